Context: an optimization exercise on an open-source flow, tuned for small area. The choices shown serve that exercise and are no tape-out recipe.
At most, simulation tests tie the RTL to the original design; equivalence was not proved.
Order is by start time. A run may have started before the one above it ended, and the first run may already hold edits.
Not every run is shown, and edits may drop behaviour that the tests do not exercise.
For runs 5 to 10, 15, 19, 22, 23 and 25, only the layout was checked, not whether the RTL still works.

[flow/design.v]
module solar16_core (
    input  wire        clk,
    input  wire        rst,           
    input  wire [16:0] prog_len,      
    output wire        imem_req,
    output wire [15:0] imem_addr,
    input  wire        imem_ack,
    input  wire [31:0] imem_rdata,
    output wire        dmem_req,
    output wire        dmem_we,
    output wire [15:0] dmem_addr,
    output wire [7:0]  dmem_wdata,
    input  wire        dmem_ack,
    input  wire [7:0]  dmem_rdata,
    output wire        in_req,
    input  wire        in_ack,
    input  wire        in_eof,
    input  wire [20:0] in_char,
    output wire        out_valid,
    output wire [7:0]  out_data,
    output wire [1:0]  run_state,     
    output wire [2:0]  fault_cause,
    output wire [16:0] fault_pc,
    output wire [7:0]  fault_opcode,
    output wire [7:0]  fault_operand,
    output wire [16:0] pc_out,
    output wire        z_out,
    input  wire [3:0]  dbg_sel,
    output wire [15:0] dbg_reg
);
    localparam S_CLEAR = 5'd0,    
               S_FETCH = 5'd1,    
               S_FWAIT = 5'd2,    
               S_EXEC  = 5'd3,    
               S_RS    = 5'd4,    
               S_RD    = 5'd5,    
               S_CAPA  = 5'd6,    
               S_MUL   = 5'd7,    
               S_SH    = 5'd8,    
               S_MQ1   = 5'd9,    
               S_MW1   = 5'd10,
               S_MQ2   = 5'd11,   
               S_MW2   = 5'd12,
               S_INQ   = 5'd13,   
               S_INW   = 5'd14,
               S_HALT  = 5'd15,
               S_F1    = 5'd16,   
               S_F2    = 5'd17,
               S_F3    = 5'd18,
               S_F4    = 5'd19;
    localparam O_ADD = 4'd0, O_SUB = 4'd1, O_MUL = 4'd2, O_MOV = 4'd3,
               O_LD  = 4'd4, O_ST  = 4'd5, O_CLR = 4'd6, O_CMP = 4'd7,
               O_AND = 4'd8, O_NOT = 4'd9, O_OR  = 4'd10, O_XOR = 4'd11,
               O_SHL = 4'd12, O_SHR = 4'd13;
    reg [4:0]   state;
    reg [3:0]   opc;
    reg [3:0]   rdr;
    reg [3:0]   cnt;
    reg [16:0]  pc;
    reg         zf;
    reg [31:0]  ir;
    reg [255:0] ring;
    wire [15:0] A  = ir[15:0];
    wire [15:0] B  = ir[31:16];
    wire [15:0] w0 = ring[15:0];
    wire [7:0] op  = A[7:0];
    reg legal, uses1, uses2;
    always @(*) begin
        legal = 1'b1; uses1 = 1'b0; uses2 = 1'b0;
        case (op)
            8'h00, 8'h01, 8'h02, 8'h11, 8'h12, 8'h13, 8'h41, 8'h44, 8'h45:
                uses1 = 1'b1;
            8'h03, 8'h04, 8'h05, 8'h10, 8'h30, 8'h40, 8'h42, 8'h43: begin
                uses1 = 1'b1; uses2 = 1'b1;
            end
            8'h20, 8'h21, 8'h22, 8'h23, 8'hF0, 8'hFF: ;
            default: legal = 1'b0;
        endcase
    end
    wire bad1 = uses1 && (A[15:12] != 4'd0);
    wire bad2 = uses2 && (B[7:4] != 4'd0);
    reg [3:0] dec_opc;
    always @(*) begin
        case (op)
            8'h00, 8'h03: dec_opc = O_ADD;
            8'h01, 8'h04: dec_opc = O_SUB;
            8'h02, 8'h05: dec_opc = O_MUL;
            8'h10:        dec_opc = O_MOV;
            8'h11:        dec_opc = O_LD;
            8'h12:        dec_opc = O_ST;
            8'h13:        dec_opc = O_CLR;
            8'h30:        dec_opc = O_CMP;
            8'h40:        dec_opc = O_AND;
            8'h41:        dec_opc = O_NOT;
            8'h42:        dec_opc = O_OR;
            8'h43:        dec_opc = O_XOR;
            8'h44:        dec_opc = O_SHL;
            default:      dec_opc = O_SHR;
        endcase
    end
    wire hit_rd = (cnt == rdr);
    wire hit_rs = (cnt == B[3:0]);
    wire [3:0] jd = cnt - rdr;               
    wire [3:0] km = jd - 4'd1;               
    wire sh_on = (jd != 4'd0) && (jd <= A[3:0]);
    wire st_rd  = (state == S_RD);
    wire st_mul = (state == S_MUL);
    wire st_sh  = (state == S_SH);
    wire [16:0] mask;
    genvar gi;
    generate
        for (gi = 0; gi < 16; gi = gi + 1) begin : g_mask
            assign mask[gi] = !st_mul || (gi <= km);
        end
    endgenerate
    assign mask[16] = 1'b0;
    wire xw  = st_rd;                         
    wire xb  = st_mul || st_sh;               
    wire sub = st_rd && (opc == O_SUB);
    wire [15:0] ax = (w0 & {16{xw}}) | ({B[14:0], 1'b0} & {16{xb}});
    wire [15:0] ay = st_mul ? (A & mask[15:0] & {16{B[15]}}) :
                     st_sh  ? 16'd0 : (B ^ {16{sub}});
    wire        cin = sub || (state == S_MQ2);
    wire [16:0] cy;
    wire [15:0] sum;
    assign cy[0] = cin;
    generate
        for (gi = 0; gi < 16; gi = gi + 1) begin : g_add
            assign sum[gi] = ax[gi] ^ ay[gi] ^ cy[gi];
            assign cy[gi+1] = ((ax[gi] & ay[gi]) | (cy[gi] & (ax[gi] ^ ay[gi]))) & (mask[gi+1] | !st_mul);
        end
    endgenerate
    reg [3:0] lut;
    always @(*) begin
        case (state)
            S_CLEAR:        lut = 4'b0000;
            S_RS, S_CAPA:   lut = 4'b1100;           
            S_RD: case (opc)
                O_AND:      lut = 4'b1000;
                O_OR:       lut = 4'b1110;
                O_XOR, O_CMP: lut = 4'b0110;
                O_NOT:      lut = 4'b0011;
                O_CLR:      lut = 4'b0000;
                default:    lut = 4'b1010;           
            endcase
            default:        lut = 4'b1010;           
        endcase
    end
    wire [15:0] lres = (w0 & B & {16{lut[3]}}) | (w0 & ~B & {16{lut[2]}}) |
                       (~w0 & B & {16{lut[1]}}) | (~w0 & ~B & {16{lut[0]}});
    wire [15:0] in_value = (in_eof || in_char == 21'd10) ? 16'd0 : in_char[15:0];
    wire [15:0] ldv = {dmem_rdata, A[15:8]};
    wire use_sum = (st_rd && (opc == O_ADD || opc == O_SUB)) || st_mul ||
                   (st_sh && !hit_rd && opc == O_SHL);
    wire use_shr = st_sh && !hit_rd && opc == O_SHR;
    wire use_ld  = (state == S_MW1) || (state == S_MW2);
    wire use_in  = (state == S_INW);
    wire [15:0] bus = use_sum ? sum :
                      use_shr ? {1'b0, B[15:1]} :
                      use_ld  ? ldv :
                      use_in  ? in_value : lres;
    wire bus_zero = (bus == 16'd0);
    wire we = (state == S_CLEAR) ||
              (hit_rd && ((st_rd && opc != O_CMP) || st_mul || st_sh));
    always @(posedge clk)
        ring <= {we ? bus : w0, ring[255:16]};
    wire [16:0] pc_next = pc + 17'd4;
    wire pc_ok = (pc[1:0] == 2'b00) && (pc_next <= prog_len);
    assign imem_req  = (state == S_FETCH) && pc_ok;
    assign imem_addr = pc[15:0];
    assign dmem_req  = (state == S_MQ1) || (state == S_MQ2);
    assign dmem_we   = (opc == O_ST);
    assign dmem_addr = sum;
    assign dmem_wdata = (state == S_MQ2) ? A[15:8] : A[7:0];
    assign in_req    = (state == S_INQ);
    assign out_valid = (state == S_MQ1) && (opc == O_ST) && (B == 16'hFF00);
    assign out_data  = A[7:0];
    wire faulted = (state == S_F1) || (state == S_F2) || (state == S_F3) || (state == S_F4);
    assign run_state   = faulted ? 2'd2 : (state == S_HALT) ? 2'd1 : 2'd0;
    assign fault_cause = (state == S_F1) ? 3'd1 : (state == S_F2) ? 3'd2 :
                         (state == S_F3) ? 3'd3 : (state == S_F4) ? 3'd4 : 3'd0;
    assign fault_pc    = faulted ? pc : 17'd0;
    assign fault_opcode  = (state == S_F1 || state == S_F4) ? A[7:0] : 8'd0;
    assign fault_operand = (state == S_F4) ? ((A[15:12] != 4'd0) ? A[15:8] : B[7:0]) : 8'd0;
    assign pc_out  = pc;
    assign z_out   = zf;
    wire [3:0] dpos = dbg_sel - cnt;
    assign dbg_reg = ring[16 * dpos +: 16];
    reg        done;      
    always @(*) begin
        done = 1'b0;
        case (state)
            S_RD, S_MUL, S_SH: done = hit_rd;
            S_MW2:             done = dmem_ack && (opc == O_ST);
            default: ;
        endcase
    end
    always @(posedge clk) begin
        if (rst) begin
            state <= S_CLEAR;
            cnt   <= 4'd0;
            pc    <= 17'd0;
            zf    <= 1'b0;
        end else begin
            cnt <= cnt + 4'd1;
            if (done) begin
                pc    <= pc_next;
                state <= S_FETCH;
            end
            if (hit_rd && ((st_rd && opc != O_MOV && opc != O_LD) || st_mul || st_sh))
                zf <= bus_zero;
            case (state)
                S_CLEAR: if (cnt == 4'd15) state <= S_FETCH;
                S_FETCH: begin
                    if (pc[1:0] != 2'b00)  state <= S_F2;
                    else if (!pc_ok)       state <= S_F3;
                    else                   state <= S_FWAIT;
                end
                S_FWAIT: if (imem_ack) begin
                    ir    <= imem_rdata;
                    state <= S_EXEC;
                end
                S_EXEC: begin
                    rdr <= A[11:8];
                    opc <= dec_opc;
                    if (!legal)                state <= S_F1;
                    else if (bad1 || bad2)     state <= S_F4;
                    else case (op)
                        8'h00, 8'h01, 8'h13, 8'h41: state <= S_RD;
                        8'h02, 8'h12:               state <= S_CAPA;
                        8'h44, 8'h45: begin
                            ir[15:0] <= bus;        
                            state    <= S_CAPA;
                        end
                        8'h11: state <= (B == 16'hFF10) ? S_INQ : S_MQ1;
                        8'h20: begin pc <= {1'b0, B}; state <= S_FETCH; end
                        8'h21: begin pc <= zf ? {1'b0, B} : pc_next; state <= S_FETCH; end
                        8'h22: begin pc <= zf ? pc_next : {1'b0, B}; state <= S_FETCH; end
                        8'h23: state <= S_HALT;
                        8'hF0: begin zf <= 1'b0; pc <= pc_next; state <= S_FETCH; end
                        8'hFF: begin pc <= pc_next; state <= S_FETCH; end
                        default: state <= S_RS;     
                    endcase
                end
                S_RS: if (hit_rs) begin
                    ir[31:16] <= bus;
                    state     <= (opc == O_MUL) ? S_CAPA : S_RD;
                end
                S_CAPA: if (hit_rd) begin
                    if (opc == O_SHL || opc == O_SHR) ir[31:16] <= bus;
                    else                              ir[15:0]  <= bus;
                    state    <= (opc == O_MUL) ? S_MUL : (opc == O_ST) ? S_MQ1 : S_SH;
                end
                S_MUL: ir[31:16] <= bus;
                S_SH:  if (sh_on) ir[31:16] <= bus;
                S_MQ1: state <= S_MW1;
                S_MW1: if (dmem_ack) begin
                    if (opc == O_LD) ir[15:0] <= bus;
                    state <= S_MQ2;
                end
                S_MQ2: state <= S_MW2;
                S_MW2: if (dmem_ack && opc == O_LD) begin
                    ir[31:16] <= bus;
                    state     <= S_RD;
                end
                S_INQ: state <= S_INW;
                S_INW: if (in_ack) begin
                    ir[31:16] <= bus;
                    state     <= S_RD;
                end
                default: ;   
            endcase
        end
    end
endmodule
[flow/run.sh]
#!/bin/bash
# synth_recipe.tcl (not shown) runs the flow's synth.tcl, then flattens the netlist and writes it again
# the make line also repeats each setting of config.mk as NAME=value (left out here)
make -C /OpenROAD-flow-scripts/flow DESIGN_CONFIG=/design/flow/config.mk WORK_HOME=/design/flow/orfs CLKGATE_MAP_FILE= SYNTH_SCRIPT=/design/flow/synth_recipe.tcl finish
[flow/config.mk]
export PLATFORM = sky130hd
export DESIGN_NAME = solar16_core
export DESIGN_NICKNAME = solar16_core
export VERILOG_FILES = /design/flow/design.v
export SDC_FILE = /design/flow/constraint.sdc
export NUM_CORES = 4
export LEC_CHECK = 0
export CAP_MARGIN = 20
export CORE_MARGIN = 2
export CORE_UTILIZATION = 40
export PLACE_DENSITY = 0.6
export SLEW_MARGIN = 20
[flow/constraint.sdc]
create_clock -name core_clock -period 10.0 [get_ports {clk}]
set_input_delay 2.0000 -clock core_clock [delete_from_list [all_inputs] [get_ports {clk}]]
set_output_delay 2.0000 -clock core_clock [all_outputs]
set_load 0.01 [all_outputs]
==> results.yml, run 1 <==
floorplan:
  io_pins: 213
  start_util_pct: 40.6
  num_rows: 72
  die_w_um: 202
  die_h_um: 202
  dieArea_um2: 40900
  core_region_area_um2: 38700
logic_synthesis:
  syn_area_per_cell_um2: 10.1
  ys.flop_type: "dfxtp_1"
  ys_ff_latch: 323
  synthArstFlopShare_pct: 0
  synth_edf_count: 40
  yosysTopAreaCell: "dfxtp_1"
  synth_cells: 1551
  yosys_warnings: 1
  ys_types: 86
  yosys-top-cells-count: "dfxtp_1 (283), nand2_1 (115), nor2_1 (86), o21ai_0 (81), inv_1 (80)"
  synth_top_area_share_pct: 36.0
  ys_seq_area_share_pct: 43.6
  yosysMostFrequentCell: "dfxtp_1"
  synth_nets: 1688
  synth_area_leaders: "dfxtp_1 (36%), mux4_2 (9.6%), edfxtp_1 (7.6%), nand2_1 (2.7%), o21ai_0 (2.6%)"
  syn_area_um2: 15700
cells_and_area:
  area_delta_synth_final_pct: 28.5
  fill_cells: 3534
  final_nets: 1914
  drive_gt1_share_pct: 18.7
  utilization_pct: 52.2
  num_antenna_cells: 0
timing:
  fmax_ghz: 0.0865
  fin_ws_ns: -1.56
  worst_pin_slew_ns: 1.09
  period_needed_ns: 11.56
  relSlewSlack_pct: 27.0
  rsz0062_at_grt: "true"
  setup_viol: 4
  skew_ns: 0.0167
  period_share_pct: 116
  finalMaxSlewViolations: 0
  hold_violations: 0
routing:
  ant_nets: 0
  first_pass_iters: 5
  drtIter0Drc: 1136
  routed_via_density: 5.72
  routed_wirelength_mm: 54.3
  post-route-drc-count: 0
  wl_per_cell_um: 23.4
  num_vias: 13300
cts:
  hold_buffers: 0
  cts.clk_slew.worst_paths_ns: 0.06
  cts_root_buffer: "clkbuf_16"
  clock_latency_ns: 0.52
  htree_levels: 2
  cts_buffers: 35
  clk_path_buf_depth: 3
  tritoncts: "built"
  cts_num_sinks: 323
worst_setup_path:
  rrSetupSlack_ns: 0.32
  startpoint_type: "register"
  crit_type: "reg2out"
  reg2reg_from: "rdr[0]"
  worst_ep_arrival_time_ns: 9.56
  endpoint: "dmem_addr[15]"
  worst-path-max-fanout: 3
  cp-startpoint: "rdr[0]"
  critPathRequiredTime_ns: 8.00
  r2r_end: "ring[254]"
  cp-end-kind: "output pin"
  worst_r2r_path_depth: 41
  cpMaxStageDelayCell: "fa_2"
  max_stage_delay_ns: 0.45
  cpMostUsedCell: "fa_2"
min_path:
  hp-start: "ring[66]"
  hold_depth: 0
  holdCritPathClass: "reg2reg"
place:
  place_congestion: 0.946
  hpwl_mm: 40.5
  io_buffer_count: 212
  dp_slack_ns: -1.58
status:
  failed_checks: "negative setup slack"
  status: "complete, but fails checks"
global_route:
  grt_max_degree: 37
  antenna_found_initial: 1
  grt_overflow: 0
  track_usage_pct: 26.0
  grt_pass1_vias: 13200
  grt_pass1_wl_mm: 81.3
job:
  maxCapViolCount: 0
## worst max-delay path, delay by kind of cell (launching register included)
kind | cells | cell delay [ns]
simple gates | 16 | 2.05
flops | 1 | 0.41
xor+xnor | 2 | 0.25
compound gates | 4 | 0.73
fa+ha+maj | 16 | 5.22
buf+inv | 3 | 0.34
## kinds of logic after synthesis
kind of cell	after synthesis	share of synthesized area [%]
buf+inv	217	6.02
compound gates	362	15.6
simple gates	441	14.6
mux	104	12.1
xor+xnor	55	3.32
fa+ha+maj	49	4.71
flops	323	43.6
## state kept, by name, indices dropped and copies added, names as in the netlist
name / count
ring: 256
ir: 32
pc: 17
state: 5
cnt: 4
opc: 4
rdr: 4
zf: 1
## through the flow
stage	instance area (µm²)	hold slack, ns	instances	setup TNS, ns
2_1_floorplan	15900	0.326	1551	-1.24
3_3_place_gp	18900	0.329	2248	-3.21
3_5_place_dp	18900	0.331	2250	-3.34
4_1_cts	20200	0.342	2315	-3.71
5_1_grt	20200	0.347	2320	-4.66
6_report	20200	0.342	2320	-3.65
## worst min path at each step
stage / endpoint / slack, ns
6_report: ring[50] / 0.34
3_5_place_dp: ring[135] / 0.33
3_3_place_gp: ring[26] / 0.33
4_1_cts: ring[46] / 0.34
5_1_grt: ring[186] / 0.35
2_1_floorplan: ring[0] / 0.33
## what timing repair did
item                                    in CTS  in global routing
setup buffers                                3                  5
endpoints found under the setup margin       5                  7
pin swaps                                   15                  1
resized for setup                           22                  7
## layout by cell type, fill, tap and decap left out, types with 16 or more instances in the layout
cell               n
a211oi_1          23
a21oi_1           77
a22oi_1           20
a32oi_1           16
and3_1            37
buf_4            111
clkbuf_16         37
clkdlybuf4s50_1  207
dfxtp_1          281
edfxtp_1          40
fa_2              16
ha_1              28
inv_1             74
mux2i_1           22
mux4_2            67
nand2_1          113
nand3_1           35
nand4_1           19
nor2_1            84
nor2b_1           29
nor3_1            21
o211ai_1          25
o21ai_0           81
xnor2_1           37
## final cells by class
| class | instances | area (µm²) | share of cell area (%) |
|---|---|---|---|
| well taps | 518 | 648 | 3.21 |
| clock inverters | 11 | 104 | 0.514 |
| flip-flops and latches | 323 | 6870 | 34.0 |
| inverters | 80 | 300 | 1.49 |
| multi-input cells | 1011 | 8220 | 40.7 |
| repair buffers | 326 | 3000 | 14.8 |
| clock buffers | 51 | 1070 | 5.29 |
## routing by layer
layer  vias to the layer above  GRT usage, %  share of wire [%]
li1                       6141             -                  -
met1                      6462          33.4                 42
met2                       531          43.2                 47
met3                       135          3.18                5.7
met4                         2          13.1                5.4
met5                         -             0              0.029
Power of run 1 is not shown: the default activity estimate is doubtful for this run.
==> run 2, diff against run 1 <==
--- a/flow/design.v
+++ b/flow/design.v
@@ -46,6 +46,7 @@
                S_HALT  = 5'd15,
-               S_F1    = 5'd16,   
-               S_F2    = 5'd17,
-               S_F3    = 5'd18,
-               S_F4    = 5'd19;
+               S_SHX   = 5'd16,   
+               S_F1    = 5'd17,   
+               S_F2    = 5'd18,
+               S_F3    = 5'd19,
+               S_F4    = 5'd20;
     localparam O_ADD = 4'd0, O_SUB = 4'd1, O_MUL = 4'd2, O_MOV = 4'd3,
@@ -81,2 +82,3 @@
     wire bad2 = uses2 && (B[7:4] != 4'd0);
+    wire ok   = legal && !bad1 && !bad2;
     reg [3:0] dec_opc;
@@ -100,2 +102,3 @@
     end
+    wire jump = (op == 8'h20) || (op == 8'h21 && zf) || (op == 8'h22 && !zf);
     wire hit_rd = (cnt == rdr);
@@ -104,7 +107,11 @@
     wire [3:0] km = jd - 4'd1;               
-    wire sh_on = (jd != 4'd0) && (jd <= A[3:0]);
-    wire st_rd  = (state == S_RD);
-    wire st_mul = (state == S_MUL);
-    wire st_sh  = (state == S_SH);
-    wire [16:0] mask;
+    wire st_rd   = (state == S_RD);
+    wire st_mul  = (state == S_MUL);
+    wire st_sh   = (state == S_SH);
+    wire st_exec = (state == S_EXEC);
+    wire is_shr  = (opc == O_SHR);
+    wire [3:0] sh_lim = is_shr ? ~A[3:0] : A[3:0];
+    wire sh_on = (jd != 4'd0) && (jd <= sh_lim);
+    wire [3:0] kin = st_mul ? km : (st_sh && is_shr && hit_rd) ? ~A[3:0] : 4'hF;
+    wire [15:0] mask;
     genvar gi;
@@ -112,6 +119,5 @@
         for (gi = 0; gi < 16; gi = gi + 1) begin : g_mask
-            assign mask[gi] = !st_mul || (gi <= km);
+            assign mask[gi] = (gi <= kin);
         end
     endgenerate
-    assign mask[16] = 1'b0;
     wire xw  = st_rd;                         
@@ -119,8 +125,10 @@
     wire sub = st_rd && (opc == O_SUB);
-    wire [15:0] ax = (w0 & {16{xw}}) | ({B[14:0], 1'b0} & {16{xb}});
-    wire [15:0] ay = st_mul ? (A & mask[15:0] & {16{B[15]}}) :
-                     st_sh  ? 16'd0 : (B ^ {16{sub}});
-    wire        cin = sub || (state == S_MQ2);
+    wire [15:0] bsh = {B[14:0], 1'b0};
+    wire [15:0] ax = (w0 & {16{xw}}) | (bsh & {16{xb}}) | (pc[15:0] & {16{st_exec}});
+    wire [15:0] ay = st_mul  ? (A & mask & {16{B[15]}}) :
+                     st_sh   ? 16'd0 :
+                     st_exec ? 16'd4 : (B ^ {16{sub}});
+    wire        cin = sub || (state == S_MQ1) || (st_sh && is_shr && B[15]);
     wire [16:0] cy;
-    wire [15:0] sum;
+    wire [16:0] asum;
     assign cy[0] = cin;
@@ -128,6 +136,8 @@
         for (gi = 0; gi < 16; gi = gi + 1) begin : g_add
-            assign sum[gi] = ax[gi] ^ ay[gi] ^ cy[gi];
-            assign cy[gi+1] = ((ax[gi] & ay[gi]) | (cy[gi] & (ax[gi] ^ ay[gi]))) & (mask[gi+1] | !st_mul);
+            assign asum[gi] = ax[gi] ^ ay[gi] ^ cy[gi];
+            assign cy[gi+1] = (ax[gi] & ay[gi]) | (cy[gi] & (ax[gi] ^ ay[gi]));
         end
     endgenerate
+    assign asum[16] = cy[16];
+    wire [15:0] msum = (asum[15:0] & mask) | (bsh & ~mask & {16{st_mul}});
     reg [3:0] lut;
@@ -151,12 +161,8 @@
     wire [15:0] in_value = (in_eof || in_char == 21'd10) ? 16'd0 : in_char[15:0];
-    wire [15:0] ldv = {dmem_rdata, A[15:8]};
+    wire [15:0] ext = (state == S_INW) ? in_value : {dmem_rdata, A[15:8]};
     wire use_sum = (st_rd && (opc == O_ADD || opc == O_SUB)) || st_mul ||
-                   (st_sh && !hit_rd && opc == O_SHL);
-    wire use_shr = st_sh && !hit_rd && opc == O_SHR;
-    wire use_ld  = (state == S_MW1) || (state == S_MW2);
-    wire use_in  = (state == S_INW);
-    wire [15:0] bus = use_sum ? sum :
-                      use_shr ? {1'b0, B[15:1]} :
-                      use_ld  ? ldv :
-                      use_in  ? in_value : lres;
+                   (st_sh && !(hit_rd && !is_shr)) || (state == S_MQ1) ||
+                   (st_exec && !jump);
+    wire use_ext = (state == S_MW1) || (state == S_MW2) || (state == S_INW);
+    wire [15:0] bus = use_sum ? msum : use_ext ? ext : lres;
     wire bus_zero = (bus == 16'd0);
@@ -166,4 +172,3 @@
         ring <= {we ? bus : w0, ring[255:16]};
-    wire [16:0] pc_next = pc + 17'd4;
-    wire pc_ok = (pc[1:0] == 2'b00) && (pc_next <= prog_len);
+    wire pc_ok = (pc[1:0] == 2'b00) && (pc[16:2] < prog_len[16:2]);
     assign imem_req  = (state == S_FETCH) && pc_ok;
@@ -172,4 +177,4 @@
     assign dmem_we   = (opc == O_ST);
-    assign dmem_addr = sum;
-    assign dmem_wdata = (state == S_MQ2) ? A[15:8] : A[7:0];
+    assign dmem_addr = B;
+    assign dmem_wdata = A[7:0];
     assign in_req    = (state == S_INQ);
@@ -188,11 +193,2 @@
     assign dbg_reg = ring[16 * dpos +: 16];
-    reg        done;      
-    always @(*) begin
-        done = 1'b0;
-        case (state)
-            S_RD, S_MUL, S_SH: done = hit_rd;
-            S_MW2:             done = dmem_ack && (opc == O_ST);
-            default: ;
-        endcase
-    end
     always @(posedge clk) begin
@@ -205,6 +201,2 @@
             cnt <= cnt + 4'd1;
-            if (done) begin
-                pc    <= pc_next;
-                state <= S_FETCH;
-            end
             if (hit_rd && ((st_rd && opc != O_MOV && opc != O_LD) || st_mul || st_sh))
@@ -225,2 +217,4 @@
                     opc <= dec_opc;
+                    if (ok && op != 8'h23)
+                        pc <= {use_sum & asum[16], bus};
                     if (!legal)                state <= S_F1;
@@ -230,15 +224,13 @@
                         8'h02, 8'h12:               state <= S_CAPA;
-                        8'h44, 8'h45: begin
-                            ir[15:0] <= bus;        
-                            state    <= S_CAPA;
-                        end
+                        8'h44, 8'h45:               state <= S_SHX;
                         8'h11: state <= (B == 16'hFF10) ? S_INQ : S_MQ1;
-                        8'h20: begin pc <= {1'b0, B}; state <= S_FETCH; end
-                        8'h21: begin pc <= zf ? {1'b0, B} : pc_next; state <= S_FETCH; end
-                        8'h22: begin pc <= zf ? pc_next : {1'b0, B}; state <= S_FETCH; end
+                        8'h20, 8'h21, 8'h22, 8'hFF: state <= S_FETCH;
                         8'h23: state <= S_HALT;
-                        8'hF0: begin zf <= 1'b0; pc <= pc_next; state <= S_FETCH; end
-                        8'hFF: begin pc <= pc_next; state <= S_FETCH; end
+                        8'hF0: begin zf <= 1'b0; state <= S_FETCH; end
                         default: state <= S_RS;     
                     endcase
+                end
+                S_SHX: begin
+                    ir[15:0] <= bus;                
+                    state    <= S_CAPA;
                 end
@@ -251,15 +243,25 @@
                     else                              ir[15:0]  <= bus;
-                    state    <= (opc == O_MUL) ? S_MUL : (opc == O_ST) ? S_MQ1 : S_SH;
-                end
-                S_MUL: ir[31:16] <= bus;
-                S_SH:  if (sh_on) ir[31:16] <= bus;
-                S_MQ1: state <= S_MW1;
+                    state <= (opc == O_MUL) ? S_MUL : (opc == O_ST) ? S_MQ1 : S_SH;
+                end
+                S_RD:  if (hit_rd) state <= S_FETCH;
+                S_MUL: begin
+                    ir[31:16] <= bus;
+                    if (hit_rd) state <= S_FETCH;
+                end
+                S_SH: begin
+                    if (sh_on) ir[31:16] <= bus;
+                    if (hit_rd) state <= S_FETCH;
+                end
+                S_MQ1: begin
+                    ir[31:16] <= bus;               
+                    state     <= S_MW1;
+                end
                 S_MW1: if (dmem_ack) begin
-                    if (opc == O_LD) ir[15:0] <= bus;
-                    state <= S_MQ2;
+                    ir[15:0] <= bus;                
+                    state    <= S_MQ2;
                 end
                 S_MQ2: state <= S_MW2;
-                S_MW2: if (dmem_ack && opc == O_LD) begin
-                    ir[31:16] <= bus;
-                    state     <= S_RD;
+                S_MW2: if (dmem_ack) begin
+                    ir[31:16] <= bus;
+                    state     <= (opc == O_LD) ? S_RD : S_FETCH;
                 end
--- a/flow/config.mk
+++ b/flow/config.mk
@@ -10,2 +10,4 @@
 export CORE_UTILIZATION = 40
+export CTS_BUF_LIST = sky130_fd_sc_hd__clkbuf_4
+export GPL_TIMING_DRIVEN = 0
 export PLACE_DENSITY = 0.6
==> run 2 against run 1 <==
Compared with the run above: the run now finishes clean; non-clock buffer count is 25 higher; clock skew is 0.041 ns higher; wire length is 6.1% higher; hold slack worse by 0.019 ns; register-to-register slack better by 0.06 ns; via count is 1.9% higher; sequential share of layout area is 1.6 points higher; critical path type is now reg2reg.
==> results.yml, run 2 <==
worst_setup_path:
  cpMaxStageDelayCell: "or4_1"
  worst-path-max-fanout: 9
  max_stage_delay_ns: 0.54
  worst_ep_arrival_time_ns: 10.25
  cp-end-kind: "register"
  cpMostUsedCell: "fa_1"
  crit_type: "reg2reg"
  startpoint_type: "register"
  critPathRequiredTime_ns: 10.63
  worst_r2r_path_depth: 32
cts:
  cts.clk_slew.worst_paths_ns: 0.07
  hold_buffers: 0
  clock_latency_ns: 0.80
  cts_num_sinks: 323
  cts_root_buffer: "clkbuf_4"
  clk_path_buf_depth: 3
  cts_buffers: 82
  tritoncts: "built"
  htree_levels: 3
timing:
  hold_violations: 0
  period_share_pct: 96.2
  skew_ns: 0.0581
  finalMaxSlewViolations: 0
  period_needed_ns: 9.62
  fmax_ghz: 0.104
  setup_viol: 0
  rsz0062_at_grt: "false"
  worst_pin_slew_ns: 1.19
  holdWs_ns: 0.324
  relSlewSlack_pct: 20.4
cells_and_area:
  utilization_pct: 51.4
  instances_no_fill: 2353
  multi_input_area_um2: 7670
  largest_register_ffs: 256
  area_delta_synth_final_pct: 26.6
  drive_gt1_share_pct: 17.4
  top_regs: "ring x256, ir x32, pc x17"
  layout_commonest_cell: "dfxtp_1"
  fin_area_um2: 19300
  layout_common_cells: "dfxtp_1 (280), clkdlybuf4s50_1 (210), nor2_1 (131)"
  final_nets: 1912
  fill_cells: 3540
  top_register: "ring"
  seq_area_um2: 6870
global_route:
  grt_pass1_wl_mm: 84.0
  grt_pass1_vias: 13100
  antenna_found_initial: 2
  track_usage_pct: 28.9
  grt_max_degree: 14
  grt_overflow: 0
routing:
  first_pass_iters: 7
  ant_nets: 0
  drtIter0Drc: 1208
  wl_per_cell_um: 24.5
  routed_wirelength_mm: 57.6
  num_vias: 13500
  routed_via_density: 5.75
  post-route-drc-count: 0
floorplan:
  num_rows: 71
  core_region_area_um2: 37600
  die_h_um: 199
  dieArea_um2: 39700
  io_pins: 213
  start_util_pct: 40.6
  die_w_um: 199
logic_synthesis:
  syn_area_per_cell_um2: 10.4
  synth_nets: 1603
  syn_area_um2: 15300
  yosys-top-cells-count: "dfxtp_1 (283), nor2_1 (134), a21oi_1 (103), clkbuf_1 (74), nand2_1 (69)"
  yosys_warnings: 1
  yosysTopAreaCell: "dfxtp_1"
  ys_types: 88
  synth_edf_count: 40
  ys.flop_type: "dfxtp_1"
  synth_area_leaders: "dfxtp_1 (37%), mux4_2 (9.7%), edfxtp_1 (7.9%), a21oi_1 (3.4%), nor2_1 (3.3%)"
  synthArstFlopShare_pct: 0
  synth_top_area_share_pct: 37.1
  ys_seq_area_share_pct: 45.0
  ys_ff_latch: 323
  yosysMostFrequentCell: "dfxtp_1"
  synth_cells: 1470
place:
  io_buffer_count: 210
  post-place-cells: 2198
  hpwl_mm: 43.7
  dpl-instance-area_um2: 18100
  place_congestion: 1.02
min_path:
  hold_depth: 0
  holdCritPathClass: "reg2reg"
status:
  status: "complete, no violations"
job:
  maxCapViolCount: 0
run 2: cells by family (layout without fill, tap and decap cells):
family | count (synthesis) | after routing | synth area share (%)
AND/OR/NAND/NOR | 436 | 436 | 14.7
buffers and inverters | 189 | 559 | 5.52
XOR/XNOR | 39 | 39 | 2.58
adder cells (fa/ha/maj) | 45 | 45 | 4.57
AO/OA/AOI/OAI | 318 | 318 | 14.2
multiplexers | 120 | 120 | 13.4
other | 0 | 2 | 0
flip-flops | 323 | 323 | 45.0
run 2: area by class of cell:
cell class | instances | share of cell area (%)
inverter | 63 | 1.22
tap | 511 | 3.31
clock inverter | 26 | 0.894
sequential | 323 | 35.6
timing repair buffer | 226 | 11.5
buffer | 125 | 3.17
multi-input combinational | 958 | 39.7
antenna | 2 | 0.0259
clock buffer | 119 | 4.62
run 2: layer usage:
metal	share of wire (%)	up-vias	track usage (%)
met5	0	-	0
met4	3.8	0	12.5
met3	7.4	132	5.16
met2	47	648	46.0
met1	42	6688	38.7
li1	-	6051	-
run 2: worst max-delay path, delay by kind of cell (launching register included):
kind / cells / cell delay [ns]
fa+ha+maj: 17 / 6.10
simple gates: 7 / 1.62
xor+xnor: 2 / 0.64
compound gates: 3 / 0.51
flops: 1 / 0.37
buf+inv: 3 / 0.19
run 2: worst paths after layout:
check	slack, ns	startpoint	endpoint
setup / recovery	0.38	cnt[0]	zf
hold / removal	0.32	ring[86]	ring[70]
setup reg to reg	0.38	cnt[0]	zf
hold reg to reg	0.32	ring[86]	ring[70]
run 2: stage by stage:
step / setup slack (ns) / setup TNS [ns]
6_report: 0.376 / 0
5_1_grt: 0.0203 / 0
4_1_cts: 0.0200 / 0
3_5_place_dp: -0.399 / -0.776
3_3_place_gp: -0.335 / -0.532
2_1_floorplan: 0.840 / 0
run 2: what timing repair did:
action / in CTS / in global routing
pin swaps: 1 / 5
endpoints found under the setup margin: 5 / 8
setup buffers: 1 / 8
cloned: 0 / 0
gates resized for setup: 9 / 20
Power of run 2 is not shown: the default activity estimate is doubtful for this run.
==> run 3, diff against run 2 <==
--- a/flow/config.mk
+++ b/flow/config.mk
@@ -10,4 +10,2 @@
 export CORE_UTILIZATION = 40
-export CTS_BUF_LIST = sky130_fd_sc_hd__clkbuf_4
-export GPL_TIMING_DRIVEN = 0
 export PLACE_DENSITY = 0.6
==> run 3 against run 2 <==
Compared with the run above: critical path depth is 2 higher; sequential share of layout area is 0.30 points higher; die area stayed put; synthesized area stayed put; critical path type unchanged; largest cell class unchanged; highest routed layer unchanged.
==> results.yml, run 3 <==
cts:
  clk_path_buf_depth: 3
  cts_root_buffer: "clkbuf_16"
  cts_num_sinks: 323
  cts_buffers: 35
  tritoncts: "built"
  clock_latency_ns: 0.54
  htree_levels: 2
  cts.clk_slew.worst_paths_ns: 0.06
worst_setup_path:
  cpMaxStageDelayCell: "or4_1"
  cp-startpoint: "cnt[0]"
  path_delay_family: "adder cells"
  cp-end-kind: "register"
  critPathRequiredTime_ns: 10.39
  worst_r2r_path_depth: 34
  crit_type: "reg2reg"
  reg2reg_from: "cnt[0]"
  rrSetupSlack_ns: 0.40
  worst_ep_arrival_time_ns: 9.99
  max_stage_delay_ns: 0.56
  cpMostUsedCell: "fa_1"
  endpoint: "zf"
  r2r_end: "zf"
  worst-path-max-fanout: 3
  cp.depth: 34
  startpoint_type: "register"
  crit_buf_inv: 4
cells_and_area:
  layout_commonest_cell: "dfxtp_1"
  top_register: "ring"
  fin_area_um2: 19100
  num_antenna_cells: 0
  largest_register_ffs: 256
  final_nets: 1788
  drive_gt1_share_pct: 14.7
  area_delta_synth_final_pct: 25.4
  top_regs: "ring x256, ir x32, pc x17"
  layout_common_cells: "dfxtp_1 (283), clkdlybuf4s50_1 (210), nor2_1 (131)"
  fill_cells: 3519
routing:
  routed_via_density: 5.64
  num_vias: 12400
  drtIter0Drc: 911
  first_pass_iters: 7
  wl_per_cell_um: 24.0
  ant_nets: 0
  post-route-drc-count: 0
  routed_wirelength_mm: 52.6
timing:
  period_needed_ns: 9.60
  holdWs_ns: 0.341
  fmax_ghz: 0.104
  skew_ns: 0.0221
  relSlewSlack_pct: 25.5
  rsz0062_at_grt: "false"
  fin_setup_tns_ns: 0
  setup_viol: 0
  fin_ws_ns: 0.395
  hold_violations: 0
  worst_pin_slew_ns: 1.11
  finalMaxSlewViolations: 0
  period_share_pct: 96.0
logic_synthesis:
  yosysMostFrequentCell: "dfxtp_1"
  synthArstFlopShare_pct: 0
  ys_seq_area_share_pct: 45.0
  synth_cells: 1470
  ys_ff_latch: 323
  syn_area_per_cell_um2: 10.4
  syn_area_um2: 15300
  ys.flop_type: "dfxtp_1"
  synth_nets: 1603
  ys_types: 88
  synth_edf_count: 40
  synth_area_leaders: "dfxtp_1 (37%), mux4_2 (9.7%), edfxtp_1 (7.9%), a21oi_1 (3.4%), nor2_1 (3.3%)"
  yosys_warnings: 1
  yosysTopAreaCell: "dfxtp_1"
  synth_top_area_share_pct: 37.1
  yosys-top-cells-count: "dfxtp_1 (283), nor2_1 (134), a21oi_1 (103), clkbuf_1 (74), nand2_1 (69)"
floorplan:
  dieArea_um2: 39700
  num_rows: 71
  die_w_um: 199
  start_util_pct: 40.6
  die_h_um: 199
  io_pins: 213
  core_region_area_um2: 37600
place:
  io_buffer_count: 210
  hpwl_mm: 39.3
  dpl-instance-area_um2: 17900
  dp_slack_ns: 0.220
  place_congestion: 0.994
global_route:
  grt_overflow: 0
  grt_max_degree: 45
  grt_pass1_wl_mm: 77.9
  antenna_found_initial: 0
  grt_pass1_vias: 12200
  track_usage_pct: 26.6
status:
  status: "complete, no violations"
job:
  maxCapViolCount: 0
min_path:
  holdCritPathClass: "reg2reg"
-- run 3: worst register-to-register path, delay by kind of cell, from the launching register on --
family	cells	cell delay, ns
compound gates	3	0.26
xor+xnor	1	0.37
fa+ha+maj	18	6.62
buf+inv	4	0.26
flops	1	0.31
simple gates	8	1.65
-- run 3: worst min path at each step --
stage,slack (ns),start,endpoint,cells after the start
after global placement,0.33,ring[94],ring[78],0
after CTS,0.34,ring[212],ring[196],0
after global routing,0.35,ring[212],ring[196],0
final,0.34,ring[52],ring[36],0
after floorplan,0.33,ring[16],ring[0],0
after detailed placement,0.33,ring[149],ring[133],0
-- run 3: cell type report --
class	instances	area, µm²	share of cell area, %
clock inverter	14	163	0.850
inverter	63	236	1.24
clock buffer	48	1010	5.26
sequential	323	6870	35.9
tap	511	639	3.34
timing repair buffer	274	2580	13.5
multi-input combinational	958	7650	40.0
-- run 3: cell families (layout without fill, tap and decap cells) --
family | count (synthesis) | count (layout) | synth area share (%)
flip-flops | 323 | 323 | 45.0
buffers and inverters | 189 | 399 | 5.52
AND/OR/NAND/NOR | 436 | 436 | 14.7
XOR/XNOR | 39 | 39 | 2.58
AO/OA/AOI/OAI | 318 | 318 | 14.2
multiplexers | 120 | 120 | 13.4
adder cells (fa/ha/maj) | 45 | 45 | 4.57
-- run 3: timing repair --
action | CTS | global route
gates resized for setup | 0 | 6
hold buffers | 0 | 0
setup buffers | 0 | 1
setup endpoints to repair | 0 | 2
-- run 3: stage by stage --
stage                     cells  utilization (%)
final                      2191             50.9
after global routing       2191             50.9
after CTS                  2190             50.9
after detailed placement   2128             47.7
after global placement     2127             47.7
after floorplan            1470                -
-- run 3: metal layers --
layer  part of all wire (%)  vias to the layer above  track usage, %
met5                      0                        -               0
met4                    3.6                        0            9.92
met2                     48                      432            43.9
met1                     42                     6083            35.0
met3                    6.2                       95            4.24
li1                       -                     5746               -
Power of run 3 is not shown: the default activity estimate is doubtful for this run.
==> run 4, diff against run 3 <==
==> flow/flow/run.sh (new file) <==
#!/bin/bash
# Standard layout, with the port buffers made of the smallest buffer cell.
set -euo pipefail
bash standard.sh 'BUFFER_PORTS_ARGS=-buffer_cell sky130_fd_sc_hd__buf_1' finish > flow_make.log 2>&1
==> flow/standard.sh (new file) <==
#!/bin/bash
# synth_recipe.tcl (not shown) runs the flow's synth.tcl, then flattens the netlist and writes it again
# the make line also repeats each setting of config.mk as NAME=value (left out here)
make -C /OpenROAD-flow-scripts/flow DESIGN_CONFIG=/design/flow/config.mk WORK_HOME=/design/flow/orfs CLKGATE_MAP_FILE= SYNTH_SCRIPT=/design/flow/synth_recipe.tcl "${@:-finish}"
removed: flow/run.sh
==> run 4 against run 3 <==
Compared with the run above: synthesized cell count unchanged; critical endpoint unchanged; clock-buffer cell count increased by 2; non-clock buffer count decreased by 14.
==> results.yml, run 4 <==
place:
  place_congestion: 1.05
  dpl-instance-area_um2: 16500
  hpwl_mm: 37.3
  io_buffer_count: 210
  post-place-cells: 2114
global_route:
  grt_overflow: 0
  track_usage_pct: 25.0
  grt_pass1_wl_mm: 74.1
  antenna_found_initial: 0
  grt_max_degree: 65
  grt_pass1_vias: 11900
min_path:
  holdCritPathClass: "reg2reg"
cells_and_area:
  top_regs: "ring x256, ir x32, pc x17"
  utilization_pct: 47.2
  num_antenna_cells: 0
  area_delta_synth_final_pct: 16.1
  final_nets: 1774
  fin_area_um2: 17700
  largest_register_ffs: 256
  top_register: "ring"
  layout_common_cells: "dfxtp_1 (283), buf_1 (210), nor2_1 (131)"
  layout_commonest_cell: "dfxtp_1"
  instances_no_fill: 2177
  drive_gt1_share_pct: 13.7
worst_setup_path:
  max_stage_delay_ns: 0.54
  cpMostUsedCell: "fa_1"
  worst_ep_arrival_time_ns: 10.05
  worst-path-max-fanout: 3
  critPathRequiredTime_ns: 10.40
  startpoint_type: "register"
  cpMaxStageDelayCell: "fa_1"
  cp-end-kind: "register"
  crit_type: "reg2reg"
floorplan:
  dieArea_um2: 39700
  start_util_pct: 40.6
  num_rows: 71
  die_h_um: 199
  die_w_um: 199
  io_pins: 213
  core_region_area_um2: 37600
timing:
  period_needed_ns: 9.66
  worst_pin_slew_ns: 1.07
  hold_violations: 0
  setup_viol: 0
  relSlewSlack_pct: 27.6
  period_share_pct: 96.6
  skew_ns: 0.0191
  finalMaxSlewViolations: 0
  fmax_ghz: 0.104
logic_synthesis:
  synth_nets: 1603
  syn_area_um2: 15300
  synth_cells: 1470
  synth_edf_count: 40
  yosysMostFrequentCell: "dfxtp_1"
  yosys-top-cells-count: "dfxtp_1 (283), nor2_1 (134), a21oi_1 (103), clkbuf_1 (74), nand2_1 (69)"
  syn_area_per_cell_um2: 10.4
  synth_comb_area_leader: "simple AND/OR/NAND/NOR gates"
  synth.area.mux_share_pct: 13.4
  ys_ff_latch: 323
  ys_types: 88
  ys_seq_area_share_pct: 45.0
  yosysTopAreaCell: "dfxtp_1"
  synthArstFlopShare_pct: 0
  synth_compound_area_share_pct: 14.2
  synth_xor_area_share_pct: 2.58
  synth_top_area_share_pct: 37.1
  yosys_warnings: 1
  synth_simple_gate_area_share_pct: 14.7
  synth-adder-area-share_pct: 4.57
  synth_area_leaders: "dfxtp_1 (37%), mux4_2 (9.7%), edfxtp_1 (7.9%), a21oi_1 (3.4%), nor2_1 (3.3%)"
  ys.flop_type: "dfxtp_1"
routing:
  drtIter0Drc: 873
  ant_nets: 0
  first_pass_iters: 7
  wl_per_cell_um: 23.1
  routed_wirelength_mm: 50.2
  routed_via_density: 5.72
  num_vias: 12500
  post-route-drc-count: 0
status:
  status: "complete, no violations"
cts:
  cts_root_buffer: "clkbuf_16"
  tritoncts: "built"
  cts.clk_slew.worst_paths_ns: 0.06
  clk_path_buf_depth: 3
  clock_latency_ns: 0.54
  cts_buffers: 35
  hold_buffers: 0
  htree_levels: 2
  cts_num_sinks: 323
job:
  maxCapViolCount: 0
[run 4: cell counts after synthesis]
No cell type changed its count.
[run 4: per-layer routing]
metal,up-vias,global-route usage (%),wire [µm]
met3,108,3.11,3090
met2,496,40.5,23700
met5,-,0,0
li1,5734,-,-
met1,6112,33.6,21200
met4,0,11.3,2170
[run 4: final timing paths]
check            from        to  slack (ns)  cells past startpoint
max            cnt[0]        zf        0.34                     34
min          ring[52]  ring[36]        0.33                      0
max reg2reg    cnt[0]        zf        0.34                     34
min reg2reg  ring[52]  ring[36]        0.33                      0
[run 4: metrics by stage]
step	setup TNS [ns]	worst slack (ns)	hold WS, ns
floorplan	0	0.840	0.326
CTS	0	0.171	0.333
finish	0	0.342	0.330
detailed placement	0	0.186	0.331
global placement	0	0.368	0.329
global route	-0.00449	-0.00449	0.339
[run 4: what timing repair did]
| action | CTS | global route |
|---|---|---|
| setup endpoints to repair | 0 | 3 |
| setup buffers | 0 | 1 |
| gates resized for setup | 0 | 4 |
[run 4: worst max-delay path, delay by kind of cell, from the launching register on]
family / cells / cell delay (ns)
adders and majority gates: 18 / 6.61
and+or+nand+nor: 8 / 1.69
xor gates and xnor gates: 1 / 0.37
DFF: 1 / 0.31
buffers and inverters: 4 / 0.30
AOI/OAI and AO/OA: 3 / 0.25
[run 4: final cells by class]
| type | count | area [µm²] |
|---|---|---|
| Multi-Input combinational cell | 958 | 7650 |
| Tap cell | 511 | 639 |
| Fill cell | 3554 | 19900 |
| Clock inverter | 12 | 143 |
| Inverter | 63 | 236 |
| Timing Repair Buffer | 260 | 1160 |
| Clock buffer | 50 | 1020 |
| Sequential cell | 323 | 6870 |
[run 4: kinds of logic (layout without fill, tap and decap cells)]
kind of cell | Yosys count | in the layout
compound gates | 318 | 318
xor+xnor | 39 | 39
fa+ha+maj | 45 | 45
buf+inv | 189 | 385
flops | 323 | 323
mux | 120 | 120
simple gates | 436 | 436
Power of run 4 is not shown: the default activity estimate is doubtful for this run.
==> run 5, diff against run 4 <==
--- a/flow/design.v
+++ b/flow/design.v
@@ -192,3 +192,10 @@
     wire [3:0] dpos = dbg_sel - cnt;
-    assign dbg_reg = ring[16 * dpos +: 16];
+    reg [15:0] dbg_or;
+    integer di;
+    always @(*) begin
+        dbg_or = 16'd0;
+        for (di = 0; di < 16; di = di + 1)
+            dbg_or = dbg_or | (ring[16 * di +: 16] & {16{dpos == di}});
+    end
+    assign dbg_reg = dbg_or;
     always @(posedge clk) begin
==> run 5 against run 4 <==
Compared with the run above: still clean; wire length grew 1.8%; clock-buffer cell count is 7 lower; cell count shrank 3.9%; hold slack better by 0.012 ns; critical path type unchanged.
==> results.yml, run 5 <==
cts:
  clock_latency_ns: 0.58
  tritoncts: "built"
  cts.clk_slew.worst_paths_ns: 0.07
  cts_num_sinks: 323
  cts_buffers: 31
  cts_root_buffer: "clkbuf_16"
  htree_levels: 1
  hold_buffers: 0
  clk_path_buf_depth: 3
cells_and_area:
  layout_commonest_cell: "dfxtp_1"
  final_nets: 1744
  layout_common_cells: "dfxtp_1 (283), buf_1 (210), nor2_1 (103)"
  top_register: "ring"
  num_antenna_cells: 0
  largest_register_ffs: 256
  top_regs: "ring x256, ir x32, pc x17"
  area_delta_synth_final_pct: 16.0
  drive_gt1_share_pct: 12.0
global_route:
  grt_max_degree: 33
  track_usage_pct: 26.2
  grt_pass1_vias: 12100
  grt_overflow: 0
  antenna_found_initial: 0
  grt_pass1_wl_mm: 76.3
worst_setup_path:
  crit_type: "reg2reg"
  cpMostUsedCell: "fa_1"
  worst_r2r_path_depth: 33
  startpoint_type: "register"
  rrSetupSlack_ns: 0.38
  cp-end-kind: "register"
  path_delay_family: "adder cells"
  cpMaxStageDelayCell: "fa_1"
  max_stage_delay_ns: 0.54
  worst-path-max-fanout: 4
  crit_buf_inv: 5
  worst_ep_arrival_time_ns: 10.13
  reg2reg_from: "cnt[0]"
  critPathRequiredTime_ns: 10.51
  r2r_end: "pc[15]"
floorplan:
  core_region_area_um2: 35700
  num_rows: 69
  die_h_um: 195
  die_w_um: 195
  start_util_pct: 40.7
  io_pins: 213
  dieArea_um2: 37800
timing:
  skew_ns: 0.0163
  fmax_ghz: 0.104
  finalMaxSlewViolations: 0
  period_needed_ns: 9.62
  hold_violations: 0
  period_share_pct: 96.2
  rsz0062_at_grt: "false"
  fin_ws_ns: 0.378
  relSlewSlack_pct: 23.1
  holdWs_ns: 0.342
  setup_viol: 0
  worst_pin_slew_ns: 1.15
  fin_setup_tns_ns: 0
logic_synthesis:
  ys_ff_latch: 323
  synth_nets: 1573
  yosysMostFrequentCell: "dfxtp_1"
  yosys_warnings: 1
  synth_area_leaders: "dfxtp_1 (39%), edfxtp_1 (8.3%), a22o_1 (3.6%), a221oi_1 (3.6%), mux2_2 (3.0%)"
  synth_top_area_share_pct: 39.0
  synthArstFlopShare_pct: 0
  synth_edf_count: 40
  ys_types: 84
  syn_area_per_cell_um2: 10.1
  ys_seq_area_share_pct: 47.3
  yosysTopAreaCell: "dfxtp_1"
  syn_area_um2: 14500
  ys.flop_type: "dfxtp_1"
  yosys-top-cells-count: "dfxtp_1 (283), nor2_1 (115), clkbuf_1 (79), a21oi_1 (71), a22o_1 (60)"
  synth_cells: 1440
min_path:
  hold_end: "ring[109]"
  hold_depth: 0
  hp-start: "ring[125]"
  holdCritPathClass: "reg2reg"
routing:
  num_vias: 12700
  post-route-drc-count: 0
  routed_wirelength_mm: 51.1
  routed_via_density: 6.06
  wl_per_cell_um: 24.4
  ant_nets: 0
  drtIter0Drc: 1399
  first_pass_iters: 9
place:
  dp_slack_ns: 0.0872
  io_buffer_count: 210
  hpwl_mm: 36.5
  place_congestion: 0.980
job:
  maxCapViolCount: 0
status:
  status: "complete, no violations"
## run 5: area by class of cell
type                            instances  area (µm²)
Fill cell                            3440       18800
Multi-Input combinational cell        930        6960
Sequential cell                       323        6870
Timing Repair Buffer                  266        1210
Clock buffer                           43         902
Tap cell                              461         577
Inverter                               59         221
Clock inverter                         11         111
## run 5: routing by layer
metal / routed length (µm) / share of wire, % / GRT usage (%) / vias to the layer above
met1: 23300 / 46 / 38.3 / 6243
met2: 22500 / 44 / 40.5 / 634
met3: 4070 / 8.0 / 3.54 / 101
li1: - / - / - / 5716
met4: 1280 / 2.5 / 7.52 / 0
met5: 0 / 0 / 0 / -
## run 5: worst register-to-register path, delay by kind of cell (launching register included)
kind / cells / cell delay [ns]
and+or+nand+nor: 5 / 0.48
xor gates and xnor gates: 1 / 0.19
buffers and inverters: 5 / 0.50
DFF: 1 / 0.32
adders and majority gates: 18 / 7.39
AOI/OAI and AO/OA: 4 / 0.66
## run 5: kinds of logic (layout without fill, tap and decap cells)
logic type / count (synthesis) / in the layout / synth area share [%]
flops: 323 / 323 / 47.3
simple gates: 400 / 400 / 14.3
xor+xnor: 39 / 39 / 2.45
mux: 60 / 60 / 5.07
buf+inv: 187 / 379 / 5.86
compound gates: 386 / 386 / 20.2
fa+ha+maj: 45 / 45 / 4.81
## run 5: repair_timing
item,in CTS,in global routing
endpoints found under the setup margin,0,9
gates resized for setup,0,12
setup buffers,0,1
## run 5: how the worst max path moves through the flow
stage,startpoint,to,slack [ns],cells past startpoint
floorplan,state[4],zf,0.25,31
global placement,state[3],zf,0.18,28
detailed placement,state[3],zf,0.09,28
CTS,state[3],zf,0.08,28
global route,cnt[0],pc[15],0.02,33
finish,cnt[0],pc[15],0.38,33
## run 5: through the flow
step                util [%]  cells  area [µm²]
global route            47.2   2093       16800
detailed placement      44.2   2038       15800
finish                  47.2   2093       16800
floorplan                  -   1440       14500
CTS                     47.0   2092       16800
global placement        44.2   2037       15800
Power of run 5 is not shown: the default activity estimate is doubtful for this run.
==> run 6, diff against run 5 <==
--- a/flow/design.v
+++ b/flow/design.v
@@ -57,3 +57,3 @@
     reg [3:0]   opc;
-    reg [3:0]   rdr;
+    reg [3:0]   kr;          
     reg [3:0]   cnt;
@@ -103,6 +103,4 @@
     wire jump = (op == 8'h20) || (op == 8'h21 && zf) || (op == 8'h22 && !zf);
-    wire hit_rd = (cnt == rdr);
+    wire hit_rd = (kr == 4'd15);             
     wire hit_rs = (cnt == B[3:0]);
-    wire [3:0] jd = cnt - rdr;               
-    wire [3:0] km = jd - 4'd1;               
     wire st_rd   = (state == S_RD);
@@ -113,4 +111,4 @@
     wire [3:0] sh_lim = is_shr ? ~A[3:0] : A[3:0];
-    wire sh_on = (jd != 4'd0) && (jd <= sh_lim);
-    wire [3:0] kin = st_mul ? km : (st_sh && is_shr && hit_rd) ? ~A[3:0] : 4'hF;
+    wire sh_on = (kr < sh_lim);
+    wire [3:0] kin = st_mul ? kr : (st_sh && is_shr && hit_rd) ? ~A[3:0] : 4'hF;
     wire [15:0] mask;
@@ -208,2 +206,3 @@
             cnt <= cnt + 4'd1;
+            kr  <= st_exec ? cnt - A[11:8] : kr + 4'd1;
             if (hit_rd && ((st_rd && opc != O_MOV && opc != O_LD) || st_mul || st_sh))
@@ -222,3 +221,2 @@
                 S_EXEC: begin
-                    rdr <= A[11:8];
                     opc <= dec_opc;
==> run 6 against run 5 <==
Compared with the run above: largest cell class unchanged; synthesized cell count rose by 3.4%; fmax up 0.70%; clock skew is 0.017 ns higher; wire length grew 7.0%; cell count rose by 2.8%; highest routed layer unchanged; die area hardly changed; sequential share of layout area fell by 0.29 points.
==> results.yml, run 6 <==
cts:
  clk_path_buf_depth: 3
  cts.clk_slew.worst_paths_ns: 0.07
  cts_num_sinks: 323
  post_cts_buffers: 0
  htree_levels: 1
  cts_buffers: 31
  tritoncts: "built"
  cts_root_buffer: "clkbuf_16"
  hold_buffers: 0
  clock_latency_ns: 0.60
global_route:
  antenna_found_initial: 0
  grt_pass1_wl_mm: 80.2
  grt_overflow: 0
  grt_pass1_vias: 12400
  track_usage_pct: 27.9
  grt_max_degree: 32
cells_and_area:
  seq_area_um2: 6870
  fill_cells: 3411
  layout_commonest_cell: "dfxtp_1"
  drive_gt1_share_pct: 11.4
  layout_common_cells: "dfxtp_1 (283), buf_1 (210), nor2_1 (123)"
  num_antenna_cells: 0
  top_regs: "ring x256, ir x32, pc x17"
  top_register: "ring"
  area_delta_synth_final_pct: 16.8
  final_nets: 1796
  largest_register_ffs: 256
  multi_input_area_um2: 6930
logic_synthesis:
  ys_ff_latch: 323
  synth_edf_count: 40
  ys_seq_area_share_pct: 47.3
  synth_nets: 1620
  synthArstFlopShare_pct: 0
  syn_area_um2: 14500
  synth_cells: 1489
  ys.flop_type: "dfxtp_1"
  yosysTopAreaCell: "dfxtp_1"
  yosys_warnings: 1
  synth_top_area_share_pct: 39.0
  yosys-top-cells-count: "dfxtp_1 (283), nor2_1 (138), a21oi_1 (87), nand2_1 (74), clkbuf_1 (72)"
  ys_types: 82
  yosysMostFrequentCell: "dfxtp_1"
  synth_area_leaders: "dfxtp_1 (39%), edfxtp_1 (8.3%), a221oi_1 (3.6%), a22o_1 (3.6%), nor2_1 (3.6%)"
  syn_area_per_cell_um2: 9.75
worst_setup_path:
  cp-end-kind: "register"
  worst_ep_arrival_time_ns: 10.01
  startpoint_type: "register"
  crit_type: "reg2reg"
  critPathRequiredTime_ns: 10.46
  worst-path-max-fanout: 5
routing:
  routed_wirelength_mm: 54.7
  first_pass_iters: 9
  routed_via_density: 6.09
  num_vias: 13100
  ant_nets: 0
  drtIter0Drc: 1292
  post-route-drc-count: 0
  wl_per_cell_um: 25.4
timing:
  period_needed_ns: 9.55
  fmax_ghz: 0.105
  skew_ns: 0.0332
  hold_violations: 0
  setup_viol: 0
  rsz0062_at_grt: "false"
  fin_setup_tns_ns: 0
  period_share_pct: 95.5
  relSlewSlack_pct: 20.2
  worst_pin_slew_ns: 1.20
  finalMaxSlewViolations: 0
floorplan:
  num_rows: 69
  io_pins: 213
  start_util_pct: 40.7
  core_region_area_um2: 35700
  die_h_um: 195
  die_w_um: 195
  dieArea_um2: 37800
place:
  hpwl_mm: 38.7
  io_buffer_count: 210
  place_congestion: 0.979
job:
  maxCapViolCount: 0
status:
  status: "complete, no violations"
min_path:
  holdCritPathClass: "reg2reg"
==> run 6: cell count changes in the layout (fill, tap and decap cells not counted), moves of 7 or more <==
cell	before	now
a21oi_1	71	86
o211ai_1	21	14
mux2_2	39	26
nor2_1	103	123
mux2i_1	14	22
nand2_1	56	74
a22oi_1	13	21
buf_4	55	65
==> run 6: worst paths after layout <==
check / start / end / slack, ns / cells after the start
worst max register to register: opc[1] / zf / 0.45 / 25
worst min register to register: ring[41] / ring[25] / 0.33 / 0
worst max-delay path: opc[1] / zf / 0.45 / 25
worst min-delay path: ring[41] / ring[25] / 0.33 / 0
==> run 6: stage by stage <==
| stage | util, % | hold WS, ns | setup WS [ns] | cell area, µm² | cells |
|---|---|---|---|---|---|
| floorplan | - | 0.331 | 0.528 | 14500 | 1489 |
| global placement | 44.4 | 0.332 | 0.355 | 15800 | 2093 |
| detailed placement | 44.4 | 0.337 | 0.335 | 15800 | 2093 |
| CTS | 47.5 | 0.339 | 0.295 | 16900 | 2151 |
| global route | 47.6 | 0.342 | 0.0192 | 17000 | 2151 |
| finish | 47.6 | 0.329 | 0.445 | 17000 | 2151 |
==> run 6: worst max-delay path, stage by stage, from the launching register on <==
cell	delay (ns)
edfxtp_1	0.41
nand2b_1	0.22
or4_1	0.56
xor2_1	0.16
o21ai_0	0.13
fa_1	0.45
fa_1	0.48
fa_1	0.47
fa_1	0.46
fa_1	0.46
fa_1	0.46
fa_1	0.46
fa_1	0.48
fa_1	0.46
fa_1	0.46
fa_1	0.46
fa_1	0.46
fa_1	0.47
fa_1	0.43
inv_1	0.09
fa_1	0.21
fa_1	0.43
o41ai_2	0.38
a21oi_2	0.14
nand2b_1	0.15
o41ai_2	0.08
==> run 6: layer usage <==
layer	wire, µm	track usage, %
met4	2710	12.5
met3	4250	3.78
met5	0	0
met2	26000	46.6
met1	21800	36.1
==> run 6: area by class of cell <==
class | instances | area share, %
multi-input combinational | 975 | 40.8
clock inverter | 17 | 1.20
tap | 461 | 3.40
timing repair buffer | 276 | 7.59
clock buffer | 41 | 5.21
inverter | 58 | 1.28
sequential | 323 | 40.5
==> run 6: timing repair <==
item | CTS | global route
setup endpoints to repair | 0 | 5
hold endpoints to repair | 0 | 0
resized for setup | 0 | 4
==> run 6: cell families (layout without fill, tap and decap cells) <==
family | count (synthesis) | count (layout) | share of synthesized area (%)
adders and majority gates | 43 | 43 | 4.63
DFF | 323 | 323 | 47.3
muxes | 50 | 50 | 3.76
AOI/OAI and AO/OA | 411 | 411 | 21.0
and+or+nand+nor | 433 | 433 | 15.1
xor gates and xnor gates | 38 | 38 | 2.29
buffers and inverters | 191 | 392 | 5.97
Power of run 6 is not shown: the default activity estimate is doubtful for this run.
==> run 7, diff against run 6 <==
--- a/flow/config.mk
+++ b/flow/config.mk
@@ -10,2 +10,4 @@
 export CORE_UTILIZATION = 40
+export CTS_CLUSTER_DIAMETER = 100
+export CTS_CLUSTER_SIZE = 20
 export PLACE_DENSITY = 0.6
==> run 7 against run 6 <==
Compared with the run above: fmax down 0.15%; first-iteration DRC count up 16%; setup slack worse by 0.014 ns; die area unchanged; global-route usage down 0.26 points; critical path depth unchanged; core utilization down 1.4 points; sequential share of layout area up 1.2 points; register-to-register slack about the same.
==> results.yml, run 7 <==
status:
  status: "complete, no violations"
cts:
  cts.clk_slew.worst_paths_ns: 0.08
  htree_levels: 1
  clock_latency_ns: 0.54
  cts_buffers: 21
  tritoncts: "built"
  cts_root_buffer: "clkbuf_16"
  hold_buffers: 0
  clk_path_buf_depth: 3
  cts_num_sinks: 323
cells_and_area:
  layout_common_cells: "dfxtp_1 (283), buf_1 (210), nor2_1 (123)"
  top_register: "ring"
  top_regs: "ring x256, ir x32, pc x17"
  drive_gt1_share_pct: 9.87
  final_nets: 1786
  fin_area_um2: 16500
  num_antenna_cells: 0
  fill_cells: 3465
  area_delta_synth_final_pct: 13.4
  layout_commonest_cell: "dfxtp_1"
  largest_register_ffs: 256
floorplan:
  die_h_um: 195
  start_util_pct: 40.7
  core_region_area_um2: 35700
  num_rows: 69
  io_pins: 213
  die_w_um: 195
  dieArea_um2: 37800
logic_synthesis:
  ys_ff_latch: 323
  yosys-top-cells-count: "dfxtp_1 (283), nor2_1 (138), a21oi_1 (87), nand2_1 (74), clkbuf_1 (72)"
  syn_area_per_cell_um2: 9.75
  synth_cells: 1489
  yosysMostFrequentCell: "dfxtp_1"
  synth_area_leaders: "dfxtp_1 (39%), edfxtp_1 (8.3%), a221oi_1 (3.6%), a22o_1 (3.6%), nor2_1 (3.6%)"
  ys.flop_type: "dfxtp_1"
  synth_top_area_share_pct: 39.0
  synthArstFlopShare_pct: 0
  yosysTopAreaCell: "dfxtp_1"
  syn_area_um2: 14500
  ys_seq_area_share_pct: 47.3
  ys_types: 82
  synth_edf_count: 40
  synth_nets: 1620
  yosys_warnings: 1
timing:
  finalMaxSlewViolations: 0
  skew_ns: 0.0229
  setup_viol: 0
  rsz0062_at_grt: "false"
  period_needed_ns: 9.57
  worst_pin_slew_ns: 1.20
  hold_violations: 0
  fmax_ghz: 0.105
  fin_setup_tns_ns: 0
  holdWs_ns: 0.338
  period_share_pct: 95.7
  relSlewSlack_pct: 19.8
worst_setup_path:
  critPathRequiredTime_ns: 10.40
  startpoint_type: "register"
  worst-path-max-fanout: 5
  worst_ep_arrival_time_ns: 9.97
  rrSetupSlack_ns: 0.43
  cp-end-kind: "register"
  crit_type: "reg2reg"
routing:
  wl_per_cell_um: 25.6
  routed_via_density: 6.12
  post-route-drc-count: 0
  ant_nets: 0
  first_pass_iters: 9
  num_vias: 13000
  drtIter0Drc: 1493
  routed_wirelength_mm: 54.3
place:
  dpl-instance-area_um2: 15800
  io_buffer_count: 210
  place_congestion: 0.979
  hpwl_mm: 38.7
job:
  maxCapViolCount: 0
global_route:
  grt_max_degree: 32
  grt_pass1_vias: 12200
  grt_overflow: 0
  grt_pass1_wl_mm: 79.3
  antenna_found_initial: 1
  track_usage_pct: 27.7
min_path:
  holdCritPathClass: "reg2reg"
## run 7: area by class of cell
cell class | instances | area (µm²) | share of cell area, %
clock buffers | 25 | 541 | 3.28
clock inverters | 5 | 56.3 | 0.342
inverters | 58 | 218 | 1.32
multi-input cells | 975 | 6930 | 42.1
flip-flops and latches | 323 | 6870 | 41.7
well taps | 461 | 577 | 3.50
repair buffers | 276 | 1290 | 7.82
## run 7: metrics by stage
step | cells | worst slack [ns] | util (%)
final | 2123 | 0.431 | 46.2
after global routing | 2123 | 0.00512 | 46.2
after CTS | 2123 | 0.302 | 46.1
after detailed placement | 2093 | 0.335 | 44.4
after global placement | 2093 | 0.355 | 44.4
after floorplan | 1489 | 0.528 | -
## run 7: logic make-up (layout without fill, tap and decap cells)
group	Yosys count	after routing	synth area share (%)
fa+ha+maj	43	43	4.63
xor+xnor	38	38	2.29
flops	323	323	47.3
compound gates	411	411	21.0
simple gates	433	433	15.1
buf+inv	191	364	5.97
mux	50	50	3.76
## run 7: repair_timing
action	4_1_cts	5_1_grt
gates resized for setup	0	4
setup buffers	0	0
setup endpoints to repair	0	5
hold endpoints to repair	0	0
## run 7: critical path, cell delays in order (launching register included)
cell      delay, ns
edfxtp_1       0.42
nand2b_1       0.22
or4_1          0.57
xor2_1         0.16
o21ai_0        0.12
fa_1           0.44
fa_1           0.48
fa_1           0.47
fa_1           0.46
fa_1           0.46
fa_1           0.46
fa_1           0.46
fa_1           0.47
fa_1           0.46
fa_1           0.46
fa_1           0.46
fa_1           0.46
fa_1           0.47
fa_1           0.43
inv_1          0.09
fa_1           0.21
fa_1           0.43
o41ai_2        0.38
a21oi_2        0.14
nand2b_1       0.16
o41ai_2        0.08
## run 7: final timing paths
path / startpoint / to / cells after the start
min: ring[220] / ring[204] / 0
max: opc[1] / zf / 25
min reg2reg: ring[220] / ring[204] / 0
max reg2reg: opc[1] / zf / 25
## run 7: metal layers
metal	track usage, %	up-vias	wire length (µm)
li1	-	5836	-
met1	35.6	6386	22100
met2	46.0	622	25600
met3	3.75	149	3670
met4	13.1	2	2930
met5	0	-	15
Power of run 7 is not shown: the default activity estimate is doubtful for this run.
==> run 8, diff against run 7 <==
--- a/flow/config.mk
+++ b/flow/config.mk
@@ -10,4 +10,4 @@
 export CORE_UTILIZATION = 40
-export CTS_CLUSTER_DIAMETER = 100
-export CTS_CLUSTER_SIZE = 20
+export CTS_CLUSTER_DIAMETER = 120
+export CTS_CLUSTER_SIZE = 28
 export PLACE_DENSITY = 0.6
==> run 8 against run 7 <==
Compared with the run above: still clean on timing, DRC and antenna; cell count is 0.14% lower; core utilization down 0.24 points; setup slack improved by 0.022 ns; die area unchanged; synthesized area is the same; via count down 0.53%; flip-flop and latch count stayed put; critical path depth unchanged.
==> results.yml, run 8 <==
cts:
  cts_num_sinks: 323
  htree_levels: 1
  hold_buffers: 0
  clk_path_buf_depth: 3
  tritoncts: "built"
  cts.clk_slew.worst_paths_ns: 0.11
  clock_latency_ns: 0.52
  post_cts_buffers: 0
  cts_root_buffer: "clkbuf_16"
  cts_buffers: 16
timing:
  hold_violations: 0
  skew_ns: 0.0230
  worst_pin_slew_ns: 1.16
  fin_setup_tns_ns: 0
  period_share_pct: 95.5
  setup_viol: 0
  fmax_ghz: 0.105
  finalMaxSlewViolations: 0
  relSlewSlack_pct: 22.7
  rsz0062_at_grt: "false"
  period_needed_ns: 9.55
routing:
  first_pass_iters: 7
  ant_nets: 0
  wl_met2_mm: 25.6
  drtIter0Drc: 1325
  wl_met1_mm: 21.8
  wl_per_cell_um: 25.5
  num_vias: 12900
  topRoutingLayerUsed: "met4"
  routed_wirelength_mm: 54.0
  routed_via_density: 6.10
  met3_length_mm: 3.76
  post-route-drc-count: 0
cells_and_area:
  layout_commonest_cell: "dfxtp_1"
  final_nets: 1782
  top_register: "ring"
  top_regs: "ring x256, ir x32, pc x17"
  instances_no_fill: 2120
  utilization_pct: 46.0
  largest_register_ffs: 256
  fin_area_um2: 16400
  area_delta_synth_final_pct: 12.8
  drive_gt1_share_pct: 9.71
  layout_common_cells: "dfxtp_1 (283), buf_1 (210), nor2_1 (123)"
worst_setup_path:
  crit_type: "reg2reg"
  worst_r2r_path_depth: 25
  worst_ep_arrival_time_ns: 9.94
  cpMaxStageDelayCell: "or4_1"
  max_stage_delay_ns: 0.56
  worst-path-max-fanout: 5
  critPathRequiredTime_ns: 10.39
  startpoint_type: "register"
  cpMostUsedCell: "fa_1"
  cp-end-kind: "register"
place:
  dpl-instance-area_um2: 15800
  post-place-cells: 2093
  hpwl_mm: 38.7
  place_congestion: 0.979
  io_buffer_count: 210
floorplan:
  die_w_um: 195
  io_pins: 213
  die_h_um: 195
  num_rows: 69
  core_region_area_um2: 35700
  start_util_pct: 40.7
  dieArea_um2: 37800
logic_synthesis:
  synth_area_leaders: "dfxtp_1 (39%), edfxtp_1 (8.3%), a221oi_1 (3.6%), a22o_1 (3.6%), nor2_1 (3.6%)"
  ys_seq_area_share_pct: 47.3
  synthArstFlopShare_pct: 0
  yosysMostFrequentCell: "dfxtp_1"
  yosys_warnings: 1
  ys.flop_type: "dfxtp_1"
  yosysTopAreaCell: "dfxtp_1"
  synth_top_area_share_pct: 39.0
  synth_edf_count: 40
  synth_nets: 1620
  synth_cells: 1489
  ys_types: 82
  yosys-top-cells-count: "dfxtp_1 (283), nor2_1 (138), a21oi_1 (87), nand2_1 (74), clkbuf_1 (72)"
  syn_area_um2: 14500
  syn_area_per_cell_um2: 9.75
  ys_ff_latch: 323
min_path:
  holdCritPathClass: "reg2reg"
  hold_depth: 0
global_route:
  track_usage_pct: 27.5
  grt_pass1_vias: 12200
  grt_pass1_wl_mm: 78.8
  antenna_found_initial: 0
  grt_max_degree: 32
  grt_overflow: 0
job:
  maxCapViolCount: 0
status:
  status: "complete, no violations"
[run 8: cell counts after synthesis]
Identical to the previous run, type by type.
[run 8: cell families after synthesis]
logic type,Yosys count,share of synthesized area (%)
multiplexers,50,3.76
XOR/XNOR,38,2.29
AO/OA/AOI/OAI,411,21.0
flip-flops,323,47.3
buffers and inverters,191,5.97
adder cells (fa/ha/maj),43,4.63
AND/OR/NAND/NOR,433,15.1
[run 8: cell type report]
class	instances	area, µm²
Clock inverter	4	53.8
Tap cell	461	577
Sequential cell	323	6870
Multi-Input combinational cell	975	6930
Inverter	58	218
Timing Repair Buffer	277	1300
Fill cell	3484	19300
Clock buffer	21	440
Antenna cell	1	2.50
[run 8: critical path, delay by kind of cell (launching register included)]
| family | cells | cell delay (ns) |
|---|---|---|
| AND/OR/NAND/NOR | 3 | 0.94 |
| XOR/XNOR | 1 | 0.16 |
| buffers and inverters | 1 | 0.09 |
| flip-flops | 1 | 0.43 |
| AO/OA/AOI/OAI | 4 | 0.72 |
| adder cells (fa/ha/maj) | 16 | 7.09 |
[run 8: repair_timing]
item / 4_1_cts / 5_1_grt
setup endpoints to repair: 0 / 5
gates resized for setup: 0 / 5
endpoints found under the hold margin: 0 / 0
[run 8: worst paths after layout]
check / from / endpoint / slack, ns
worst max-delay path: opc[1] / zf / 0.45
worst max register to register: opc[1] / zf / 0.45
worst min register to register: ring[66] / ring[50] / 0.35
worst min-delay path: ring[66] / ring[50] / 0.35
[run 8: layer usage]
metal | global-route usage (%) | vias up
met5 | 0 | -
met4 | 12.8 | 0
met3 | 3.47 | 139
met2 | 46.0 | 658
met1 | 35.5 | 6313
li1 | - | 5816
[run 8: metrics by stage]
stage	hold WS, ns	setup slack, ns
global placement	0.332	0.355
floorplan	0.331	0.528
global route	0.351	0.0128
detailed placement	0.337	0.335
finish	0.349	0.453
CTS	0.347	0.292
Power of run 8 is not shown: the default activity estimate is doubtful for this run.
==> run 9, diff against run 8 <==
--- a/flow/config.mk
+++ b/flow/config.mk
@@ -10,4 +10,5 @@
 export CORE_UTILIZATION = 40
-export CTS_CLUSTER_DIAMETER = 120
-export CTS_CLUSTER_SIZE = 28
+export CTS_CLUSTER_DIAMETER = 100
+export CTS_CLUSTER_SIZE = 20
+export GPL_TIMING_DRIVEN = 0
 export PLACE_DENSITY = 0.6
==> run 9 against run 8 <==
Compared with the run above: synthesized area stayed put; hold slack got worse by 0.019 ns; final area grew 2.8%; clock-buffer cell count grew 7; synthesized cell count stayed put; wire length is 4.1% higher; critical path depth rose by 4; critical endpoint unchanged.
==> results.yml, run 9 <==
logic_synthesis:
  yosysTopAreaCell: "dfxtp_1"
  syn_area_per_cell_um2: 9.75
  synth_nets: 1620
  synth_area_leaders: "dfxtp_1 (39%), edfxtp_1 (8.3%), a221oi_1 (3.6%), a22o_1 (3.6%), nor2_1 (3.6%)"
  yosys-top-cells-count: "dfxtp_1 (283), nor2_1 (138), a21oi_1 (87), nand2_1 (74), clkbuf_1 (72)"
  yosys_warnings: 1
  ys.flop_type: "dfxtp_1"
  synth_cells: 1489
  ys_ff_latch: 323
  ys_types: 82
  syn_area_um2: 14500
  synth_edf_count: 40
  yosysMostFrequentCell: "dfxtp_1"
  ys_seq_area_share_pct: 47.3
  synth_top_area_share_pct: 39.0
  synthArstFlopShare_pct: 0
global_route:
  grt_pass1_vias: 12800
  grt_max_degree: 22
  grt_overflow: 0
  grt_pass1_wl_mm: 82.1
  track_usage_pct: 28.8
  antenna_found_initial: 0
status:
  status: "complete, no violations"
routing:
  met3_length_mm: 3.66
  wl_met2_mm: 27.0
  post-route-drc-count: 0
  routed_wirelength_mm: 56.2
  routed_via_density: 6.02
  ant_nets: 0
  topRoutingLayerUsed: "met4"
  num_vias: 13300
  wl_per_cell_um: 25.5
  wl_met1_mm: 22.4
  first_pass_iters: 8
  drtIter0Drc: 1304
cts:
  tritoncts: "built"
  cts_buffers: 21
  clk_path_buf_depth: 3
  cts_num_sinks: 323
  clock_latency_ns: 0.56
  cts.clk_slew.worst_paths_ns: 0.09
  htree_levels: 1
  hold_buffers: 0
  cts_root_buffer: "clkbuf_16"
timing:
  fin_setup_tns_ns: 0
  period_needed_ns: 9.63
  worst_pin_slew_ns: 1.21
  relSlewSlack_pct: 18.3
  skew_ns: 0.0285
  fmax_ghz: 0.104
  period_share_pct: 96.3
  rsz0062_at_grt: "false"
  finalMaxSlewViolations: 0
  fin_ws_ns: 0.369
  setup_viol: 0
  hold_violations: 0
place:
  hpwl_mm: 42.7
  io_buffer_count: 210
  place_congestion: 0.992
  dp_slack_ns: -0.606
cells_and_area:
  num_antenna_cells: 0
  area_delta_synth_final_pct: 16.0
  drive_gt1_share_pct: 10.1
  final_nets: 1870
  layout_common_cells: "dfxtp_1 (282), buf_1 (221), nor2_1 (133)"
  top_register: "ring"
  layout_commonest_cell: "dfxtp_1"
  largest_register_ffs: 256
  top_regs: "ring x256, ir x32, pc x17"
worst_setup_path:
  worst-path-max-fanout: 10
  cp-end-kind: "register"
  worst_ep_arrival_time_ns: 10.04
  crit_type: "reg2reg"
  max_stage_delay_ns: 0.48
  startpoint_type: "register"
  cpMostUsedCell: "fa_1"
  critPathRequiredTime_ns: 10.41
  cpMaxStageDelayCell: "fa_1"
floorplan:
  start_util_pct: 40.7
  die_h_um: 195
  io_pins: 213
  core_region_area_um2: 35700
  dieArea_um2: 37800
  num_rows: 69
  die_w_um: 195
job:
  maxCapViolCount: 0
min_path:
  holdCritPathClass: "reg2reg"
run 9: cell count changes in the layout (fill, tap and decap cells not counted), sizes merged:
cell / delta
buf: +16
clkbuf: +74
clkinv: -3
clkinvlp: +1
diode: -1
inv: +1
run 9: layout make-up:
type	instances	area, µm²
clock inverter	3	45.0
clock buffer	28	572
timing repair buffer	233	957
buffer	127	636
tap	461	577
sequential	323	6870
multi-input combinational	975	6980
inverter	58	221
fill	3510	18800
run 9: worst paths after layout:
path	from	endpoint	slack, ns	depth (start not counted)
setup / recovery	opc[1]	zf	0.37	29
hold / removal	ring[123]	ring[107]	0.33	0
setup reg to reg	opc[1]	zf	0.37	29
hold reg to reg	ring[123]	ring[107]	0.33	0
run 9: kinds of logic after synthesis:
logic type      synth area share (%)
flops                           47.3
simple gates                    15.1
mux                             3.76
fa+ha+maj                       4.63
xor+xnor                        2.29
compound gates                  21.0
buf+inv                         5.97
run 9: stage by stage:
stage	utilization, %	instances	hold WS, ns	instance area [µm²]
finish	47.3	2208	0.330	16900
CTS	46.7	2197	0.334	16600
global route	47.3	2208	0.341	16900
detailed placement	44.8	2166	0.336	16000
floorplan	-	1489	0.331	14500
global placement	44.6	2160	0.331	15900
run 9: timing repair:
action,CTS,global route
setup buffers,3,14
resized for setup,15,26
endpoints found under the hold margin,0,0
pin swaps,1,6
setup endpoints to repair,9,8
run 9: worst max-delay path, delay by kind of cell (launching register included):
| kind | cells | cell delay [ns] |
|---|---|---|
| simple gates | 5 | 0.93 |
| compound gates | 5 | 0.90 |
| fa+ha+maj | 15 | 6.65 |
| buf+inv | 4 | 0.62 |
| flops | 1 | 0.40 |
run 9: metal layers:
| metal | track usage [%] | up-vias |
|---|---|---|
| li1 | - | 5999 |
| met1 | 35.7 | 6526 |
| met2 | 48.7 | 623 |
| met3 | 4.37 | 149 |
| met4 | 14.8 | 0 |
| met5 | 0 | - |
Power of run 9 is not shown: the default activity estimate is doubtful for this run.
==> run 10, diff against run 9 <==
--- a/flow/design.v
+++ b/flow/design.v
@@ -120,10 +120,29 @@
     endgenerate
-    wire xw  = st_rd;                         
-    wire xb  = st_mul || st_sh;               
+    reg [3:0] lut;
+    always @(*) begin
+        case (state)
+            S_CLEAR, S_MQ1: lut = 4'b0000;
+            S_RS, S_CAPA:   lut = 4'b1100;           
+            S_RD: case (opc)
+                O_ADD, O_SUB: lut = 4'b1100;         
+                O_AND:      lut = 4'b1000;
+                O_OR:       lut = 4'b1110;
+                O_XOR, O_CMP: lut = 4'b0110;
+                O_NOT:      lut = 4'b0011;
+                O_CLR:      lut = 4'b0000;
+                default:    lut = 4'b1010;           
+            endcase
+            default:        lut = 4'b1010;           
+        endcase
+    end
+    wire [15:0] lres = (w0 & B & {16{lut[3]}}) | (w0 & ~B & {16{lut[2]}}) |
+                       (~w0 & B & {16{lut[1]}}) | (~w0 & ~B & {16{lut[0]}});
+    wire xb  = st_mul || (st_sh && !(hit_rd && !is_shr));
+    wire xp  = st_exec && !jump;
     wire sub = st_rd && (opc == O_SUB);
+    wire yb  = (st_rd && (opc == O_ADD || opc == O_SUB)) || (state == S_MQ1);
     wire [15:0] bsh = {B[14:0], 1'b0};
-    wire [15:0] ax = (w0 & {16{xw}}) | (bsh & {16{xb}}) | (pc[15:0] & {16{st_exec}});
-    wire [15:0] ay = st_mul  ? (A & mask & {16{B[15]}}) :
-                     st_sh   ? 16'd0 :
-                     st_exec ? 16'd4 : (B ^ {16{sub}});
+    wire [15:0] ax = xb ? bsh : xp ? pc[15:0] : lres;
+    wire [15:0] ay = ((B ^ {16{sub}}) & {16{yb}}) | (A & mask & {16{B[15] & st_mul}}) |
+                     {13'd0, xp, 2'd0};
     wire        cin = sub || (state == S_MQ1) || (st_sh && is_shr && B[15]);
@@ -140,27 +159,7 @@
     wire [15:0] msum = (asum[15:0] & mask) | (bsh & ~mask & {16{st_mul}});
-    reg [3:0] lut;
-    always @(*) begin
-        case (state)
-            S_CLEAR:        lut = 4'b0000;
-            S_RS, S_CAPA:   lut = 4'b1100;           
-            S_RD: case (opc)
-                O_AND:      lut = 4'b1000;
-                O_OR:       lut = 4'b1110;
-                O_XOR, O_CMP: lut = 4'b0110;
-                O_NOT:      lut = 4'b0011;
-                O_CLR:      lut = 4'b0000;
-                default:    lut = 4'b1010;           
-            endcase
-            default:        lut = 4'b1010;           
-        endcase
-    end
-    wire [15:0] lres = (w0 & B & {16{lut[3]}}) | (w0 & ~B & {16{lut[2]}}) |
-                       (~w0 & B & {16{lut[1]}}) | (~w0 & ~B & {16{lut[0]}});
     wire [15:0] in_value = (in_eof || in_char == 21'd10) ? 16'd0 : in_char[15:0];
     wire [15:0] ext = (state == S_INW) ? in_value : {dmem_rdata, A[15:8]};
-    wire use_sum = (st_rd && (opc == O_ADD || opc == O_SUB)) || st_mul ||
-                   (st_sh && !(hit_rd && !is_shr)) || (state == S_MQ1) ||
-                   (st_exec && !jump);
+    wire use_sum = 1'b1;
     wire use_ext = (state == S_MW1) || (state == S_MW2) || (state == S_INW);
-    wire [15:0] bus = use_sum ? msum : use_ext ? ext : lres;
+    wire [15:0] bus = use_ext ? ext : msum;
     wire bus_zero = (bus == 16'd0);
@@ -170,2 +169,4 @@
         ring <= {we ? bus : w0, ring[255:16]};
+    always @(posedge clk)
+        kr <= st_exec ? cnt - A[11:8] : kr + 4'd1;
     wire pc_ok = (pc[1:0] == 2'b00) && (pc[16:2] < prog_len[16:2]);
@@ -206,3 +207,2 @@
             cnt <= cnt + 4'd1;
-            kr  <= st_exec ? cnt - A[11:8] : kr + 4'd1;
             if (hit_rd && ((st_rd && opc != O_MOV && opc != O_LD) || st_mul || st_sh))
--- a/flow/config.mk
+++ b/flow/config.mk
@@ -10,5 +10,4 @@
 export CORE_UTILIZATION = 40
-export CTS_CLUSTER_DIAMETER = 100
-export CTS_CLUSTER_SIZE = 20
-export GPL_TIMING_DRIVEN = 0
+export CTS_CLUSTER_DIAMETER = 110
+export CTS_CLUSTER_SIZE = 24
 export PLACE_DENSITY = 0.6
==> run 10 against run 9 <==
Compared with the run above: synthesized cell count decreased by 3.0%; largest cell class unchanged; sequential share of layout area down 0.46 points; global-route usage shrank 2.4 points; critical path type unchanged.
==> results.yml, run 10 <==
logic_synthesis:
  synth_nets: 1576
  ys_seq_area_share_pct: 46.2
  yosysTopAreaCell: "dfxtp_1"
  synthArstFlopShare_pct: 0
  ys_ff_latch: 327
  syn_area_per_cell_um2: 10.3
  yosys-top-cells-count: "dfxtp_1 (291), nor2_1 (93), nand2_1 (81), a221oi_1 (66), a22o_1 (65)"
  synth_area_leaders: "dfxtp_1 (39%), edfxtp_1 (7.2%), a221oi_1 (3.9%), a22o_1 (3.8%), mux2_2 (2.9%)"
  yosysMostFrequentCell: "dfxtp_1"
  ys.flop_type: "dfxtp_1"
  ys_types: 95
  synth_top_area_share_pct: 39.0
  synth_cells: 1445
  syn_area_um2: 14900
  synth_edf_count: 36
  yosys_warnings: 1
timing:
  relSlewSlack_pct: 22.6
  fin_setup_tns_ns: 0
  worst_pin_slew_ns: 1.16
  setup_viol: 0
  period_needed_ns: 9.67
  fmax_ghz: 0.103
  skew_ns: 0.0207
  finalMaxSlewViolations: 0
  hold_violations: 0
  rsz0062_at_grt: "false"
  period_share_pct: 96.7
cells_and_area:
  fin_area_um2: 17200
  largest_register_ffs: 256
  final_nets: 1775
  num_antenna_cells: 0
  fill_cells: 3480
  layout_commonest_cell: "dfxtp_1"
  top_regs: "ring x256, ir x32, pc x17"
  drive_gt1_share_pct: 15.3
  utilization_pct: 46.7
  area_delta_synth_final_pct: 14.8
  top_register: "ring"
  layout_common_cells: "dfxtp_1 (289), buf_1 (210), buf_4 (96)"
global_route:
  grt_pass1_vias: 12100
  antenna_found_initial: 0
  grt_pass1_wl_mm: 77.0
  track_usage_pct: 26.4
  grt_max_degree: 33
  grt_overflow: 0
floorplan:
  dieArea_um2: 38900
  core_region_area_um2: 36700
  start_util_pct: 40.7
  die_h_um: 197
  io_pins: 213
  die_w_um: 197
  num_rows: 70
cts:
  hold_buffers: 0
  cts.clk_slew.worst_paths_ns: 0.10
  htree_levels: 1
  clock_latency_ns: 0.53
  tritoncts: "built"
  cts_num_sinks: 327
  clk_path_buf_depth: 3
  cts_root_buffer: "clkbuf_16"
  cts_buffers: 18
worst_setup_path:
  cpMostUsedCell: "fa_2"
  crit_type: "reg2reg"
  startpoint_type: "register"
  cp-end-kind: "register"
  worst-path-max-fanout: 6
  max_stage_delay_ns: 0.56
  critPathRequiredTime_ns: 10.47
  reg2reg_from: "state[3]"
  cpMaxStageDelayCell: "or4_4"
  rrSetupSlack_ns: 0.33
  cp-startpoint: "state[3]"
  worst_ep_arrival_time_ns: 10.14
routing:
  routed_via_density: 5.94
  wl_per_cell_um: 24.8
  routed_wirelength_mm: 52.6
  num_vias: 12600
  ant_nets: 0
  first_pass_iters: 7
  post-route-drc-count: 0
  drtIter0Drc: 936
place:
  io_buffer_count: 210
  place_congestion: 0.946
  hpwl_mm: 38.6
  dpl-instance-area_um2: 16500
job:
  maxCapViolCount: 0
min_path:
  hp-start: "ring[48]"
  holdCritPathClass: "reg2reg"
status:
  status: "complete, no violations"
## run 10: changes by cell type after synthesis, moves of 11 or more
cell       change
a2111oi_0     -11
mux2i_1       +20
inv_1         -17
mux4_2        +15
a222oi_1      -15
mux2_2        +13
nor2_1        -45
a21oi_1       -49
o21ai_1       +11
o21ai_0       +12
a22oi_1       -14
## run 10: repair_timing
item | CTS | global route
setup endpoints to repair | 3 | 3
gates resized for setup | 4 | 12
setup buffers | 0 | 1
pin swaps | 0 | 3
## run 10: through the flow
stage,hold slack [ns],instances,setup slack (ns)
finish,0.338,2119,0.328
global route,0.354,2119,0.0450
CTS,0.343,2118,0.0289
detailed placement,0.337,2091,-0.217
global placement,0.331,2091,-0.195
floorplan,0.331,1445,0.0516
## run 10: path summary, 6_finish.rpt
path | endpoint | cells after the start
hold reg to reg | ring[32] | 0
setup / recovery | zf | 29
setup reg to reg | zf | 29
hold / removal | ring[32] | 0
## run 10: cells by family (layout without fill, tap and decap cells)
group | after synthesis | count (layout) | share of synthesized area [%]
and+or+nand+nor | 411 | 411 | 15.1
AOI/OAI and AO/OA | 367 | 367 | 18.3
buffers and inverters | 169 | 375 | 5.71
xor gates and xnor gates | 29 | 29 | 1.75
adders and majority gates | 43 | 43 | 4.51
DFF | 327 | 327 | 46.2
muxes | 99 | 99 | 8.32
## run 10: critical path, delay by kind of cell, from the launching register on
| kind | cells | cell delay [ns] |
|---|---|---|
| fa+ha+maj | 16 | 6.47 |
| simple gates | 5 | 1.13 |
| compound gates | 4 | 0.80 |
| mux | 2 | 0.71 |
| flops | 1 | 0.36 |
| buf+inv | 2 | 0.13 |
## run 10: layout make-up
class                           count  area, µm²  area share (%)
Clock buffer                       22        465            2.71
Inverter                           40        150           0.875
Tap cell                          468        586            3.41
Sequential cell                   327       6910            40.3
Timing Repair Buffer              308       1540            8.98
Clock inverter                      5       83.8           0.489
Multi-Input combinational cell    949       7410            43.2
## run 10: metal layers
metal | track usage, % | vias to the layer above | share of wire (%)
li1 | - | 5779 | -
met3 | 4.34 | 100 | 7.1
met2 | 43.6 | 516 | 46
met5 | 0 | - | 0
met1 | 35.1 | 6194 | 43
met4 | 9.05 | 0 | 3.5
Power of run 10 is not shown: the default activity estimate is doubtful for this run.
==> run 11, diff against run 10 <==
--- a/flow/design.v
+++ b/flow/design.v
@@ -120,29 +120,10 @@
     endgenerate
-    reg [3:0] lut;
-    always @(*) begin
-        case (state)
-            S_CLEAR, S_MQ1: lut = 4'b0000;
-            S_RS, S_CAPA:   lut = 4'b1100;           
-            S_RD: case (opc)
-                O_ADD, O_SUB: lut = 4'b1100;         
-                O_AND:      lut = 4'b1000;
-                O_OR:       lut = 4'b1110;
-                O_XOR, O_CMP: lut = 4'b0110;
-                O_NOT:      lut = 4'b0011;
-                O_CLR:      lut = 4'b0000;
-                default:    lut = 4'b1010;           
-            endcase
-            default:        lut = 4'b1010;           
-        endcase
-    end
-    wire [15:0] lres = (w0 & B & {16{lut[3]}}) | (w0 & ~B & {16{lut[2]}}) |
-                       (~w0 & B & {16{lut[1]}}) | (~w0 & ~B & {16{lut[0]}});
-    wire xb  = st_mul || (st_sh && !(hit_rd && !is_shr));
-    wire xp  = st_exec && !jump;
+    wire xw  = st_rd;                         
+    wire xb  = st_mul || st_sh;               
     wire sub = st_rd && (opc == O_SUB);
-    wire yb  = (st_rd && (opc == O_ADD || opc == O_SUB)) || (state == S_MQ1);
     wire [15:0] bsh = {B[14:0], 1'b0};
-    wire [15:0] ax = xb ? bsh : xp ? pc[15:0] : lres;
-    wire [15:0] ay = ((B ^ {16{sub}}) & {16{yb}}) | (A & mask & {16{B[15] & st_mul}}) |
-                     {13'd0, xp, 2'd0};
+    wire [15:0] ax = (w0 & {16{xw}}) | (bsh & {16{xb}}) | (pc[15:0] & {16{st_exec}});
+    wire [15:0] ay = st_mul  ? (A & mask & {16{B[15]}}) :
+                     st_sh   ? 16'd0 :
+                     st_exec ? 16'd4 : (B ^ {16{sub}});
     wire        cin = sub || (state == S_MQ1) || (st_sh && is_shr && B[15]);
@@ -159,7 +140,27 @@
     wire [15:0] msum = (asum[15:0] & mask) | (bsh & ~mask & {16{st_mul}});
+    reg [3:0] lut;
+    always @(*) begin
+        case (state)
+            S_CLEAR:        lut = 4'b0000;
+            S_RS, S_CAPA:   lut = 4'b1100;           
+            S_RD: case (opc)
+                O_AND:      lut = 4'b1000;
+                O_OR:       lut = 4'b1110;
+                O_XOR, O_CMP: lut = 4'b0110;
+                O_NOT:      lut = 4'b0011;
+                O_CLR:      lut = 4'b0000;
+                default:    lut = 4'b1010;           
+            endcase
+            default:        lut = 4'b1010;           
+        endcase
+    end
+    wire [15:0] lres = (w0 & B & {16{lut[3]}}) | (w0 & ~B & {16{lut[2]}}) |
+                       (~w0 & B & {16{lut[1]}}) | (~w0 & ~B & {16{lut[0]}});
     wire [15:0] in_value = (in_eof || in_char == 21'd10) ? 16'd0 : in_char[15:0];
     wire [15:0] ext = (state == S_INW) ? in_value : {dmem_rdata, A[15:8]};
-    wire use_sum = 1'b1;
+    wire use_sum = (st_rd && (opc == O_ADD || opc == O_SUB)) || st_mul ||
+                   (st_sh && !(hit_rd && !is_shr)) || (state == S_MQ1) ||
+                   (st_exec && !jump);
     wire use_ext = (state == S_MW1) || (state == S_MW2) || (state == S_INW);
-    wire [15:0] bus = use_ext ? ext : msum;
+    wire [15:0] bus = use_sum ? msum : use_ext ? ext : lres;
     wire bus_zero = (bus == 16'd0);
==> run 11 against run 10 <==
Compared with the run above: fmax up 0.82%; flip-flop and latch count down 4; first-iteration DRC count grew 36%; core utilization shrank 1.2 points; final area shrank 5.6%; non-clock buffer count down 47; critical endpoint is now ir[15].
==> results.yml, run 11 <==
status:
  status: "complete, no violations"
routing:
  routed_via_density: 6.03
  num_vias: 12400
  routed_wirelength_mm: 51.9
  drtIter0Drc: 1273
  first_pass_iters: 11
  wl_per_cell_um: 25.3
  ant_nets: 0
  post-route-drc-count: 0
timing:
  finalMaxSlewViolations: 0
  rsz0062_at_grt: "false"
  worst_pin_slew_ns: 1.14
  fin_setup_tns_ns: 0
  relSlewSlack_pct: 23.6
  setup_viol: 0
  period_share_pct: 95.9
  hold_violations: 0
  fmax_ghz: 0.104
  skew_ns: 0.0177
  holdWs_ns: 0.343
  period_needed_ns: 9.59
place:
  hpwl_mm: 37.4
  post-place-cells: 2023
  place_congestion: 0.967
  dpl-instance-area_um2: 15700
  io_buffer_count: 210
global_route:
  grt_pass1_vias: 11800
  grt_pass1_wl_mm: 76.1
  grt_overflow: 0
  antenna_found_initial: 1
  grt_max_degree: 31
  track_usage_pct: 26.5
worst_setup_path:
  reg2reg_from: "state[3]"
  critPathRequiredTime_ns: 10.27
  r2r_end: "ir[15]"
  worst-path-max-fanout: 16
  crit_type: "reg2reg"
  worst_ep_arrival_time_ns: 9.86
  worst_r2r_path_depth: 25
  startpoint_type: "register"
  cp-startpoint: "state[3]"
  cp-end-kind: "register"
  rrSetupSlack_ns: 0.41
logic_synthesis:
  synth_area_leaders: "dfxtp_1 (40%), edfxtp_1 (7.5%), a221oi_1 (3.7%), a22o_1 (3.6%), nor2_1 (3.2%)"
  yosysMostFrequentCell: "dfxtp_1"
  synth_edf_count: 36
  synth_top_area_share_pct: 39.7
  syn_area_um2: 14500
  yosysTopAreaCell: "dfxtp_1"
  ys_seq_area_share_pct: 47.2
  ys_types: 93
  syn_area_per_cell_um2: 10.2
  synthArstFlopShare_pct: 0
  yosys-top-cells-count: "dfxtp_1 (287), nor2_1 (122), clkbuf_1 (62), a221oi_1 (61), a21oi_1 (60)"
  synth_nets: 1557
  ys_ff_latch: 323
  synth_cells: 1426
  ys.flop_type: "dfxtp_1"
  yosys_warnings: 1
cells_and_area:
  fin_area_um2: 16200
  multi_input_area_um2: 6920
  top_register: "ring"
  drive_gt1_share_pct: 10.6
  seq_area_um2: 6830
  layout_common_cells: "dfxtp_1 (287), buf_1 (210), nor2_1 (110)"
  largest_register_ffs: 256
  area_delta_synth_final_pct: 11.8
  top_regs: "ring x256, ir x32, pc x17"
  layout_commonest_cell: "dfxtp_1"
  instances_no_fill: 2050
  fill_cells: 3477
  final_nets: 1714
  num_antenna_cells: 0
min_path:
  hold_depth: 0
  hold_end: "ring[100]"
  holdCritPathClass: "reg2reg"
  hp-start: "ring[116]"
floorplan:
  start_util_pct: 40.7
  num_rows: 69
  die_h_um: 194
  core_region_area_um2: 35600
  die_w_um: 194
  dieArea_um2: 37700
  io_pins: 213
cts:
  clk_path_buf_depth: 3
  clock_latency_ns: 0.52
  cts_root_buffer: "clkbuf_16"
  cts_buffers: 17
  cts.clk_slew.worst_paths_ns: 0.10
  cts_num_sinks: 323
  cts_resized: 0
  post_cts_buffers: 0
  tritoncts: "built"
  htree_levels: 1
  hold_buffers: 0
job:
  maxCapViolCount: 0
-- run 11: cells by family (layout without fill, tap and decap cells) --
kind of cell | after synthesis | in the layout | synth area share, %
AND/OR/NAND/NOR | 387 | 387 | 13.9
adder cells (fa/ha/maj) | 43 | 43 | 4.65
buffers and inverters | 176 | 339 | 5.76
AO/OA/AOI/OAI | 385 | 385 | 20.2
multiplexers | 74 | 74 | 6.05
XOR/XNOR | 38 | 38 | 2.30
flip-flops | 323 | 323 | 47.2
-- run 11: stage by stage --
stage / setup slack (ns) / utilization [%]
3_3_place_gp: 0.367 / 44.1
4_1_cts: 0.276 / 45.4
5_1_grt: 0.0165 / 45.5
2_1_floorplan: 0.447 / -
3_5_place_dp: 0.296 / 44.1
6_report: 0.406 / 45.5
-- run 11: metal layers --
metal / wire length, µm / vias up / GRT usage, %
met5: 12 / - / 0
met4: 2370 / 2 / 10.7
met3: 3980 / 138 / 3.62
met2: 24700 / 586 / 44.6
met1: 20900 / 6040 / 34.4
li1: - / 5595 / -
-- run 11: critical path, stage by stage (launching register included) --
cell     delay [ns]
dfxtp_1        0.51
or3b_1         0.31
nor3_1         0.09
nand2_1        0.13
buf_4          0.31
o21ai_0        0.20
fa_1           0.48
fa_1           0.46
fa_1           0.46
fa_1           0.48
fa_1           0.47
fa_1           0.48
fa_1           0.46
fa_1           0.48
fa_1           0.47
fa_1           0.46
fa_1           0.46
fa_1           0.46
fa_1           0.48
fa_1           0.42
inv_1          0.09
fa_1           0.20
fa_1           0.16
nor2_1         0.04
a221o_1        0.47
mux2_2         0.31
-- run 11: cell type report --
cell class | instances | share of cell area [%]
multi-input cells | 927 | 42.8
flip-flops and latches | 323 | 42.2
repair buffers | 261 | 7.31
well taps | 461 | 3.56
clock buffers | 23 | 2.83
inverters | 53 | 1.23
clock inverters | 2 | 0.124
-- run 11: worst max path at each step --
stage                        end
after detailed placement  ir[15]
after global placement        zf
after floorplan           ir[15]
after global routing          zf
after CTS                 ir[31]
final                     ir[15]
Power of run 11 is not shown: the default activity estimate is doubtful for this run.
==> run 12, diff against run 11 <==
==> flow/flow/run.sh (replaced) <==
#!/bin/bash
# Standard layout, with the port buffers made of the smallest buffer cell and
# non-critical cells downsized again after global routing.
set -euo pipefail
bash standard.sh 'BUFFER_PORTS_ARGS=-buffer_cell sky130_fd_sc_hd__buf_1' 'RECOVER_POWER=100' finish > flow_make.log 2>&1
==> run 12 against run 11 <==
Compared with the run above: the layout now fails its checks (max-capacitance violations, max-slew violations); global-route usage unchanged; non-clock buffer count unchanged; final area fell by 0.77%; core utilization fell by 0.35 points; clock-buffer cell count unchanged; wire length hardly changed; fmax grew 0.20%; first-iteration DRC count down 6.4%; hold slack worse by 0.0026 ns; clock skew is 0.0030 ns higher; synthesized cell count unchanged; critical endpoint unchanged; largest cell class unchanged.
==> results.yml, run 12 <==
worst_setup_path:
  cp-end-kind: "register"
  critPathRequiredTime_ns: 10.27
  path_delay_family: "adder cells"
  max_stage_delay_ns: 0.53
  crit_buf_inv: 2
  worst_ep_arrival_time_ns: 9.84
  cpMostUsedCell: "fa_1"
  startpoint_type: "register"
  worst-path-max-fanout: 9
  cpMaxStageDelayCell: "or3b_1"
  crit_type: "reg2reg"
logic_synthesis:
  yosysMostFrequentCell: "dfxtp_1"
  synthArstFlopShare_pct: 0
  ys.flop_type: "dfxtp_1"
  yosys_warnings: 1
  ys_types: 93
  synth_cells: 1426
  ys_ff_latch: 323
  syn_area_um2: 14500
  synth_top_area_share_pct: 39.7
  syn_area_per_cell_um2: 10.2
  yosysTopAreaCell: "dfxtp_1"
  synth_edf_count: 36
  synth_nets: 1557
  yosys-top-cells-count: "dfxtp_1 (287), nor2_1 (122), clkbuf_1 (62), a221oi_1 (61), a21oi_1 (60)"
  ys_seq_area_share_pct: 47.2
  synth_area_leaders: "dfxtp_1 (40%), edfxtp_1 (7.5%), a221oi_1 (3.7%), a22o_1 (3.6%), nor2_1 (3.2%)"
cells_and_area:
  largest_register_ffs: 256
  top_register: "ring"
  multi_input_area_um2: 6860
  num_antenna_cells: 0
  seq_area_um2: 6830
  area_delta_synth_final_pct: 10.9
  fill_cells: 3509
  layout_common_cells: "dfxtp_1 (287), buf_1 (209), nor2_1 (111)"
  fin_area_um2: 16100
  utilization_pct: 45.1
  top_regs: "ring x256, ir x32, pc x17"
  final_nets: 1714
  drive_gt1_share_pct: 8.75
  layout_commonest_cell: "dfxtp_1"
timing:
  relSlewSlack_pct: -71.8
  worst_pin_slew_ns: 2.54
  hold_violations: 0
  fmax_ghz: 0.104
  fin_setup_tns_ns: 0
  period_needed_ns: 9.57
  setup_viol: 0
  period_share_pct: 95.7
  finalMaxSlewViolations: 74
  rsz0062_at_grt: "false"
  skew_ns: 0.0208
  holdWs_ns: 0.340
floorplan:
  dieArea_um2: 37700
  die_w_um: 194
  core_region_area_um2: 35600
  num_rows: 69
  start_util_pct: 40.7
  die_h_um: 194
  io_pins: 213
routing:
  num_vias: 12300
  first_pass_iters: 6
  routed_wirelength_mm: 51.9
  wl_per_cell_um: 25.3
  post-route-drc-count: 0
  drtIter0Drc: 1192
  routed_via_density: 6.00
  ant_nets: 0
cts:
  tritoncts: "built"
  clock_latency_ns: 0.52
  cts_root_buffer: "clkbuf_16"
  cts.clk_slew.worst_paths_ns: 0.10
  post_cts_buffers: 0
  htree_levels: 1
  clk_path_buf_depth: 3
  cts_buffers: 17
  cts_num_sinks: 323
place:
  io_buffer_count: 210
  hpwl_mm: 37.4
  place_congestion: 0.967
  dpl-instance-area_um2: 15700
global_route:
  grt_max_degree: 31
  track_usage_pct: 26.5
  grt_pass1_vias: 11800
  antenna_found_initial: 1
  grt_overflow: 0
  grt_pass1_wl_mm: 76.1
status:
  status: "complete, but fails checks"
  failed_checks: "max-capacitance violations, max-slew violations"
min_path:
  holdCritPathClass: "reg2reg"
job:
  maxCapViolCount: 5
[run 12: cell counts after synthesis]
Identical to the previous run, type by type.
[run 12: cell type report]
cell class | count | share of cell area, %
multi-input cells | 927 | 42.7
flip-flops and latches | 323 | 42.5
repair buffers | 261 | 6.94
well taps | 461 | 3.59
clock buffers | 23 | 2.85
inverters | 53 | 1.24
clock inverters | 2 | 0.125
[run 12: cell families (layout without fill, tap and decap cells)]
| group | count (synthesis) | after routing | synth area share, % |
|---|---|---|---|
| and+or+nand+nor | 387 | 387 | 13.9 |
| adders and majority gates | 43 | 43 | 4.65 |
| buffers and inverters | 176 | 339 | 5.76 |
| xor gates and xnor gates | 38 | 38 | 2.30 |
| muxes | 74 | 74 | 6.05 |
| AOI/OAI and AO/OA | 385 | 385 | 20.2 |
| DFF | 323 | 323 | 47.2 |
[run 12: through the flow]
| stage | std cells | setup slack [ns] |
|---|---|---|
| final | 2050 | 0.425 |
| after global routing | 2050 | 0.0246 |
| after CTS | 2048 | 0.276 |
| after detailed placement | 2023 | 0.296 |
| after global placement | 2023 | 0.367 |
| after floorplan | 1426 | 0.447 |
[run 12: final timing paths]
check	from	to	slack (ns)	depth (start not counted)
worst max-delay path	state[3]	ir[15]	0.43	25
worst min-delay path	ring[64]	ring[48]	0.34	0
worst max register to register	state[3]	ir[15]	0.43	25
worst min register to register	ring[64]	ring[48]	0.34	0
[run 12: what timing repair did]
item / 4_1_cts / 5_1_grt
resized for setup: 0 / 2
setup endpoints to repair: 0 / 4
hold buffers: 0 / 0
endpoints found under the hold margin: 0 / 0
[run 12: per-layer routing]
metal / up-vias / wire [µm] / part of all wire [%] / track usage, %
li1: 5596 / - / - / -
met1: 6027 / 21100 / 41 / 34.4
met2: 553 / 24700 / 48 / 44.6
met3: 128 / 3680 / 7.1 / 3.62
met4: 2 / 2370 / 4.6 / 10.7
met5: - / 12 / 0.023 / 0
Power of run 12 is not shown: the default activity estimate is doubtful for this run.
==> run 13, diff against run 12 <==
==> flow/flow/run.sh (replaced) <==
#!/bin/bash
# Standard layout, with the port buffers made of the smallest buffer cell and
# the resizer kept to small signal buffers.
set -euo pipefail
T=$PWD/flow/small_bufs.tcl
bash standard.sh 'BUFFER_PORTS_ARGS=-buffer_cell sky130_fd_sc_hd__buf_1' \
  "PRE_FLOORPLAN_TCL=$T" "PRE_GLOBAL_PLACE_TCL=$T" "PRE_RESIZE_TCL=$T" \
  "PRE_REPAIR_TIMING_POST_PLACE_TCL=$T" "PRE_GLOBAL_ROUTE_TCL=$T" finish > flow_make.log 2>&1
==> flow/flow/small_bufs.tcl (new file) <==
# Keep the resizer's buffers small: signal buffers up to drive strength 2.
set_dont_use {sky130_fd_sc_hd__buf_4 sky130_fd_sc_hd__buf_6 sky130_fd_sc_hd__buf_8 sky130_fd_sc_hd__buf_12 sky130_fd_sc_hd__buf_16 sky130_fd_sc_hd__bufbuf_8 sky130_fd_sc_hd__bufbuf_16}
==> run 13 against run 12 <==
Compared with the run above: now clean on timing, DRC and antenna; flip-flop and latch count unchanged; non-clock buffer count down 1; register-to-register slack better by 0.05 ns; die area unchanged; hold slack better by 0.0016 ns; critical path type unchanged.
==> results.yml, run 13 <==
global_route:
  grt_overflow: 0
  met2_usage_pct: 44.0
  track_usage_pct: 26.4
  grt_util_met1_pct: 33.9
  grt_max_degree: 31
  antenna_found_initial: 3
  grt_use_met3_pct: 4.02
  grt-busiest-layer: "met2"
  grt_pass1_vias: 11800
  grt_pass1_wl_mm: 76.1
logic_synthesis:
  ys_seq_area_share_pct: 47.2
  synth_area_leaders: "dfxtp_1 (40%), edfxtp_1 (7.5%), a221oi_1 (3.7%), a22o_1 (3.6%), nor2_1 (3.2%)"
  syn_area_per_cell_um2: 10.2
  synth_edf_count: 36
  syn_area_um2: 14500
  synth_top_area_share_pct: 39.7
  yosys-top-cells-count: "dfxtp_1 (287), nor2_1 (122), clkbuf_1 (62), a221oi_1 (61), a21oi_1 (60)"
  ys_ff_latch: 323
  synthArstFlopShare_pct: 0
  synth_cells: 1426
  ys.flop_type: "dfxtp_1"
  yosys_warnings: 1
  ys_types: 93
  yosysMostFrequentCell: "dfxtp_1"
  synth_nets: 1557
  yosysTopAreaCell: "dfxtp_1"
worst_setup_path:
  cpMaxStageDelayCell: "or3b_4"
  critPathRequiredTime_ns: 10.46
  endpoint: "zf"
  reg2reg_from: "state[2]"
  rrSetupSlack_ns: 0.47
  worst_ep_arrival_time_ns: 9.99
  crit_type: "reg2reg"
  path_delay_family: "adder cells"
  r2r_end: "zf"
  cp-startpoint: "state[2]"
  startpoint_type: "register"
  worst_r2r_path_depth: 27
  max_stage_delay_ns: 0.48
  worst-path-max-fanout: 10
  cp-end-kind: "register"
  cpMostUsedCell: "fa_1"
  cp.depth: 27
  crit_buf_inv: 1
cts:
  clock_latency_ns: 0.52
  tritoncts: "built"
  clk_path_buf_depth: 3
  cts_root_buffer: "clkbuf_16"
  htree_levels: 1
  cts_num_sinks: 323
  cts_buffers: 17
  cts.clk_slew.worst_paths_ns: 0.10
cells_and_area:
  top_register: "ring"
  final_nets: 1713
  layout_commonest_cell: "dfxtp_1"
  largest_register_ffs: 256
  top_regs: "ring x256, ir x32, pc x17"
  drive_gt1_share_pct: 8.44
  area_delta_synth_final_pct: 10.7
  layout_common_cells: "dfxtp_1 (283), buf_1 (250), nor2_1 (109)"
place:
  io_buffer_count: 210
  hpwl_mm: 38.5
  place_congestion: 1.00
timing:
  skew_ns: 0.0242
  period_needed_ns: 9.53
  worst_pin_slew_ns: 1.14
  period_share_pct: 95.3
  relSlewSlack_pct: 23.9
  rsz0062_at_grt: "false"
  fmax_ghz: 0.105
  setup_viol: 0
  fin_setup_tns_ns: 0
  finalMaxSlewViolations: 0
  hold_violations: 0
routing:
  wl_per_cell_um: 25.4
  routed_via_density: 6.04
  first_pass_iters: 8
  drtIter0Drc: 1128
  num_vias: 12400
  ant_nets: 0
  post-route-drc-count: 0
  routed_wirelength_mm: 52.1
floorplan:
  num_rows: 69
  io_pins: 213
  die_h_um: 194
  core_region_area_um2: 35600
  dieArea_um2: 37700
  start_util_pct: 40.7
  die_w_um: 194
status:
  status: "complete, no violations"
min_path:
  hp-start: "ring[48]"
  holdCritPathClass: "reg2reg"
job:
  maxCapViolCount: 0
[run 13: how the worst min path moves through the flow]
stage	end	slack [ns]	cells past startpoint
2_1_floorplan	ring[110]	0.33	0
5_1_grt	ring[175]	0.35	0
3_3_place_gp	ring[141]	0.33	0
3_5_place_dp	ring[223]	0.34	0
6_report	ring[32]	0.34	0
4_1_cts	ring[32]	0.34	0
[run 13: final cells by class]
cell class	count	area, µm²
Antenna cell	1	2.50
Clock buffer	22	475
Clock inverter	2	17.5
Fill cell	3475	19500
Inverter	53	199
Multi-Input combinational cell	927	6940
Sequential cell	323	6830
Tap cell	461	577
Timing Repair Buffer	260	988
[run 13: logic make-up (layout without fill, tap and decap cells)]
group | count (synthesis) | count (layout) | synth area share (%)
compound gates | 385 | 385 | 20.2
simple gates | 387 | 387 | 13.9
fa+ha+maj | 43 | 43 | 4.65
buf+inv | 176 | 337 | 5.76
mux | 74 | 74 | 6.05
flops | 323 | 323 | 47.2
xor+xnor | 38 | 38 | 2.30
other cells | 0 | 1 | 0
[run 13: worst reg2reg max path: cells and delay by family, from the launching register on]
family / cells / cell delay, ns
adders and majority gates: 16 / 6.83
and+or+nand+nor: 6 / 1.24
AOI/OAI and AO/OA: 3 / 0.71
DFF: 1 / 0.43
xor gates and xnor gates: 1 / 0.14
buffers and inverters: 1 / 0.09
[run 13: metrics by stage]
| step | area [µm²] | setup WS, ns | util (%) | instances | hold WS (ns) |
|---|---|---|---|---|---|
| after floorplan | 14500 | 0.447 | - | 1426 | 0.331 |
| after global placement | 15500 | 0.402 | 43.6 | 2024 | 0.333 |
| after detailed placement | 15500 | 0.349 | 43.6 | 2024 | 0.336 |
| after CTS | 16000 | 0.300 | 45.0 | 2048 | 0.341 |
| after global routing | 16000 | 0.0199 | 45.1 | 2048 | 0.350 |
| final | 16000 | 0.472 | 45.1 | 2049 | 0.342 |
[run 13: timing repair]
action | in CTS | in global routing
hold buffers | 0 | 0
setup buffers | 0 | 0
endpoints found under the setup margin | 0 | 8
gates resized for setup | 0 | 7
[run 13: metal layers]
metal,wire (µm),share of wire (%),vias to the layer above
met5,12,0.023,-
met4,2650,5.1,2
met3,3690,7.1,151
met2,24900,48,553
met1,20800,40,6072
li1,-,-,5602
Power of run 13 is not shown: the default activity estimate is doubtful for this run.
==> run 14, diff against run 13 <==
==> flow/flow/run.sh (replaced) <==
#!/bin/bash
# Standard layout, with the port buffers made of the smallest buffer cell.
set -euo pipefail
bash standard.sh 'BUFFER_PORTS_ARGS=-buffer_cell sky130_fd_sc_hd__buf_1' finish > flow_make.log 2>&1
--- a/flow/config.mk
+++ b/flow/config.mk
@@ -9,6 +9,6 @@
 export CORE_MARGIN = 2
-export CORE_UTILIZATION = 40
+export CORE_UTILIZATION = 55
 export CTS_CLUSTER_DIAMETER = 110
 export CTS_CLUSTER_SIZE = 24
-export PLACE_DENSITY = 0.6
+export PLACE_DENSITY = 0.7
 export SLEW_MARGIN = 20
removed: flow/flow/small_bufs.tcl
==> run 14 against run 13 <==
Compared with the run above: setup slack worse by 0.057 ns; register-to-register slack worse by 0.06 ns; first-iteration DRC count up 39%; clock skew down 0.0076 ns; synthesized area unchanged; flip-flop and latch count unchanged; core utilization up 16 points; non-clock buffer count down 2; cell count down 6.2%; clock-buffer cell count unchanged; via count up 1.6%; largest cell class unchanged.
==> results.yml, run 14 <==
status:
  status: "complete, no violations"
cells_and_area:
  top_regs: "ring x256, ir x32, pc x17"
  fin_area_um2: 16000
  seq_area_um2: 6830
  multi_input_area_um2: 6940
  area_delta_synth_final_pct: 10.5
  layout_common_cells: "dfxtp_1 (287), buf_1 (210), nor2_1 (108)"
  layout_commonest_cell: "dfxtp_1"
  largest_register_ffs: 256
  final_nets: 1711
  drive_gt1_share_pct: 10.5
  fill_cells: 2283
  top_register: "ring"
logic_synthesis:
  synth_edf_count: 36
  synth_cells: 1426
  yosysTopAreaCell: "dfxtp_1"
  syn_area_um2: 14500
  yosys_warnings: 1
  ys_types: 93
  synth_area_leaders: "dfxtp_1 (40%), edfxtp_1 (7.5%), a221oi_1 (3.7%), a22o_1 (3.6%), nor2_1 (3.2%)"
  synth_top_area_share_pct: 39.7
  yosys-top-cells-count: "dfxtp_1 (287), nor2_1 (122), clkbuf_1 (62), a221oi_1 (61), a21oi_1 (60)"
  synth_nets: 1557
  ys_ff_latch: 323
  yosysMostFrequentCell: "dfxtp_1"
  syn_area_per_cell_um2: 10.2
  ys_seq_area_share_pct: 47.2
  synthArstFlopShare_pct: 0
  ys.flop_type: "dfxtp_1"
timing:
  worst_pin_slew_ns: 1.14
  skew_ns: 0.0166
  fin_setup_tns_ns: 0
  rsz0062_at_grt: "false"
  setup_viol: 0
  hold_violations: 0
  finalMaxSlewViolations: 0
  period_needed_ns: 9.59
  period_share_pct: 95.9
  fmax_ghz: 0.104
  relSlewSlack_pct: 23.7
worst_setup_path:
  cpMostUsedCell: "fa_1"
  crit_buf_inv: 2
  crit_type: "reg2reg"
  path_delay_family: "adder cells"
  max_stage_delay_ns: 0.49
  cpMaxStageDelayCell: "fa_1"
  critPathRequiredTime_ns: 10.44
  worst_ep_arrival_time_ns: 10.03
  worst-path-max-fanout: 21
  cp-end-kind: "register"
  startpoint_type: "register"
global_route:
  grt_pass1_wl_mm: 74.0
  grt_pass1_vias: 12200
  antenna_found_initial: 1
  track_usage_pct: 34.6
  grt_max_degree: 31
  grt_overflow: 0
cts:
  cts_buffers: 17
  cts.clk_slew.worst_paths_ns: 0.10
  clk_path_buf_depth: 3
  htree_levels: 1
  tritoncts: "built"
  clock_latency_ns: 0.50
  cts_root_buffer: "clkbuf_16"
  cts_num_sinks: 323
  hold_buffers: 0
routing:
  num_vias: 12600
  routed_wirelength_mm: 49.5
  wl_per_cell_um: 25.8
  routed_via_density: 6.55
  drtIter0Drc: 1566
  ant_nets: 0
  first_pass_iters: 8
  post-route-drc-count: 0
floorplan:
  start_util_pct: 55.7
  die_h_um: 166
  dieArea_um2: 27600
  num_rows: 59
  die_w_um: 166
  core_region_area_um2: 26000
  io_pins: 213
place:
  place_congestion: 0.994
  dpl-instance-area_um2: 15500
  hpwl_mm: 35.0
  io_buffer_count: 210
job:
  maxCapViolCount: 0
min_path:
  holdCritPathClass: "reg2reg"
run 14: cell counts after synthesis:
Identical to the previous run, type by type.
run 14: what timing repair did:
item | CTS | global route
setup endpoints to repair | 0 | 3
setup buffers | 0 | 1
gates resized for setup | 0 | 2
run 14: final cells by class:
type | instances | share of cell area, %
well taps | 335 | 2.62
inverters | 53 | 1.24
diodes | 1 | 0.0156
clock inverters | 2 | 0.102
multi-input cells | 927 | 43.4
clock buffers | 22 | 2.78
flip-flops and latches | 323 | 42.7
repair buffers | 258 | 7.18
run 14: cell families (layout without fill, tap and decap cells):
logic type	count (synthesis)	in the layout	synth area share [%]
simple gates	387	387	13.9
compound gates	385	385	20.2
flops	323	323	47.2
buf+inv	176	335	5.76
mux	74	74	6.05
fa+ha+maj	43	43	4.65
xor+xnor	38	38	2.30
other cells	0	1	0
run 14: final timing paths:
| check | startpoint | end | slack (ns) | cells past startpoint |
|---|---|---|---|---|
| worst max-delay path | state[4] | zf | 0.41 | 27 |
| worst min-delay path | ring[63] | ring[47] | 0.34 | 0 |
| worst max register to register | state[4] | zf | 0.41 | 27 |
| worst min register to register | ring[63] | ring[47] | 0.34 | 0 |
run 14: layer usage:
metal / vias to the layer above / global-route usage, % / routed length [µm]
li1: 5597 / - / -
met1: 6082 / 44.7 / 19300
met2: 731 / 55.7 / 22800
met3: 171 / 5.03 / 4140
met4: 0 / 19.7 / 3240
met5: - / 0 / 0
run 14: metrics by stage:
stage	instances	worst slack (ns)	util, %	hold slack [ns]
floorplan	1426	0.447	-	0.331
global placement	1895	0.438	59.6	0.332
detailed placement	1895	0.397	59.6	0.337
CTS	1919	0.360	61.4	0.340
global route	1920	0.0129	61.5	0.350
finish	1921	0.415	61.5	0.336
Power of run 14 is not shown: the default activity estimate is doubtful for this run.
==> run 15, diff against run 14 <==
--- a/flow/design.v
+++ b/flow/design.v
@@ -54,3 +54,3 @@
                O_AND = 4'd8, O_NOT = 4'd9, O_OR  = 4'd10, O_XOR = 4'd11,
-               O_SHL = 4'd12, O_SHR = 4'd13;
+               O_SHL = 4'd12, O_SHR = 4'd13, O_IN = 4'd14;
     reg [4:0]   state;
@@ -90,3 +90,3 @@
             8'h10:        dec_opc = O_MOV;
-            8'h11:        dec_opc = O_LD;
+            8'h11:        dec_opc = (B == 16'hFF10) ? O_IN : O_LD;
             8'h12:        dec_opc = O_ST;
@@ -151,2 +151,3 @@
                 O_CLR:      lut = 4'b0000;
+                O_IN:       lut = A[0] ? 4'b0000 : 4'b1010;    
                 default:    lut = 4'b1010;           
@@ -158,4 +159,4 @@
                        (~w0 & B & {16{lut[1]}}) | (~w0 & ~B & {16{lut[0]}});
-    wire [15:0] in_value = (in_eof || in_char == 21'd10) ? 16'd0 : in_char[15:0];
-    wire [15:0] ext = (state == S_INW) ? in_value : {dmem_rdata, A[15:8]};
+    wire        in_zero = in_eof || (in_char == 21'd10);
+    wire [15:0] ext = (state == S_INW) ? in_char[15:0] : {dmem_rdata, A[15:8]};
     wire use_sum = (st_rd && (opc == O_ADD || opc == O_SUB)) || st_mul ||
@@ -170,2 +171,5 @@
         ring <= {we ? bus : w0, ring[255:16]};
+    always @(posedge clk)
+        if (state == S_CLEAR || (st_exec && ok && op != 8'h23))
+            pc <= {use_sum & asum[16], bus};
     always @(posedge clk)
@@ -204,10 +208,11 @@
             cnt   <= 4'd0;
-            pc    <= 17'd0;
-            zf    <= 1'b0;
         end else begin
             cnt <= cnt + 4'd1;
-            if (hit_rd && ((st_rd && opc != O_MOV && opc != O_LD) || st_mul || st_sh))
+            if (hit_rd && ((st_rd && opc != O_MOV && opc != O_LD && opc != O_IN) || st_mul || st_sh))
                 zf <= bus_zero;
             case (state)
-                S_CLEAR: if (cnt == 4'd15) state <= S_FETCH;
+                S_CLEAR: begin
+                    zf <= 1'b0;
+                    if (cnt == 4'd15) state <= S_FETCH;
+                end
                 S_FETCH: begin
@@ -223,4 +228,2 @@
                     opc <= dec_opc;
-                    if (ok && op != 8'h23)
-                        pc <= {use_sum & asum[16], bus};
                     if (!legal)                state <= S_F1;
@@ -276,2 +279,3 @@
                     ir[31:16] <= bus;
+                    ir[0]     <= in_zero;
                     state     <= S_RD;
==> flow/flow/run.sh (replaced) <==
#!/bin/bash
# Standard layout, with the port buffers made of the smallest buffer cell and
# the resizer kept to small signal buffers.
set -euo pipefail
T=$PWD/flow/small_bufs.tcl
bash standard.sh 'BUFFER_PORTS_ARGS=-buffer_cell sky130_fd_sc_hd__buf_1' \
  "PRE_FLOORPLAN_TCL=$T" "PRE_GLOBAL_PLACE_TCL=$T" "PRE_RESIZE_TCL=$T" \
  "PRE_REPAIR_TIMING_POST_PLACE_TCL=$T" "PRE_GLOBAL_ROUTE_TCL=$T" finish > flow_make.log 2>&1
==> flow/flow/small_bufs.tcl (new file) <==
# Keep the resizer's buffers small: signal buffers up to drive strength 2.
set_dont_use {sky130_fd_sc_hd__buf_4 sky130_fd_sc_hd__buf_6 sky130_fd_sc_hd__buf_8 sky130_fd_sc_hd__buf_12 sky130_fd_sc_hd__buf_16 sky130_fd_sc_hd__bufbuf_8 sky130_fd_sc_hd__bufbuf_16}
==> run 15 against run 14 <==
Compared with the run above: clock-buffer cell count grew 1; synthesized area grew 0.24%; critical path depth shrank 1; wire length grew 1.4%; critical endpoint is now zf.
==> results.yml, run 15 <==
status:
  status: "complete, no violations"
floorplan:
  io_pins: 213
  core_region_area_um2: 26000
  num_rows: 59
  die_h_um: 166
  start_util_pct: 55.8
  die_w_um: 166
  dieArea_um2: 27700
cells_and_area:
  fin_area_um2: 15900
  final_nets: 1705
  top_regs: "ring x256, ir x32, pc x17"
  layout_commonest_cell: "dfxtp_1"
  drive_gt1_share_pct: 9.05
  instances_no_fill: 1915
  area_delta_synth_final_pct: 9.90
  num_antenna_cells: 0
  top_register: "ring"
  layout_common_cells: "dfxtp_1 (269), buf_1 (259), nor2_1 (86)"
  largest_register_ffs: 256
worst_setup_path:
  max_stage_delay_ns: 0.49
  critPathRequiredTime_ns: 10.35
  cpMaxStageDelayCell: "fa_1"
  crit_type: "reg2reg"
  path_delay_family: "adder cells"
  cp-end-kind: "register"
  worst_ep_arrival_time_ns: 9.98
  worst-path-max-fanout: 3
  crit_buf_inv: 2
  startpoint_type: "register"
  cpMostUsedCell: "fa_1"
cts:
  htree_levels: 1
  cts.clk_slew.worst_paths_ns: 0.10
  tritoncts: "built"
  cts_buffers: 17
  cts_num_sinks: 323
  clk_path_buf_depth: 3
  clock_latency_ns: 0.52
  cts_root_buffer: "clkbuf_16"
  hold_buffers: 0
place:
  dp_slack_ns: -0.0258
  io_buffer_count: 210
  dpl-instance-area_um2: 15400
  post-place-cells: 1888
  place_congestion: 1.04
  hpwl_mm: 37.1
job:
  maxCapViolCount: 0
timing:
  relSlewSlack_pct: 22.4
  hold_violations: 0
  skew_ns: 0.0150
  fmax_ghz: 0.104
  fin_ws_ns: 0.367
  rsz0062_at_grt: "false"
  setup_viol: 0
  period_needed_ns: 9.63
  worst_pin_slew_ns: 1.16
  finalMaxSlewViolations: 0
  holdWs_ns: 0.345
  period_share_pct: 96.3
logic_synthesis:
  synth_nets: 1545
  ys_seq_area_share_pct: 48.3
  syn_area_um2: 14500
  ys_types: 90
  yosysMostFrequentCell: "dfxtp_1"
  yosysTopAreaCell: "dfxtp_1"
  yosys_warnings: 1
  synth_cells: 1414
  syn_area_per_cell_um2: 10.3
  ys.flop_type: "dfxtp_1"
  synth_edf_count: 54
  synth_top_area_share_pct: 37.1
  synthArstFlopShare_pct: 0
  yosys-top-cells-count: "dfxtp_1 (269), nor2_1 (99), nand2_1 (77), a22o_1 (68), clkbuf_1 (68)"
  ys_ff_latch: 323
  synth_area_leaders: "dfxtp_1 (37%), edfxtp_1 (11%), a22o_1 (4.1%), a221oi_1 (3.9%), mux2_2 (3.6%)"
min_path:
  holdCritPathClass: "reg2reg"
routing:
  drtIter0Drc: 1720
  wl_per_cell_um: 26.2
  first_pass_iters: 7
  routed_wirelength_mm: 50.2
  ant_nets: 0
  routed_via_density: 6.55
  num_vias: 12600
  post-route-drc-count: 0
global_route:
  antenna_found_initial: 1
  track_usage_pct: 35.1
  grt_overflow: 0
  grt_pass1_wl_mm: 74.3
  grt_max_degree: 30
  grt_pass1_vias: 11900
[run 15: cell types whose count changed in the layout (fill, tap and decap cells not counted), sizes merged, moves of 11 or more]
cell and delta:
edfxtp +18, dfxtp -18, o211ai -11, nor2 -24, a22oi -12, a21oi -11, nor3 +13, inv -11
a31oi +11, a2111oi -11, nand2 +18
[run 15: metrics by stage]
stage	setup TNS, ns	util [%]
after detailed placement	-0.0258	59.3
after global placement	0	59.3
after global routing	0	61.4
final	0	61.4
after CTS	0	61.2
after floorplan	0	-
[run 15: layer usage]
metal  wire [µm]  track usage (%)  vias to the layer above
met3        4360             5.56                      154
met2       22500             54.5                      753
met1       20500             47.9                     6027
met4        2860             17.8                        0
li1            -                -                     5617
met5           0                0                        -
[run 15: final timing paths]
| kind | slack [ns] | startpoint | depth (start not counted) | to |
|---|---|---|---|---|
| min | 0.34 | ring[243] | 0 | ring[227] |
| max reg2reg | 0.37 | state[4] | 26 | zf |
| max | 0.37 | state[4] | 26 | zf |
| min reg2reg | 0.34 | ring[243] | 0 | ring[227] |
[run 15: final cells by class]
type                            instances  area (µm²)
Fill cell                            2272       10000
Sequential cell                       323        7010
Multi-Input combinational cell        918        6830
Timing Repair Buffer                  273        1050
Clock buffer                           23         469
Tap cell                              335         419
Inverter                               41         154
Clock inverter                          2        17.5
[run 15: kinds of logic after synthesis]
family / synth area share [%]
flops: 48.3
compound gates: 20.1
buf+inv: 5.65
mux: 5.25
xor+xnor: 2.17
fa+ha+maj: 4.64
simple gates: 13.9
[run 15: timing repair]
action | 4_1_cts | 5_1_grt
pin swaps | 0 | 1
resized for setup | 1 | 12
gates cloned | 0 | 0
endpoints found under the setup margin | 1 | 4
setup buffers | 0 | 2
[run 15: worst register-to-register path: cells and delay by family (launching register included)]
family,cells,cell delay [ns]
XOR/XNOR,1,0.15
buffers and inverters,2,0.32
AO/OA/AOI/OAI,3,0.64
adder cells (fa/ha/maj),15,6.72
flip-flops,1,0.31
AND/OR/NAND/NOR,5,1.37
Power of run 15 is not shown: the default activity estimate is doubtful for this run.
==> run 16, diff against run 15 <==
--- a/flow/design.v
+++ b/flow/design.v
@@ -54,3 +54,3 @@
                O_AND = 4'd8, O_NOT = 4'd9, O_OR  = 4'd10, O_XOR = 4'd11,
-               O_SHL = 4'd12, O_SHR = 4'd13, O_IN = 4'd14;
+               O_SHL = 4'd12, O_SHR = 4'd13;
     reg [4:0]   state;
@@ -90,3 +90,3 @@
             8'h10:        dec_opc = O_MOV;
-            8'h11:        dec_opc = (B == 16'hFF10) ? O_IN : O_LD;
+            8'h11:        dec_opc = O_LD;
             8'h12:        dec_opc = O_ST;
@@ -151,3 +151,2 @@
                 O_CLR:      lut = 4'b0000;
-                O_IN:       lut = A[0] ? 4'b0000 : 4'b1010;    
                 default:    lut = 4'b1010;           
@@ -159,4 +158,4 @@
                        (~w0 & B & {16{lut[1]}}) | (~w0 & ~B & {16{lut[0]}});
-    wire        in_zero = in_eof || (in_char == 21'd10);
-    wire [15:0] ext = (state == S_INW) ? in_char[15:0] : {dmem_rdata, A[15:8]};
+    wire [15:0] in_value = (in_eof || in_char == 21'd10) ? 16'd0 : in_char[15:0];
+    wire [15:0] ext = (state == S_INW) ? in_value : {dmem_rdata, A[15:8]};
     wire use_sum = (st_rd && (opc == O_ADD || opc == O_SUB)) || st_mul ||
@@ -171,5 +170,2 @@
         ring <= {we ? bus : w0, ring[255:16]};
-    always @(posedge clk)
-        if (state == S_CLEAR || (st_exec && ok && op != 8'h23))
-            pc <= {use_sum & asum[16], bus};
     always @(posedge clk)
@@ -208,11 +204,10 @@
             cnt   <= 4'd0;
+            pc    <= 17'd0;
+            zf    <= 1'b0;
         end else begin
             cnt <= cnt + 4'd1;
-            if (hit_rd && ((st_rd && opc != O_MOV && opc != O_LD && opc != O_IN) || st_mul || st_sh))
+            if (hit_rd && ((st_rd && opc != O_MOV && opc != O_LD) || st_mul || st_sh))
                 zf <= bus_zero;
             case (state)
-                S_CLEAR: begin
-                    zf <= 1'b0;
-                    if (cnt == 4'd15) state <= S_FETCH;
-                end
+                S_CLEAR: if (cnt == 4'd15) state <= S_FETCH;
                 S_FETCH: begin
@@ -228,2 +223,4 @@
                     opc <= dec_opc;
+                    if (ok && op != 8'h23)
+                        pc <= {use_sum & asum[16], bus};
                     if (!legal)                state <= S_F1;
@@ -279,3 +276,2 @@
                     ir[31:16] <= bus;
-                    ir[0]     <= in_zero;
                     state     <= S_RD;
==> run 16 against run 15 <==
Compared with the run above: still clean; via count increased by 0.15%; core utilization decreased by 0.41 points; global-route usage decreased by 1.0 points; synthesized area decreased by 0.24%; register-to-register slack improved by 0.04 ns; sequential share of layout area decreased by 0.82 points; critical path depth decreased by 1; die area decreased by 0.23%.
==> results.yml, run 16 <==
status:
  status: "complete, no violations"
global_route:
  grt_max_degree: 26
  track_usage_pct: 34.1
  grt_pass1_vias: 11900
  antenna_found_initial: 2
  grt_overflow: 0
  grt_pass1_wl_mm: 72.8
cts:
  clk_path_buf_depth: 3
  clock_latency_ns: 0.51
  post_cts_buffers: 0
  hold_buffers: 0
  tritoncts: "built"
  cts_num_sinks: 323
  htree_levels: 1
  cts_root_buffer: "clkbuf_16"
  cts_buffers: 17
  cts.clk_slew.worst_paths_ns: 0.09
  cts_resized: 0
worst_setup_path:
  cpMostUsedCell: "fa_1"
  critPathRequiredTime_ns: 10.25
  cp-end-kind: "register"
  worst-path-max-fanout: 9
  startpoint_type: "register"
  cpMaxStageDelayCell: "or3b_4"
  max_stage_delay_ns: 0.51
  crit_type: "reg2reg"
  crit_buf_inv: 1
  path_delay_family: "adder cells"
  worst_ep_arrival_time_ns: 9.84
logic_synthesis:
  yosysMostFrequentCell: "dfxtp_1"
  ys_types: 93
  yosysTopAreaCell: "dfxtp_1"
  ys_ff_latch: 323
  synth_top_area_share_pct: 39.7
  ys.flop_type: "dfxtp_1"
  yosys_warnings: 1
  ys_seq_area_share_pct: 47.2
  synth_edf_count: 36
  yosys-top-cells-count: "dfxtp_1 (287), nor2_1 (122), clkbuf_1 (62), a221oi_1 (61), a21oi_1 (60)"
  syn_area_um2: 14500
  synth_cells: 1426
  synthArstFlopShare_pct: 0
  syn_area_per_cell_um2: 10.2
  synth_nets: 1557
  synth_area_leaders: "dfxtp_1 (40%), edfxtp_1 (7.5%), a221oi_1 (3.7%), a22o_1 (3.6%), nor2_1 (3.2%)"
cells_and_area:
  top_register: "ring"
  drive_gt1_share_pct: 8.14
  seq_area_um2: 6830
  layout_common_cells: "dfxtp_1 (285), buf_1 (251), nor2_1 (107)"
  top_regs: "ring x256, ir x32, pc x17"
  layout_commonest_cell: "dfxtp_1"
  multi_input_area_um2: 6940
  fill_cells: 2269
  final_nets: 1711
  area_delta_synth_final_pct: 9.42
  largest_register_ffs: 256
  instances_no_fill: 1922
  utilization_pct: 61.0
timing:
  period_share_pct: 95.9
  holdWs_ns: 0.344
  setup_viol: 0
  hold_violations: 0
  worst_pin_slew_ns: 1.17
  skew_ns: 0.0222
  fmax_ghz: 0.104
  relSlewSlack_pct: 21.7
  period_needed_ns: 9.59
  finalMaxSlewViolations: 0
floorplan:
  die_w_um: 166
  dieArea_um2: 27600
  num_rows: 59
  core_region_area_um2: 26000
  start_util_pct: 55.7
  die_h_um: 166
  io_pins: 213
place:
  hpwl_mm: 35.2
  place_congestion: 1.07
  post-place-cells: 1896
  io_buffer_count: 210
job:
  maxCapViolCount: 0
routing:
  routed_wirelength_mm: 49.1
  post-route-drc-count: 0
  num_vias: 12600
  routed_via_density: 6.54
  ant_nets: 0
  drtIter0Drc: 1596
  wl_per_cell_um: 25.5
  first_pass_iters: 8
min_path:
  holdCritPathClass: "reg2reg"
run 16: changes by cell type in the layout (fill, tap and decap cells not counted), sizes merged, moves of 12 or more:
cell / previous run / this run
nor3: 44 / 31
a22oi: 6 / 18
buf: 268 / 255
nor2: 100 / 124
nand2: 77 / 59
dfxtp: 269 / 287
edfxtp: 54 / 36
run 16: cell type report:
cell class	instances	share of cell area, %
inverters	53	1.26
clock inverters	1	0.103
diodes	2	0.0316
flip-flops and latches	323	43.1
clock buffers	23	2.89
well taps	335	2.65
repair buffers	258	6.17
multi-input cells	927	43.8
run 16: metal layers:
layer  routed length, µm  global-route usage, %  vias to the layer above
met1               19200                   43.8                     6008
li1                    -                      -                     5611
met5                   0                      0                        -
met4                3150                   20.3                        0
met3                4680                   6.58                      169
met2               22100                   53.6                      782
run 16: through the flow:
step | setup WS (ns) | area [µm²] | setup TNS [ns]
finish | 0.410 | 15800 | 0
global placement | 0.405 | 15300 | 0
floorplan | 0.447 | 14500 | 0
detailed placement | 0.305 | 15300 | 0
CTS | 0.295 | 15800 | 0
global route | -0.000844 | 15800 | -0.000844
run 16: path summary, 6_finish.rpt:
check / slack (ns) / to / depth (start not counted) / startpoint
setup / recovery: 0.41 / ir[15] / 25 / state[3]
hold / removal: 0.34 / ring[114] / 0 / ring[130]
setup reg to reg: 0.41 / ir[15] / 25 / state[3]
hold reg to reg: 0.34 / ring[114] / 0 / ring[130]
run 16: kinds of logic after synthesis:
kind of cell	Yosys count	share of synthesized area [%]
flops	323	47.2
simple gates	387	13.9
fa+ha+maj	43	4.65
mux	74	6.05
xor+xnor	38	2.30
buf+inv	176	5.76
compound gates	385	20.2
Power of run 16 is not shown: the default activity estimate is doubtful for this run.
==> run 17, diff against run 16 <==
==> flow/flow/small_bufs.tcl (replaced) <==
# Keep the resizer to small cells: no drive strength above 2 outside the clock tree.
set_dont_use {sky130_fd_sc_hd__a2111o_4 sky130_fd_sc_hd__a2111oi_4 sky130_fd_sc_hd__a211o_4 sky130_fd_sc_hd__a211oi_4 sky130_fd_sc_hd__a21bo_4 sky130_fd_sc_hd__a21boi_4 sky130_fd_sc_hd__a21o_4 sky130_fd_sc_hd__a21oi_4 sky130_fd_sc_hd__a221o_4 sky130_fd_sc_hd__a221oi_4 sky130_fd_sc_hd__a22o_4 sky130_fd_sc_hd__a22oi_4 sky130_fd_sc_hd__a2bb2o_4 sky130_fd_sc_hd__a2bb2oi_4 sky130_fd_sc_hd__a311o_4 sky130_fd_sc_hd__a311oi_4 sky130_fd_sc_hd__a31o_4 sky130_fd_sc_hd__a31oi_4 sky130_fd_sc_hd__a32o_4 sky130_fd_sc_hd__a32oi_4 sky130_fd_sc_hd__a41o_4 sky130_fd_sc_hd__a41oi_4 sky130_fd_sc_hd__and2_4 sky130_fd_sc_hd__and2b_4 sky130_fd_sc_hd__and3_4 sky130_fd_sc_hd__and3b_4 sky130_fd_sc_hd__and4_4 sky130_fd_sc_hd__and4b_4 sky130_fd_sc_hd__and4bb_4 sky130_fd_sc_hd__buf_12 sky130_fd_sc_hd__buf_16 sky130_fd_sc_hd__buf_4 sky130_fd_sc_hd__buf_6 sky130_fd_sc_hd__buf_8 sky130_fd_sc_hd__bufbuf_16 sky130_fd_sc_hd__bufbuf_8 sky130_fd_sc_hd__bufinv_16 sky130_fd_sc_hd__bufinv_8 sky130_fd_sc_hd__dfrtp_4 sky130_fd_sc_hd__dfstp_4 sky130_fd_sc_hd__dfxtp_4 sky130_fd_sc_hd__dlclkp_4 sky130_fd_sc_hd__dlrtn_4 sky130_fd_sc_hd__dlrtp_4 sky130_fd_sc_hd__dlxtn_4 sky130_fd_sc_hd__ebufn_4 sky130_fd_sc_hd__ebufn_8 sky130_fd_sc_hd__einvn_4 sky130_fd_sc_hd__einvn_8 sky130_fd_sc_hd__einvp_4 sky130_fd_sc_hd__einvp_8 sky130_fd_sc_hd__fa_4 sky130_fd_sc_hd__ha_4 sky130_fd_sc_hd__inv_12 sky130_fd_sc_hd__inv_16 sky130_fd_sc_hd__inv_4 sky130_fd_sc_hd__inv_6 sky130_fd_sc_hd__inv_8 sky130_fd_sc_hd__maj3_4 sky130_fd_sc_hd__mux2_4 sky130_fd_sc_hd__mux2_8 sky130_fd_sc_hd__mux2i_4 sky130_fd_sc_hd__mux4_4 sky130_fd_sc_hd__nand2_4 sky130_fd_sc_hd__nand2_8 sky130_fd_sc_hd__nand2b_4 sky130_fd_sc_hd__nand3_4 sky130_fd_sc_hd__nand3b_4 sky130_fd_sc_hd__nand4_4 sky130_fd_sc_hd__nand4b_4 sky130_fd_sc_hd__nand4bb_4 sky130_fd_sc_hd__nor2_4 sky130_fd_sc_hd__nor2_8 sky130_fd_sc_hd__nor2b_4 sky130_fd_sc_hd__nor3_4 sky130_fd_sc_hd__nor3b_4 sky130_fd_sc_hd__nor4_4 sky130_fd_sc_hd__nor4b_4 sky130_fd_sc_hd__nor4bb_4 sky130_fd_sc_hd__o2111a_4 sky130_fd_sc_hd__o2111ai_4 sky130_fd_sc_hd__o211a_4 sky130_fd_sc_hd__o211ai_4 sky130_fd_sc_hd__o21a_4 sky130_fd_sc_hd__o21ai_4 sky130_fd_sc_hd__o21ba_4 sky130_fd_sc_hd__o21bai_4 sky130_fd_sc_hd__o221a_4 sky130_fd_sc_hd__o221ai_4 sky130_fd_sc_hd__o22a_4 sky130_fd_sc_hd__o22ai_4 sky130_fd_sc_hd__o2bb2a_4 sky130_fd_sc_hd__o2bb2ai_4 sky130_fd_sc_hd__o311a_4 sky130_fd_sc_hd__o311ai_4 sky130_fd_sc_hd__o31a_4 sky130_fd_sc_hd__o31ai_4 sky130_fd_sc_hd__o32a_4 sky130_fd_sc_hd__o32ai_4 sky130_fd_sc_hd__o41a_4 sky130_fd_sc_hd__o41ai_4 sky130_fd_sc_hd__or2_4 sky130_fd_sc_hd__or2b_4 sky130_fd_sc_hd__or3_4 sky130_fd_sc_hd__or3b_4 sky130_fd_sc_hd__or4_4 sky130_fd_sc_hd__or4b_4 sky130_fd_sc_hd__or4bb_4 sky130_fd_sc_hd__sdfrtp_4 sky130_fd_sc_hd__sdfstp_4 sky130_fd_sc_hd__sdfxtp_4 sky130_fd_sc_hd__sdlclkp_4 sky130_fd_sc_hd__sedfxtp_4 sky130_fd_sc_hd__xnor2_4 sky130_fd_sc_hd__xnor3_4 sky130_fd_sc_hd__xor2_4 sky130_fd_sc_hd__xor3_4}
==> run 17 against run 16 <==
Compared with the run above: flip-flop and latch count is the same; wire length up 1.3%; hold slack got worse by 0.0011 ns; critical endpoint is now zf.
==> results.yml, run 17 <==
floorplan:
  dieArea_um2: 27600
  io_pins: 213
  num_rows: 59
  die_h_um: 166
  start_util_pct: 55.7
  die_w_um: 166
  core_region_area_um2: 26000
worst_setup_path:
  r2r_end: "zf"
  rrSetupSlack_ns: 0.39
  cp-startpoint: "state[2]"
  worst-path-max-fanout: 7
  critPathRequiredTime_ns: 10.40
  crit_type: "reg2reg"
  startpoint_type: "register"
  cp-end-kind: "register"
  cpMaxStageDelayCell: "or3b_1"
  reg2reg_from: "state[2]"
  cpMostUsedCell: "fa_1"
  worst_r2r_path_depth: 28
  endpoint: "zf"
  max_stage_delay_ns: 0.53
  worst_ep_arrival_time_ns: 10.00
routing:
  ant_nets: 0
  drtIter0Drc: 1653
  routed_via_density: 6.55
  first_pass_iters: 8
  routed_wirelength_mm: 49.7
  wl_per_cell_um: 25.8
  post-route-drc-count: 0
  num_vias: 12600
cts:
  cts_num_sinks: 323
  hold_buffers: 0
  tritoncts: "built"
  cts_root_buffer: "clkbuf_16"
  clk_path_buf_depth: 3
  cts.clk_slew.worst_paths_ns: 0.10
  cts_buffers: 17
  htree_levels: 1
  clock_latency_ns: 0.50
min_path:
  holdCritPathClass: "reg2reg"
logic_synthesis:
  yosys_warnings: 1
  synth_edf_count: 36
  synth_nets: 1557
  synthArstFlopShare_pct: 0
  ys_ff_latch: 323
  syn_area_per_cell_um2: 10.2
  synth_cells: 1426
  ys_types: 93
  synth_top_area_share_pct: 39.7
  yosysTopAreaCell: "dfxtp_1"
  yosysMostFrequentCell: "dfxtp_1"
  ys.flop_type: "dfxtp_1"
  syn_area_um2: 14500
  ys_seq_area_share_pct: 47.2
  yosys-top-cells-count: "dfxtp_1 (287), nor2_1 (122), clkbuf_1 (62), a221oi_1 (61), a21oi_1 (60)"
  synth_area_leaders: "dfxtp_1 (40%), edfxtp_1 (7.5%), a221oi_1 (3.7%), a22o_1 (3.6%), nor2_1 (3.2%)"
global_route:
  grt_overflow: 0
  track_usage_pct: 34.5
  grt_max_degree: 26
  antenna_found_initial: 2
  grt_pass1_wl_mm: 73.4
  grt_pass1_vias: 11900
cells_and_area:
  top_register: "ring"
  top_regs: "ring x256, ir x32, pc x17"
  drive_gt1_share_pct: 8.16
  final_nets: 1719
  layout_commonest_cell: "dfxtp_1"
  largest_register_ffs: 256
  layout_common_cells: "dfxtp_1 (286), buf_1 (257), nor2_1 (107)"
  area_delta_synth_final_pct: 9.45
timing:
  setup_viol: 0
  worst_pin_slew_ns: 1.22
  holdWs_ns: 0.343
  fin_setup_tns_ns: 0
  fmax_ghz: 0.104
  fin_ws_ns: 0.394
  period_needed_ns: 9.61
  hold_violations: 0
  relSlewSlack_pct: 18.5
  finalMaxSlewViolations: 0
  skew_ns: 0.0179
  period_share_pct: 96.1
place:
  dp_slack_ns: 0.295
  hpwl_mm: 35.4
  io_buffer_count: 210
  place_congestion: 1.07
status:
  status: "complete, no violations"
job:
  maxCapViolCount: 0
## run 17: cell counts after synthesis
Identical to the previous run, type by type.
## run 17: critical path: cells and delay by family (launching register included)
| family | cells | cell delay, ns |
|---|---|---|
| buf+inv | 2 | 0.26 |
| simple gates | 6 | 1.11 |
| fa+ha+maj | 16 | 7.15 |
| compound gates | 4 | 0.58 |
| flops | 1 | 0.41 |
## run 17: through the flow
step | std cells | utilization [%] | area, µm²
2_1_floorplan | 1426 | - | 14500
3_3_place_gp | 1898 | 59.0 | 15300
3_5_place_dp | 1899 | 59.0 | 15300
4_1_cts | 1924 | 60.8 | 15800
5_1_grt | 1929 | 61.0 | 15800
6_report | 1930 | 61.0 | 15800
## run 17: cell type report
| class | count | area, µm² |
|---|---|---|
| Antenna cell | 1 | 2.50 |
| Clock buffer | 23 | 448 |
| Clock inverter | 2 | 17.5 |
| Fill cell | 2242 | 10100 |
| Inverter | 53 | 199 |
| Multi-Input combinational cell | 927 | 6920 |
| Sequential cell | 323 | 6830 |
| Tap cell | 335 | 419 |
| Timing Repair Buffer | 266 | 1010 |
## run 17: cells by family after synthesis
kind of cell | after synthesis | share of synthesized area, %
simple gates | 387 | 13.9
compound gates | 385 | 20.2
flops | 323 | 47.2
buf+inv | 176 | 5.76
mux | 74 | 6.05
fa+ha+maj | 43 | 4.65
xor+xnor | 38 | 2.30
## run 17: what timing repair did
item,in CTS,in global routing
setup buffers,0,5
gates resized for setup,0,4
setup endpoints to repair,0,7
## run 17: how the worst min path moves through the flow
stage / start / end / slack, ns / cells after the start
after floorplan: ring[126] / ring[110] / 0.33 / 0
after global placement: ring[161] / ring[145] / 0.33 / 0
after CTS: ring[191] / ring[175] / 0.35 / 0
final: ring[191] / ring[175] / 0.34 / 0
after global routing: ring[95] / ring[79] / 0.35 / 0
after detailed placement: ring[63] / ring[47] / 0.34 / 0
## run 17: layer usage
metal | up-vias | global-route usage [%] | wire, µm
met4 | 2 | 17.6 | 2810
met1 | 6090 | 45.3 | 19500
met5 | - | 0 | 13
met2 | 760 | 55.4 | 22700
met3 | 174 | 5.55 | 4680
li1 | 5612 | - | -
Power of run 17 is not shown: the default activity estimate is doubtful for this run.
==> run 18, diff against run 17 <==
==> flow/flow/small_bufs.tcl (replaced) <==
# Keep the resizer's buffers small: signal buffers up to drive strength 2.
set_dont_use {sky130_fd_sc_hd__buf_4 sky130_fd_sc_hd__buf_6 sky130_fd_sc_hd__buf_8 sky130_fd_sc_hd__buf_12 sky130_fd_sc_hd__buf_16 sky130_fd_sc_hd__bufbuf_8 sky130_fd_sc_hd__bufbuf_16}
--- a/flow/config.mk
+++ b/flow/config.mk
@@ -10,4 +10,5 @@
 export CORE_UTILIZATION = 55
-export CTS_CLUSTER_DIAMETER = 110
-export CTS_CLUSTER_SIZE = 24
+export CTS_BUF_LIST = sky130_fd_sc_hd__clkbuf_8
+export CTS_CLUSTER_DIAMETER = 80
+export CTS_CLUSTER_SIZE = 14
 export PLACE_DENSITY = 0.7
==> run 18 against run 17 <==
Compared with the run above: cell count is 0.16% higher; clock skew is 0.028 ns higher; non-clock buffer count is 8 lower; global-route usage is 0.30 points lower; via count is 0.49% lower; synthesized cell count stayed put; flip-flop and latch count stayed put; final area is 0.24% lower; setup slack better by 0.0092 ns; critical path type unchanged; critical endpoint unchanged; largest cell class unchanged.
==> results.yml, run 18 <==
worst_setup_path:
  startpoint_type: "register"
  cp-startpoint: "state[3]"
  cp-end-kind: "register"
  worst-path-max-fanout: 9
  worst_ep_arrival_time_ns: 10.08
  critPathRequiredTime_ns: 10.49
  crit_type: "reg2reg"
  reg2reg_from: "state[3]"
routing:
  wl_met2_mm: 22.2
  met3_length_mm: 4.24
  wl_per_cell_um: 25.5
  wl_met1_mm: 19.5
  ant_nets: 0
  drtIter0Drc: 1626
  routed_wirelength_mm: 49.2
  post-route-drc-count: 0
  topRoutingLayerUsed: "met4"
  routed_via_density: 6.51
  first_pass_iters: 8
  num_vias: 12600
global_route:
  grt_pass1_wl_mm: 73.2
  grt_pass1_vias: 12000
  antenna_found_initial: 1
  grt_overflow: 0
  grt_max_degree: 22
  track_usage_pct: 34.2
cts:
  hold_buffers: 0
  clock_latency_ns: 0.59
  htree_levels: 1
  cts.clk_slew.worst_paths_ns: 0.09
  cts_num_sinks: 323
  cts_root_buffer: "clkbuf_8"
  clk_path_buf_depth: 3
  cts_buffers: 27
  post_cts_buffers: 0
  tritoncts: "built"
logic_synthesis:
  yosys_warnings: 1
  synth_cells: 1426
  synth_top_area_share_pct: 39.7
  yosysTopAreaCell: "dfxtp_1"
  yosys-top-cells-count: "dfxtp_1 (287), nor2_1 (122), clkbuf_1 (62), a221oi_1 (61), a21oi_1 (60)"
  ys.flop_type: "dfxtp_1"
  synthArstFlopShare_pct: 0
  syn_area_per_cell_um2: 10.2
  synth_area_leaders: "dfxtp_1 (40%), edfxtp_1 (7.5%), a221oi_1 (3.7%), a22o_1 (3.6%), nor2_1 (3.2%)"
  ys_types: 93
  syn_area_um2: 14500
  synth_nets: 1557
  ys_ff_latch: 323
  ys_seq_area_share_pct: 47.2
  yosysMostFrequentCell: "dfxtp_1"
  synth_edf_count: 36
cells_and_area:
  fill_cells: 2308
  final_nets: 1721
  drive_gt1_share_pct: 8.77
  top_regs: "ring x256, ir x32, pc x17"
  top_register: "ring"
  layout_commonest_cell: "dfxtp_1"
  area_delta_synth_final_pct: 9.19
  largest_register_ffs: 256
  layout_common_cells: "dfxtp_1 (285), buf_1 (251), nor2_1 (107)"
floorplan:
  num_rows: 59
  io_pins: 213
  core_region_area_um2: 26000
  die_w_um: 166
  dieArea_um2: 27600
  die_h_um: 166
  start_util_pct: 55.7
timing:
  setup_viol: 0
  skew_ns: 0.0461
  fmax_ghz: 0.104
  finalMaxSlewViolations: 0
  worst_pin_slew_ns: 1.19
  period_share_pct: 96.0
  hold_violations: 0
  relSlewSlack_pct: 20.8
  period_needed_ns: 9.60
  fin_setup_tns_ns: 0
job:
  maxCapViolCount: 0
place:
  hpwl_mm: 35.2
  io_buffer_count: 210
  place_congestion: 1.07
min_path:
  hp-start: "ring[200]"
  holdCritPathClass: "reg2reg"
status:
  status: "complete, no violations"
## run 18: what timing repair did
item | 4_1_cts | 5_1_grt
endpoints found under the hold margin | 0 | 0
gates resized for setup | 0 | 6
setup endpoints to repair | 0 | 5
## run 18: cell type report
type	instances	area, µm²	share of cell area (%)
flip-flops and latches	323	6830	43.2
clock buffers	28	385	2.44
repair buffers	258	977	6.18
multi-input cells	927	6930	43.8
well taps	335	419	2.65
diodes	1	2.50	0.0158
clock inverters	8	65.1	0.412
inverters	53	199	1.26
## run 18: routing by layer
metal	track usage, %	vias up
met1	44.3	5984
li1	-	5621
met2	54.0	774
met3	6.20	197
met4	19.8	0
met5	0	-
## run 18: stage by stage
stage | worst slack, ns | util (%) | instances | instance area (µm²) | hold WS (ns)
2_1_floorplan | 0.447 | - | 1426 | 14500 | 0.331
3_3_place_gp | 0.405 | 59.0 | 1896 | 15300 | 0.333
3_5_place_dp | 0.305 | 59.0 | 1896 | 15300 | 0.336
4_1_cts | 0.310 | 60.7 | 1932 | 15800 | 0.319
5_1_grt | -0.00954 | 60.8 | 1932 | 15800 | 0.325
6_report | 0.403 | 60.8 | 1933 | 15800 | 0.324
## run 18: kinds of logic after synthesis
family | Yosys count | share of synthesized area (%)
simple gates | 387 | 13.9
compound gates | 385 | 20.2
flops | 323 | 47.2
buf+inv | 176 | 5.76
mux | 74 | 6.05
fa+ha+maj | 43 | 4.65
xor+xnor | 38 | 2.30
## run 18: worst paths after layout
path	to	cells after the start	slack (ns)
worst min-delay path	ring[184]	0	0.32
worst min register to register	ring[184]	0	0.32
worst max-delay path	zf	27	0.40
worst max register to register	zf	27	0.40
## run 18: worst max-delay path: stages (launching register included)
cell and delay [ns]:
dfxtp_1 0.40, or3b_4 0.51, nor3_1 0.21, nand2_1 0.14, xor2_1 0.15, o21ai_0 0.12, fa_1 0.43, fa_1 0.46
fa_1 0.48, fa_1 0.48, fa_1 0.49, fa_1 0.47, fa_1 0.48, fa_1 0.47, fa_1 0.47, fa_1 0.47
fa_1 0.47, fa_1 0.48, fa_1 0.46, fa_1 0.42, inv_1 0.08, fa_1 0.39, inv_1 0.06, a32oi_1 0.06
o32ai_1 0.50, nor4_2 0.13, nand4b_1 0.15, o21ai_1 0.06
Power of run 18 is not shown: the default activity estimate is doubtful for this run.
==> run 19, diff against run 18 <==
--- a/flow/design.v
+++ b/flow/design.v
@@ -54,3 +54,3 @@
                O_AND = 4'd8, O_NOT = 4'd9, O_OR  = 4'd10, O_XOR = 4'd11,
-               O_SHL = 4'd12, O_SHR = 4'd13;
+               O_SHL = 4'd12, O_SHR = 4'd13, O_IN = 4'd14;
     reg [4:0]   state;
@@ -90,3 +90,3 @@
             8'h10:        dec_opc = O_MOV;
-            8'h11:        dec_opc = O_LD;
+            8'h11:        dec_opc = (B == 16'hFF10) ? O_IN : O_LD;
             8'h12:        dec_opc = O_ST;
@@ -151,2 +151,3 @@
                 O_CLR:      lut = 4'b0000;
+                O_IN:       lut = A[0] ? 4'b0000 : 4'b1010;    
                 default:    lut = 4'b1010;           
@@ -158,4 +159,4 @@
                        (~w0 & B & {16{lut[1]}}) | (~w0 & ~B & {16{lut[0]}});
-    wire [15:0] in_value = (in_eof || in_char == 21'd10) ? 16'd0 : in_char[15:0];
-    wire [15:0] ext = (state == S_INW) ? in_value : {dmem_rdata, A[15:8]};
+    wire        in_zero = in_eof || (in_char == 21'd10);
+    wire [15:0] ext = (state == S_INW) ? in_char[15:0] : {dmem_rdata, A[15:8]};
     wire use_sum = (st_rd && (opc == O_ADD || opc == O_SUB)) || st_mul ||
@@ -170,2 +171,5 @@
         ring <= {we ? bus : w0, ring[255:16]};
+    always @(posedge clk)
+        if (state == S_CLEAR || (st_exec && ok && op != 8'h23))
+            pc <= {use_sum & asum[16], bus};
     always @(posedge clk)
@@ -204,10 +208,11 @@
             cnt   <= 4'd0;
-            pc    <= 17'd0;
-            zf    <= 1'b0;
         end else begin
             cnt <= cnt + 4'd1;
-            if (hit_rd && ((st_rd && opc != O_MOV && opc != O_LD) || st_mul || st_sh))
+            if (hit_rd && ((st_rd && opc != O_MOV && opc != O_LD && opc != O_IN) || st_mul || st_sh))
                 zf <= bus_zero;
             case (state)
-                S_CLEAR: if (cnt == 4'd15) state <= S_FETCH;
+                S_CLEAR: begin
+                    zf <= 1'b0;
+                    if (cnt == 4'd15) state <= S_FETCH;
+                end
                 S_FETCH: begin
@@ -223,4 +228,2 @@
                     opc <= dec_opc;
-                    if (ok && op != 8'h23)
-                        pc <= {use_sum & asum[16], bus};
                     if (!legal)                state <= S_F1;
@@ -276,2 +279,3 @@
                     ir[31:16] <= bus;
+                    ir[0]     <= in_zero;
                     state     <= S_RD;
==> run 19 against run 18 <==
Compared with the run above: register-to-register slack worse by 0.04 ns; still clean; global-route usage up 0.90 points; fmax down 0.38%; setup slack worse by 0.036 ns; non-clock buffer count up 15.
==> results.yml, run 19 <==
status:
  status: "complete, no violations"
cts:
  clock_latency_ns: 0.61
  tritoncts: "built"
  cts_buffers: 27
  cts_root_buffer: "clkbuf_8"
  cts.clk_slew.worst_paths_ns: 0.11
  hold_buffers: 0
  clk_path_buf_depth: 3
  htree_levels: 1
  cts_num_sinks: 323
timing:
  skew_ns: 0.0316
  period_share_pct: 96.3
  period_needed_ns: 9.63
  worst_pin_slew_ns: 1.15
  holdWs_ns: 0.336
  hold_violations: 0
  fmax_ghz: 0.104
  setup_viol: 0
  relSlewSlack_pct: 22.9
  finalMaxSlewViolations: 0
  fin_ws_ns: 0.367
logic_synthesis:
  synth_simple_gate_area_share_pct: 13.9
  syn_area_per_cell_um2: 10.3
  ys_seq_area_share_pct: 48.3
  synth_xor_area_share_pct: 2.17
  ys.flop_type: "dfxtp_1"
  synth-adder-area-share_pct: 4.64
  synth_area_leaders: "dfxtp_1 (37%), edfxtp_1 (11%), a22o_1 (4.1%), a221oi_1 (3.9%), mux2_2 (3.6%)"
  synth_top_area_share_pct: 37.1
  yosysTopAreaCell: "dfxtp_1"
  yosysMostFrequentCell: "dfxtp_1"
  synth_edf_count: 54
  synth_comb_area_leader: "compound AO/OA/AOI/OAI gates"
  synthArstFlopShare_pct: 0
  syn_area_um2: 14500
  ys_ff_latch: 323
  synth_cells: 1414
  synth_compound_area_share_pct: 20.1
  synth.area.mux_share_pct: 5.25
  synth_nets: 1545
  ys_types: 90
  yosys_warnings: 1
  yosys-top-cells-count: "dfxtp_1 (269), nor2_1 (99), nand2_1 (77), a22o_1 (68), clkbuf_1 (68)"
place:
  io_buffer_count: 210
  place_congestion: 1.04
  post-place-cells: 1888
  hpwl_mm: 37.1
  dp_slack_ns: -0.0258
routing:
  wl_per_cell_um: 26.1
  post-route-drc-count: 0
  routed_wirelength_mm: 50.2
  num_vias: 12600
  first_pass_iters: 8
  ant_nets: 0
  drtIter0Drc: 1667
  routed_via_density: 6.55
cells_and_area:
  area_delta_synth_final_pct: 9.60
  top_register: "ring"
  drive_gt1_share_pct: 9.67
  top_regs: "ring x256, ir x32, pc x17"
  final_nets: 1715
  largest_register_ffs: 256
  num_antenna_cells: 0
  layout_commonest_cell: "dfxtp_1"
  instances_no_fill: 1927
  multi_input_area_um2: 6830
  layout_common_cells: "dfxtp_1 (269), buf_1 (259), nor2_1 (86)"
  seq_area_um2: 7010
  fill_cells: 2295
worst_setup_path:
  worst_r2r_path_depth: 26
  critPathRequiredTime_ns: 10.45
  worst_ep_arrival_time_ns: 10.09
  startpoint_type: "register"
  crit_type: "reg2reg"
  cp-end-kind: "register"
  worst-path-max-fanout: 3
min_path:
  hold_depth: 0
  holdCritPathClass: "reg2reg"
global_route:
  grt_pass1_wl_mm: 74.3
  grt_overflow: 0
  grt_max_degree: 30
  antenna_found_initial: 1
  grt_pass1_vias: 11900
  track_usage_pct: 35.1
floorplan:
  die_w_um: 166
  dieArea_um2: 27700
  core_region_area_um2: 26000
  start_util_pct: 55.8
  io_pins: 213
  die_h_um: 166
  num_rows: 59
job:
  maxCapViolCount: 0
-- run 19: cell types whose count changed in the layout (fill, tap and decap cells not counted), moves of 11 or more --
cell,change
a22oi_1,-11
nor3_1,+12
edfxtp_1,+18
nand2_1,+18
nor2_1,-21
inv_1,-13
dfxtp_1,-16
o211ai_1,-11
-- run 19: per-stage QoR --
step                instance area, µm²  setup TNS, ns  util, %
finish                           15900              0     61.2
global route                     15900       -0.00273     61.2
CTS                              15900              0     61.0
detailed placement               15400        -0.0258     59.3
global placement                 15400              0     59.3
floorplan                        14500              0        -
-- run 19: routing by layer --
layer | global-route usage [%] | share of wire (%) | up-vias | wire (µm)
li1 | - | - | 5628 | -
met1 | 48.1 | 41 | 6099 | 20500
met2 | 54.8 | 45 | 743 | 22700
met3 | 5.96 | 8.8 | 144 | 4440
met4 | 15.9 | 5.1 | 0 | 2550
met5 | 0 | 0 | - | 0
-- run 19: timing repair --
item                                    CTS  global route
endpoints found under the setup margin    1             4
pin swaps                                 0             1
setup buffers                             0             2
gates resized for setup                   1            12
-- run 19: kinds of logic (layout without fill, tap and decap cells) --
| group | count (synthesis) | in the layout |
|---|---|---|
| simple gates | 389 | 389 |
| mux | 69 | 69 |
| fa+ha+maj | 43 | 43 |
| flops | 323 | 323 |
| xor+xnor | 36 | 36 |
| compound gates | 381 | 381 |
| buf+inv | 173 | 351 |
-- run 19: worst paths after layout --
kind,start,to,slack (ns)
max reg2reg,state[4],zf,0.37
max,state[4],zf,0.37
min,ring[147],ring[131],0.34
min reg2reg,ring[147],ring[131],0.34
-- run 19: area by class of cell --
class	count	area share, %
clock buffers	28	2.42
multi-input cells	918	43.0
well taps	335	2.64
clock inverters	9	0.299
flip-flops and latches	323	44.1
repair buffers	273	6.66
inverters	41	0.968
-- run 19: critical path: stages (launching register included) --
cell and delay [ns]:
dfxtp_1 0.31, nand2b_2 0.20, or3_4 0.41, nor4_4 0.24, clkbuf_8 0.19, buf_2 0.13, xor2_1 0.15, a32oi_1 0.10
fa_1 0.46, fa_2 0.41, fa_1 0.45, fa_1 0.46, fa_1 0.47, fa_2 0.41, fa_2 0.40, fa_1 0.47
fa_2 0.41, fa_1 0.46, fa_2 0.41, fa_1 0.45, fa_1 0.47, fa_1 0.46, fa_1 0.50, nor2_1 0.05
o32a_1 0.34, or4_1 0.49, o31ai_2 0.18
Power of run 19 is not shown: the default activity estimate is doubtful for this run.
==> run 20, diff against run 19 <==
--- a/flow/design.v
+++ b/flow/design.v
@@ -54,3 +54,3 @@
                O_AND = 4'd8, O_NOT = 4'd9, O_OR  = 4'd10, O_XOR = 4'd11,
-               O_SHL = 4'd12, O_SHR = 4'd13, O_IN = 4'd14;
+               O_SHL = 4'd12, O_SHR = 4'd13;
     reg [4:0]   state;
@@ -90,3 +90,3 @@
             8'h10:        dec_opc = O_MOV;
-            8'h11:        dec_opc = (B == 16'hFF10) ? O_IN : O_LD;
+            8'h11:        dec_opc = O_LD;
             8'h12:        dec_opc = O_ST;
@@ -151,3 +151,2 @@
                 O_CLR:      lut = 4'b0000;
-                O_IN:       lut = A[0] ? 4'b0000 : 4'b1010;    
                 default:    lut = 4'b1010;           
@@ -159,4 +158,4 @@
                        (~w0 & B & {16{lut[1]}}) | (~w0 & ~B & {16{lut[0]}});
-    wire        in_zero = in_eof || (in_char == 21'd10);
-    wire [15:0] ext = (state == S_INW) ? in_char[15:0] : {dmem_rdata, A[15:8]};
+    wire [15:0] in_value = (in_eof || in_char == 21'd10) ? 16'd0 : in_char[15:0];
+    wire [15:0] ext = (state == S_INW) ? in_value : {dmem_rdata, A[15:8]};
     wire use_sum = (st_rd && (opc == O_ADD || opc == O_SUB)) || st_mul ||
@@ -171,5 +170,2 @@
         ring <= {we ? bus : w0, ring[255:16]};
-    always @(posedge clk)
-        if (state == S_CLEAR || (st_exec && ok && op != 8'h23))
-            pc <= {use_sum & asum[16], bus};
     always @(posedge clk)
@@ -208,11 +204,10 @@
             cnt   <= 4'd0;
+            pc    <= 17'd0;
+            zf    <= 1'b0;
         end else begin
             cnt <= cnt + 4'd1;
-            if (hit_rd && ((st_rd && opc != O_MOV && opc != O_LD && opc != O_IN) || st_mul || st_sh))
+            if (hit_rd && ((st_rd && opc != O_MOV && opc != O_LD) || st_mul || st_sh))
                 zf <= bus_zero;
             case (state)
-                S_CLEAR: begin
-                    zf <= 1'b0;
-                    if (cnt == 4'd15) state <= S_FETCH;
-                end
+                S_CLEAR: if (cnt == 4'd15) state <= S_FETCH;
                 S_FETCH: begin
@@ -228,2 +223,4 @@
                     opc <= dec_opc;
+                    if (ok && op != 8'h23)
+                        pc <= {use_sum & asum[16], bus};
                     if (!legal)                state <= S_F1;
@@ -279,3 +276,2 @@
                     ir[31:16] <= bus;
-                    ir[0]     <= in_zero;
                     state     <= S_RD;
--- a/flow/config.mk
+++ b/flow/config.mk
@@ -10,5 +10,5 @@
 export CORE_UTILIZATION = 55
-export CTS_BUF_LIST = sky130_fd_sc_hd__clkbuf_8
-export CTS_CLUSTER_DIAMETER = 80
-export CTS_CLUSTER_SIZE = 14
+export CTS_BUF_LIST = sky130_fd_sc_hd__clkbuf_4 sky130_fd_sc_hd__clkbuf_8
+export CTS_CLUSTER_DIAMETER = 60
+export CTS_CLUSTER_SIZE = 10
 export PLACE_DENSITY = 0.7
==> run 20 against run 19 <==
Compared with the run above: hold slack improved by 0.0022 ns; register-to-register slack better by 0.09 ns; wire length decreased by 1.4%; still clean on timing, DRC and antenna; die area fell by 0.23%; setup slack gained 0.093 ns.
==> results.yml, run 20 <==
logic_synthesis:
  synth_simple_gate_area_share_pct: 13.9
  synth_compound_area_share_pct: 20.2
  yosysMostFrequentCell: "dfxtp_1"
  ys_types: 93
  synth_comb_area_leader: "compound AO/OA/AOI/OAI gates"
  synth.area.mux_share_pct: 6.05
  syn_area_per_cell_um2: 10.2
  synth_xor_area_share_pct: 2.30
  synth_top_area_share_pct: 39.7
  synth_cells: 1426
  synth_edf_count: 36
  syn_area_um2: 14500
  ys_ff_latch: 323
  ys.flop_type: "dfxtp_1"
  yosys_warnings: 1
  synth_nets: 1557
  ys_seq_area_share_pct: 47.2
  yosysTopAreaCell: "dfxtp_1"
  synth_area_leaders: "dfxtp_1 (40%), edfxtp_1 (7.5%), a221oi_1 (3.7%), a22o_1 (3.6%), nor2_1 (3.2%)"
  synthArstFlopShare_pct: 0
  synth-adder-area-share_pct: 4.65
  yosys-top-cells-count: "dfxtp_1 (287), nor2_1 (122), clkbuf_1 (62), a221oi_1 (61), a21oi_1 (60)"
global_route:
  track_usage_pct: 34.7
  grt_pass1_vias: 12100
  grt_max_degree: 22
  grt_overflow: 0
  antenna_found_initial: 2
  grt_pass1_wl_mm: 73.7
cells_and_area:
  instances_no_fill: 1949
  final_nets: 1733
  largest_register_ffs: 256
  top_regs: "ring x256, ir x32, pc x17"
  utilization_pct: 61.6
  drive_gt1_share_pct: 9.98
  layout_commonest_cell: "dfxtp_1"
  area_delta_synth_final_pct: 10.7
  layout_common_cells: "dfxtp_1 (286), buf_1 (251), nor2_1 (107)"
  top_register: "ring"
routing:
  first_pass_iters: 6
  num_vias: 12600
  post-route-drc-count: 0
  drtIter0Drc: 1654
  wl_per_cell_um: 25.4
  routed_via_density: 6.48
  ant_nets: 0
  routed_wirelength_mm: 49.5
timing:
  period_needed_ns: 9.54
  finalMaxSlewViolations: 0
  worst_pin_slew_ns: 1.18
  fmax_ghz: 0.105
  holdWs_ns: 0.339
  period_share_pct: 95.4
  setup_viol: 0
  relSlewSlack_pct: 21.0
  fin_setup_tns_ns: 0
  hold_violations: 0
  skew_ns: 0.0361
floorplan:
  io_pins: 213
  dieArea_um2: 27600
  core_region_area_um2: 26000
  start_util_pct: 55.7
  num_rows: 59
  die_h_um: 166
  die_w_um: 166
place:
  hpwl_mm: 35.2
  place_congestion: 1.07
  post-place-cells: 1896
  io_buffer_count: 210
cts:
  cts_buffers: 39
  cts_root_buffer: "clkbuf_8"
  tritoncts: "built"
  cts_num_sinks: 323
  clock_latency_ns: 0.57
  hold_buffers: 0
  cts.clk_slew.worst_paths_ns: 0.07
  htree_levels: 2
  clk_path_buf_depth: 3
job:
  maxCapViolCount: 0
worst_setup_path:
  startpoint_type: "register"
  worst-path-max-fanout: 9
  cp-end-kind: "register"
  crit_type: "reg2reg"
  critPathRequiredTime_ns: 10.31
  worst_ep_arrival_time_ns: 9.85
status:
  status: "complete, no violations"
min_path:
  holdCritPathClass: "reg2reg"
==> run 20: cell count changes after synthesis, sizes merged, moves of 13 or more <==
cell	before	now
nor3	44	31
nor2	100	124
edfxtp	54	36
nand2	77	59
dfxtp	269	287
==> run 20: final timing paths <==
path	from	endpoint	slack, ns	cells past startpoint
min	ring[64]	ring[48]	0.34	0
min reg2reg	ring[64]	ring[48]	0.34	0
max	kr[1]	ir[31]	0.46	25
max reg2reg	kr[1]	ir[31]	0.46	25
==> run 20: final cells by class <==
cell class              instances  area [µm²]
fillers                      2286        9970
clock inverters                 4        47.5
diodes                          1        2.50
clock buffers                  48         611
inverters                      53         199
well taps                     335         419
flip-flops and latches        323        6830
repair buffers                258         977
multi-input cells             927        6940
==> run 20: worst max-delay path, cell delays in order (launching register included) <==
cell and delay (ns):
dfxtp_1 0.51, ha_1 0.26, and3_1 0.27, and4b_1 0.38, o22ai_1 0.17, o211ai_1 0.23
o21ai_0 0.16, fa_1 0.45, fa_1 0.49, fa_1 0.48, fa_1 0.49, fa_1 0.47
fa_1 0.48, fa_1 0.47, fa_1 0.47, fa_1 0.46, fa_1 0.46, fa_1 0.48
fa_1 0.46, fa_1 0.42, inv_1 0.08, fa_1 0.18, fa_1 0.16, nor2_1 0.04
a221o_1 0.46, mux2_2 0.29
==> run 20: metal layers <==
metal / share of wire, % / vias to the layer above / track usage [%]
li1: - / 5641 / -
met1: 39 / 6066 / 44.3
met2: 45 / 742 / 53.7
met3: 8.7 / 181 / 7.39
met4: 6.7 / 0 / 21.9
met5: 0 / - / 0
==> run 20: logic make-up (layout without fill, tap and decap cells) <==
| group | Yosys count | after routing |
|---|---|---|
| adders and majority gates | 43 | 43 |
| buffers and inverters | 176 | 363 |
| xor gates and xnor gates | 38 | 38 |
| AOI/OAI and AO/OA | 385 | 385 |
| and+or+nand+nor | 387 | 387 |
| muxes | 74 | 74 |
| DFF | 323 | 323 |
| other | 0 | 1 |
==> run 20: what timing repair did <==
action,CTS,global route
endpoints found under the hold margin,0,0
gates resized for setup,0,6
setup buffers,0,0
setup endpoints to repair,0,5
==> run 20: metrics by stage <==
step	area, µm²	setup WS [ns]
global route	16000	-0.00119
finish	16000	0.460
detailed placement	15300	0.305
floorplan	14500	0.447
CTS	16000	0.305
global placement	15300	0.405
Power of run 20 is not shown: the default activity estimate is doubtful for this run.
==> run 21, diff against run 20 <==
--- a/flow/config.mk
+++ b/flow/config.mk
@@ -10,5 +10,5 @@
 export CORE_UTILIZATION = 55
-export CTS_BUF_LIST = sky130_fd_sc_hd__clkbuf_4 sky130_fd_sc_hd__clkbuf_8
-export CTS_CLUSTER_DIAMETER = 60
-export CTS_CLUSTER_SIZE = 10
+export CTS_BUF_LIST = sky130_fd_sc_hd__clkbuf_4
+export CTS_CLUSTER_DIAMETER = 50
+export CTS_CLUSTER_SIZE = 8
 export PLACE_DENSITY = 0.7
==> run 21 against run 20 <==
Compared with the run above: global-route usage down 0.10 points; cell count up 0.62%; setup slack worse by 0.10 ns; die area unchanged; core utilization down 0.79 points.
==> results.yml, run 21 <==
timing:
  period_needed_ns: 9.64
  setup_viol: 0
  fin_setup_tns_ns: 0
  relSlewSlack_pct: 21.5
  worst_pin_slew_ns: 1.18
  hold_violations: 0
  period_share_pct: 96.4
  finalMaxSlewViolations: 0
  skew_ns: 0.0510
  holdWs_ns: 0.337
  fmax_ghz: 0.104
cts:
  clock_latency_ns: 0.70
  cts_buffers: 47
  htree_levels: 2
  clk_path_buf_depth: 3
  post_cts_buffers: 0
  cts.clk_slew.worst_paths_ns: 0.09
  cts_num_sinks: 323
  cts_root_buffer: "clkbuf_4"
  tritoncts: "built"
logic_synthesis:
  syn_area_per_cell_um2: 10.2
  synth_top_area_share_pct: 39.7
  synth_edf_count: 36
  yosys_warnings: 1
  ys_seq_area_share_pct: 47.2
  synth-adder-area-share_pct: 4.65
  ys_ff_latch: 323
  synth_comb_area_leader: "compound AO/OA/AOI/OAI gates"
  syn_area_um2: 14500
  synth.area.mux_share_pct: 6.05
  yosysMostFrequentCell: "dfxtp_1"
  synth_nets: 1557
  synth_area_leaders: "dfxtp_1 (40%), edfxtp_1 (7.5%), a221oi_1 (3.7%), a22o_1 (3.6%), nor2_1 (3.2%)"
  ys.flop_type: "dfxtp_1"
  ys_types: 93
  yosysTopAreaCell: "dfxtp_1"
  synth_xor_area_share_pct: 2.30
  synth_compound_area_share_pct: 20.2
  yosys-top-cells-count: "dfxtp_1 (287), nor2_1 (122), clkbuf_1 (62), a221oi_1 (61), a21oi_1 (60)"
  synth_cells: 1426
  synth_simple_gate_area_share_pct: 13.9
  synthArstFlopShare_pct: 0
place:
  hpwl_mm: 35.2
  io_buffer_count: 210
  place_congestion: 1.07
worst_setup_path:
  max_stage_delay_ns: 0.51
  path_delay_family: "adder cells"
  startpoint_type: "register"
  cp-startpoint: "state[3]"
  crit_type: "reg2reg"
  endpoint: "ir[30]"
  reg2reg_from: "state[3]"
  cpMostUsedCell: "fa_1"
  rrSetupSlack_ns: 0.36
  worst_ep_arrival_time_ns: 10.16
  critPathRequiredTime_ns: 10.52
  worst-path-max-fanout: 9
  r2r_end: "ir[30]"
  worst_r2r_path_depth: 25
  cp.depth: 25
  cpMaxStageDelayCell: "or3b_4"
  cp-end-kind: "register"
  crit_buf_inv: 2
global_route:
  grt_max_degree: 22
  antenna_found_initial: 3
  grt_util_met1_pct: 44.1
  track_usage_pct: 34.6
  met2_usage_pct: 54.2
  grt_use_met3_pct: 7.36
  grt-busiest-layer: "met2"
  grt_pass1_vias: 12100
  grt_overflow: 0
  grt_pass1_wl_mm: 73.5
routing:
  drtIter0Drc: 1666
  routed_wirelength_mm: 49.4
  post-route-drc-count: 0
  routed_via_density: 6.49
  wl_per_cell_um: 25.2
  num_vias: 12700
  ant_nets: 0
  first_pass_iters: 8
floorplan:
  io_pins: 213
  die_h_um: 166
  num_rows: 59
  start_util_pct: 55.7
  core_region_area_um2: 26000
  die_w_um: 166
  dieArea_um2: 27600
cells_and_area:
  area_delta_synth_final_pct: 9.24
  largest_register_ffs: 256
  layout_commonest_cell: "dfxtp_1"
  final_nets: 1741
  fill_cells: 2324
  top_register: "ring"
  layout_common_cells: "dfxtp_1 (285), buf_1 (251), nor2_1 (107)"
  top_regs: "ring x256, ir x32, pc x17"
  drive_gt1_share_pct: 10.4
  seq_area_um2: 6830
  multi_input_area_um2: 6930
status:
  status: "complete, no violations"
job:
  maxCapViolCount: 0
min_path:
  holdCritPathClass: "reg2reg"
==> run 21: cell counts after synthesis <==
Identical to the previous run, type by type.
==> run 21: through the flow <==
step	instance area (µm²)	cells	util, %	worst slack [ns]
after floorplan	14500	1426	-	0.447
after global placement	15300	1896	59.0	0.405
after detailed placement	15300	1896	59.0	0.305
after CTS	15800	1957	60.7	0.328
after global routing	15800	1959	60.8	-0.0254
final	15800	1961	60.9	0.357
==> run 21: cell type report <==
cell class              instances  area share (%)
well taps                     335            2.65
clock buffers                  55            2.61
multi-input cells             927            43.8
inverters                      53            1.26
flip-flops and latches        323            43.2
diodes                          4          0.0633
clock inverters                 6           0.237
repair buffers                258            6.18
==> run 21: cell families after synthesis <==
| kind of cell | after synthesis |
|---|---|
| compound gates | 385 |
| xor+xnor | 38 |
| fa+ha+maj | 43 |
| buf+inv | 176 |
| flops | 323 |
| mux | 74 |
| simple gates | 387 |
==> run 21: per-layer routing <==
metal	share of wire (%)	up-vias	routed length (µm)
li1	-	5685	-
met1	39	6075	19300
met2	45	765	22400
met3	9.2	193	4540
met4	6.5	0	3220
met5	0	-	0
==> run 21: worst min-delay path by stage <==
stage	from	endpoint	slack (ns)	cells past startpoint
detailed placement	ring[137]	ring[121]	0.34	0
global route	ring[193]	ring[177]	0.35	0
floorplan	ring[126]	ring[110]	0.33	0
finish	ring[145]	ring[129]	0.34	0
CTS	ring[145]	ring[129]	0.33	0
global placement	ring[125]	ring[109]	0.33	0
==> run 21: worst register-to-register path: stages (launching register included) <==
cell and delay, ns:
dfxtp_1 0.40, or3b_4 0.51, nor3_1 0.23, nand2_1 0.13, xor2_1 0.15, o21ai_0 0.12, fa_1 0.43, fa_1 0.47
fa_1 0.49, fa_1 0.49, fa_1 0.49, fa_1 0.47, fa_1 0.48, fa_1 0.47, fa_1 0.47, fa_1 0.47
fa_1 0.47, fa_1 0.48, fa_1 0.47, fa_1 0.42, inv_1 0.08, fa_1 0.40, inv_1 0.06, a32oi_1 0.06
o32ai_1 0.50, mux2_2 0.29
==> run 21: timing repair <==
| item | CTS | global route |
|---|---|---|
| hold buffers | 0 | 0 |
| resized for setup | 0 | 6 |
| endpoints found under the setup margin | 0 | 6 |
Power of run 21 is not shown: the default activity estimate is doubtful for this run.
==> run 22, diff against run 21 <==
--- a/flow/design.v
+++ b/flow/design.v
@@ -50,3 +50,4 @@
                S_F3    = 5'd19,
-               S_F4    = 5'd20;
+               S_F4    = 5'd20,
+               S_NEG   = 5'd21;   
     localparam O_ADD = 4'd0, O_SUB = 4'd1, O_MUL = 4'd2, O_MOV = 4'd3,
@@ -54,3 +55,3 @@
                O_AND = 4'd8, O_NOT = 4'd9, O_OR  = 4'd10, O_XOR = 4'd11,
-               O_SHL = 4'd12, O_SHR = 4'd13;
+               O_SHL = 4'd12, O_SHR = 4'd13, O_IN = 4'd14;
     reg [4:0]   state;
@@ -90,3 +91,3 @@
             8'h10:        dec_opc = O_MOV;
-            8'h11:        dec_opc = O_LD;
+            8'h11:        dec_opc = (B == 16'hFF10) ? O_IN : O_LD;
             8'h12:        dec_opc = O_ST;
@@ -127,3 +128,3 @@
                      st_sh   ? 16'd0 :
-                     st_exec ? 16'd4 : (B ^ {16{sub}});
+                     st_exec ? 16'd4 : B;       
     wire        cin = sub || (state == S_MQ1) || (st_sh && is_shr && B[15]);
@@ -144,3 +145,5 @@
             S_CLEAR:        lut = 4'b0000;
-            S_RS, S_CAPA:   lut = 4'b1100;           
+            S_RS:           lut = (opc == O_SUB) ? 4'b0011 : 4'b1100;   
+            S_CAPA:         lut = 4'b1100;           
+            S_NEG:          lut = 4'b0101;           
             S_RD: case (opc)
@@ -151,2 +154,3 @@
                 O_CLR:      lut = 4'b0000;
+                O_IN:       lut = A[0] ? 4'b0000 : 4'b1010;    
                 default:    lut = 4'b1010;           
@@ -158,4 +162,4 @@
                        (~w0 & B & {16{lut[1]}}) | (~w0 & ~B & {16{lut[0]}});
-    wire [15:0] in_value = (in_eof || in_char == 21'd10) ? 16'd0 : in_char[15:0];
-    wire [15:0] ext = (state == S_INW) ? in_value : {dmem_rdata, A[15:8]};
+    wire        in_zero = in_eof || (in_char == 21'd10);
+    wire [15:0] ext = (state == S_INW) ? in_char[15:0] : {dmem_rdata, A[15:8]};
     wire use_sum = (st_rd && (opc == O_ADD || opc == O_SUB)) || st_mul ||
@@ -170,2 +174,5 @@
         ring <= {we ? bus : w0, ring[255:16]};
+    always @(posedge clk)
+        if (state == S_CLEAR || (st_exec && ok && op != 8'h23))
+            pc <= {use_sum & asum[16], bus};
     always @(posedge clk)
@@ -204,10 +211,11 @@
             cnt   <= 4'd0;
-            pc    <= 17'd0;
-            zf    <= 1'b0;
         end else begin
             cnt <= cnt + 4'd1;
-            if (hit_rd && ((st_rd && opc != O_MOV && opc != O_LD) || st_mul || st_sh))
+            if (hit_rd && ((st_rd && opc != O_MOV && opc != O_LD && opc != O_IN) || st_mul || st_sh))
                 zf <= bus_zero;
             case (state)
-                S_CLEAR: if (cnt == 4'd15) state <= S_FETCH;
+                S_CLEAR: begin
+                    zf <= 1'b0;
+                    if (cnt == 4'd15) state <= S_FETCH;
+                end
                 S_FETCH: begin
@@ -223,4 +231,2 @@
                     opc <= dec_opc;
-                    if (ok && op != 8'h23)
-                        pc <= {use_sum & asum[16], bus};
                     if (!legal)                state <= S_F1;
@@ -228,3 +234,4 @@
                     else case (op)
-                        8'h00, 8'h01, 8'h13, 8'h41: state <= S_RD;
+                        8'h00, 8'h13, 8'h41:        state <= S_RD;
+                        8'h01:                      state <= S_NEG;
                         8'h02, 8'h12:               state <= S_CAPA;
@@ -238,2 +245,6 @@
                 end
+                S_NEG: begin
+                    ir[31:16] <= bus;               
+                    state     <= S_RD;
+                end
                 S_SHX: begin
@@ -276,2 +287,3 @@
                     ir[31:16] <= bus;
+                    ir[0]     <= in_zero;
                     state     <= S_RD;
--- a/flow/config.mk
+++ b/flow/config.mk
@@ -10,5 +10,5 @@
 export CORE_UTILIZATION = 55
-export CTS_BUF_LIST = sky130_fd_sc_hd__clkbuf_4
-export CTS_CLUSTER_DIAMETER = 50
-export CTS_CLUSTER_SIZE = 8
+export CTS_BUF_LIST = sky130_fd_sc_hd__clkbuf_8
+export CTS_CLUSTER_DIAMETER = 80
+export CTS_CLUSTER_SIZE = 14
 export PLACE_DENSITY = 0.7
==> run 22 against run 21 <==
Compared with the run above: clock skew down 0.018 ns; synthesized cell count down 1.3%; hold slack worse by 0.011 ns; clock-buffer cell count down 26; sequential share of layout area up 0.50 points; fmax down 0.55%; first-iteration DRC count up 11%; critical path type unchanged; die area up 1.4%; flip-flop and latch count unchanged.
==> results.yml, run 22 <==
floorplan:
  die_h_um: 167
  start_util_pct: 56.2
  die_w_um: 167
  core_region_area_um2: 26100
  io_pins: 213
  num_rows: 59
  dieArea_um2: 28000
cts:
  hold_buffers: 0
  clock_latency_ns: 0.60
  htree_levels: 1
  cts_root_buffer: "clkbuf_8"
  cts.clk_slew.worst_paths_ns: 0.10
  cts_buffers: 28
  clk_path_buf_depth: 3
  cts_num_sinks: 323
  tritoncts: "built"
logic_synthesis:
  synth_top_area_share_pct: 36.7
  synthArstFlopShare_pct: 0
  synth_nets: 1539
  ys_seq_area_share_pct: 47.7
  synth_comb_area_leader: "compound AO/OA/AOI/OAI gates"
  synth_simple_gate_area_share_pct: 14.5
  ys_types: 97
  synth_xor_area_share_pct: 1.43
  synth_cells: 1408
  synth.area.mux_share_pct: 4.88
  synth_area_leaders: "dfxtp_1 (37%), edfxtp_1 (11%), a221oi_1 (4.1%), a22o_1 (3.9%), mux2_2 (3.6%)"
  synth_edf_count: 54
  ys_ff_latch: 323
  synth_compound_area_share_pct: 21.3
  ys.flop_type: "dfxtp_1"
  syn_area_per_cell_um2: 10.4
  yosysTopAreaCell: "dfxtp_1"
  synth-adder-area-share_pct: 4.58
  yosys_warnings: 1
  syn_area_um2: 14700
  yosys-top-cells-count: "dfxtp_1 (269), nor2_1 (92), nand2_1 (75), a221oi_1 (68), a22o_1 (66)"
  yosysMostFrequentCell: "dfxtp_1"
cells_and_area:
  fin_area_um2: 16000
  top_register: "ring"
  layout_commonest_cell: "dfxtp_1"
  area_delta_synth_final_pct: 9.18
  num_antenna_cells: 0
  instances_no_fill: 1918
  final_nets: 1705
  top_regs: "ring x256, ir x32, pc x17"
  drive_gt1_share_pct: 9.98
  layout_common_cells: "dfxtp_1 (269), buf_1 (249), nor2_1 (78)"
  largest_register_ffs: 256
worst_setup_path:
  max_stage_delay_ns: 0.55
  cp-end-kind: "register"
  startpoint_type: "register"
  worst_r2r_path_depth: 24
  cpMostUsedCell: "fa_1"
  cp.depth: 24
  crit_type: "reg2reg"
  critPathRequiredTime_ns: 10.45
  worst-path-max-fanout: 8
  cpMaxStageDelayCell: "or3b_2"
  path_delay_family: "adder cells"
  reg2reg_from: "state[1]"
  worst_ep_arrival_time_ns: 10.14
  rrSetupSlack_ns: 0.30
  cp_cell_sequence: "or3b_2 -> nor2_1 -> a221o_1 -> fa_1 -> inv_1 -> fa_1 -> fa_1 -> fa_1 -> fa_1 -> fa_1 -> fa_1 -> fa_1 -> fa_1 -> fa_1 -> fa_1 -> fa_1 -> fa_1 -> fa_1 -> fa_1 -> fa_1 -> mux2_2 -> o22ai_2 -> buf_1 -> mux2_2"
  crit_buf_inv: 2
  r2r_end: "ir[31]"
timing:
  fin_ws_ns: 0.303
  rsz0062_at_grt: "false"
  relSlewSlack_pct: 25.8
  period_share_pct: 97.0
  period_needed_ns: 9.70
  fmax_ghz: 0.103
  skew_ns: 0.0329
  setup_viol: 0
  fin_setup_tns_ns: 0
  hold_violations: 0
  worst_pin_slew_ns: 1.11
  finalMaxSlewViolations: 0
place:
  hpwl_mm: 39.0
  post-place-cells: 1876
  dp_slack_ns: 0.381
  dpl-instance-area_um2: 15500
  place_congestion: 1.04
  io_buffer_count: 210
routing:
  routed_wirelength_mm: 53.7
  post-route-drc-count: 0
  ant_nets: 0
  num_vias: 13100
  drtIter0Drc: 1850
  first_pass_iters: 26
  wl_per_cell_um: 28.0
  routed_via_density: 6.81
global_route:
  grt_pass1_wl_mm: 78.7
  track_usage_pct: 37.2
  antenna_found_initial: 0
  grt_max_degree: 31
  grt_overflow: 0
  grt_pass1_vias: 12500
status:
  status: "complete, no violations"
min_path:
  hp-start: "ring[156]"
  hold_depth: 0
  hold_end: "ring[140]"
  holdCritPathClass: "reg2reg"
job:
  maxCapViolCount: 0
[run 22: metrics by stage]
step	util [%]	hold slack (ns)
2_1_floorplan	-	0.331
3_3_place_gp	59.4	0.333
3_5_place_dp	59.4	0.337
4_1_cts	61.3	0.314
5_1_grt	61.4	0.315
6_report	61.4	0.326
[run 22: routing by layer]
layer	routed length (µm)	vias up	share of wire [%]	global-route usage, %
li1	-	5675	-	-
met1	20400	6191	38	47.7
met2	23500	932	44	57.9
met3	6010	263	11	8.04
met4	3700	0	6.9	22.6
met5	0	-	0	0
[run 22: worst max path at each step]
| stage | start | endpoint |
|---|---|---|
| detailed placement | state[1] | ir[15] |
| floorplan | state[3] | zf |
| global placement | state[1] | ir[15] |
| finish | state[1] | ir[31] |
| CTS | state[1] | ir[31] |
| global route | state[1] | ir[31] |
[run 22: timing repair]
| item | in CTS | in global routing |
|---|---|---|
| setup buffers | 0 | 3 |
| setup endpoints to repair | 0 | 2 |
| gates resized for setup | 0 | 0 |
[run 22: area by class of cell]
class                   instances  area [µm²]
inverters                      45         169
multi-input cells             918        6980
flip-flops and latches        323        7010
clock buffers                  29         399
well taps                     335         419
repair buffers                258         980
fillers                      2290       10100
clock inverters                10        81.3
[run 22: kinds of logic after synthesis]
logic type,count (synthesis)
compound gates,398
buf+inv,167
simple gates,391
mux,62
flops,323
fa+ha+maj,43
xor+xnor,24
Power of run 22 is not shown: the default activity estimate is doubtful for this run.
==> run 23, diff against run 22 <==
--- a/flow/design.v
+++ b/flow/design.v
@@ -111,5 +111,4 @@
     wire is_shr  = (opc == O_SHR);
-    wire [3:0] sh_lim = is_shr ? ~A[3:0] : A[3:0];
-    wire sh_on = (kr < sh_lim);
-    wire [3:0] kin = st_mul ? kr : (st_sh && is_shr && hit_rd) ? ~A[3:0] : 4'hF;
+    wire sh_on = (kr < A[3:0]);
+    wire [3:0] kin = st_mul ? kr : (st_sh && is_shr && hit_rd) ? A[3:0] : 4'hF;
     wire [15:0] mask;
@@ -148,2 +147,3 @@
             S_NEG:          lut = 4'b0101;           
+            S_SHX:          lut = is_shr ? 4'b0101 : 4'b1010;   
             S_RD: case (opc)
==> run 23 against run 22 <==
Compared with the run above: still clean on timing, DRC and antenna; final area barely moved; cell count is 0.47% lower; flip-flop and latch count is the same; wire length decreased by 5.8%; clock-buffer cell count down 1; clock skew is 0.015 ns lower; register-to-register slack worse by 0.02 ns; sequential share of layout area is essentially flat; synthesized area down 0.37%; first-iteration DRC count shrank 4.3%; setup slack worse by 0.015 ns; die area down 0.36%; critical path type unchanged; critical endpoint is now zf; highest routed layer unchanged.
==> results.yml, run 23 <==
cells_and_area:
  final_nets: 1695
  area_delta_synth_final_pct: 9.57
  top_register: "ring"
  layout_common_cells: "buf_1 (272), dfxtp_1 (269), nand2_1 (72)"
  fin_area_um2: 16000
  num_antenna_cells: 0
  largest_register_ffs: 256
  drive_gt1_share_pct: 11.1
  layout_commonest_cell: "buf_1"
  top_regs: "ring x256, ir x32, pc x17"
logic_synthesis:
  syn_area_per_cell_um2: 10.7
  synth_comb_area_leader: "compound AO/OA/AOI/OAI gates"
  synth-adder-area-share_pct: 4.60
  ys_types: 100
  ys_ff_latch: 323
  yosysMostFrequentCell: "dfxtp_1"
  synth.area.mux_share_pct: 4.98
  yosysTopAreaCell: "dfxtp_1"
  synthArstFlopShare_pct: 0
  synth_area_leaders: "dfxtp_1 (37%), edfxtp_1 (11%), a22o_1 (3.8%), a221oi_1 (3.7%), mux2_2 (2.9%)"
  synth_edf_count: 54
  yosys_warnings: 1
  ys.flop_type: "dfxtp_1"
  syn_area_um2: 14600
  synth_compound_area_share_pct: 21.4
  yosys-top-cells-count: "dfxtp_1 (269), nor2_1 (82), nand2_1 (72), a22o_1 (64), a221oi_1 (62)"
  synth_simple_gate_area_share_pct: 14.0
  synth_xor_area_share_pct: 1.20
  synth_cells: 1371
  synth_top_area_share_pct: 36.8
  ys_seq_area_share_pct: 47.9
  synth_nets: 1502
routing:
  first_pass_iters: 10
  routed_via_density: 6.68
  post-route-drc-count: 0
  ant_nets: 0
  wl_per_cell_um: 26.5
  num_vias: 12700
  drtIter0Drc: 1771
  routed_wirelength_mm: 50.5
cts:
  cts_root_buffer: "clkbuf_8"
  cts_num_sinks: 323
  cts.clk_slew.worst_paths_ns: 0.10
  clock_latency_ns: 0.62
  cts_buffers: 28
  htree_levels: 1
  tritoncts: "built"
  clk_path_buf_depth: 3
timing:
  hold_violations: 0
  setup_viol: 0
  skew_ns: 0.0178
  relSlewSlack_pct: 25.6
  fmax_ghz: 0.103
  period_share_pct: 97.1
  period_needed_ns: 9.71
  finalMaxSlewViolations: 0
  worst_pin_slew_ns: 1.10
min_path:
  holdCritPathClass: "reg2reg"
global_route:
  grt_pass1_vias: 12100
  grt_overflow: 0
  grt_pass1_wl_mm: 74.8
  antenna_found_initial: 0
  track_usage_pct: 34.8
  grt_max_degree: 29
place:
  hpwl_mm: 36.9
  dpl-instance-area_um2: 15500
  io_buffer_count: 210
  place_congestion: 1.03
floorplan:
  start_util_pct: 56.2
  die_w_um: 167
  dieArea_um2: 27900
  die_h_um: 167
  core_region_area_um2: 26100
  io_pins: 213
  num_rows: 59
worst_setup_path:
  worst_ep_arrival_time_ns: 10.17
  startpoint_type: "register"
  cp-end-kind: "register"
  crit_buf_inv: 1
  worst-path-max-fanout: 3
  crit_type: "reg2reg"
  max_stage_delay_ns: 0.50
  critPathRequiredTime_ns: 10.45
  cpMaxStageDelayCell: "fa_1"
  path_delay_family: "adder cells"
job:
  maxCapViolCount: 0
status:
  status: "complete, no violations"
## run 23: cells by family after synthesis
family | count (synthesis)
DFF | 323
xor gates and xnor gates | 20
AOI/OAI and AO/OA | 390
adders and majority gates | 43
buffers and inverters | 163
and+or+nand+nor | 371
muxes | 61
## run 23: through the flow
step	util [%]	hold WS (ns)	instances	setup TNS, ns	setup slack [ns]
after floorplan	-	0.331	1371	0	0.00614
after global placement	59.5	0.333	1868	0	0.0961
after detailed placement	59.5	0.336	1868	-0.0510	-0.0510
after CTS	61.4	0.346	1908	0	0.00479
after global routing	61.5	0.349	1909	-0.0299	-0.0299
final	61.5	0.343	1909	0	0.288
## run 23: path summary, 6_finish.rpt
| path | startpoint | endpoint | slack, ns | cells past startpoint |
|---|---|---|---|---|
| setup / recovery | opc[1] | zf | 0.29 | 27 |
| setup reg to reg | opc[1] | zf | 0.29 | 27 |
| hold reg to reg | ring[237] | ring[221] | 0.34 | 0 |
| hold / removal | ring[237] | ring[221] | 0.34 | 0 |
## run 23: final cells by class
cell class / count / area (µm²)
sequential: 323 / 7010
multi-input combinational: 885 / 6880
inverter: 43 / 161
timing repair buffer: 283 / 1080
fill: 2246 / 10000
tap: 335 / 419
clock buffer: 28 / 385
clock inverter: 12 / 104
## run 23: per-layer routing
layer | wire (µm) | vias to the layer above | track usage (%)
met5 | 0 | - | 0
met4 | 3180 | 0 | 18.7
met3 | 4300 | 198 | 6.41
met2 | 23700 | 769 | 57.9
met1 | 19400 | 6181 | 43.2
li1 | - | 5597 | -
## run 23: timing repair
action                                  CTS  global route
setup buffers                             0             1
pin swaps                                 2             5
resized for setup                         2            10
hold buffers                              0             0
endpoints found under the setup margin    1             4
Power of run 23 is not shown: the default activity estimate is doubtful for this run.
==> run 24, diff against run 23 <==
==> flow/design.v: back to that of run 11 <==
--- a/flow/config.mk
+++ b/flow/config.mk
@@ -7,3 +7,3 @@
 export LEC_CHECK = 0
-export CAP_MARGIN = 20
+export CAP_MARGIN = 5
 export CORE_MARGIN = 2
@@ -14,2 +14,2 @@
 export PLACE_DENSITY = 0.7
-export SLEW_MARGIN = 20
+export SLEW_MARGIN = 5
==> run 24 against run 23 <==
Compared with the run above: still clean; synthesized cell count up 4.0%; die area down 1.1%; non-clock buffer count is 25 lower; cell count grew 1.3%; fmax rose by 0.93%; core utilization fell by 0.73 points; largest cell class is now multi-input combinational cells; highest routed layer unchanged.
==> results.yml, run 24 <==
routing:
  first_pass_iters: 7
  routed_via_density: 6.50
  post-route-drc-count: 0
  ant_nets: 0
  drtIter0Drc: 1501
  num_vias: 12600
  routed_wirelength_mm: 49.1
  wl_per_cell_um: 25.4
timing:
  hold_violations: 0
  relSlewSlack_pct: 18.1
  fin_ws_ns: 0.377
  fmax_ghz: 0.104
  period_share_pct: 96.2
  skew_ns: 0.0472
  period_needed_ns: 9.62
  setup_viol: 0
  worst_pin_slew_ns: 1.22
  finalMaxSlewViolations: 0
  fin_setup_tns_ns: 0
cells_and_area:
  area_delta_synth_final_pct: 9.15
  fill_cells: 2306
  utilization_pct: 60.8
  multi_input_area_um2: 6920
  top_register: "ring"
  instances_no_fill: 1933
  top_regs: "ring x256, ir x32, pc x17"
  seq_area_um2: 6830
  layout_common_cells: "dfxtp_1 (285), buf_1 (252), nor2_1 (109)"
  drive_gt1_share_pct: 8.58
  largest_register_ffs: 256
  layout_commonest_cell: "dfxtp_1"
  final_nets: 1721
min_path:
  hp-start: "ring[232]"
  hold_end: "ring[216]"
  holdCritPathClass: "reg2reg"
  hold_depth: 0
logic_synthesis:
  synth_edf_count: 36
  yosysTopAreaCell: "dfxtp_1"
  synth_nets: 1557
  synth_cells: 1426
  ys.flop_type: "dfxtp_1"
  yosysMostFrequentCell: "dfxtp_1"
  ys_seq_area_share_pct: 47.2
  syn_area_um2: 14500
  synth_area_leaders: "dfxtp_1 (40%), edfxtp_1 (7.5%), a221oi_1 (3.7%), a22o_1 (3.6%), nor2_1 (3.2%)"
  yosys-top-cells-count: "dfxtp_1 (287), nor2_1 (122), clkbuf_1 (62), a221oi_1 (61), a21oi_1 (60)"
  synth_top_area_share_pct: 39.7
  syn_area_per_cell_um2: 10.2
  synthArstFlopShare_pct: 0
  ys_ff_latch: 323
  yosys_warnings: 1
  ys_types: 93
worst_setup_path:
  crit_type: "reg2reg"
  r2r_end: "zf"
  cpMostUsedCell: "fa_1"
  worst-path-max-fanout: 9
  path_delay_family: "adder cells"
  critPathRequiredTime_ns: 10.49
  max_stage_delay_ns: 0.51
  startpoint_type: "register"
  cp-startpoint: "state[3]"
  rrSetupSlack_ns: 0.38
  worst_ep_arrival_time_ns: 10.11
  cp-end-kind: "register"
  worst_r2r_path_depth: 27
  crit_buf_inv: 2
  reg2reg_from: "state[3]"
  cpMaxStageDelayCell: "or3b_4"
place:
  post-place-cells: 1896
  dp_slack_ns: 0.305
  hpwl_mm: 35.2
  io_buffer_count: 210
  place_congestion: 1.07
cts:
  cts_num_sinks: 323
  cts.clk_slew.worst_paths_ns: 0.09
  hold_buffers: 0
  clk_path_buf_depth: 3
  tritoncts: "built"
  htree_levels: 1
  cts_buffers: 27
  clock_latency_ns: 0.60
  cts_root_buffer: "clkbuf_8"
global_route:
  grt_overflow: 0
  track_usage_pct: 34.2
  grt_pass1_vias: 12000
  antenna_found_initial: 1
  grt_max_degree: 22
  grt_pass1_wl_mm: 73.2
floorplan:
  io_pins: 213
  num_rows: 59
  die_h_um: 166
  dieArea_um2: 27600
  core_region_area_um2: 26000
  die_w_um: 166
  start_util_pct: 55.7
status:
  status: "complete, no violations"
job:
  maxCapViolCount: 0
==> run 24: worst max-delay path by stage <==
| stage | depth (start not counted) | slack (ns) | to |
|---|---|---|---|
| after detailed placement | 27 | 0.30 | zf |
| after floorplan | 27 | 0.45 | ir[15] |
| after global routing | 27 | -0.01 | zf |
| after CTS | 27 | 0.31 | zf |
| final | 27 | 0.38 | zf |
| after global placement | 27 | 0.40 | zf |
==> run 24: cell type report <==
class,count,share of cell area [%]
multi-input cells,927,43.8
flip-flops and latches,323,43.2
repair buffers,258,6.18
well taps,335,2.65
clock buffers,28,2.44
inverters,53,1.26
clock inverters,8,0.412
diodes,1,0.0158
==> run 24: logic make-up (layout without fill, tap and decap cells) <==
family                   Yosys count  after routing  share of synthesized area, %
AO/OA/AOI/OAI                    385            385                          20.2
XOR/XNOR                          38             38                          2.30
adder cells (fa/ha/maj)           43             43                          4.65
buffers and inverters            176            347                          5.76
flip-flops                       323            323                          47.2
multiplexers                      74             74                          6.05
other                              0              1                             0
AND/OR/NAND/NOR                  387            387                          13.9
==> run 24: per-layer routing <==
layer	up-vias	share of wire, %	global-route usage (%)
met5	-	0	0
met4	0	6.7	19.8
met3	191	9.0	6.20
met2	747	45	54.0
met1	5995	39	44.3
li1	5623	-	-
==> run 24: what timing repair did <==
item	4_1_cts	5_1_grt
gates resized for setup	0	6
setup endpoints to repair	0	5
hold endpoints to repair	0	0
setup buffers	0	0
==> run 24: stage by stage <==
stage          hold WS (ns)  instance area, µm²
2_1_floorplan         0.331               14500
3_3_place_gp          0.333               15300
3_5_place_dp          0.336               15300
4_1_cts               0.319               15800
5_1_grt               0.325               15800
6_report              0.321               15800
Power of run 24 is not shown: the default activity estimate is doubtful for this run.
==> run 25, diff against run 24 <==
--- a/flow/design.v
+++ b/flow/design.v
@@ -50,3 +50,4 @@
                S_F3    = 5'd19,
-               S_F4    = 5'd20;
+               S_F4    = 5'd20,   
+               S_F4B   = 5'd21;   
     localparam O_ADD = 4'd0, O_SUB = 4'd1, O_MUL = 4'd2, O_MOV = 4'd3,
@@ -110,5 +111,4 @@
     wire is_shr  = (opc == O_SHR);
-    wire [3:0] sh_lim = is_shr ? ~A[3:0] : A[3:0];
-    wire sh_on = (kr < sh_lim);
-    wire [3:0] kin = st_mul ? kr : (st_sh && is_shr && hit_rd) ? ~A[3:0] : 4'hF;
+    wire sh_on = (kr < A[3:0]);
+    wire [3:0] kin = st_mul ? kr : (st_sh && is_shr && hit_rd) ? A[3:0] : 4'hF;
     wire [15:0] mask;
@@ -145,2 +145,3 @@
             S_RS, S_CAPA:   lut = 4'b1100;           
+            S_SHX:          lut = is_shr ? 4'b0101 : 4'b1010;   
             S_RD: case (opc)
@@ -182,9 +183,10 @@
     assign out_data  = A[7:0];
-    wire faulted = (state == S_F1) || (state == S_F2) || (state == S_F3) || (state == S_F4);
+    wire f_reg   = (state == S_F4) || (state == S_F4B);
+    wire faulted = (state == S_F1) || (state == S_F2) || (state == S_F3) || f_reg;
     assign run_state   = faulted ? 2'd2 : (state == S_HALT) ? 2'd1 : 2'd0;
     assign fault_cause = (state == S_F1) ? 3'd1 : (state == S_F2) ? 3'd2 :
-                         (state == S_F3) ? 3'd3 : (state == S_F4) ? 3'd4 : 3'd0;
+                         (state == S_F3) ? 3'd3 : f_reg ? 3'd4 : 3'd0;
     assign fault_pc    = faulted ? pc : 17'd0;
-    assign fault_opcode  = (state == S_F1 || state == S_F4) ? A[7:0] : 8'd0;
-    assign fault_operand = (state == S_F4) ? ((A[15:12] != 4'd0) ? A[15:8] : B[7:0]) : 8'd0;
+    assign fault_opcode  = (state == S_F1 || f_reg) ? A[7:0] : 8'd0;
+    assign fault_operand = ((state == S_F4) ? A[15:8] : 8'd0) | ((state == S_F4B) ? B[7:0] : 8'd0);
     assign pc_out  = pc;
@@ -226,3 +228,4 @@
                     if (!legal)                state <= S_F1;
-                    else if (bad1 || bad2)     state <= S_F4;
+                    else if (bad1)             state <= S_F4;
+                    else if (bad2)             state <= S_F4B;
                     else case (op)
--- a/flow/config.mk
+++ b/flow/config.mk
@@ -7,3 +7,3 @@
 export LEC_CHECK = 0
-export CAP_MARGIN = 5
+export CAP_MARGIN = 20
 export CORE_MARGIN = 2
@@ -14,2 +14,2 @@
 export PLACE_DENSITY = 0.7
-export SLEW_MARGIN = 5
+export SLEW_MARGIN = 20
==> run 25 against run 24 <==
Compared with the run above: synthesized cell count increased by 6.2%; synthesized area rose by 2.8%; critical path depth is 2 higher; final area up 2.5%; fmax is 0.34% higher; wire length is 6.9% higher; core utilization down 0.23 points; via count up 5.1%; die area increased by 2.7%; setup slack improved by 0.032 ns; hold slack gained 0.022 ns; global-route usage rose by 1.7 points.
==> results.yml, run 25 <==
job:
  maxCapViolCount: 0
worst_setup_path:
  max_stage_delay_ns: 0.49
  cp-end-kind: "register"
  worst_ep_arrival_time_ns: 10.09
  worst-path-max-fanout: 5
  cpMaxStageDelayCell: "fa_1"
  crit_type: "reg2reg"
  worst_r2r_path_depth: 29
  critPathRequiredTime_ns: 10.50
  cpMostUsedCell: "fa_1"
  startpoint_type: "register"
global_route:
  grt_pass1_vias: 12600
  grt_overflow: 0
  antenna_found_initial: 0
  track_usage_pct: 35.9
  grt_max_degree: 27
  grt_pass1_wl_mm: 77.2
logic_synthesis:
  ys_types: 92
  ys_ff_latch: 323
  synth_area_leaders: "dfxtp_1 (39%), edfxtp_1 (7.3%), a22oi_1 (3.3%), nor2_1 (2.9%), mux2_2 (2.6%)"
  synthArstFlopShare_pct: 0
  yosysMostFrequentCell: "dfxtp_1"
  synth_cells: 1514
  ys_seq_area_share_pct: 45.9
  synth_edf_count: 36
  yosys-top-cells-count: "dfxtp_1 (287), nor2_1 (116), nand2_1 (89), clkbuf_1 (77), a21oi_1 (70)"
  synth_top_area_share_pct: 38.6
  ys.flop_type: "dfxtp_1"
  syn_area_per_cell_um2: 9.83
  syn_area_um2: 14900
  synth_nets: 1645
  yosysTopAreaCell: "dfxtp_1"
  yosys_warnings: 1
cts:
  clk_path_buf_depth: 3
  tritoncts: "built"
  cts.clk_slew.worst_paths_ns: 0.10
  cts_num_sinks: 323
  clock_latency_ns: 0.60
  cts_buffers: 27
  hold_buffers: 0
  cts_root_buffer: "clkbuf_8"
  htree_levels: 1
routing:
  drtIter0Drc: 1521
  ant_nets: 0
  post-route-drc-count: 0
  num_vias: 13200
  routed_wirelength_mm: 52.5
  first_pass_iters: 6
  wl_per_cell_um: 25.9
  routed_via_density: 6.50
floorplan:
  die_w_um: 168
  dieArea_um2: 28400
  core_region_area_um2: 26700
  num_rows: 60
  start_util_pct: 55.7
  die_h_um: 168
  io_pins: 213
timing:
  skew_ns: 0.0321
  period_needed_ns: 9.59
  hold_violations: 0
  holdWs_ns: 0.343
  worst_pin_slew_ns: 1.18
  finalMaxSlewViolations: 0
  period_share_pct: 95.9
  setup_viol: 0
  fin_setup_tns_ns: 0
  fmax_ghz: 0.104
  rsz0062_at_grt: "false"
  relSlewSlack_pct: 21.4
cells_and_area:
  utilization_pct: 60.6
  layout_commonest_cell: "dfxtp_1"
  drive_gt1_share_pct: 7.87
  num_antenna_cells: 0
  top_regs: "ring x256, ir x32, pc x17"
  area_delta_synth_final_pct: 8.81
  largest_register_ffs: 256
  fill_cells: 2381
  layout_common_cells: "dfxtp_1 (286), buf_1 (260), nor2_1 (104)"
  final_nets: 1812
  top_register: "ring"
  seq_area_um2: 6830
  multi_input_area_um2: 7240
min_path:
  holdCritPathClass: "reg2reg"
  hold_depth: 0
place:
  place_congestion: 1.01
  io_buffer_count: 210
  hpwl_mm: 38.4
status:
  status: "complete, no violations"
## run 25: cell types whose count changed after synthesis, sizes merged, moves of 15 or more
cell    previous run  this run
a221oi            61        34
a22o              59        36
a22oi             18        65
clkbuf            62        77
nand2             59        89
## run 25: logic make-up (layout without fill, tap and decap cells)
logic type | after synthesis | in the layout | share of synthesized area [%]
buffers and inverters | 195 | 370 | 6.06
multiplexers | 63 | 63 | 4.79
AO/OA/AOI/OAI | 408 | 408 | 20.7
XOR/XNOR | 36 | 36 | 2.12
adder cells (fa/ha/maj) | 43 | 43 | 4.52
AND/OR/NAND/NOR | 446 | 446 | 16.0
flip-flops | 323 | 323 | 45.9
## run 25: what timing repair did
item,4_1_cts,5_1_grt
gates resized for setup,0,2
endpoints found under the hold margin,0,0
endpoints found under the setup margin,0,5
setup buffers,0,1
## run 25: per-layer routing
layer / global-route usage, % / wire, µm / share of wire [%]
met1: 44.5 / 20100 / 38
met5: 0 / 0 / 0
met2: 60.2 / 24900 / 47
met3: 5.14 / 3970 / 7.6
met4: 21.0 / 3500 / 6.7
## run 25: critical path: cells and delay by family (launching register included)
kind | cells | cell delay (ns)
buf+inv | 2 | 0.23
fa+ha+maj | 16 | 7.06
compound gates | 3 | 0.39
simple gates | 7 | 1.30
xor+xnor | 1 | 0.17
flops | 1 | 0.36
## run 25: final timing paths
check	start	to	slack, ns
setup reg to reg	state[4]	zf	0.41
hold / removal	ring[103]	ring[87]	0.34
setup / recovery	state[4]	zf	0.41
hold reg to reg	ring[103]	ring[87]	0.34
## run 25: final cells by class
| class | instances | share of cell area [%] |
|---|---|---|
| clock buffers | 27 | 2.30 |
| flip-flops and latches | 323 | 42.2 |
| repair buffers | 275 | 6.51 |
| clock inverters | 10 | 0.286 |
| multi-input cells | 996 | 44.7 |
| well taps | 341 | 2.64 |
| inverters | 58 | 1.34 |
## run 25: per-stage QoR
stage | setup slack [ns] | instance area (µm²) | cells
final | 0.410 | 16200 | 2030
after global routing | 0.000761 | 16200 | 2030
after CTS | 0.226 | 16200 | 2028
after detailed placement | 0.268 | 15700 | 1991
after global placement | 0.357 | 15700 | 1990
after floorplan | 0.161 | 14900 | 1514
Power of run 25 is not shown: the default activity estimate is doubtful for this run.

## re-timing with driven ports
No port has a modelled driver above. Below, the same layouts with a new extraction and two added sets of constraints. Step 1 (the two cells are an assumption about what drives the block):
set clk [get_ports {clk}]
set_driving_cell -lib_cell sky130_fd_sc_hd__clkbuf_16 $clk
set_driving_cell -lib_cell sky130_fd_sc_hd__buf_2 [delete_from_list [all_inputs] $clk]
Step 2, shift: input delay + t, output delay - t, t = (earliest + latest rising clock arrival at the registers) / 2. This alone moves slack from input paths to output paths. a / b / c = ideal / step 1 / step 2; a / b = the first two.
run | t, ns | setup WS [ns] | worst setup path at the end | worst data-port slew with drivers (ns)
run 1 | 0.564 | -1.561 / -1.612 / -1.048 | register to output | 0.05
run 2 | 0.820 | 0.376 / 0.376 / 0.376 | register to register | 0.05
run 3 | 0.577 | 0.395 / 0.395 / 0.395 | register to register | 0.07
run 4 | 0.582 | 0.342 / 0.342 / 0.342 | register to register | 0.05
run 5 | 0.623 | 0.378 / 0.378 / 0.378 | register to register | 0.06
run 6 | 0.634 | 0.445 / 0.445 / 0.445 | register to register | 0.06
run 7 | 0.583 | 0.431 / 0.431 / 0.431 | register to register | 0.07
run 8 | 0.556 | 0.453 / 0.453 / 0.453 | register to register | 0.07
run 9 | 0.595 | 0.369 / 0.369 / 0.369 | register to register | 0.06
run 10 | 0.573 | 0.328 / 0.328 / 0.328 | register to register | 0.06
run 11 | 0.559 | 0.406 / 0.406 / 0.406 | register to register | 0.05
run 12 | 0.557 | 0.425 / 0.425 / 0.425 | register to register | 0.05
run 13 | 0.555 | 0.472 / 0.472 / 0.472 | register to register | 0.05
run 14 | 0.537 | 0.415 / 0.415 / 0.415 | register to register | 0.08
run 15 | 0.557 | 0.367 / 0.367 / 0.367 | register to register | 0.05
run 16 | 0.548 | 0.410 / 0.410 / 0.410 | register to register | 0.09
run 17 | 0.536 | 0.394 / 0.394 / 0.394 | register to register | 0.09
run 18 | 0.612 | 0.403 / 0.403 / 0.403 | register to register | 0.08
run 19 | 0.635 | 0.367 / 0.367 / 0.367 | register to register | 0.06
run 20 | 0.592 | 0.460 / 0.460 / 0.460 | register to register | 0.09
run 21 | 0.714 | 0.357 / 0.357 / 0.357 | register to register | 0.10
run 22 | 0.624 | 0.303 / 0.303 / 0.303 | register to register | 0.08
run 23 | 0.661 | 0.288 / 0.288 / 0.288 | register to register | 0.06
run 24 | 0.616 | 0.377 / 0.377 / 0.377 | register to register | 0.08
run 25 | 0.626 | 0.410 / 0.410 / 0.410 | register to register | 0.04
